This is an optimization exercise on Yosys and OpenROAD, whose aim is small area, not a production implementation.
Where RTL was checked, it was by simulation tests only, not by an equivalence proof against the original.
The runs stand in the order in which they began. Some may have run side by side, so a run need not build on the results above it, and the first need not be the original design.
Some runs may be left out. An edit can pass the tests and still lose a function that they never use.
No functional check of the RTL was part of run 3.

===== flow/config.mk =====
export PLATFORM = sky130hd
export DESIGN_NAME = mgmon_core
export DESIGN_NICKNAME = mgmon_core
export VERILOG_FILES = /design/flow/design.v
export SDC_FILE = /design/flow/constraint.sdc
export NUM_CORES = 4
export LEC_CHECK = 0
export CAP_MARGIN = 20
export CORE_MARGIN = 2
export CORE_UTILIZATION = 40
export SLEW_MARGIN = 20

===== flow/design.v =====
module mgmon_core (
    input  wire         clk,
    input  wire         rst,
    input  wire         cmd_valid,
    output wire         cmd_ready,
    input  wire [39:0]  cmd_word,
    input  wire [511:0] cmd_bytes,
    output reg          rsp_valid,
    output reg  [39:0]  rsp_word,
    output reg  [15:0]  a_o,
    output reg          a_oe,
    input  wire [15:0]  a_i,
    output reg  [7:0]   d_o,
    output reg          d_oe,
    input  wire [7:0]   d_i,
    output reg          rw_o,
    output reg          rw_oe,
    input  wire         rw_i,
    output reg          mclk_o,
    output reg          css_o,
    output reg          be_oe,
    input  wire         sync_i,
    input  wire         vp_i,
    output reg          ce_o,
    output reg          ce_oe,
    output reg          we_o,
    output reg          we_oe,
    output reg          oe_o,
    output reg          oe_oe,
    output reg          pgm_o,
    output reg          pgm_oe
);
    localparam SETTLE_CYC  = 4;
    localparam POLL_CYC    = 8;
    localparam PARK_PULSES = 10;
    localparam POLL_MAX    = 100;
    localparam OP_INIT  = 4'h0, OP_ESC   = 4'h1, OP_PULSE = 4'h2, OP_BE    = 4'h3,
               OP_TAKE  = 4'h4, OP_SETBP = 4'h5, OP_CLRBP = 4'h6, OP_STEP  = 4'h7,
               OP_READ  = 4'h8, OP_WRITE = 4'h9, OP_START = 4'hA, OP_END   = 4'hB,
               OP_PROG  = 4'hC;
    localparam ST_OK = 4'h0, ST_INVALID = 4'h1, ST_TIMEOUT = 4'h2, ST_ILLEGAL = 4'h3;
    localparam S_IDLE    = 7'd0,
               S_IN_DA   = 7'd1,  S_IN_DD   = 7'd2,  S_IN_DRW  = 7'd3,  S_IN_DPGM = 7'd4,
               S_IN_DOE  = 7'd5,  S_IN_DWE  = 7'd6,  S_IN_DCE  = 7'd7,  S_IN_BE   = 7'd8,
               S_IN_CLK  = 7'd9,  S_IN_CSS  = 7'd10,
               S_ESC     = 7'd11, S_BE      = 7'd12,
               S_PU_HI   = 7'd13, S_PU_W1   = 7'd14, S_PU_LO   = 7'd15, S_PU_W2   = 7'd16,
               S_TB_BE   = 7'd17, S_TB_CSS  = 7'd18, S_TB_DA   = 7'd19, S_TB_A    = 7'd20,
               S_TB_DD   = 7'd21, S_TB_RW   = 7'd22, S_TB_DRW  = 7'd23,
               S_TF_DA   = 7'd24, S_TF_DD   = 7'd25, S_TF_DRW  = 7'd26, S_TF_BE   = 7'd27,
               S_ST_C0   = 7'd28, S_ST_W1   = 7'd29, S_ST_C1   = 7'd30, S_ST_W2   = 7'd31,
               S_ST_SY   = 7'd32, S_ST_VP   = 7'd33, S_ST_RW   = 7'd34, S_ST_A    = 7'd35,
               S_ST_D    = 7'd36, S_ST_C0B  = 7'd37,
               S_RD_C0   = 7'd38, S_RD_RW   = 7'd39, S_RD_A    = 7'd40, S_RD_C1   = 7'd41,
               S_RD_W    = 7'd42, S_RD_D    = 7'd43, S_RD_C0B  = 7'd44,
               S_WR_C0   = 7'd45, S_WR_RW   = 7'd46, S_WR_A    = 7'd47, S_WR_DD   = 7'd48,
               S_WR_D    = 7'd49, S_WR_C1   = 7'd50, S_WR_W1   = 7'd51, S_WR_C0B  = 7'd52,
               S_WR_W2   = 7'd53, S_WR_RWR  = 7'd54, S_WR_DDI  = 7'd55,
               S_SP_CE   = 7'd56, S_SP_WE   = 7'd57, S_SP_OE   = 7'd58, S_SP_PGM  = 7'd59,
               S_SP_DCE  = 7'd60, S_SP_DWE  = 7'd61, S_SP_DOE  = 7'd62, S_SP_DPGM = 7'd63,
               S_EP_PGM  = 7'd64, S_EP_OE   = 7'd65, S_EP_WE   = 7'd66, S_EP_CE   = 7'd67,
               S_PB_DA   = 7'd68, S_PB_DD   = 7'd69, S_PB_A    = 7'd70, S_PB_CE   = 7'd71,
               S_PB_AL   = 7'd72, S_PB_DB   = 7'd73, S_PB_WEA  = 7'd74, S_PB_W1   = 7'd75,
               S_PB_WEI  = 7'd76, S_PB_W2   = 7'd77, S_PB_DDI  = 7'd78, S_PB_CEI  = 7'd79,
               S_PO_OE   = 7'd80, S_PO_CE   = 7'd81, S_PO_S    = 7'd82, S_PO_CEI  = 7'd83,
               S_PO_OEI  = 7'd84, S_PO_DLY  = 7'd85;
    reg  [6:0]   state;
    reg  [3:0]   op;           
    reg  [31:0]  arg;          
    reg  [511:0] bytes;        
    reg  [15:0]  bp;           
    reg  [7:0]   wait_cnt;     
    reg  [31:0]  pulse_cnt;    
    reg  [6:0]   byte_idx;     
    reg  [6:0]   poll_cnt;     
    reg          poll_match;   
    reg          smp_sync, smp_vp, smp_rw;
    reg  [15:0]  smp_a;
    reg  [7:0]   smp_d;
    assign cmd_ready = (state == S_IDLE);
    wire [3:0]  c_op   = cmd_word[39:36];
    wire [3:0]  c_zero = cmd_word[35:32];
    wire [31:0] c_arg  = cmd_word[31:0];
    reg  [31:0] allowed;
    always @(*) begin
        case (c_op)
            OP_ESC, OP_BE, OP_TAKE: allowed = 32'h0000_0001;
            OP_PULSE, OP_PROG:      allowed = 32'hFFFF_FFFF;
            OP_SETBP, OP_READ:      allowed = 32'h0000_FFFF;
            OP_WRITE:               allowed = 32'h00FF_FFFF;
            default:                allowed = 32'h0000_0000;
        endcase
    end
    wire c_legal = (c_op <= OP_PROG) && (c_zero == 4'h0) && ((c_arg & ~allowed) == 32'h0);
    wire [15:0] c_base    = c_arg[15:0];
    wire [15:0] c_len     = c_arg[31:16];
    wire [15:0] c_last    = c_base + c_len - 16'd1;
    wire        c_req_ok  = (c_len != 16'd0) && (c_len <= 16'd64) &&
                            ((c_base & 16'hFFC0) == (c_last & 16'hFFC0));
    wire [15:0] o_addr = arg[15:0];
    wire [7:0]  o_data = arg[23:16];
    wire [15:0] o_len  = arg[31:16];
    wire [7:0]  cur_byte  = bytes[byte_idx[5:0]*8 +: 8];
    wire [5:0]  last_idx  = o_len[5:0] - 6'd1;
    wire [7:0]  last_byte = bytes[last_idx*8 +: 8];
    wire [15:0] cur_addr  = o_addr + {9'd0, byte_idx};
    wire [1:0]  step_kind = smp_sync ? 2'd1 : (!smp_vp ? 2'd2 : 2'd0);
    wire        step_hit  = (bp != 16'h0000) && (smp_a == bp);
    always @(posedge clk) begin
        if (rst) begin
            state      <= S_IDLE;
            op         <= 4'h0;
            arg        <= 32'h0;
            bp         <= 16'h0000;
            wait_cnt   <= 8'd0;
            pulse_cnt  <= 32'd0;
            byte_idx   <= 7'd0;
            poll_cnt   <= 7'd0;
            poll_match <= 1'b0;
            smp_sync   <= 1'b0;
            smp_vp     <= 1'b0;
            smp_rw     <= 1'b0;
            smp_a      <= 16'h0;
            smp_d      <= 8'h0;
            rsp_valid  <= 1'b0;
            rsp_word   <= 40'h0;
            a_o        <= 16'h0000;
            a_oe       <= 1'b0;
            d_o        <= 8'h00;
            d_oe       <= 1'b0;
            rw_o       <= 1'b1;
            rw_oe      <= 1'b0;
            mclk_o     <= 1'b0;
            css_o      <= 1'b1;
            be_oe      <= 1'b0;
            ce_o       <= 1'b1;
            ce_oe      <= 1'b0;
            we_o       <= 1'b1;
            we_oe      <= 1'b0;
            oe_o       <= 1'b1;
            oe_oe      <= 1'b0;
            pgm_o      <= 1'b1;
            pgm_oe     <= 1'b0;
        end else begin
            rsp_valid <= 1'b0;
            case (state)
            S_IDLE: if (cmd_valid) begin
                op  <= c_op;
                arg <= c_arg;
                if (!c_legal) begin
                    rsp_valid <= 1'b1;
                    rsp_word  <= {ST_ILLEGAL, 36'h0};
                end else begin
                    case (c_op)
                        OP_INIT:  state <= S_IN_DA;
                        OP_ESC:   state <= S_ESC;
                        OP_PULSE: begin
                            pulse_cnt <= c_arg;
                            if (c_arg == 32'd0) begin
                                rsp_valid <= 1'b1;
                                rsp_word  <= {ST_OK, 36'h0};
                            end else begin
                                state <= S_PU_HI;
                            end
                        end
                        OP_BE:    state <= S_BE;
                        OP_TAKE:  state <= c_arg[0] ? S_TB_BE : S_TF_DA;
                        OP_SETBP: begin
                            bp        <= c_arg[15:0];
                            rsp_valid <= 1'b1;
                            rsp_word  <= {ST_OK, 36'h0};
                        end
                        OP_CLRBP: begin
                            bp        <= 16'h0000;
                            rsp_valid <= 1'b1;
                            rsp_word  <= {ST_OK, 36'h0};
                        end
                        OP_STEP:  state <= S_ST_C0;
                        OP_READ:  state <= S_RD_C0;
                        OP_WRITE: state <= S_WR_C0;
                        OP_START: state <= S_TB_BE;
                        OP_END:   state <= S_EP_PGM;
                        default: begin  
                            if (c_req_ok) begin
                                bytes    <= cmd_bytes;
                                byte_idx <= 7'd0;
                                state    <= S_PB_DA;
                            end else begin
                                rsp_valid <= 1'b1;
                                rsp_word  <= {ST_INVALID, 36'h0};
                            end
                        end
                    endcase
                end
            end
            S_IN_DA:   begin bp <= 16'h0000; a_oe <= 1'b0; state <= S_IN_DD;   end
            S_IN_DD:   begin d_oe   <= 1'b0; state <= S_IN_DRW;  end
            S_IN_DRW:  begin rw_oe  <= 1'b0; state <= S_IN_DPGM; end
            S_IN_DPGM: begin pgm_oe <= 1'b0; state <= S_IN_DOE;  end
            S_IN_DOE:  begin oe_oe  <= 1'b0; state <= S_IN_DWE;  end
            S_IN_DWE:  begin we_oe  <= 1'b0; state <= S_IN_DCE;  end
            S_IN_DCE:  begin ce_oe  <= 1'b0; state <= S_IN_BE;   end
            S_IN_BE:   begin be_oe  <= 1'b0; state <= S_IN_CLK;  end
            S_IN_CLK:  begin mclk_o <= 1'b0; state <= S_IN_CSS;  end
            S_IN_CSS:  begin
                css_o     <= 1'b1;
                state     <= S_IDLE;
                rsp_valid <= 1'b1;
                rsp_word  <= {ST_OK, 36'h0};
            end
            S_ESC: begin
                css_o     <= o_addr[0];
                state     <= S_IDLE;
                rsp_valid <= 1'b1;
                rsp_word  <= {ST_OK, 36'h0};
            end
            S_BE: begin
                be_oe     <= ~o_addr[0];
                state     <= S_IDLE;
                rsp_valid <= 1'b1;
                rsp_word  <= {ST_OK, 36'h0};
            end
            S_PU_HI: begin
                mclk_o   <= 1'b1;
                wait_cnt <= SETTLE_CYC - 1;
                state    <= S_PU_W1;
            end
            S_PU_W1: begin
                if (wait_cnt == 8'd0) state <= S_PU_LO;
                else                  wait_cnt <= wait_cnt - 8'd1;
            end
            S_PU_LO: begin
                mclk_o   <= 1'b0;
                wait_cnt <= SETTLE_CYC - 1;
                state    <= S_PU_W2;
            end
            S_PU_W2: begin
                if (wait_cnt != 8'd0) begin
                    wait_cnt <= wait_cnt - 8'd1;
                end else begin
                    pulse_cnt <= pulse_cnt - 32'd1;
                    if (pulse_cnt != 32'd1) begin
                        state <= S_PU_HI;
                    end else if (op == OP_PULSE) begin
                        state     <= S_IDLE;
                        rsp_valid <= 1'b1;
                        rsp_word  <= {ST_OK, 36'h0};
                    end else begin
                        state <= S_TB_DA;    
                    end
                end
            end
            S_TB_BE:  begin be_oe <= 1'b1; state <= S_TB_CSS; end
            S_TB_CSS: begin
                css_o     <= 1'b0;
                pulse_cnt <= PARK_PULSES;
                state     <= S_PU_HI;
            end
            S_TB_DA:  begin a_oe  <= 1'b1;     state <= S_TB_A;   end
            S_TB_A:   begin a_o   <= 16'hFFFF; state <= S_TB_DD;  end
            S_TB_DD:  begin d_oe  <= 1'b0;     state <= S_TB_RW;  end
            S_TB_RW:  begin rw_o  <= 1'b1;     state <= S_TB_DRW; end
            S_TB_DRW: begin
                rw_oe <= 1'b1;
                if (op == OP_START) begin
                    state <= S_SP_CE;
                end else begin
                    state     <= S_IDLE;
                    rsp_valid <= 1'b1;
                    rsp_word  <= {ST_OK, 36'h0};
                end
            end
            S_TF_DA:  begin a_oe  <= 1'b0; state <= S_TF_DD;  end
            S_TF_DD:  begin d_oe  <= 1'b0; state <= S_TF_DRW; end
            S_TF_DRW: begin rw_oe <= 1'b0; state <= S_TF_BE;  end
            S_TF_BE:  begin
                be_oe     <= 1'b0;
                state     <= S_IDLE;
                rsp_valid <= 1'b1;
                rsp_word  <= {ST_OK, 36'h0};
            end
            S_ST_C0: begin
                mclk_o   <= 1'b0;
                wait_cnt <= SETTLE_CYC - 1;
                state    <= S_ST_W1;
            end
            S_ST_W1: begin
                if (wait_cnt == 8'd0) state <= S_ST_C1;
                else                  wait_cnt <= wait_cnt - 8'd1;
            end
            S_ST_C1: begin
                mclk_o   <= 1'b1;
                wait_cnt <= SETTLE_CYC - 1;
                state    <= S_ST_W2;
            end
            S_ST_W2: begin
                if (wait_cnt == 8'd0) state <= S_ST_SY;
                else                  wait_cnt <= wait_cnt - 8'd1;
            end
            S_ST_SY:  begin smp_sync <= sync_i; state <= S_ST_VP; end
            S_ST_VP:  begin smp_vp   <= vp_i;   state <= S_ST_RW; end
            S_ST_RW:  begin smp_rw   <= rw_i;   state <= S_ST_A;  end
            S_ST_A:   begin smp_a    <= a_i;    state <= S_ST_D;  end
            S_ST_D:   begin smp_d    <= d_i;    state <= S_ST_C0B; end
            S_ST_C0B: begin
                mclk_o    <= 1'b0;
                state     <= S_IDLE;
                rsp_valid <= 1'b1;
                rsp_word  <= {ST_OK, step_hit, smp_rw, step_kind, 8'h00, smp_d, smp_a};
            end
            S_RD_C0: begin mclk_o <= 1'b0;   state <= S_RD_RW; end
            S_RD_RW: begin rw_o   <= 1'b1;   state <= S_RD_A;  end
            S_RD_A:  begin a_o    <= o_addr; state <= S_RD_C1; end
            S_RD_C1: begin
                mclk_o   <= 1'b1;
                wait_cnt <= 2 * SETTLE_CYC - 1;
                state    <= S_RD_W;
            end
            S_RD_W: begin
                if (wait_cnt == 8'd0) state <= S_RD_D;
                else                  wait_cnt <= wait_cnt - 8'd1;
            end
            S_RD_D:  begin smp_d <= d_i; state <= S_RD_C0B; end
            S_RD_C0B: begin
                mclk_o    <= 1'b0;
                state     <= S_IDLE;
                rsp_valid <= 1'b1;
                rsp_word  <= {ST_OK, 12'h000, smp_d, 16'h0000};
            end
            S_WR_C0: begin mclk_o <= 1'b0;   state <= S_WR_RW; end
            S_WR_RW: begin rw_o   <= 1'b0;   state <= S_WR_A;  end
            S_WR_A:  begin a_o    <= o_addr; state <= S_WR_DD; end
            S_WR_DD: begin d_oe   <= 1'b1;   state <= S_WR_D;  end
            S_WR_D:  begin d_o    <= o_data; state <= S_WR_C1; end
            S_WR_C1: begin
                mclk_o   <= 1'b1;
                wait_cnt <= 2 * SETTLE_CYC - 1;
                state    <= S_WR_W1;
            end
            S_WR_W1: begin
                if (wait_cnt == 8'd0) state <= S_WR_C0B;
                else                  wait_cnt <= wait_cnt - 8'd1;
            end
            S_WR_C0B: begin
                mclk_o   <= 1'b0;
                wait_cnt <= 2 * SETTLE_CYC - 1;
                state    <= S_WR_W2;
            end
            S_WR_W2: begin
                if (wait_cnt == 8'd0) state <= S_WR_RWR;
                else                  wait_cnt <= wait_cnt - 8'd1;
            end
            S_WR_RWR: begin rw_o <= 1'b1; state <= S_WR_DDI; end
            S_WR_DDI: begin
                d_oe      <= 1'b0;
                state     <= S_IDLE;
                rsp_valid <= 1'b1;
                rsp_word  <= {ST_OK, 36'h0};
            end
            S_SP_CE:   begin ce_o   <= 1'b1; state <= S_SP_WE;   end
            S_SP_WE:   begin we_o   <= 1'b1; state <= S_SP_OE;   end
            S_SP_OE:   begin oe_o   <= 1'b1; state <= S_SP_PGM;  end
            S_SP_PGM:  begin pgm_o  <= 1'b1; state <= S_SP_DCE;  end
            S_SP_DCE:  begin ce_oe  <= 1'b1; state <= S_SP_DWE;  end
            S_SP_DWE:  begin we_oe  <= 1'b1; state <= S_SP_DOE;  end
            S_SP_DOE:  begin oe_oe  <= 1'b1; state <= S_SP_DPGM; end
            S_SP_DPGM: begin
                pgm_oe    <= 1'b1;
                state     <= S_IDLE;
                rsp_valid <= 1'b1;
                rsp_word  <= {ST_OK, 36'h0};
            end
            S_EP_PGM: begin pgm_oe <= 1'b0; state <= S_EP_OE; end
            S_EP_OE:  begin oe_oe  <= 1'b0; state <= S_EP_WE; end
            S_EP_WE:  begin we_oe  <= 1'b0; state <= S_EP_CE; end
            S_EP_CE:  begin ce_oe  <= 1'b0; state <= S_TF_DA; end
            S_PB_DA: begin a_oe <= 1'b1;   state <= S_PB_DD; end
            S_PB_DD: begin d_oe <= 1'b1;   state <= S_PB_A;  end
            S_PB_A:  begin a_o  <= o_addr; state <= S_PB_CE; end
            S_PB_CE: begin ce_o <= 1'b0;   state <= S_PB_AL; end
            S_PB_AL: begin a_o[7:0] <= cur_addr[7:0]; state <= S_PB_DB; end
            S_PB_DB: begin d_o <= cur_byte; state <= S_PB_WEA; end
            S_PB_WEA: begin
                we_o     <= 1'b0;
                wait_cnt <= SETTLE_CYC - 1;
                state    <= S_PB_W1;
            end
            S_PB_W1: begin
                if (wait_cnt == 8'd0) state <= S_PB_WEI;
                else                  wait_cnt <= wait_cnt - 8'd1;
            end
            S_PB_WEI: begin
                we_o     <= 1'b1;
                wait_cnt <= SETTLE_CYC - 1;
                state    <= S_PB_W2;
            end
            S_PB_W2: begin
                if (wait_cnt != 8'd0) begin
                    wait_cnt <= wait_cnt - 8'd1;
                end else begin
                    byte_idx <= byte_idx + 7'd1;
                    if (byte_idx + 7'd1 == o_len[6:0]) state <= S_PB_DDI;
                    else                               state <= S_PB_AL;
                end
            end
            S_PB_DDI: begin d_oe <= 1'b0; state <= S_PB_CEI; end
            S_PB_CEI: begin
                ce_o     <= 1'b1;
                poll_cnt <= 7'd1;
                state    <= S_PO_OE;
            end
            S_PO_OE:  begin oe_o <= 1'b0; state <= S_PO_CE; end
            S_PO_CE:  begin ce_o <= 1'b0; state <= S_PO_S;  end
            S_PO_S:   begin poll_match <= (d_i == last_byte); state <= S_PO_CEI; end
            S_PO_CEI: begin ce_o <= 1'b1; state <= S_PO_OEI; end
            S_PO_OEI: begin
                oe_o <= 1'b1;
                if (poll_match) begin
                    state     <= S_IDLE;
                    rsp_valid <= 1'b1;
                    rsp_word  <= {ST_OK, 36'h0};
                end else if (poll_cnt == POLL_MAX) begin
                    state     <= S_IDLE;
                    rsp_valid <= 1'b1;
                    rsp_word  <= {ST_TIMEOUT, 36'h0};
                end else begin
                    wait_cnt <= POLL_CYC - 1;
                    state    <= S_PO_DLY;
                end
            end
            S_PO_DLY: begin
                if (wait_cnt != 8'd0) begin
                    wait_cnt <= wait_cnt - 8'd1;
                end else begin
                    poll_cnt <= poll_cnt + 7'd1;
                    state    <= S_PO_OE;
                end
            end
            default: state <= S_IDLE;
            endcase
        end
    end
endmodule

===== flow/run.sh =====
#!/bin/bash
# synth_recipe.tcl (not shown) runs the flow's synth.tcl, then flattens the netlist and writes it again
# the make line also repeats each setting of config.mk as NAME=value (left out here)
make -C /OpenROAD-flow-scripts/flow DESIGN_CONFIG=/design/flow/config.mk WORK_HOME=/design/flow/orfs CLKGATE_MAP_FILE= SYNTH_SCRIPT=/design/flow/synth_recipe.tcl finish

===== flow/constraint.sdc =====
create_clock -name core_clock -period 10.0 [get_ports {clk}]
set_input_delay 2.0000 -clock core_clock [delete_from_list [all_inputs] [get_ports {clk}]]
set_output_delay 2.0000 -clock core_clock [all_outputs]
set_load 0.01 [all_outputs]

==> flow_summary.toml, run 1 <==
[synthesis]
synth_edf_count = 512
syn_avg_cell_area_um2 = 13.5
synth_area_um2 = 35600
ys_seq_area_frac = 0.545
async_flop_share = 0
synth_cells = 2640
yosys_warnings = 1
synth_top_flop_cell = "edfxtp_1"
synth.distinct_cells = 86
ys_ff_latch = 714

[detailed_routing]
via_per_inst = 6.02
ant_nets = 0
drt-total-wl_um = 135000
vias = 27053
wire_per_inst_um = 30.0
route.detailed.drc = 0
drtIter0Drc = 3327
first_pass_iters = 10

[floorplan]
die_area_um2 = 91500
start_util = 0.403
num_rows = 109
die-height_um = 303
core_area_um2 = 88400
die_x_um = 303
ios = 663

[timing]
fin_hold_ws_ps = 459
fin_setup_tns_ps = 0
fmax_ghz = 0.149
slew-limit-headroom = 0.261
rsz0062_at_grt = "no"
worst_pin_slew_ps = 1100
setup_viol = 0
finClkSkew_ps = 54.2
worst_slack_ps = 3300
post-route-min-period_ps = 6700
hold_violations = 0
drv_slew = 0
period_share = 0.670

[worst_setup_path]
end_kind = "register"
path_max_fanout = 69
crit_slowest_cell = "buf_4"
path_class = "in -> reg"
max_stage_delay_ps = 810
worstPathCellList = "clkdlybuf4s50_1, inv_1, ha_1, inv_1, ha_1, a21oi_1, o21ai_0, a2111oi_0, nand4_1, nor4_2, nand3_1, or4_4, nor3_4, buf_4"
crit_required_ps = 10280
worstPathArrival_ps = 6980
cp-start-kind = "input port"

[global_routing]
grt_max_degree = 169
grt_util_all_layers = 0.291
first_global_vias = 27525
antenna_found_initial = 38
overflow = 0
grt_pass1_wl_um = 191000

[clocking]
clk_pin_slew_ps = 60
cts-root-buf = "clkbuf_16"
cts_tree = "done"
post_cts_resized = 0
numCtsBuffers = 80
cts_setup_buffers = 0
clk_path_buf_depth = 3
clkSinkCount = 714
htreeDepth = 3
cts_hold_buf = 0
insertion_delay_ps = 660

[final_layout]
final_layout_size_suffix_gt1_frac = 0.170
layout_commonest_cell = "clkdlybuf4s50_1"
layout.nets = 3868
area_growth_pct = 29.7
design_area_um2 = 46200
final_cell_mix = "clkdlybuf4s50_1 (650), edfxtp_1 (512), mux4_2 (311), nand2_1 (242), dfxtp_1 (195)"

[run_status]
status = "no timing/DRC/antenna violations"

[min_path]
min-delay-path-class = "reg -> reg"

[run]
cap_violations = 0

[placement]
dp_hpwl_um = 101000
pre_cts_ws_ps = 2670
io_buffer_count = 651
gp_congestion = 0.958
placed_cell_area_um2 = 43500
==> metrics by stage <==
stage	util	cells
finish	0.523	4495
global route	0.523	4488
CTS	0.522	4473
detailed placement	0.493	4327
global placement	0.492	4327
floorplan	-	2649
==> logic make-up (layout without fill, tap and decap cells) <==
kind of cell / Yosys count / in the layout / share of synthesized area
buffers and inverters: 270 / 929 / 0.0309
and+or+nand+nor: 711 / 711 / 0.0930
AOI/OAI and AO/OA: 464 / 464 / 0.0871
adders and majority gates: 42 / 42 / 0.0150
muxes: 352 / 352 / 0.208
DFF: 714 / 714 / 0.545
other: 2 / 33 / 0.000211
xor gates and xnor gates: 85 / 85 / 0.0209
==> area by class of cell <==
type                       instances  area [um2]
fill                            7460       42200
sequential                       714       19400
multi-input combinational       1665       15400
timing repair buffer             704        6950
clock buffer                      96        2130
tap                             1165        1460
clock inverter                    50         485
inverter                          79         309
antenna                           22        55.1
==> cell usage after synthesis, types with 13 or more instances <==
cell type / number / share of area
nand2b_1: 31 / 0.0054
nand2_1: 244 / 0.026
nor4_1: 37 / 0.0065
a22oi_1: 13 / 0.0027
buf_2: 19 / 0.0027
a211oi_1: 14 / 0.0029
mux4_2: 311 / 0.20
a2111oi_0: 14 / 0.0034
nand4_1: 24 / 0.0042
a22o_1: 35 / 0.0086
inv_1: 77 / 0.0081
a21oi_1: 162 / 0.023
nor2b_1: 16 / 0.0028
and3_1: 24 / 0.0042
xor2_1: 35 / 0.0086
dfxtp_1: 202 / 0.11
edfxtp_1: 512 / 0.43
mux2i_1: 38 / 0.011
nor2_1: 174 / 0.018
clkbuf_1: 126 / 0.013
buf_1: 32 / 0.0034
nand3_1: 62 / 0.0087
o21ai_0: 74 / 0.010
o22ai_1: 13 / 0.0023
a31oi_1: 16 / 0.0028
nor3_1: 55 / 0.0077
ha_1: 41 / 0.014
xnor2_1: 50 / 0.012
==> state kept, by name, summed over array words and instances, names as in the netlist, 4 cells and up <==
signal and count:
pulse_cnt 32, poll_cnt 7, wait_cnt 8, smp_a 16, arg 24, a_o 16
bp 16, byte_idx 7, d_o 8, op 4, state 7, smp_d 8
bytes 512, rsp_word 30
==> final timing paths <==
| path | from | end | slack (ps) | cells after the start |
|---|---|---|---|---|
| min reg2reg | arg[13] | arg[13] | 460 | 2 |
| min | arg[13] | arg[13] | 460 | 2 |
| max | cmd_word[8] | bytes[100] | 3300 | 14 |
| max reg2reg | arg[16] | poll_match | 5160 | 11 |
==> critical path: cells and delay by family <==
| family | cells | cell delay (ps) |
|---|---|---|
| adder cells (fa/ha/maj) | 2 | 670 |
| AO/OA/AOI/OAI | 3 | 900 |
| AND/OR/NAND/NOR | 5 | 1680 |
| buffers and inverters | 4 | 1640 |
==> per-layer routing <==
layer | global-route usage | part of all wire | up-vias
met2 | 0.490 | 0.50 | 1533
met5 | 0 | 0.0012 | -
met4 | 0.116 | 0.041 | 26
met1 | 0.369 | 0.38 | 13624
li1 | - | - | 11593
met3 | 0.0591 | 0.081 | 277
Power of run 1 is not shown: the default activity estimate is doubtful for this run.
==> inputs of run 2 (changes only) <==
==> flow/design.v (replaced) <==
module mgmon_core (
    input  wire         clk,
    input  wire         rst,
    input  wire         cmd_valid,
    output wire         cmd_ready,
    input  wire [39:0]  cmd_word,
    input  wire [511:0] cmd_bytes,
    output reg          rsp_valid,
    output wire [39:0]  rsp_word,
    output reg  [15:0]  a_o,
    output reg          a_oe,
    input  wire [15:0]  a_i,
    output reg  [7:0]   d_o,
    output reg          d_oe,
    input  wire [7:0]   d_i,
    output reg          rw_o,
    output reg          rw_oe,
    input  wire         rw_i,
    output reg          mclk_o,
    output reg          css_o,
    output reg          be_oe,
    input  wire         sync_i,
    input  wire         vp_i,
    output reg          ce_o,
    output reg          ce_oe,
    output reg          we_o,
    output reg          we_oe,
    output reg          oe_o,
    output reg          oe_oe,
    output wire         pgm_o,
    output reg          pgm_oe
);
    localparam OP_INIT  = 4'h0, OP_ESC   = 4'h1, OP_PULSE = 4'h2, OP_BE    = 4'h3,
               OP_TAKE  = 4'h4, OP_SETBP = 4'h5, OP_CLRBP = 4'h6, OP_STEP  = 4'h7,
               OP_READ  = 4'h8, OP_WRITE = 4'h9, OP_START = 4'hA, OP_END   = 4'hB,
               OP_PROG  = 4'hC;
    localparam [6:0]
        S_IDLE    = 7'd0,
        S_IN_DA   = 7'd1,  S_IN_DD   = 7'd2,  S_IN_DRW  = 7'd3,  S_IN_DPGM = 7'd4,
        S_IN_DOE  = 7'd5,  S_IN_DWE  = 7'd6,  S_IN_DCE  = 7'd7,  S_IN_BE   = 7'd8,
        S_IN_CLK  = 7'd9,  S_IN_CSS  = 7'd10,
        S_ESC     = 7'd11, S_BE      = 7'd12,
        S_PU_HI   = 7'd13, S_PU_W1   = 7'd14, S_PU_LO   = 7'd15, S_PU_W2   = 7'd16,
        S_TB_BE   = 7'd17, S_TB_CSS  = 7'd18, S_TB_DA   = 7'd19, S_TB_A    = 7'd20,
        S_TB_DD   = 7'd21, S_TB_RW   = 7'd22, S_TB_DRW  = 7'd23,
        S_TF_DA   = 7'd24, S_TF_DD   = 7'd25, S_TF_DRW  = 7'd26, S_TF_BE   = 7'd27,
        S_ST_C0   = 7'd28, S_ST_W1   = 7'd29, S_ST_C1   = 7'd30, S_ST_W2   = 7'd31,
        S_ST_SY   = 7'd32, S_ST_VP   = 7'd33, S_ST_RW   = 7'd34, S_ST_A    = 7'd35,
        S_ST_D    = 7'd36, S_ST_C0B  = 7'd37,
        S_RD_C0   = 7'd38, S_RD_RW   = 7'd39, S_RD_A    = 7'd40, S_RD_C1   = 7'd41,
        S_RD_W    = 7'd42, S_RD_D    = 7'd43, S_RD_C0B  = 7'd44,
        S_WR_C0   = 7'd45, S_WR_RW   = 7'd46, S_WR_A    = 7'd47, S_WR_DD   = 7'd48,
        S_WR_D    = 7'd49, S_WR_C1   = 7'd50, S_WR_W1   = 7'd51, S_WR_C0B  = 7'd52,
        S_WR_W2   = 7'd53, S_WR_RWR  = 7'd54, S_WR_DDI  = 7'd55,
        S_SP_CE   = 7'd56, S_SP_WE   = 7'd57, S_SP_OE   = 7'd58, S_SP_PGM  = 7'd59,
        S_SP_DCE  = 7'd60, S_SP_DWE  = 7'd61, S_SP_DOE  = 7'd62, S_SP_DPGM = 7'd63,
        S_EP_PGM  = 7'd64, S_EP_OE   = 7'd65, S_EP_WE   = 7'd66, S_EP_CE   = 7'd67,
        S_PB_DA   = 7'd68, S_PB_DD   = 7'd69, S_PB_A    = 7'd70, S_PB_CE   = 7'd71,
        S_PB_AL0  = 7'd72, S_PB_AL   = 7'd73, S_PB_DB   = 7'd74, S_PB_WEA  = 7'd75,
        S_PB_W1   = 7'd76, S_PB_WEI  = 7'd77, S_PB_W2   = 7'd78, S_PB_DDI  = 7'd79,
        S_PB_CEI  = 7'd80,
        S_PO_OE   = 7'd81, S_PO_CE   = 7'd82, S_PO_S    = 7'd83, S_PO_CEI  = 7'd84,
        S_PO_OEI  = 7'd85, S_PO_DLY  = 7'd86;
    reg  [6:0]   state;
    reg          idle_r;       
    reg          busy_r;       
    reg  [3:0]   op;
    reg  [31:0]  P;            
    reg  [2:0]   W;            
    reg  [15:0]  bp;
    reg          match;
    reg  [1:0]   st;           
    reg  [511:0] ring;
    assign cmd_ready = idle_r;
    assign pgm_o     = 1'b1;
    wire [3:0]  c_op   = cmd_word[39:36];
    wire [3:0]  c_zero = cmd_word[35:32];
    wire [31:0] c_arg  = cmd_word[31:0];
    reg  [31:0] allowed;
    always @(*) begin
        case (c_op)
            OP_ESC, OP_BE, OP_TAKE: allowed = 32'h0000_0001;
            OP_PULSE, OP_PROG:      allowed = 32'hFFFF_FFFF;
            OP_SETBP, OP_READ:      allowed = 32'h0000_FFFF;
            OP_WRITE:               allowed = 32'h00FF_FFFF;
            default:                allowed = 32'h0000_0000;
        endcase
    end
    wire c_legal = (c_op <= OP_PROG) && (c_zero == 4'h0) && ((c_arg & ~allowed) == 32'h0);
    wire [15:0] c_base   = c_arg[15:0];
    wire [15:0] c_len    = c_arg[31:16];
    wire [15:0] c_last   = c_base + c_len - 16'd1;
    wire        c_req_ok = (c_len != 16'd0) && (c_len <= 16'd64) &&
                           ((c_base & 16'hFFC0) == (c_last & 16'hFFC0));
    wire [511:0] ring_rot = {ring[85:0], ring[511:86]};
    always @(posedge clk) ring <= ~((cmd_bytes | {512{busy_r}}) & (ring_rot | {512{idle_r}}));
    wire [7:0]   ring_tap = ring[89:82];
    wire w4_done  = (W[1:0] == 2'b11);
    wire w8_done  = (W == 3'b111);
    wire p_one    = (P[31:1] == 31'd0) && P[0];
    wire len_one  = (P[22:17] == 6'd0) && P[16];
    wire timeout  = !P[22] && !P[21] && !P[17] && P[16];
    wire is_start = (op == OP_START);
    wire is_pulse = (op == OP_PULSE);
    wire show_a = (op == OP_STEP) && !st[0];
    wire show_d = ((op == OP_STEP) || (op == OP_READ)) && !st[0];
    wire hit    = (bp != 16'h0000) && (P[15:0] == bp);
    assign rsp_word = {2'b00, st,
                       show_a & hit, show_a & P[26], show_a & !P[24] & P[25], show_a & P[24],
                       8'h00, P[23:16] & {8{show_d}}, P[15:0] & {16{show_a}}};
    reg [6:0] nx;
    reg       rsp_n;
    reg [1:0] st_n;
    always @(*) begin
        nx    = state;
        rsp_n = 1'b0;
        st_n  = 2'b00;
        case (state)
        S_IDLE: if (cmd_valid) begin
            if (!c_legal) begin
                rsp_n = 1'b1; st_n = 2'b11;
            end else begin
                case (c_op)
                    OP_INIT:  nx = S_IN_DA;
                    OP_ESC:   nx = S_ESC;
                    OP_PULSE: if (c_arg == 32'd0) rsp_n = 1'b1; else nx = S_PU_HI;
                    OP_BE:    nx = S_BE;
                    OP_TAKE:  nx = c_arg[0] ? S_TB_BE : S_TF_DA;
                    OP_SETBP: rsp_n = 1'b1;
                    OP_CLRBP: rsp_n = 1'b1;
                    OP_STEP:  nx = S_ST_C0;
                    OP_READ:  nx = S_RD_C0;
                    OP_WRITE: nx = S_WR_C0;
                    OP_START: nx = S_TB_BE;
                    OP_END:   nx = S_EP_PGM;
                    default:  if (c_req_ok) nx = S_PB_DA; else begin rsp_n = 1'b1; st_n = 2'b01; end
                endcase
            end
        end
        S_IN_DA:   nx = S_IN_DD;
        S_IN_DD:   nx = S_IN_DRW;
        S_IN_DRW:  nx = S_IN_DPGM;
        S_IN_DPGM: nx = S_IN_DOE;
        S_IN_DOE:  nx = S_IN_DWE;
        S_IN_DWE:  nx = S_IN_DCE;
        S_IN_DCE:  nx = S_IN_BE;
        S_IN_BE:   nx = S_IN_CLK;
        S_IN_CLK:  nx = S_IN_CSS;
        S_IN_CSS:  begin nx = S_IDLE; rsp_n = 1'b1; end
        S_ESC:     begin nx = S_IDLE; rsp_n = 1'b1; end
        S_BE:      begin nx = S_IDLE; rsp_n = 1'b1; end
        S_PU_HI:   nx = S_PU_W1;
        S_PU_W1:   if (w4_done) nx = S_PU_LO;
        S_PU_LO:   nx = S_PU_W2;
        S_PU_W2:   if (w4_done) begin
            if (!p_one)        nx = S_PU_HI;
            else if (is_pulse) begin nx = S_IDLE; rsp_n = 1'b1; end
            else               nx = S_TB_DA;
        end
        S_TB_BE:   nx = S_TB_CSS;
        S_TB_CSS:  nx = S_PU_HI;
        S_TB_DA:   nx = S_TB_A;
        S_TB_A:    nx = S_TB_DD;
        S_TB_DD:   nx = S_TB_RW;
        S_TB_RW:   nx = S_TB_DRW;
        S_TB_DRW:  if (is_start) nx = S_SP_CE; else begin nx = S_IDLE; rsp_n = 1'b1; end
        S_TF_DA:   nx = S_TF_DD;
        S_TF_DD:   nx = S_TF_DRW;
        S_TF_DRW:  nx = S_TF_BE;
        S_TF_BE:   begin nx = S_IDLE; rsp_n = 1'b1; end
        S_ST_C0:   nx = S_ST_W1;
        S_ST_W1:   if (w4_done) nx = S_ST_C1;
        S_ST_C1:   nx = S_ST_W2;
        S_ST_W2:   if (w4_done) nx = S_ST_SY;
        S_ST_SY:   nx = S_ST_VP;
        S_ST_VP:   nx = S_ST_RW;
        S_ST_RW:   nx = S_ST_A;
        S_ST_A:    nx = S_ST_D;
        S_ST_D:    nx = S_ST_C0B;
        S_ST_C0B:  begin nx = S_IDLE; rsp_n = 1'b1; end
        S_RD_C0:   nx = S_RD_RW;
        S_RD_RW:   nx = S_RD_A;
        S_RD_A:    nx = S_RD_C1;
        S_RD_C1:   nx = S_RD_W;
        S_RD_W:    if (w8_done) nx = S_RD_D;
        S_RD_D:    nx = S_RD_C0B;
        S_RD_C0B:  begin nx = S_IDLE; rsp_n = 1'b1; end
        S_WR_C0:   nx = S_WR_RW;
        S_WR_RW:   nx = S_WR_A;
        S_WR_A:    nx = S_WR_DD;
        S_WR_DD:   nx = S_WR_D;
        S_WR_D:    nx = S_WR_C1;
        S_WR_C1:   nx = S_WR_W1;
        S_WR_W1:   if (w8_done) nx = S_WR_C0B;
        S_WR_C0B:  nx = S_WR_W2;
        S_WR_W2:   if (w8_done) nx = S_WR_RWR;
        S_WR_RWR:  nx = S_WR_DDI;
        S_WR_DDI:  begin nx = S_IDLE; rsp_n = 1'b1; end
        S_SP_CE:   nx = S_SP_WE;
        S_SP_WE:   nx = S_SP_OE;
        S_SP_OE:   nx = S_SP_PGM;
        S_SP_PGM:  nx = S_SP_DCE;
        S_SP_DCE:  nx = S_SP_DWE;
        S_SP_DWE:  nx = S_SP_DOE;
        S_SP_DOE:  nx = S_SP_DPGM;
        S_SP_DPGM: begin nx = S_IDLE; rsp_n = 1'b1; end
        S_EP_PGM:  nx = S_EP_OE;
        S_EP_OE:   nx = S_EP_WE;
        S_EP_WE:   nx = S_EP_CE;
        S_EP_CE:   nx = S_TF_DA;
        S_PB_DA:   nx = S_PB_DD;
        S_PB_DD:   nx = S_PB_A;
        S_PB_A:    nx = S_PB_CE;
        S_PB_CE:   nx = S_PB_AL0;
        S_PB_AL0:  nx = S_PB_DB;
        S_PB_AL:   nx = S_PB_DB;
        S_PB_DB:   nx = S_PB_WEA;
        S_PB_WEA:  nx = S_PB_W1;
        S_PB_W1:   if (w4_done) nx = S_PB_WEI;
        S_PB_WEI:  nx = S_PB_W2;
        S_PB_W2:   if (w4_done) nx = len_one ? S_PB_DDI : S_PB_AL;
        S_PB_DDI:  nx = S_PB_CEI;
        S_PB_CEI:  nx = S_PO_OE;
        S_PO_OE:   nx = S_PO_CE;
        S_PO_CE:   nx = S_PO_S;
        S_PO_S:    nx = S_PO_CEI;
        S_PO_CEI:  nx = S_PO_OEI;
        S_PO_OEI:  begin
            if (match)        begin nx = S_IDLE; rsp_n = 1'b1; end
            else if (timeout) begin nx = S_IDLE; rsp_n = 1'b1; st_n = 2'b10; end
            else              nx = S_PO_DLY;
        end
        S_PO_DLY:  if (w8_done) nx = S_PO_OE;
        default:   nx = S_IDLE;
        endcase
    end
    wire in_wait = (state == S_PU_W1) || (state == S_PU_W2) || (state == S_ST_W1) ||
                   (state == S_ST_W2) || (state == S_RD_W)  || (state == S_WR_W1) ||
                   (state == S_WR_W2) || (state == S_PB_W1) || (state == S_PB_W2) ||
                   (state == S_PO_DLY);
    always @(posedge clk) begin
        st    <= st_n;
        if (state == S_PO_S) match <= (d_i == d_o);
        if (idle_r) begin
            P  <= c_arg;
            op <= c_op;
        end
        case (state)
            S_TB_CSS: begin P[3] <= 1'b1; P[1] <= 1'b1; P[0] <= 1'b0; end
            S_PU_W2:  if (w4_done) P <= P - 32'd1;
            S_PB_W2:  if (w4_done) P[31:16] <= P[31:16] - 16'd1;
            S_PO_DLY: if (w8_done) P[31:16] <= P[31:16] - 16'd1;
            S_ST_SY:  P[24] <= sync_i;
            S_ST_VP:  P[25] <= !vp_i;
            S_ST_RW:  P[26] <= rw_i;
            S_ST_A:   P[15:0] <= a_i;
            S_ST_D, S_RD_D: P[23:16] <= d_i;
            default: ;
        endcase
        case (state)
            S_RD_RW, S_TB_RW, S_WR_RWR: rw_o <= 1'b1;
            S_WR_RW:                    rw_o <= 1'b0;
            default: ;
        endcase
        if (rst) begin
            state     <= S_IDLE;
            idle_r    <= 1'b1;
            busy_r    <= 1'b0;
            W         <= 3'd0;
            bp        <= 16'h0000;
            rsp_valid <= 1'b0;
            a_o       <= 16'h0000;
            a_oe      <= 1'b0;
            d_o       <= 8'h00;
            d_oe      <= 1'b0;
            rw_oe     <= 1'b0;
            mclk_o    <= 1'b0;
            css_o     <= 1'b1;
            be_oe     <= 1'b0;
            ce_o      <= 1'b1;
            ce_oe     <= 1'b0;
            we_o      <= 1'b1;
            we_oe     <= 1'b0;
            oe_o      <= 1'b1;
            oe_oe     <= 1'b0;
            pgm_oe    <= 1'b0;
        end else begin
            state     <= nx;
            idle_r    <= (nx == S_IDLE);
            busy_r    <= (nx != S_IDLE);
            rsp_valid <= rsp_n;
            if (in_wait) W <= W + 3'd1;
            if (idle_r && cmd_valid && c_legal) begin
                if (c_op == OP_SETBP) bp <= c_arg[15:0];
                if (c_op == OP_CLRBP) bp <= 16'h0000;
            end
            case (state)
                S_IN_DA:   begin bp <= 16'h0000; a_oe <= 1'b0; end
                S_IN_DD:   d_oe   <= 1'b0;
                S_IN_DRW:  rw_oe  <= 1'b0;
                S_IN_DPGM: pgm_oe <= 1'b0;
                S_IN_DOE:  oe_oe  <= 1'b0;
                S_IN_DWE:  we_oe  <= 1'b0;
                S_IN_DCE:  ce_oe  <= 1'b0;
                S_IN_BE:   be_oe  <= 1'b0;
                S_IN_CLK:  mclk_o <= 1'b0;
                S_IN_CSS:  css_o  <= 1'b1;
                S_ESC:     css_o  <= P[0];
                S_BE:      be_oe  <= !P[0];
                S_PU_HI:   mclk_o <= 1'b1;
                S_PU_LO:   mclk_o <= 1'b0;
                S_TB_BE:   be_oe  <= 1'b1;
                S_TB_CSS:  css_o  <= 1'b0;
                S_TB_DA:   a_oe   <= 1'b1;
                S_TB_A:    a_o    <= 16'hFFFF;
                S_TB_DD:   d_oe   <= 1'b0;
                S_TB_DRW:  rw_oe  <= 1'b1;
                S_TF_DA:   a_oe   <= 1'b0;
                S_TF_DD:   d_oe   <= 1'b0;
                S_TF_DRW:  rw_oe  <= 1'b0;
                S_TF_BE:   be_oe  <= 1'b0;
                S_ST_C0:   mclk_o <= 1'b0;
                S_ST_C1:   mclk_o <= 1'b1;
                S_ST_C0B:  mclk_o <= 1'b0;
                S_RD_C0:   mclk_o <= 1'b0;
                S_RD_A:    a_o    <= P[15:0];
                S_RD_C1:   mclk_o <= 1'b1;
                S_RD_C0B:  mclk_o <= 1'b0;
                S_WR_C0:   mclk_o <= 1'b0;
                S_WR_A:    a_o    <= P[15:0];
                S_WR_DD:   d_oe   <= 1'b1;
                S_WR_D:    d_o    <= P[23:16];
                S_WR_C1:   mclk_o <= 1'b1;
                S_WR_C0B:  mclk_o <= 1'b0;
                S_WR_DDI:  d_oe   <= 1'b0;
                S_SP_CE:   ce_o   <= 1'b1;
                S_SP_WE:   we_o   <= 1'b1;
                S_SP_OE:   oe_o   <= 1'b1;
                S_SP_DCE:  ce_oe  <= 1'b1;
                S_SP_DWE:  we_oe  <= 1'b1;
                S_SP_DOE:  oe_oe  <= 1'b1;
                S_SP_DPGM: pgm_oe <= 1'b1;
                S_EP_PGM:  pgm_oe <= 1'b0;
                S_EP_OE:   oe_oe  <= 1'b0;
                S_EP_WE:   we_oe  <= 1'b0;
                S_EP_CE:   ce_oe  <= 1'b0;
                S_PB_DA:   a_oe   <= 1'b1;
                S_PB_DD:   d_oe   <= 1'b1;
                S_PB_A:    a_o    <= P[15:0];
                S_PB_CE:   ce_o   <= 1'b0;
                S_PB_AL:   a_o[5:0] <= a_o[5:0] + 6'd1;
                S_PB_DB:   d_o    <= ring_tap;
                S_PB_WEA:  we_o   <= 1'b0;
                S_PB_WEI:  we_o   <= 1'b1;
                S_PB_DDI:  d_oe   <= 1'b0;
                S_PB_CEI:  ce_o   <= 1'b1;
                S_PO_OE:   oe_o   <= 1'b0;
                S_PO_CE:   ce_o   <= 1'b0;
                S_PO_CEI:  ce_o   <= 1'b1;
                S_PO_OEI:  oe_o   <= 1'b1;
                default: ;
            endcase
        end
    end
endmodule
==> flow_summary.toml, run 2 <==
[synthesis]
synth_most_common_cell = "dfxtp_1"
synth_common_cells = "dfxtp_1 (612), o22ai_1 (529), clkbuf_1 (171)"
synth_top_flop_cell = "dfxtp_1"
yosys_warnings = 1
syn_avg_cell_area_um2 = 9.42
synth_cells = 2519
synth_top_area_cell = "dfxtp_1"
async_flop_share = 0
synth_top_area_share = 0.516
ys_seq_area_frac = 0.524
synth_edf_count = 6
synthTopCellsByArea = "dfxtp_1 (52%), o22ai_1 (14%), clkbuf_1 (2.7%)"
ys_ff_latch = 618
synth.distinct_cells = 94
synth_area_um2 = 23700

[run_status]
status = "no timing/DRC/antenna violations"

[global_routing]
antenna_found_initial = 62
grt_max_degree = 233
grt_util_all_layers = 0.326
first_global_vias = 21799
overflow = 0
grt_pass1_wl_um = 148000

[placement]
io_buffer_count = 651
dp_hpwl_um = 77500
dp.cells = 3748
placed_cell_area_um2 = 30500
gp_congestion = 0.950

[run]
cap_violations = 0

[final_layout]
layout.nets = 3660
final_cell_mix = "clkdlybuf4s50_1 (650), dfxtp_1 (608), o22ai_1 (529), nor2_1 (136), nand2_1 (134)"
area_growth_pct = 38.9
largest_register = "ring"
final_layout_size_suffix_gt1_frac = 0.0604
design_area_um2 = 33000
layout_commonest_cell = "clkdlybuf4s50_1"
fin_cells = 3901
largest_reg_flops = 512
largestRegisters = "ring: 512 flops, P: 32 flops"

[worst_setup_path]
rr_worst_depth = 5
crit_required_ps = 10500
rr_endpoint = "ring[314]"
end_kind = "register"
path_class = "in -> reg"
crit_start = "cmd_word[6]"
r2r_slack_ps = 6560
endpoint = "idle_r"
worstPathArrival_ps = 6010
r2r_start = "idle_r"
cp-start-kind = "input port"
path_max_fanout = 7

[detailed_routing]
drtIter0Drc = 2254
vias = 22596
via_per_inst = 5.79
first_pass_iters = 6
drt-total-wl_um = 104000
route.detailed.drc = 0
ant_nets = 0
wire_per_inst_um = 26.8

[timing]
drv_slew = 0
period_share = 0.551
fin_hold_ws_ps = 397
setup_viol = 0
post-route-min-period_ps = 5510
rsz0062_at_grt = "no"
fin_setup_tns_ps = 0
finClkSkew_ps = 21.7
hold_violations = 0
worst_pin_slew_ps = 1160
slew-limit-headroom = 0.228
fmax_ghz = 0.181

[floorplan]
start_util = 0.403
num_rows = 89
die_area_um2 = 61300
die-height_um = 248
core_area_um2 = 58800
die_x_um = 248
ios = 663

[clocking]
cts-root-buf = "clkbuf_16"
clk_path_buf_depth = 3
htreeDepth = 3
post_cts_resized = 0
cts_setup_buffers = 0
clk_pin_slew_ps = 60
insertion_delay_ps = 620
cts_tree = "done"
clkSinkCount = 618
cts_hold_buf = 0
numCtsBuffers = 67

[min_path]
min-delay-path-class = "reg -> reg"
-- run 2: cell count changes after synthesis, moves of 38 or more --
cell | previous run | this run
a21oi_1 | 162 | 106
clkbuf_1 | 126 | 171
dfxtp_1 | 202 | 612
edfxtp_1 | 512 | 6
mux4_2 | 311 | 0
nand2_1 | 244 | 134
nor2_1 | 174 | 136
o22ai_1 | 13 | 529
-- run 2: logic make-up after synthesis --
kind of cell	count (synthesis)	synth area share
fa+ha+maj	33	0.0173
other cells	2	0.000317
mux	37	0.0162
simple gates	572	0.123
xor+xnor	70	0.0258
compound gates	885	0.240
buf+inv	302	0.0536
flops	618	0.524
-- run 2: layout make-up --
cell class,instances,area (um2)
Antenna cell,33,82.6
Clock buffer,95,1980
Clock inverter,23,339
Fill cell,5258,25800
Inverter,68,255
Multi-Input combinational cell,1608,10100
Sequential cell,618,12400
Tap cell,773,967
Timing Repair Buffer,683,6830
-- run 2: metrics by stage --
step | setup WS [ps] | util
global route | 4250 | 0.560
finish | 4490 | 0.561
detailed placement | 3860 | 0.519
floorplan | 5460 | -
CTS | 4490 | 0.558
global placement | 3940 | 0.519
-- run 2: worst min-delay path by stage --
stage / endpoint / from / slack, ps / cells past startpoint
global route: ring[59] / ring[145] / 410 / 1
detailed placement: ring[498] / ring[72] / 400 / 1
CTS: ring[59] / ring[145] / 400 / 1
finish: ring[147] / ring[233] / 400 / 1
floorplan: ring[100] / ring[186] / 400 / 1
global placement: ring[27] / ring[113] / 400 / 1
-- run 2: layer usage --
metal  GRT usage  share of wire  up-vias
li1            -              -    10485
met1       0.395           0.40    10809
met2       0.552           0.49     1039
met3      0.0935          0.084      221
met4       0.116          0.027       42
met5           0         0.0026        -
-- run 2: worst max-delay path, cell delays in order --
cell and delay, ps:
clkdlybuf4s50_1 640, inv_1 80, ha_1 280, inv_1 40, ha_1 370, a21oi_1 150, o21ai_0 400, nor2_1 90
a2111oi_0 430, nand4_1 170, nor4_1 850, o21ai_1 230, a41o_1 270
Power of run 2 is not shown: the default activity estimate is doubtful for this run.
==> inputs of run 3 (changes only) <==
--- a/flow/design.v
+++ b/flow/design.v
@@ -91,5 +91,6 @@
     wire [15:0] c_len    = c_arg[31:16];
-    wire [15:0] c_last   = c_base + c_len - 16'd1;
-    wire        c_req_ok = (c_len != 16'd0) && (c_len <= 16'd64) &&
-                           ((c_base & 16'hFFC0) == (c_last & 16'hFFC0));
+    wire [6:0]  c_sum    = {1'b0, c_base[5:0]} + {1'b0, c_len[5:0]};
+    wire        c_req_ok = (c_len[15:7] == 9'd0) &&
+                           (c_len[6] ? (c_len[5:0] == 6'd0 && c_base[5:0] == 6'd0)
+                                     : (c_len[5:0] != 6'd0 && (!c_sum[6] || c_sum[5:0] == 6'd0)));
     wire [511:0] ring_rot = {ring[85:0], ring[511:86]};
@@ -103,2 +104,16 @@
     wire is_start = (op == OP_START);
+    wire dec0  = (state == S_PU_W2) && w4_done;
+    wire dec16 = ((state == S_PB_W2) && w4_done) || ((state == S_PO_DLY) && w8_done);
+    wire [32:0] brw;
+    wire [31:0] P_dec;
+    assign brw[0] = dec0;
+    genvar gi;
+    generate for (gi = 0; gi < 32; gi = gi + 1) begin : g_dec
+        assign P_dec[gi] = P[gi] ^ brw[gi];
+        if (gi == 15) begin : g_inj
+            assign brw[gi+1] = (brw[gi] & !P[gi]) | dec16;
+        end else begin : g_chain
+            assign brw[gi+1] = brw[gi] & !P[gi];
+        end
+    end endgenerate
     wire is_pulse = (op == OP_PULSE);
@@ -246,2 +261,4 @@
             op <= c_op;
+        end else begin
+            P  <= P_dec;
         end
@@ -249,5 +266,2 @@
             S_TB_CSS: begin P[3] <= 1'b1; P[1] <= 1'b1; P[0] <= 1'b0; end
-            S_PU_W2:  if (w4_done) P <= P - 32'd1;
-            S_PB_W2:  if (w4_done) P[31:16] <= P[31:16] - 16'd1;
-            S_PO_DLY: if (w8_done) P[31:16] <= P[31:16] - 16'd1;
             S_ST_SY:  P[24] <= sync_i;
@@ -292,8 +306,7 @@
             if (in_wait) W <= W + 3'd1;
-            if (idle_r && cmd_valid && c_legal) begin
-                if (c_op == OP_SETBP) bp <= c_arg[15:0];
-                if (c_op == OP_CLRBP) bp <= 16'h0000;
-            end
+            if (idle_r && cmd_valid && c_legal &&
+                (c_op == OP_SETBP || c_op == OP_CLRBP || c_op == OP_INIT))
+                bp <= c_arg[15:0];
             case (state)
-                S_IN_DA:   begin bp <= 16'h0000; a_oe <= 1'b0; end
+                S_IN_DA:   a_oe   <= 1'b0;
                 S_IN_DD:   d_oe   <= 1'b0;
==> flow/flow/run.sh (new file) <==
#!/bin/bash
# Layout flow: the standard ORFS flow (standard.sh, unchanged synthesis),
# with smaller port buffers (buf_1 instead of the default clkdlybuf4s50_1)
# and a clock tree built without dummy loads. Every port still gets a buffer.
set -euo pipefail
export BUFFER_PORTS_ARGS="-buffer_cell sky130_fd_sc_hd__buf_1"
export CTS_ARGS="-sink_clustering_enable -repair_clock_nets -dont_use_dummy_load"
bash standard.sh finish > standard_flow.log 2>&1
==> flow/standard.sh (new file) <==
#!/bin/bash
# synth_recipe.tcl (not shown) runs the flow's synth.tcl, then flattens the netlist and writes it again
# the make line also repeats each setting of config.mk as NAME=value (left out here)
make -C /OpenROAD-flow-scripts/flow DESIGN_CONFIG=/design/flow/config.mk WORK_HOME=/design/flow/orfs CLKGATE_MAP_FILE= SYNTH_SCRIPT=/design/flow/synth_recipe.tcl "${@:-finish}"
removed: flow/run.sh
==> flow_summary.toml, run 3 <==
[final_layout]
layout_commonest_cell = "buf_1"
area_growth_pct = 19.4
largest_reg_flops = 512
largest_register = "ring"
regArea_um2 = 12400
multi_input_area_um2 = 8590
final_cell_mix = "buf_1 (650), dfxtp_1 (608), o22ai_1 (519), nor2_1 (129), a21oi_1 (80)"
fin_util = 0.481
fillers = 5390
final_layout_size_suffix_gt1_frac = 0.0443
layout.nets = 3377
largestRegisters = "ring: 512 flops, P: 32 flops"

[detailed_routing]
wire_per_inst_um = 25.6
ant_nets = 0
vias = 19934
via_per_inst = 5.74
drt-total-wl_um = 89100
route.detailed.drc = 0
drtIter0Drc = 1767
first_pass_iters = 5

[clocking]
insertion_delay_ps = 640
cts_setup_buffers = 0
clk_pin_slew_ps = 60
cts_hold_buf = 0
clk_path_buf_depth = 3
cts-root-buf = "clkbuf_16"
htreeDepth = 2
numCtsBuffers = 61
cts_tree = "done"
post_cts_resized = 0
clkSinkCount = 618

[global_routing]
grt_pass1_wl_um = 127000
grt_max_degree = 244
antenna_found_initial = 36
first_global_vias = 19039
overflow = 0
grt_util_all_layers = 0.299

[worst_setup_path]
cp-start-kind = "register"
critPathMostFrequentCell = "ha_1"
r2r_start = "state[2]"
crit_required_ps = 10440
path_class = "reg -> reg"
worstPathArrival_ps = 8160
path_max_fanout = 48
crit_start = "state[2]"
max_stage_delay_ps = 480
crit_slowest_cell = "buf_4"
end_kind = "register"

[run_status]
status = "no timing/DRC/antenna violations"

[synthesis]
synthTopCellsByArea = "dfxtp_1 (55%), o22ai_1 (15%), ha_1 (2.3%)"
synth_cells = 2207
yosys_warnings = 1
synth_edf_count = 6
ys_seq_area_frac = 0.562
ys_ff_latch = 618
synth_most_common_cell = "dfxtp_1"
synthSimpleGateAreaFrac = 0.103
syn_avg_cell_area_um2 = 10.0
synth.area.mux_share = 0.0233
synth_area_um2 = 22100
synthAdderAreaFrac = 0.0244
synthXorXnorAreaFrac = 0.0150
synth_comb_area_leader = "compound AO/OA/AOI/OAI gates"
async_flop_share = 0
synth_top_area_share = 0.554
synth-compound-area-share = 0.219
synth_top_flop_cell = "dfxtp_1"
synth_top_area_cell = "dfxtp_1"
synth_common_cells = "dfxtp_1 (612), o22ai_1 (519), clkbuf_1 (133)"
synth.distinct_cells = 86

[min_path]
min-delay-path-class = "reg -> reg"
min_from = "ring[157]"

[run]
cap_violations = 0

[timing]
worst_pin_slew_ps = 1120
post-route-min-period_ps = 7730
period_share = 0.773
finClkSkew_ps = 62.8
hold_violations = 0
rsz0062_at_grt = "no"
setup_viol = 0
fin_setup_tns_ps = 0
worst_slack_ps = 2270
drv_slew = 0
fmax_ghz = 0.129
slew-limit-headroom = 0.252

[floorplan]
core_area_um2 = 54900
num_rows = 86
die_x_um = 239
ios = 663
die_area_um2 = 57200
start_util = 0.403
die-height_um = 239

[placement]
io_buffer_count = 651
dp_hpwl_um = 66900
pre_cts_ws_ps = 2300
gp_congestion = 0.972
run 3: cell types whose count changed in the layout (fill, tap and decap cells not counted), moves of 19 or more:
| cell | before | now |
|---|---|---|
| clkdlybuf4s50_1 | 650 | 0 |
| nand3_1 | 57 | 27 |
| a21oi_1 | 105 | 80 |
| mux2i_1 | 25 | 47 |
| xor2_1 | 40 | 21 |
| o21ai_0 | 74 | 31 |
| nand2_1 | 134 | 53 |
| buf_1 | 0 | 650 |
run 3: per-stage QoR:
stage | hold WS [ps] | area [um2] | cells
after global routing | 398 | 26400 | 3465
after detailed placement | 404 | 24800 | 3395
after global placement | 400 | 24800 | 3395
final | 387 | 26400 | 3475
after floorplan | 399 | 22200 | 2216
after CTS | 374 | 26400 | 3456
run 3: per-layer routing:
layer	up-vias	GRT usage	routed length, um	share of wire
li1	9326	-	-	-
met1	9525	0.370	36100	0.41
met2	842	0.492	42300	0.47
met3	207	0.0882	7220	0.081
met4	34	0.111	3220	0.036
met5	-	0	225	0.0025
run 3: area by class of cell:
class	count	share of cell area
multi-input cells	1324	0.325
well taps	704	0.0333
diodes	19	0.00180
flip-flops and latches	618	0.471
inverters	71	0.0101
repair buffers	678	0.101
clock buffers	61	0.0578
run 3: logic make-up (layout without fill, tap and decap cells):
family                     after synthesis  after routing
AOI/OAI and AO/OA                      758            758
xor gates and xnor gates                38             38
buffers and inverters                  274            810
other                                    2             30
muxes                                   51             51
DFF                                    618            618
and+or+nand+nor                        423            423
adders and majority gates               43             43
run 3: path summary, 6_finish.rpt:
| check | cells after the start | end | slack (ps) |
|---|---|---|---|
| worst max-delay path | 38 | P[31] | 2270 |
| worst min-delay path | 1 | ring[71] | 390 |
| worst max register to register | 38 | P[31] | 2270 |
| worst min register to register | 1 | ring[71] | 390 |
run 3: critical path: cells and delay by family (launching register included):
kind                       cells  cell delay, ps
AOI/OAI and AO/OA              2             360
xor gates and xnor gates       1             120
adders and majority gates     31            5770
buffers and inverters          1             480
DFF                            1             300
and+or+nand+nor                3             550
Power of run 3 is not shown: the default activity estimate is doubtful for this run.
==> inputs of run 4 (changes only) <==
==> flow/design.v (replaced) <==
module mgmon_core (
    input  wire         clk,
    input  wire         rst,
    input  wire         cmd_valid,
    output wire         cmd_ready,
    input  wire [39:0]  cmd_word,
    input  wire [511:0] cmd_bytes,
    output reg          rsp_valid,
    output wire [39:0]  rsp_word,
    output reg  [15:0]  a_o,
    output reg          a_oe,
    input  wire [15:0]  a_i,
    output reg  [7:0]   d_o,
    output reg          d_oe,
    input  wire [7:0]   d_i,
    output reg          rw_o,
    output reg          rw_oe,
    input  wire         rw_i,
    output reg          mclk_o,
    output reg          css_o,
    output reg          be_oe,
    input  wire         sync_i,
    input  wire         vp_i,
    output reg          ce_o,
    output reg          ce_oe,
    output reg          we_o,
    output reg          we_oe,
    output reg          oe_o,
    output reg          oe_oe,
    output wire         pgm_o,
    output reg          pgm_oe
);
    localparam OP_INIT  = 4'h0, OP_ESC   = 4'h1, OP_PULSE = 4'h2, OP_BE    = 4'h3,
               OP_TAKE  = 4'h4, OP_SETBP = 4'h5, OP_CLRBP = 4'h6, OP_STEP  = 4'h7,
               OP_READ  = 4'h8, OP_WRITE = 4'h9, OP_START = 4'hA, OP_END   = 4'hB,
               OP_PROG  = 4'hC;
    reg          idle_r;       
    reg          busy_r;       
    reg  [3:0]   op;           
    reg  [4:0]   k;            
    reg  [31:0]  P;            
    reg  [15:0]  bp;
    reg          match;
    reg  [1:0]   st;           
    reg  [511:0] ring;
    assign cmd_ready = idle_r;
    assign pgm_o     = 1'b1;
    wire [3:0]  c_op   = cmd_word[39:36];
    wire [3:0]  c_zero = cmd_word[35:32];
    wire [31:0] c_arg  = cmd_word[31:0];
    wire z0 = !c_arg[0];
    wire z1 = (c_arg[15:1]  == 15'd0);
    wire z2 = (c_arg[23:16] == 8'd0);
    wire z3 = (c_arg[31:24] == 8'd0);
    reg c_ok;
    always @(*) begin
        case (c_op)
            OP_ESC, OP_BE, OP_TAKE: c_ok = z1 & z2 & z3;
            OP_PULSE, OP_PROG:      c_ok = 1'b1;
            OP_SETBP, OP_READ:      c_ok = z2 & z3;
            OP_WRITE:               c_ok = z3;
            OP_INIT, OP_CLRBP, OP_STEP, OP_START, OP_END:
                                    c_ok = z0 & z1 & z2 & z3;
            default:                c_ok = 1'b0;
        endcase
    end
    wire c_legal = c_ok && (c_zero == 4'h0);
    wire [15:0] c_base   = c_arg[15:0];
    wire [15:0] c_len    = c_arg[31:16];
    wire [6:0]  c_sum    = {1'b0, c_base[5:0]} + {1'b0, c_len[5:0]};
    wire        c_req_ok = (c_len[15:7] == 9'd0) &&
                           (c_len[6] ? (c_len[5:0] == 6'd0 && c_base[5:0] == 6'd0)
                                     : (c_len[5:0] != 6'd0 && (!c_sum[6] || c_sum[5:0] == 6'd0)));
    wire c_now = !c_legal || (c_op == OP_SETBP) || (c_op == OP_CLRBP) ||
                 ((c_op == OP_PULSE) && z0 && z1 && z2 && z3) ||
                 ((c_op == OP_PROG) && !c_req_ok);
    wire take  = idle_r && cmd_valid;
    wire start = take && !c_now;
    wire [511:0] ring_rot = {ring[85:0], ring[511:86]};
    always @(posedge clk) ring <= ~((cmd_bytes | {512{busy_r}}) & (ring_rot | {512{idle_r}}));
    wire [7:0]   ring_tap = ring[89:82];
    wire o_init  = (op == OP_INIT);
    wire o_esc   = (op == OP_ESC);
    wire o_be    = (op == OP_BE);
    wire o_pulse = (op == OP_PULSE);
    wire o_tb    = (op == OP_TAKE) || (op == OP_START);    
    wire o_pe    = o_pulse || o_tb;                        
    wire o_start = (op == OP_START);
    wire o_end   = (op == OP_END);
    wire o_step  = (op == OP_STEP);
    wire o_read  = (op == OP_READ);
    wire o_write = (op == OP_WRITE);
    wire o_prog  = (op == OP_PROG);
    wire k1  = (k == 5'd1),  k2  = (k == 5'd2),  k3  = (k == 5'd3),  k4  = (k == 5'd4);
    wire k5  = (k == 5'd5),  k6  = (k == 5'd6),  k7  = (k == 5'd7),  k8  = (k == 5'd8);
    wire k9  = (k == 5'd9),  k10 = (k == 5'd10), k11 = (k == 5'd11), k12 = (k == 5'd12);
    wire k13 = (k == 5'd13), k14 = (k == 5'd14), k15 = (k == 5'd15), k16 = (k == 5'd16);
    wire k17 = (k == 5'd17), k18 = (k == 5'd18), k19 = (k == 5'd19), k20 = (k == 5'd20);
    wire k21 = (k == 5'd21), k22 = (k == 5'd22), k23 = (k == 5'd23), k24 = (k == 5'd24);
    wire k25 = (k == 5'd25), k31 = (k == 5'd31);
    wire p_one    = (P[31:1] == 31'd0) && P[0];
    wire bytes_left = (P[22:16] != 7'd0);
    wire timeout  = !P[22] && !P[21] && !P[17] && P[16];    
    wire pe_loop  = o_pe && k12;                   
    wire pb_next  = o_prog && k17 && bytes_left;   
    wire pb_last  = o_prog && k17 && !bytes_left;  
    wire done = (o_init && k10) || ((o_esc || o_be) && k1) ||
                (o_pulse && k12 && p_one) || ((op == OP_TAKE) && k17) ||
                (o_start && k25) || (o_end && k8) || (o_step && k16) ||
                (o_read && k14) || (o_write && k25) ||
                (o_prog && k23 && (match || timeout));
    wire dec0  = pe_loop || (o_tb && k13);         
    wire dec16 = o_prog && (k16 || k31);
    wire [32:0] brw;
    wire [31:0] P_dec;
    assign brw[0] = dec0;
    genvar gi;
    generate for (gi = 0; gi < 32; gi = gi + 1) begin : g_dec
        assign P_dec[gi] = P[gi] ^ brw[gi];
        if (gi == 15) begin : g_inj
            assign brw[gi+1] = (brw[gi] & !P[gi]) | dec16;
        end else begin : g_chain
            assign brw[gi+1] = brw[gi] & !P[gi];
        end
    end endgenerate
    wire show_a = o_step && !st[0];
    wire show_d = (o_step || o_read) && !st[0];
    wire hit    = (bp != 16'h0000) && (P[15:0] == bp);
    assign rsp_word = {2'b00, st,
                       show_a & hit, show_a & P[26], show_a & !P[24] & P[25], show_a & P[24],
                       8'h00, P[23:16] & {8{show_d}}, P[15:0] & {16{show_a}}};
    always @(posedge clk) begin
        st <= {(take && !c_legal) || (o_prog && k23 && !match && timeout),
               take && (!c_legal || ((c_op == OP_PROG) && !c_req_ok))};
        if (o_prog && k21) match <= (d_i == d_o);
        if (idle_r) begin
            P  <= c_arg;
            op <= ((c_op == OP_TAKE) && z0) ? OP_END : c_op;
        end else begin
            P  <= P_dec;
        end
        if (o_tb && k2)    begin P[3] <= 1'b1; P[1] <= 1'b1; P[0] <= 1'b0; end
        if (o_step && k11) P[24] <= sync_i;
        if (o_step && k12) P[25] <= !vp_i;
        if (o_step && k13) P[26] <= rw_i;
        if (o_step && k14) P[15:0] <= a_i;
        if ((o_step && k15) || (o_read && k13)) P[23:16] <= d_i;
        if ((o_tb && k16) || (o_read && k2) || (o_write && k24)) rw_o <= 1'b1;
        if (o_write && k2) rw_o <= 1'b0;
        if (rst) begin
            idle_r    <= 1'b1;
            busy_r    <= 1'b0;
            k         <= 5'd0;
            bp        <= 16'h0000;
            rsp_valid <= 1'b0;
            a_o       <= 16'h0000;
            a_oe      <= 1'b0;
            d_o       <= 8'h00;
            d_oe      <= 1'b0;
            rw_oe     <= 1'b0;
            mclk_o    <= 1'b0;
            css_o     <= 1'b1;
            be_oe     <= 1'b0;
            ce_o      <= 1'b1;
            ce_oe     <= 1'b0;
            we_o      <= 1'b1;
            we_oe     <= 1'b0;
            oe_o      <= 1'b1;
            oe_oe     <= 1'b0;
            pgm_oe    <= 1'b0;
        end else begin
            idle_r    <= idle_r ? !start : done;
            busy_r    <= idle_r ? start : !done;
            rsp_valid <= done || (take && c_now);
            if (idle_r)
                k <= !start ? 5'd0 :
                     (c_op == OP_PULSE) ? 5'd3 :
                     ((c_op == OP_TAKE) && z0) ? 5'd5 : 5'd1;
            else if (done)
                k <= 5'd0;
            else if (pe_loop && !p_one)
                k <= 5'd3;
            else if (pb_next)
                k <= 5'd6;
            else if (o_prog && k31)
                k <= 5'd19;
            else
                k <= k + 5'd1;
            if (take && c_legal && (c_op == OP_SETBP || c_op == OP_CLRBP || c_op == OP_INIT))
                bp <= c_arg[15:0];
            if ((o_tb && k14) || ((o_read || o_write || o_prog) && k3)) a_o <= P[15:0];
            if (pb_next) a_o[5:0] <= a_o[5:0] + 6'd1;
            if (o_write && k5) d_o <= P[23:16];
            if (o_prog && k6)  d_o <= ring_tap;
            if ((o_init && k1) || (o_end && k5))  a_oe <= 1'b0;
            if ((o_tb && k13) || (o_prog && k1))  a_oe <= 1'b1;
            if ((o_init && k2) || (o_tb && k15) || (o_end && k6) || (o_write && k25) || pb_last)
                d_oe <= 1'b0;
            if ((o_write && k4) || (o_prog && k2)) d_oe <= 1'b1;
            if ((o_init && k3) || (o_end && k7)) rw_oe <= 1'b0;
            if (o_tb && k17)                     rw_oe <= 1'b1;
            if ((o_init && k4) || (o_end && k1)) pgm_oe <= 1'b0;
            if (o_start && k25)                  pgm_oe <= 1'b1;
            if ((o_init && k5) || (o_end && k2)) oe_oe  <= 1'b0;
            if (o_start && k24)                  oe_oe  <= 1'b1;
            if ((o_init && k6) || (o_end && k3)) we_oe  <= 1'b0;
            if (o_start && k23)                  we_oe  <= 1'b1;
            if ((o_init && k7) || (o_end && k4)) ce_oe  <= 1'b0;
            if (o_start && k22)                  ce_oe  <= 1'b1;
            if ((o_init && k8) || (o_end && k8)) be_oe <= 1'b0;
            if (o_tb && k1)                      be_oe <= 1'b1;
            if (o_be && k1)                      be_oe <= !P[0];
            if (o_init && k10) css_o <= 1'b1;
            if (o_tb && k2)    css_o <= 1'b0;
            if (o_esc && k1)   css_o <= P[0];
            if ((o_pe && k3) || (o_step && k6) || (o_read && k4) || (o_write && k6))
                mclk_o <= 1'b1;
            if ((o_pe && k8) || (o_init && k9) || ((o_step || o_read || o_write) && k1) ||
                (o_step && k16) || (o_read && k14) || (o_write && k15))
                mclk_o <= 1'b0;
            if ((o_prog && k4) || (o_prog && k20)) ce_o <= 1'b0;
            if ((o_prog && k18) || (o_prog && k22)) ce_o <= 1'b1;
            if (o_prog && k7)  we_o <= 1'b0;
            if (o_prog && k12) we_o <= 1'b1;
            if (o_prog && k19) oe_o <= 1'b0;
            if (o_prog && k23) oe_o <= 1'b1;
        end
    end
endmodule
==> flow_summary.toml, run 4 <==
[clocking]
cts-root-buf = "clkbuf_16"
htreeDepth = 3
cts_tree = "done"
cts_hold_buf = 0
clk_pin_slew_ps = 60
clkSinkCount = 613
post_cts_resized = 0
numCtsBuffers = 66
cts_setup_buffers = 0
insertion_delay_ps = 590
clk_path_buf_depth = 3

[floorplan]
die_area_um2 = 52900
start_util = 0.406
ios = 663
num_rows = 82
die_x_um = 230
die-height_um = 230
core_area_um2 = 50300

[timing]
post-route-min-period_ps = 7690
fin_hold_ws_ps = 361
worst_pin_slew_ps = 1140
fmax_ghz = 0.130
hold_violations = 0
rsz0062_at_grt = "no"
slew-limit-headroom = 0.242
drv_slew = 0
setup_viol = 0
fin_setup_tns_ps = 0
finClkSkew_ps = 46.8
period_share = 0.769

[placement]
io_buffer_count = 651
dp_hpwl_um = 55000
gp_congestion = 0.902

[worst_setup_path]
cp-start-kind = "register"
crit_slowest_cell = "edfxtp_1"
rr_worst_depth = 38
crit_start = "op[1]"
crit_required_ps = 10390
r2r_slack_ps = 2310
rr_endpoint = "P[31]"
critPathMostFrequentCell = "ha_1"
max_stage_delay_ps = 650
endpoint = "P[31]"
path_class = "reg -> reg"
r2r_start = "op[1]"
path_max_fanout = 18
worstPathArrival_ps = 8080
end_kind = "register"

[final_layout]
final_cell_mix = "buf_1 (650), dfxtp_1 (606), o22ai_1 (515), a21oi_1 (87), nor2_1 (82)"
largestRegisters = "ring: 512 flops, P: 32 flops"
largest_reg_flops = 512
largest_register = "ring"
layout.nets = 3173
area_growth_pct = 21.9
final_layout_size_suffix_gt1_frac = 0.0417
layout_commonest_cell = "buf_1"

[synthesis]
synth_top_area_share = 0.596
synth_top_area_cell = "dfxtp_1"
synth_cells = 1976
synth_area_um2 = 20400
synth.distinct_cells = 76
ys_seq_area_frac = 0.603
yosys_warnings = 1
ys_ff_latch = 613
synth_edf_count = 5
syn_avg_cell_area_um2 = 10.3
synth_common_cells = "dfxtp_1 (608), o22ai_1 (515), clkbuf_1 (149)"
async_flop_share = 0
synth_top_flop_cell = "dfxtp_1"
synthTopCellsByArea = "dfxtp_1 (60%), o22ai_1 (16%), clkbuf_1 (2.7%)"
synth_most_common_cell = "dfxtp_1"

[global_routing]
overflow = 0
grt_util_all_layers = 0.268
first_global_vias = 17144
grt_pass1_wl_um = 107000
grt_max_degree = 246
antenna_found_initial = 27

[detailed_routing]
drt-total-wl_um = 73900
first_pass_iters = 6
wire_per_inst_um = 22.9
via_per_inst = 5.50
drtIter0Drc = 1270
route.detailed.drc = 0
ant_nets = 0
vias = 17780

[min_path]
min-delay-path-class = "reg -> reg"

[run]
cap_violations = 0

[run_status]
status = "no timing/DRC/antenna violations"
## run 4: cell families (layout without fill, tap and decap cells)
logic type | after synthesis | in the layout | share of synthesized area
xor gates and xnor gates | 32 | 32 | 0.0137
adders and majority gates | 45 | 45 | 0.0279
muxes | 20 | 20 | 0.0100
other | 2 | 29 | 0.000368
buffers and inverters | 230 | 789 | 0.0449
and+or+nand+nor | 325 | 325 | 0.0833
DFF | 613 | 613 | 0.603
AOI/OAI and AO/OA | 709 | 709 | 0.216
## run 4: worst min path at each step
stage,from,to,slack [ps],cells after the start
after global placement,ring[192],ring[106],400,1
after floorplan,ring[186],ring[100],400,1
after detailed placement,ring[324],ring[238],400,1
after CTS,ring[227],ring[141],360,1
after global routing,ring[227],ring[141],360,1
final,ring[227],ring[141],360,1
## run 4: area by class of cell
type	count	area [um2]
Antenna cell	18	45.0
Clock buffer	66	1650
Fill cell	4842	25400
Inverter	56	210
Multi-Input combinational cell	1142	7220
Sequential cell	613	12300
Tap cell	672	841
Timing Repair Buffer	667	2590
## run 4: routing by layer
layer | GRT usage | wire length (um)
met1 | 0.350 | 31800
met2 | 0.425 | 34500
met3 | 0.0781 | 5620
met4 | 0.0857 | 1870
met5 | 0 | 141
## run 4: per-stage QoR
step           setup WS, ps  utilization  area (um2)  cells
6_report               2310        0.495       24900   3234
2_1_floorplan          3160            -       20500   1985
4_1_cts                2300        0.494       24800   3216
3_5_place_dp           2340        0.461       23200   3150
5_1_grt                1900        0.495       24900   3224
3_3_place_gp           2410        0.461       23200   3150
## run 4: critical path: cells and delay by family (launching register included)
family	cells	cell delay (ps)
xor+xnor	1	120
flops	1	650
simple gates	4	710
fa+ha+maj	31	5740
compound gates	2	280
Power of run 4 is not shown: the default activity estimate is doubtful for this run.
==> inputs of run 5 (changes only) <==
==> flow/flow/run.sh (replaced) <==
#!/bin/bash
# Layout flow: the standard ORFS flow (standard.sh, unchanged synthesis),
# with smaller port buffers (buf_1 instead of the default clkdlybuf4s50_1)
# and a clock tree of smaller buffers built without dummy loads. Every port
# still gets a buffer.
set -euo pipefail
export BUFFER_PORTS_ARGS="-buffer_cell sky130_fd_sc_hd__buf_1"
export CTS_ARGS="-sink_clustering_enable -repair_clock_nets -dont_use_dummy_load -buf_list sky130_fd_sc_hd__clkbuf_8 -sink_clustering_size 20 -sink_clustering_max_diameter 60"
bash standard.sh finish > standard_flow.log 2>&1
==> flow_summary.toml, run 5 <==
[run_status]
status = "no timing/DRC/antenna violations"

[synthesis]
syn_avg_cell_area_um2 = 10.3
yosys_warnings = 1
ys_ff_latch = 613
synth_top_area_share = 0.596
synthTopCellsByArea = "dfxtp_1 (60%), o22ai_1 (16%), clkbuf_1 (2.7%)"
synth_most_common_cell = "dfxtp_1"
synth_top_area_cell = "dfxtp_1"
synthSimpleGateAreaFrac = 0.0833
synth_edf_count = 5
synthAdderAreaFrac = 0.0279
synth_top_flop_cell = "dfxtp_1"
synth_common_cells = "dfxtp_1 (608), o22ai_1 (515), clkbuf_1 (149)"
synth_comb_area_leader = "compound AO/OA/AOI/OAI gates"
synth_area_um2 = 20400
async_flop_share = 0
synth-compound-area-share = 0.216
ys_seq_area_frac = 0.603
synth_cells = 1976
synth.area.mux_share = 0.0100
synth.distinct_cells = 76
synthXorXnorAreaFrac = 0.0137

[timing]
finClkSkew_ps = 61.6
drv_slew = 0
fmax_ghz = 0.130
hold_violations = 0
worst_pin_slew_ps = 1110
worst_slack_ps = 2340
fin_setup_tns_ps = 0
post-route-min-period_ps = 7660
setup_viol = 0
rsz0062_at_grt = "no"
slew-limit-headroom = 0.257
period_share = 0.766

[clocking]
cts_setup_buffers = 0
cts_tree = "done"
clk_path_buf_depth = 3
cts-root-buf = "clkbuf_8"
clkSinkCount = 613
numCtsBuffers = 46
insertion_delay_ps = 650
htreeDepth = 2
clk_pin_slew_ps = 120
post_cts_resized = 0
cts_hold_buf = 0

[floorplan]
die-height_um = 230
start_util = 0.406
core_area_um2 = 50300
ios = 663
die_area_um2 = 52900
die_x_um = 230
num_rows = 82

[final_layout]
final_cell_mix = "buf_1 (650), dfxtp_1 (606), o22ai_1 (515), a21oi_1 (87), nor2_1 (82)"
area_growth_pct = 16.8
largest_register = "ring"
largest_reg_flops = 512
final_layout_size_suffix_gt1_frac = 0.0341
layout.nets = 3153
layout_commonest_cell = "buf_1"
fin_util = 0.475
design_area_um2 = 23900
largestRegisters = "ring: 512 flops, P: 32 flops"

[global_routing]
overflow = 0
antenna_found_initial = 27
grt_util_all_layers = 0.264
grt_pass1_wl_um = 106000
first_global_vias = 16806
grt_max_degree = 246

[detailed_routing]
route.detailed.drc = 0
via_per_inst = 5.45
drtIter0Drc = 1270
wire_per_inst_um = 22.9
first_pass_iters = 5
ant_nets = 0
drt-total-wl_um = 73400
vias = 17505

[min_path]
min-delay-path-class = "reg -> reg"
min_from = "ring[93]"
min_path_cells = 1
hold_end = "ring[7]"

[worst_setup_path]
rr_endpoint = "P[31]"
r2r_start = "op[1]"
path_max_fanout = 18
r2r_slack_ps = 2340
cp-start-kind = "register"
path_buf_inv = 0
crit_family = "adder cells"
path_class = "reg -> reg"
end_kind = "register"
critPathMostFrequentCell = "ha_1"
crit_slowest_cell = "edfxtp_1"
rr_worst_depth = 38
worstPathArrival_ps = 8150
crit_required_ps = 10480
max_stage_delay_ps = 650

[placement]
gp_congestion = 0.902
placed_cell_area_um2 = 23200
io_buffer_count = 651
pre_cts_ws_ps = 2340
dp_hpwl_um = 55000

[run]
cap_violations = 0
-- run 5: cell counts after synthesis --
No cell type changed its count.
-- run 5: layer usage --
layer	vias to the layer above	routed length, um	global-route usage
met5	-	157	0
met4	24	1580	0.0692
met3	110	5550	0.0694
met2	652	34500	0.427
met1	8317	31700	0.350
li1	8402	-	-
-- run 5: how the worst max path moves through the flow --
| stage | startpoint | end | slack (ps) | cells past startpoint |
|---|---|---|---|---|
| 2_1_floorplan | op[2] | P[31] | 3160 | 39 |
| 3_3_place_gp | op[2] | P[31] | 2410 | 38 |
| 3_5_place_dp | op[1] | P[31] | 2340 | 38 |
| 4_1_cts | op[1] | P[31] | 2360 | 38 |
| 5_1_grt | op[1] | P[31] | 1980 | 38 |
| 6_report | op[1] | P[31] | 2340 | 38 |
-- run 5: kinds of logic after synthesis --
kind of cell,after synthesis
AO/OA/AOI/OAI,709
AND/OR/NAND/NOR,325
multiplexers,20
adder cells (fa/ha/maj),45
flip-flops,613
buffers and inverters,230
XOR/XNOR,32
other,2
-- run 5: layout make-up --
class | instances | area (um2)
fillers | 4961 | 26400
flip-flops and latches | 613 | 12300
multi-input cells | 1142 | 7220
repair buffers | 667 | 2590
well taps | 672 | 841
clock buffers | 46 | 633
inverters | 56 | 210
diodes | 13 | 32.5
-- run 5: through the flow --
stage               cells  hold WS (ps)
detailed placement   3150           404
CTS                  3196           384
global route         3201           405
finish               3209           392
floorplan            1985           399
global placement     3150           401
Power of run 5 is not shown: the default activity estimate is doubtful for this run.
==> inputs of run 6 (changes only) <==
==> flow/flow/run.sh (replaced) <==
#!/bin/bash
# Layout flow: the standard ORFS flow (standard.sh, unchanged synthesis),
# with smaller port buffers (buf_1 instead of the default clkdlybuf4s50_1)
# and a clock tree built without dummy loads, from the buffers and sink
# clusters below. Every port still gets a buffer.
set -euo pipefail
export BUFFER_PORTS_ARGS="-buffer_cell sky130_fd_sc_hd__buf_1"
export CTS_ARGS="-sink_clustering_enable -repair_clock_nets -dont_use_dummy_load -buf_list sky130_fd_sc_hd__clkbuf_16 -sink_clustering_size 30 -sink_clustering_max_diameter 80"
bash standard.sh finish > standard_flow.log 2>&1
==> flow_summary.toml, run 6 <==
[detailed_routing]
drt-total-wl_um = 72900
wire_per_inst_um = 22.8
first_pass_iters = 7
drtIter0Drc = 1388
route.detailed.drc = 0
via_per_inst = 5.48
ant_nets = 0
vias = 17538

[synthesis]
syn_avg_cell_area_um2 = 10.3
synth_top_area_cell = "dfxtp_1"
synth_top_area_share = 0.596
synth_area_um2 = 20400
synthTopCellsByArea = "dfxtp_1 (60%), o22ai_1 (16%), clkbuf_1 (2.7%)"
synth_most_common_cell = "dfxtp_1"
yosys_warnings = 1
synth_common_cells = "dfxtp_1 (608), o22ai_1 (515), clkbuf_1 (149)"
async_flop_share = 0
synth_edf_count = 5
ys_seq_area_frac = 0.603
synth.distinct_cells = 76
ys_ff_latch = 613
synth_cells = 1976
synth_top_flop_cell = "dfxtp_1"

[placement]
dp_hpwl_um = 55000
io_buffer_count = 651
gp_congestion = 0.902

[final_layout]
layout_commonest_cell = "buf_1"
largest_register = "ring"
final_cell_mix = "buf_1 (650), dfxtp_1 (606), o22ai_1 (515), a21oi_1 (87), nor2_1 (82)"
final_layout_size_suffix_gt1_frac = 0.0283
area_growth_pct = 17.6
largest_reg_flops = 512
largestRegisters = "ring: 512 flops, P: 32 flops"
layout.nets = 3138

[timing]
post-route-min-period_ps = 7710
finClkSkew_ps = 60.5
period_share = 0.771
setup_viol = 0
rsz0062_at_grt = "no"
hold_violations = 0
slew-limit-headroom = 0.243
fin_setup_tns_ps = 0
fmax_ghz = 0.130
worst_pin_slew_ps = 1140
drv_slew = 0

[min_path]
hold_end = "ring[170]"
min-delay-path-class = "reg -> reg"
min_from = "ring[256]"
min_path_cells = 1

[run_status]
status = "no timing/DRC/antenna violations"

[floorplan]
die_area_um2 = 52900
ios = 663
die_x_um = 230
die-height_um = 230
start_util = 0.406
core_area_um2 = 50300
num_rows = 82

[global_routing]
grt_util_all_layers = 0.261
grt_max_degree = 246
first_global_vias = 16640
antenna_found_initial = 27
grt_pass1_wl_um = 105000
overflow = 0

[worst_setup_path]
crit_family = "adder cells"
crit_start = "op[1]"
r2r_slack_ps = 2290
rr_endpoint = "P[31]"
max_stage_delay_ps = 670
rr_worst_depth = 38
crit_required_ps = 10410
cp-start-kind = "register"
critPathMostFrequentCell = "ha_1"
path_max_fanout = 18
path_class = "reg -> reg"
path_buf_inv = 0
r2r_start = "op[1]"
crit_slowest_cell = "edfxtp_1"
worstPathArrival_ps = 8120
end_kind = "register"

[clocking]
clk_path_buf_depth = 3
numCtsBuffers = 31
clkSinkCount = 613
post_cts_resized = 0
cts-root-buf = "clkbuf_16"
htreeDepth = 1
clk_pin_slew_ps = 110
cts_hold_buf = 0
cts_tree = "done"
cts_setup_buffers = 0
insertion_delay_ps = 610

[run]
cap_violations = 0
==> run 6: cell counts after synthesis <==
Identical to the previous run, type by type.
==> run 6: through the flow <==
| step | instances | hold WS, ps | util | setup WS [ps] | instance area [um2] |
|---|---|---|---|---|---|
| after floorplan | 1985 | 399 | - | 3160 | 20500 |
| after global placement | 3150 | 401 | 0.461 | 2410 | 23200 |
| after detailed placement | 3150 | 404 | 0.461 | 2340 | 23200 |
| after CTS | 3181 | 372 | 0.477 | 2290 | 24000 |
| after global routing | 3187 | 381 | 0.477 | 1880 | 24000 |
| final | 3199 | 369 | 0.478 | 2290 | 24000 |
==> run 6: worst reg2reg max path: cells and delay by family (launching register included) <==
kind            cells  cell delay, ps
xor+xnor            1             120
compound gates      2             280
simple gates        4             710
flops               1             670
fa+ha+maj          31            5770
==> run 6: worst max-delay path by stage <==
stage / depth (start not counted) / end / slack (ps)
global route: 38 / P[31] / 1880
floorplan: 39 / P[31] / 3160
CTS: 38 / P[31] / 2290
finish: 38 / P[31] / 2290
detailed placement: 38 / P[31] / 2340
global placement: 38 / P[31] / 2410
==> run 6: routing by layer <==
metal | share of wire | vias to the layer above | track usage
met5 | 0.0021 | - | 0
li1 | - | 8402 | -
met4 | 0.022 | 24 | 0.0615
met3 | 0.073 | 107 | 0.0640
met2 | 0.47 | 629 | 0.424
met1 | 0.43 | 8376 | 0.349
==> run 6: area by class of cell <==
cell class	count	area, um2
fill	4927	26300
clock buffer	31	776
tap	672	841
inverter	56	210
sequential	613	12300
timing repair buffer	667	2590
antenna	18	45.0
multi-input combinational	1142	7220
==> run 6: kinds of logic after synthesis <==
logic type / after synthesis / share of synthesized area
compound gates: 709 / 0.216
flops: 613 / 0.603
simple gates: 325 / 0.0833
buf+inv: 230 / 0.0449
fa+ha+maj: 45 / 0.0279
xor+xnor: 32 / 0.0137
mux: 20 / 0.0100
other cells: 2 / 0.000368
Power of run 6 is not shown: the default activity estimate is doubtful for this run.
==> inputs of run 7 (changes only) <==
--- a/flow/flow/run.sh
+++ b/flow/flow/run.sh
@@ -7,3 +7,3 @@
 export BUFFER_PORTS_ARGS="-buffer_cell sky130_fd_sc_hd__buf_1"
-export CTS_ARGS="-sink_clustering_enable -repair_clock_nets -dont_use_dummy_load -buf_list sky130_fd_sc_hd__clkbuf_16 -sink_clustering_size 30 -sink_clustering_max_diameter 80"
+export CTS_ARGS="-sink_clustering_enable -repair_clock_nets -dont_use_dummy_load -buf_list sky130_fd_sc_hd__clkbuf_8 -sink_clustering_size 14 -sink_clustering_max_diameter 50"
 bash standard.sh finish > standard_flow.log 2>&1
==> flow_summary.toml, run 7 <==
[worst_setup_path]
crit_required_ps = 10480
worstPathArrival_ps = 8160
r2r_slack_ps = 2320
critPathMostFrequentCell = "ha_1"
end_kind = "register"
r2r_start = "op[1]"
cp-start-kind = "register"
path_class = "reg -> reg"
rr_worst_depth = 38
crit_slowest_cell = "edfxtp_1"
max_stage_delay_ps = 660
path_max_fanout = 18
rr_endpoint = "P[31]"

[timing]
worst_slack_ps = 2320
fmax_ghz = 0.130
fin_setup_tns_ps = 0
rsz0062_at_grt = "no"
drv_slew = 0
post-route-min-period_ps = 7680
worst_pin_slew_ps = 1230
hold_violations = 0
setup_viol = 0
finClkSkew_ps = 81.2
slew-limit-headroom = 0.181
period_share = 0.768

[synthesis]
synth.area.mux_share = 0.0100
synth_area_um2 = 20400
synthTopCellsByArea = "dfxtp_1 (60%), o22ai_1 (16%), clkbuf_1 (2.7%)"
synth_edf_count = 5
synth_comb_area_leader = "compound AO/OA/AOI/OAI gates"
synth-compound-area-share = 0.216
synth_most_common_cell = "dfxtp_1"
syn_avg_cell_area_um2 = 10.3
ys_ff_latch = 613
synth.distinct_cells = 76
synth_top_area_share = 0.596
ys_seq_area_frac = 0.603
synth_common_cells = "dfxtp_1 (608), o22ai_1 (515), clkbuf_1 (149)"
synthSimpleGateAreaFrac = 0.0833
synthAdderAreaFrac = 0.0279
yosys_warnings = 1
synth_cells = 1976
synth_top_area_cell = "dfxtp_1"
synth_top_flop_cell = "dfxtp_1"
synthXorXnorAreaFrac = 0.0137
async_flop_share = 0

[final_layout]
largestRegisters = "ring: 512 flops, P: 32 flops"
layout_commonest_cell = "buf_1"
fillers = 4946
largest_register = "ring"
largest_reg_flops = 512
final_cell_mix = "buf_1 (650), dfxtp_1 (606), o22ai_1 (515), a21oi_1 (87), nor2_1 (82)"
design_area_um2 = 24100
fin_util = 0.479
area_growth_pct = 17.8
final_layout_size_suffix_gt1_frac = 0.0394
layout.nets = 3167

[placement]
placed_cell_area_um2 = 23200
gp_congestion = 0.902
dp_hpwl_um = 55000
io_buffer_count = 651
pre_cts_ws_ps = 2340

[clocking]
htreeDepth = 2
cts-root-buf = "clkbuf_8"
numCtsBuffers = 60
clk_path_buf_depth = 3
cts_hold_buf = 0
insertion_delay_ps = 690
clk_pin_slew_ps = 90
cts_tree = "done"
post_cts_resized = 0
cts_setup_buffers = 0
clkSinkCount = 613

[detailed_routing]
ant_nets = 0
wire_per_inst_um = 22.8
drtIter0Drc = 1334
route.detailed.drc = 0
first_pass_iters = 5
vias = 17669
via_per_inst = 5.47
drt-total-wl_um = 73700

[global_routing]
grt_max_degree = 246
first_global_vias = 16949
grt_util_all_layers = 0.265
grt_pass1_wl_um = 106000
antenna_found_initial = 28
overflow = 0

[floorplan]
start_util = 0.406
core_area_um2 = 50300
ios = 663
die_area_um2 = 52900
die-height_um = 230
num_rows = 82
die_x_um = 230

[run]
cap_violations = 0

[run_status]
status = "no timing/DRC/antenna violations"

[min_path]
min_path_cells = 1
min_from = "ring[510]"
hold_end = "ring[424]"
min-delay-path-class = "reg -> reg"
-- run 7: worst max path at each step --
stage               start    end  depth (start not counted)
floorplan           op[2]  P[31]                         39
global placement    op[2]  P[31]                         38
detailed placement  op[1]  P[31]                         38
CTS                 op[1]  P[31]                         38
global route        op[1]  P[31]                         38
finish              op[1]  P[31]                         38
-- run 7: layout make-up --
cell class | instances | area [um2] | share of cell area
tap | 672 | 841 | 0.0349
antenna | 18 | 45.0 | 0.00187
timing repair buffer | 667 | 2590 | 0.108
inverter | 56 | 210 | 0.00874
sequential | 613 | 12300 | 0.512
multi-input combinational | 1142 | 7220 | 0.300
clock buffer | 60 | 826 | 0.0343
-- run 7: worst max-delay path, delay by kind of cell (launching register included) --
| kind | cells | cell delay [ps] |
|---|---|---|
| adders and majority gates | 31 | 5770 |
| and+or+nand+nor | 4 | 720 |
| DFF | 1 | 660 |
| AOI/OAI and AO/OA | 2 | 280 |
| xor gates and xnor gates | 1 | 120 |
-- run 7: per-layer routing --
metal / part of all wire / up-vias / GRT usage
met5: 0.0022 / - / 0
li1: - / 8449 / -
met1: 0.43 / 8391 / 0.349
met4: 0.026 / 24 / 0.0829
met3: 0.078 / 133 / 0.0716
met2: 0.47 / 672 / 0.424
-- run 7: through the flow --
step	hold WS, ps	cells
after floorplan	399	1985
after global placement	401	3150
after detailed placement	404	3150
after CTS	348	3210
after global routing	354	3217
final	345	3228
-- run 7: cells by family (layout without fill, tap and decap cells) --
group                      Yosys count  count (layout)
AOI/OAI and AO/OA                  709             709
xor gates and xnor gates            32              32
adders and majority gates           45              45
buffers and inverters              230             783
DFF                                613             613
muxes                               20              20
other                                2              29
and+or+nand+nor                    325             325
Power of run 7 is not shown: the default activity estimate is doubtful for this run.
==> inputs of run 8 (changes only) <==
--- a/flow/flow/run.sh
+++ b/flow/flow/run.sh
@@ -7,3 +7,3 @@
 export BUFFER_PORTS_ARGS="-buffer_cell sky130_fd_sc_hd__buf_1"
-export CTS_ARGS="-sink_clustering_enable -repair_clock_nets -dont_use_dummy_load -buf_list sky130_fd_sc_hd__clkbuf_8 -sink_clustering_size 14 -sink_clustering_max_diameter 50"
+export CTS_ARGS="-sink_clustering_enable -repair_clock_nets -dont_use_dummy_load -buf_list sky130_fd_sc_hd__clkbuf_4 -sink_clustering_size 10 -sink_clustering_max_diameter 40"
 bash standard.sh finish > standard_flow.log 2>&1
==> flow_summary.toml, run 8 <==
[detailed_routing]
via_per_inst = 5.47
drt-total-wl_um = 73600
ant_nets = 0
vias = 17832
wire_per_inst_um = 22.6
first_pass_iters = 5
route.detailed.drc = 0
drtIter0Drc = 1226

[timing]
setup_viol = 0
worst_pin_slew_ps = 1100
rsz0062_at_grt = "no"
fmax_ghz = 0.130
hold_violations = 0
drv_slew = 0
post-route-min-period_ps = 7680
period_share = 0.768
fin_setup_tns_ps = 0
slew-limit-headroom = 0.266
finClkSkew_ps = 85.1

[synthesis]
ys_ff_latch = 613
synth_top_area_share = 0.596
synth.distinct_cells = 76
synth_most_common_cell = "dfxtp_1"
synth_top_area_cell = "dfxtp_1"
syn_avg_cell_area_um2 = 10.3
yosys_warnings = 1
synth_common_cells = "dfxtp_1 (608), o22ai_1 (515), clkbuf_1 (149)"
synthTopCellsByArea = "dfxtp_1 (60%), o22ai_1 (16%), clkbuf_1 (2.7%)"
async_flop_share = 0
synth_top_flop_cell = "dfxtp_1"
synth_cells = 1976
synth_area_um2 = 20400
ys_seq_area_frac = 0.603
synth_edf_count = 5

[clocking]
cts_setup_buffers = 0
htreeDepth = 3
cts-root-buf = "clkbuf_4"
clk_pin_slew_ps = 100
clk_path_buf_depth = 3
clkSinkCount = 613
insertion_delay_ps = 840
cts_tree = "done"
post_cts_resized = 0
numCtsBuffers = 88
cts_hold_buf = 0

[global_routing]
first_global_vias = 17126
grt_max_degree = 246
grt_util_all_layers = 0.268
antenna_found_initial = 30
overflow = 0
grt_pass1_wl_um = 107000

[placement]
gp_congestion = 0.902
io_buffer_count = 651
dp_hpwl_um = 55000

[worst_setup_path]
rr_worst_depth = 38
rr_endpoint = "P[31]"
crit_slowest_cell = "edfxtp_1"
cp-start-kind = "register"
path_buf_inv = 0
worstPathArrival_ps = 8320
path_max_fanout = 18
r2r_start = "op[1]"
critPathMostFrequentCell = "ha_1"
r2r_slack_ps = 2320
end_kind = "register"
max_stage_delay_ps = 660
crit_required_ps = 10640
path_class = "reg -> reg"
crit_family = "adder cells"

[floorplan]
die_area_um2 = 52900
core_area_um2 = 50300
ios = 663
start_util = 0.406
die-height_um = 230
die_x_um = 230
num_rows = 82

[final_layout]
layout_commonest_cell = "buf_1"
final_layout_size_suffix_gt1_frac = 0.0499
largest_reg_flops = 512
area_growth_pct = 17.0
largestRegisters = "ring: 512 flops, P: 32 flops"
final_cell_mix = "buf_1 (650), dfxtp_1 (606), o22ai_1 (515), clkbuf_4 (88), a21oi_1 (87)"
largest_register = "ring"
layout.nets = 3195
fillers = 4995

[run]
cap_violations = 0

[min_path]
min_from = "ring[39]"
hold_end = "ring[465]"
min_path_cells = 1
min-delay-path-class = "reg -> reg"

[run_status]
status = "no timing/DRC/antenna violations"
[run 8: cell counts after synthesis]
No cell type changed its count.
[run 8: layout make-up]
type	count	area, um2	area share
sequential	613	12300	0.516
multi-input combinational	1142	7220	0.302
timing repair buffer	667	2590	0.108
tap	672	841	0.0352
clock buffer	88	661	0.0276
inverter	56	210	0.00879
antenna	20	50.0	0.00209
[run 8: cells by family after synthesis]
logic type / count (synthesis) / share of synthesized area
compound gates: 709 / 0.216
flops: 613 / 0.603
simple gates: 325 / 0.0833
buf+inv: 230 / 0.0449
fa+ha+maj: 45 / 0.0279
xor+xnor: 32 / 0.0137
mux: 20 / 0.0100
other cells: 2 / 0.000368
[run 8: routing by layer]
layer / share of wire / track usage / routed length, um / vias to the layer above
li1: - / - / - / 8541
met1: 0.43 / 0.350 / 31300 / 8427
met2: 0.47 / 0.423 / 34400 / 708
met3: 0.081 / 0.0822 / 5980 / 136
met4: 0.024 / 0.0845 / 1770 / 20
met5: 0.0017 / 0 / 127 / -
[run 8: worst register-to-register path, delay by kind of cell (launching register included)]
family / cells / cell delay [ps]
AO/OA/AOI/OAI: 2 / 280
XOR/XNOR: 1 / 120
adder cells (fa/ha/maj): 31 / 5760
flip-flops: 1 / 660
AND/OR/NAND/NOR: 4 / 730
[run 8: worst max-delay path by stage]
| stage | start | to | cells after the start |
|---|---|---|---|
| 2_1_floorplan | op[2] | P[31] | 39 |
| 3_3_place_gp | op[2] | P[31] | 38 |
| 3_5_place_dp | op[1] | P[31] | 38 |
| 4_1_cts | k[0] | P[31] | 39 |
| 5_1_grt | op[1] | P[31] | 38 |
| 6_report | op[1] | P[31] | 38 |
[run 8: through the flow]
step / util / setup slack (ps) / instances / hold WS, ps / area [um2]
floorplan: - / 3160 / 1985 / 399 / 20500
global placement: 0.461 / 2410 / 3150 / 401 / 23200
detailed placement: 0.461 / 2340 / 3150 / 404 / 23200
CTS: 0.474 / 2310 / 3238 / 359 / 23800
global route: 0.475 / 1940 / 3247 / 363 / 23900
finish: 0.475 / 2320 / 3258 / 369 / 23900
Power of run 8 is not shown: the default activity estimate is doubtful for this run.
==> inputs of run 9 (changes only) <==
--- a/flow/design.v
+++ b/flow/design.v
@@ -13,8 +13,8 @@
     output reg  [7:0]   d_o,
-    output reg          d_oe,
+    output wire         d_oe,
     input  wire [7:0]   d_i,
-    output reg          rw_o,
+    output wire         rw_o,
     output reg          rw_oe,
     input  wire         rw_i,
-    output reg          mclk_o,
+    output wire         mclk_o,
     output reg          css_o,
@@ -23,7 +23,7 @@
     input  wire         vp_i,
-    output reg          ce_o,
+    output wire         ce_o,
     output reg          ce_oe,
-    output reg          we_o,
+    output wire         we_o,
     output reg          we_oe,
-    output reg          oe_o,
+    output wire         oe_o,
     output reg          oe_oe,
@@ -105,3 +105,2 @@
     wire pb_next  = o_prog && k17 && bytes_left;   
-    wire pb_last  = o_prog && k17 && !bytes_left;  
     wire done = (o_init && k10) || ((o_esc || o_be) && k1) ||
@@ -125,2 +124,12 @@
     end endgenerate
+    function in_k(input [4:0] kk, input [4:0] lo, input [4:0] hi);
+        in_k = (kk >= lo) && (kk <= hi);
+    endfunction
+    assign mclk_o = (o_pe && in_k(k, 5'd4, 5'd8)) || (o_step && in_k(k, 5'd7, 5'd16)) ||
+                    (o_read && in_k(k, 5'd5, 5'd14)) || (o_write && in_k(k, 5'd7, 5'd15));
+    assign d_oe   = (o_write && in_k(k, 5'd5, 5'd25)) || (o_prog && in_k(k, 5'd3, 5'd17));
+    assign rw_o   = !(o_write && in_k(k, 5'd3, 5'd24));
+    assign ce_o   = !(o_prog && (in_k(k, 5'd5, 5'd18) || in_k(k, 5'd21, 5'd22)));
+    assign we_o   = !(o_prog && in_k(k, 5'd8, 5'd12));
+    assign oe_o   = !(o_prog && in_k(k, 5'd20, 5'd23));
     wire show_a = o_step && !st[0];
@@ -147,4 +156,2 @@
         if ((o_step && k15) || (o_read && k13)) P[23:16] <= d_i;
-        if ((o_tb && k16) || (o_read && k2) || (o_write && k24)) rw_o <= 1'b1;
-        if (o_write && k2) rw_o <= 1'b0;
         if (rst) begin
@@ -158,12 +165,7 @@
             d_o       <= 8'h00;
-            d_oe      <= 1'b0;
             rw_oe     <= 1'b0;
-            mclk_o    <= 1'b0;
             css_o     <= 1'b1;
             be_oe     <= 1'b0;
-            ce_o      <= 1'b1;
             ce_oe     <= 1'b0;
-            we_o      <= 1'b1;
             we_oe     <= 1'b0;
-            oe_o      <= 1'b1;
             oe_oe     <= 1'b0;
@@ -196,5 +198,2 @@
             if ((o_tb && k13) || (o_prog && k1))  a_oe <= 1'b1;
-            if ((o_init && k2) || (o_tb && k15) || (o_end && k6) || (o_write && k25) || pb_last)
-                d_oe <= 1'b0;
-            if ((o_write && k4) || (o_prog && k2)) d_oe <= 1'b1;
             if ((o_init && k3) || (o_end && k7)) rw_oe <= 1'b0;
@@ -215,13 +214,2 @@
             if (o_esc && k1)   css_o <= P[0];
-            if ((o_pe && k3) || (o_step && k6) || (o_read && k4) || (o_write && k6))
-                mclk_o <= 1'b1;
-            if ((o_pe && k8) || (o_init && k9) || ((o_step || o_read || o_write) && k1) ||
-                (o_step && k16) || (o_read && k14) || (o_write && k15))
-                mclk_o <= 1'b0;
-            if ((o_prog && k4) || (o_prog && k20)) ce_o <= 1'b0;
-            if ((o_prog && k18) || (o_prog && k22)) ce_o <= 1'b1;
-            if (o_prog && k7)  we_o <= 1'b0;
-            if (o_prog && k12) we_o <= 1'b1;
-            if (o_prog && k19) oe_o <= 1'b0;
-            if (o_prog && k23) oe_o <= 1'b1;
         end
==> flow_summary.toml, run 9 <==
[final_layout]
layout_commonest_cell = "buf_1"
final_layout_size_suffix_gt1_frac = 0.0511
area_growth_pct = 17.3
largest_reg_flops = 512
layout.nets = 3173
fillers = 4968
largestRegisters = "ring: 512 flops, P: 32 flops"
final_cell_mix = "buf_1 (650), dfxtp_1 (599), o22ai_1 (515), nor2_1 (93), clkbuf_4 (93)"
largest_register = "ring"

[clocking]
insertion_delay_ps = 870
clkSinkCount = 607
post_cts_resized = 0
clk_pin_slew_ps = 100
cts-root-buf = "clkbuf_4"
clk_path_buf_depth = 3
cts_tree = "done"
numCtsBuffers = 93
cts_hold_buf = 0
htreeDepth = 3
cts_setup_buffers = 0

[floorplan]
die-height_um = 229
num_rows = 82
die_x_um = 229
core_area_um2 = 50200
ios = 663
start_util = 0.405
die_area_um2 = 52600

[synthesis]
synth_top_flop_cell = "dfxtp_1"
synth_most_common_cell = "dfxtp_1"
synth_top_area_cell = "dfxtp_1"
synth_edf_count = 5
ys_seq_area_frac = 0.601
ys_ff_latch = 607
synth_cells = 1950
synth_common_cells = "dfxtp_1 (602), o22ai_1 (515), clkbuf_1 (144)"
synth_area_um2 = 20300
synthTopCellsByArea = "dfxtp_1 (59%), o22ai_1 (16%), ha_1 (2.7%)"
synth.distinct_cells = 73
syn_avg_cell_area_um2 = 10.4
async_flop_share = 0
synth_top_area_share = 0.594
yosys_warnings = 1

[timing]
fmax_ghz = 0.123
setup_viol = 0
rsz0062_at_grt = "no"
worst_pin_slew_ps = 1180
slew-limit-headroom = 0.211
drv_slew = 0
finClkSkew_ps = 79.4
fin_setup_tns_ps = 0
period_share = 0.810
post-route-min-period_ps = 8100
hold_violations = 0

[global_routing]
grt_max_degree = 255
gr-usage-met3 = 0.0901
first_global_vias = 17353
antenna_found_initial = 27
use_met1 = 0.341
use_met2 = 0.419
overflow = 0
grt_pass1_wl_um = 106000
grt_util_all_layers = 0.266
grt_busiest_layer = "met2"

[detailed_routing]
drtIter0Drc = 1150
drt-total-wl_um = 72300
via_per_inst = 5.44
route.detailed.drc = 0
ant_nets = 0
wire_per_inst_um = 22.3
first_pass_iters = 5
vias = 17577

[worst_setup_path]
crit_family = "adder cells"
path_buf_inv = 0
max_stage_delay_ps = 940
worstPathArrival_ps = 8790
end_kind = "register"
crit_slowest_cell = "dfxtp_1"
crit_required_ps = 10690
path_class = "reg -> reg"
path_max_fanout = 27
critPathMostFrequentCell = "ha_1"
cp-start-kind = "register"

[run]
cap_violations = 0

[min_path]
min-delay-path-class = "reg -> reg"

[placement]
gp_congestion = 0.950
io_buffer_count = 651
dp_hpwl_um = 53600

[run_status]
status = "no timing/DRC/antenna violations"
-- run 9: final cells by class --
class                           count  area [um2]  share of cell area
Antenna cell                       18        45.0             0.00189
Clock buffer                       93         698              0.0293
Inverter                           58         218             0.00914
Multi-Input combinational cell   1122        7220               0.303
Sequential cell                   607       12200               0.513
Tap cell                          672         841              0.0353
Timing Repair Buffer              664        2570               0.108
-- run 9: metal layers --
layer	wire length, um	share of wire	up-vias
met5	118	0.0016	-
met4	1890	0.026	18
met3	5980	0.083	134
met2	33400	0.46	658
met1	30800	0.43	8339
li1	-	-	8428
-- run 9: worst paths after layout --
check	cells after the start	end	start	slack, ps
max reg2reg	40	P[31]	k[4]	1900
min reg2reg	1	ring[76]	ring[162]	380
max	40	P[31]	k[4]	1900
min	1	ring[76]	ring[162]	380
-- run 9: logic make-up after synthesis --
family	synth area share
buffers and inverters	0.0449
XOR/XNOR	0.0142
AO/OA/AOI/OAI	0.211
adder cells (fa/ha/maj)	0.0281
AND/OR/NAND/NOR	0.0768
multiplexers	0.0234
flip-flops	0.601
other	0.000370
-- run 9: stage by stage --
stage	utilization	worst slack, ps	instance area, um2	std cells	hold WS, ps
3_3_place_gp	0.460	2080	23100	3123	400
5_1_grt	0.474	1510	23800	3227	394
3_5_place_dp	0.460	1990	23100	3123	404
6_report	0.475	1900	23800	3234	377
4_1_cts	0.473	1970	23800	3216	382
2_1_floorplan	-	2980	20300	1959	399
Power of run 9 is not shown: the default activity estimate is doubtful for this run.
==> inputs of run 10 (changes only) <==
--- a/flow/config.mk
+++ b/flow/config.mk
@@ -9,3 +9,3 @@
 export CORE_MARGIN = 2
-export CORE_UTILIZATION = 40
+export CORE_UTILIZATION = 60
 export SLEW_MARGIN = 20
==> flow_summary.toml, run 10 <==
[worst_setup_path]
cp-start-kind = "register"
path_max_fanout = 27
path_class = "reg -> reg"
end_kind = "register"
cp.depth = 40
r2r_start = "k[4]"
critPathMostFrequentCell = "ha_1"
worstPathArrival_ps = 8620
rr_worst_depth = 40
crit_required_ps = 10520
crit_slowest_cell = "dfxtp_1"
max_stage_delay_ps = 900
crit_family = "adder cells"
crit_start = "k[4]"
path_buf_inv = 0

[synthesis]
syn_avg_cell_area_um2 = 10.4
synthTopCellsByArea = "dfxtp_1 (59%), o22ai_1 (16%), ha_1 (2.7%)"
synth_edf_count = 5
synth_most_common_cell = "dfxtp_1"
synth_top_flop_cell = "dfxtp_1"
synth_cells = 1950
synth_top_area_share = 0.594
async_flop_share = 0
synth_top_area_cell = "dfxtp_1"
synth.distinct_cells = 73
ys_seq_area_frac = 0.601
yosys_warnings = 1
synth_common_cells = "dfxtp_1 (602), o22ai_1 (515), clkbuf_1 (144)"
ys_ff_latch = 607
synth_area_um2 = 20300

[timing]
hold_violations = 0
finClkSkew_ps = 69.0
drv_slew = 0
fmax_ghz = 0.123
setup_viol = 0
worst_pin_slew_ps = 1060
worst_slack_ps = 1900
post-route-min-period_ps = 8100
rsz0062_at_grt = "no"
slew-limit-headroom = 0.295
period_share = 0.810
fin_setup_tns_ps = 0

[global_routing]
grt_max_degree = 285
grt_util_all_layers = 0.362
grt_pass1_wl_um = 97600
antenna_found_initial = 20
overflow = 0
first_global_vias = 16527

[detailed_routing]
routed-wl-met2_um = 31500
via_per_inst = 5.93
wl_met1_um = 27600
drtIter0Drc = 1577
highest_layer = "met5"
route.detailed.drc = 0
vias = 17752
ant_nets = 0
first_pass_iters = 5
route.met3.wl_um = 5930
wire_per_inst_um = 22.4
drt-total-wl_um = 67100

[floorplan]
start_util = 0.607
core_area_um2 = 33400
num_rows = 67
ios = 663
die_area_um2 = 35300
die_x_um = 188
die-height_um = 188

[clocking]
cts-root-buf = "clkbuf_4"
clkSinkCount = 607
insertion_delay_ps = 720
cts_hold_buf = 0
clk_path_buf_depth = 3
cts_tree = "done"
post_cts_resized = 0
cts_setup_buffers = 0
numCtsBuffers = 77
htreeDepth = 3
clk_pin_slew_ps = 100

[final_layout]
final_layout_size_suffix_gt1_frac = 0.0458
largest_reg_flops = 512
largest_register = "ring"
fin_cells = 2992
final_cell_mix = "buf_1 (650), dfxtp_1 (599), o22ai_1 (515), nor2_1 (93), clkbuf_4 (77)"
fillers = 2787
largestRegisters = "ring: 512 flops, P: 32 flops"
layout_commonest_cell = "buf_1"
layout.nets = 3159
area_growth_pct = 15.4

[placement]
dp_hpwl_um = 50000
dp.cells = 2899
pre_cts_ws_ps = 2030
gp_congestion = 0.968
io_buffer_count = 651

[min_path]
min-delay-path-class = "reg -> reg"
min_path_cells = 1
min_from = "ring[171]"

[run]
cap_violations = 0

[run_status]
status = "no timing/DRC/antenna violations"
[run 10: path summary, 6_finish.rpt]
path	slack [ps]	to
max reg2reg	1900	P[31]
max	1900	P[31]
min reg2reg	390	ring[85]
min	390	ring[85]
[run 10: per-layer routing]
metal,vias up,GRT usage
met4,14,0.132
met2,861,0.582
met1,8344,0.473
met5,-,0
met3,129,0.0938
li1,8404,-
[run 10: stage by stage]
stage	hold WS [ps]	area, um2	util
floorplan	399	20300	-
global placement	400	22800	0.681
detailed placement	404	22800	0.681
CTS	389	23400	0.698
global route	366	23400	0.700
finish	388	23400	0.700
[run 10: final cells by class]
cell class,instances,area [um2],area share
inverters,58,218,0.00929
well taps,448,561,0.0239
diodes,14,35.0,0.00150
repair buffers,666,2600,0.111
clock buffers,77,578,0.0247
flip-flops and latches,607,12200,0.521
multi-input cells,1122,7220,0.308
[run 10: kinds of logic (layout without fill, tap and decap cells)]
| kind of cell | count (synthesis) | in the layout | synth area share |
|---|---|---|---|
| AND/OR/NAND/NOR | 303 | 303 | 0.0768 |
| AO/OA/AOI/OAI | 683 | 683 | 0.211 |
| multiplexers | 47 | 47 | 0.0234 |
| buffers and inverters | 230 | 801 | 0.0449 |
| flip-flops | 607 | 607 | 0.601 |
| XOR/XNOR | 33 | 33 | 0.0142 |
| adder cells (fa/ha/maj) | 45 | 45 | 0.0281 |
| other | 2 | 25 | 0.000370 |
[run 10: worst register-to-register path, delay by kind of cell (launching register included)]
family / cells / cell delay (ps)
xor+xnor: 1 / 130
fa+ha+maj: 31 / 5810
simple gates: 4 / 510
compound gates: 4 / 580
flops: 1 / 900
Power of run 10 is not shown: the default activity estimate is doubtful for this run.
==> inputs of run 11 (changes only) <==
--- a/flow/flow/run.sh
+++ b/flow/flow/run.sh
@@ -7,3 +7,3 @@
 export BUFFER_PORTS_ARGS="-buffer_cell sky130_fd_sc_hd__buf_1"
-export CTS_ARGS="-sink_clustering_enable -repair_clock_nets -dont_use_dummy_load -buf_list sky130_fd_sc_hd__clkbuf_4 -sink_clustering_size 10 -sink_clustering_max_diameter 40"
+export CTS_ARGS="-sink_clustering_enable -repair_clock_nets -dont_use_dummy_load -buf_list sky130_fd_sc_hd__clkbuf_2 -sink_clustering_size 6 -sink_clustering_max_diameter 30"
 bash standard.sh finish > standard_flow.log 2>&1
--- a/flow/config.mk
+++ b/flow/config.mk
@@ -9,3 +9,3 @@
 export CORE_MARGIN = 2
-export CORE_UTILIZATION = 60
+export CORE_UTILIZATION = 50
 export SLEW_MARGIN = 20
==> flow_summary.toml, run 11 <==
[run_status]
status = "no timing/DRC/antenna violations"

[timing]
post-route-min-period_ps = 7990
worst_slack_ps = 2010
worst_pin_slew_ps = 1070
drv_slew = 0
hold_violations = 0
slew-limit-headroom = 0.285
fmax_ghz = 0.125
setup_viol = 0
fin_setup_tns_ps = 0
finClkSkew_ps = 171
rsz0062_at_grt = "no"
period_share = 0.799

[clocking]
cts-root-buf = "clkbuf_2"
clkSinkCount = 607
htreeDepth = 3
post_cts_resized = 0
cts_setup_buffers = 0
clk_path_buf_depth = 3
clk_pin_slew_ps = 110
insertion_delay_ps = 1160
cts_tree = "done"
numCtsBuffers = 119
cts_hold_buf = 0

[floorplan]
core_area_um2 = 39900
die_x_um = 205
die_area_um2 = 42200
num_rows = 73
start_util = 0.509
die-height_um = 205
ios = 663

[placement]
io_buffer_count = 651
pre_cts_ws_ps = 2010
gp_congestion = 0.981
placed_cell_area_um2 = 22900
dp_hpwl_um = 50800

[final_layout]
layout.nets = 3200
final_layout_size_suffix_gt1_frac = 0.0611
design_area_um2 = 23600
largestRegisters = "ring: 512 flops, P: 32 flops"
final_cell_mix = "buf_1 (650), dfxtp_1 (599), o22ai_1 (515), clkbuf_2 (120), nor2_1 (93)"
fillers = 3702
largest_register = "ring"
largest_reg_flops = 512
area_growth_pct = 16.2
layout_commonest_cell = "buf_1"
fin_util = 0.591

[synthesis]
ys_ff_latch = 607
async_flop_share = 0
synth_common_cells = "dfxtp_1 (602), o22ai_1 (515), clkbuf_1 (144)"
syn_avg_cell_area_um2 = 10.4
synth_top_flop_cell = "dfxtp_1"
synth_most_common_cell = "dfxtp_1"
yosys_warnings = 1
synth_cells = 1950
synth.distinct_cells = 73
synth_edf_count = 5
synth_top_area_cell = "dfxtp_1"
synth_area_um2 = 20300
ys_seq_area_frac = 0.601
synthTopCellsByArea = "dfxtp_1 (59%), o22ai_1 (16%), ha_1 (2.7%)"
synth_top_area_share = 0.594

[min_path]
min_from = "ring[425]"
min-delay-path-class = "reg -> reg"
min_path_cells = 1
hold_end = "ring[339]"

[worst_setup_path]
r2r_slack_ps = 2010
rr_worst_depth = 40
max_stage_delay_ps = 890
path_class = "reg -> reg"
rr_endpoint = "P[31]"
path_max_fanout = 27
r2r_start = "k[4]"
end_kind = "register"
critPathMostFrequentCell = "ha_1"
crit_slowest_cell = "dfxtp_1"
cp-start-kind = "register"
worstPathArrival_ps = 8900
crit_required_ps = 10910

[detailed_routing]
ant_nets = 0
vias = 17600
wire_per_inst_um = 22.1
drtIter0Drc = 1406
drt-total-wl_um = 69100
first_pass_iters = 5
via_per_inst = 5.63
route.detailed.drc = 0

[global_routing]
antenna_found_initial = 37
grt_util_all_layers = 0.314
grt_max_degree = 295
grt_pass1_wl_um = 99200
first_global_vias = 16795
overflow = 0

[run]
cap_violations = 0
run 11: cell counts after synthesis:
No cell type changed its count.
run 11: per-layer routing:
| metal | share of wire | track usage | up-vias |
|---|---|---|---|
| li1 | - | - | 8516 |
| met1 | 0.41 | 0.391 | 8196 |
| met2 | 0.47 | 0.487 | 718 |
| met3 | 0.084 | 0.112 | 148 |
| met4 | 0.031 | 0.142 | 22 |
| met5 | 0.0020 | 0 | - |
run 11: how the worst max path moves through the flow:
| stage | slack (ps) | startpoint | cells past startpoint | to |
|---|---|---|---|---|
| after global routing | 1470 | k[4] | 40 | P[31] |
| final | 2010 | k[4] | 40 | P[31] |
| after global placement | 2090 | k[4] | 40 | P[31] |
| after detailed placement | 2010 | k[4] | 40 | P[31] |
| after floorplan | 2980 | k[1] | 42 | P[31] |
| after CTS | 2030 | k[4] | 40 | P[31] |
run 11: final cells by class:
| cell class | instances | area, um2 | area share |
|---|---|---|---|
| Sequential cell | 607 | 12200 | 0.517 |
| Clock buffer | 119 | 596 | 0.0252 |
| Tap cell | 525 | 657 | 0.0278 |
| Timing Repair Buffer | 665 | 2620 | 0.111 |
| Multi-Input combinational cell | 1122 | 7220 | 0.306 |
| Inverter | 58 | 218 | 0.00923 |
| Antenna cell | 30 | 75.1 | 0.00318 |
run 11: stage by stage:
step	instances	hold WS (ps)
CTS	3094	353
global placement	2975	400
detailed placement	2975	404
finish	3126	328
global route	3117	357
floorplan	1959	399
run 11: cells by family (layout without fill, tap and decap cells):
logic type / count (synthesis) / after routing / synth area share
AOI/OAI and AO/OA: 683 / 683 / 0.211
DFF: 607 / 607 / 0.601
and+or+nand+nor: 303 / 303 / 0.0768
buffers and inverters: 230 / 842 / 0.0449
muxes: 47 / 47 / 0.0234
adders and majority gates: 45 / 45 / 0.0281
xor gates and xnor gates: 33 / 33 / 0.0142
other: 2 / 41 / 0.000370
run 11: critical path, delay by kind of cell (launching register included):
kind	cells	cell delay, ps
DFF	1	890
and+or+nand+nor	4	510
xor gates and xnor gates	1	120
adders and majority gates	31	5820
AOI/OAI and AO/OA	4	560
Power of run 11 is not shown: the default activity estimate is doubtful for this run.
==> inputs of run 12 (changes only) <==
--- a/flow/flow/run.sh
+++ b/flow/flow/run.sh
@@ -7,3 +7,3 @@
 export BUFFER_PORTS_ARGS="-buffer_cell sky130_fd_sc_hd__buf_1"
-export CTS_ARGS="-sink_clustering_enable -repair_clock_nets -dont_use_dummy_load -buf_list sky130_fd_sc_hd__clkbuf_2 -sink_clustering_size 6 -sink_clustering_max_diameter 30"
+export CTS_ARGS="-sink_clustering_enable -repair_clock_nets -dont_use_dummy_load -buf_list sky130_fd_sc_hd__clkbuf_4 -sink_clustering_size 10 -sink_clustering_max_diameter 40"
 bash standard.sh finish > standard_flow.log 2>&1
--- a/flow/config.mk
+++ b/flow/config.mk
@@ -9,3 +9,5 @@
 export CORE_MARGIN = 2
-export CORE_UTILIZATION = 50
+export CORE_UTILIZATION = 60
+export GPL_ROUTABILITY_DRIVEN = 0
+export GPL_TIMING_DRIVEN = 0
 export SLEW_MARGIN = 20
==> flow_summary.toml, run 12 <==
[run_status]
status = "no timing/DRC/antenna violations"

[timing]
worst_slack_ps = 1940
fmax_ghz = 0.124
fin_setup_tns_ps = 0
slew-limit-headroom = 0.215
post-route-min-period_ps = 8060
period_share = 0.806
hold_violations = 0
finClkSkew_ps = 69.5
setup_viol = 0
worst_pin_slew_ps = 1180
drv_slew = 0
rsz0062_at_grt = "no"

[worst_setup_path]
path_class = "reg -> reg"
crit_slowest_cell = "dfxtp_1"
path_buf_inv = 1
crit_family = "adder cells"
crit_required_ps = 10640
worstPathArrival_ps = 8700
max_stage_delay_ps = 480
end_kind = "register"
cp-start-kind = "register"
path_max_fanout = 8
critPathMostFrequentCell = "ha_1"

[synthesis]
async_flop_share = 0
synth_common_cells = "dfxtp_1 (602), o22ai_1 (515), clkbuf_1 (144)"
ys_ff_latch = 607
synthTopCellsByArea = "dfxtp_1 (59%), o22ai_1 (16%), ha_1 (2.7%)"
synth_top_area_cell = "dfxtp_1"
synth.distinct_cells = 73
synth_area_um2 = 20300
syn_avg_cell_area_um2 = 10.4
synth_top_flop_cell = "dfxtp_1"
yosys_warnings = 1
synth_top_area_share = 0.594
ys_seq_area_frac = 0.601
synth_cells = 1950
synth_most_common_cell = "dfxtp_1"
synth_edf_count = 5

[final_layout]
area_growth_pct = 18.3
final_cell_mix = "buf_1 (663), dfxtp_1 (602), o22ai_1 (515), clkbuf_1 (144), nor2_1 (93)"
fillers = 2762
layout.nets = 3314
largest_register = "ring"
largest_reg_flops = 512
regArea_um2 = 12200
fin_cells = 3174
final_layout_size_suffix_gt1_frac = 0.0417
multi_input_area_um2 = 7230
layout_commonest_cell = "buf_1"
largestRegisters = "ring: 512 flops, P: 32 flops"

[placement]
dp_hpwl_um = 59300
io_buffer_count = 651
pre_cts_ws_ps = 2100
dp.cells = 3058

[global_routing]
grt_util_all_layers = 0.417
grt_pass1_wl_um = 110000
grt_max_degree = 11
antenna_found_initial = 38
overflow = 0
first_global_vias = 18225

[clocking]
clk_pin_slew_ps = 100
numCtsBuffers = 75
post_cts_resized = 0
clkSinkCount = 607
cts_hold_buf = 0
cts_tree = "done"
cts-root-buf = "clkbuf_4"
insertion_delay_ps = 770
clk_path_buf_depth = 3
cts_setup_buffers = 0
htreeDepth = 3

[detailed_routing]
first_pass_iters = 8
ant_nets = 0
vias = 19285
route.detailed.drc = 0
drtIter0Drc = 1495
wire_per_inst_um = 24.1
drt-total-wl_um = 76400
via_per_inst = 6.08

[floorplan]
core_area_um2 = 33400
num_rows = 67
die_area_um2 = 35300
start_util = 0.607
die_x_um = 188
die-height_um = 188
ios = 663

[run]
cap_violations = 0

[min_path]
min-delay-path-class = "reg -> reg"
==> run 12: cell counts after synthesis <==
No cell type changed its count.
==> run 12: cell families after synthesis <==
logic type	count (synthesis)	synth area share
other	2	0.000370
multiplexers	47	0.0234
adder cells (fa/ha/maj)	45	0.0281
XOR/XNOR	33	0.0142
AND/OR/NAND/NOR	303	0.0768
AO/OA/AOI/OAI	683	0.211
buffers and inverters	230	0.0449
flip-flops	607	0.601
==> run 12: worst paths after layout <==
kind	cells past startpoint	slack (ps)	start	to
min reg2reg	1	370	ring[328]	ring[242]
max	42	1940	k[1]	P[31]
min	1	370	ring[328]	ring[242]
max reg2reg	42	1940	k[1]	P[31]
==> run 12: per-stage QoR <==
stage | hold WS [ps] | area, um2 | util
global placement | 400 | 23300 | 0.698
finish | 368 | 24000 | 0.718
CTS | 354 | 23900 | 0.715
floorplan | 399 | 20300 | -
global route | 361 | 24000 | 0.717
detailed placement | 404 | 23300 | 0.698
==> run 12: cell type report <==
type | instances | share of cell area
inverters | 58 | 0.00907
diodes | 41 | 0.00427
plain buffers | 172 | 0.0289
repair buffers | 651 | 0.102
multi-input cells | 1122 | 0.301
well taps | 448 | 0.0233
clock buffers | 75 | 0.0234
flip-flops and latches | 607 | 0.508
==> run 12: per-layer routing <==
layer  track usage  vias to the layer above  share of wire
met4         0.255                       10          0.058
met2         0.644                     1202           0.45
li1              -                     8743              -
met1         0.499                     9046           0.37
met5             0                        -        0.00094
met3         0.148                      284           0.12
Power of run 12 is not shown: the default activity estimate is doubtful for this run.
==> inputs of run 13 (changes only) <==
--- a/flow/design.v
+++ b/flow/design.v
@@ -41,4 +41,4 @@
     reg  [31:0]  P;            
-    reg  [15:0]  bp;
-    reg          match;
+    reg  [15:0]  bp;           
+    reg          bp_on;        
     reg  [1:0]   st;           
@@ -103,2 +103,3 @@
     wire timeout  = !P[22] && !P[21] && !P[17] && P[16];    
+    wire match    = P[0];
     wire pe_loop  = o_pe && k12;                   
@@ -136,3 +137,3 @@
     wire show_d = (o_step || o_read) && !st[0];
-    wire hit    = (bp != 16'h0000) && (P[15:0] == bp);
+    wire hit    = bp_on && (P[15:0] == bp);
     assign rsp_word = {2'b00, st,
@@ -143,3 +144,3 @@
                take && (!c_legal || ((c_op == OP_PROG) && !c_req_ok))};
-        if (o_prog && k21) match <= (d_i == d_o);
+        if (take && c_legal && (c_op == OP_SETBP)) bp <= c_arg[15:0];
         if (idle_r) begin
@@ -151,2 +152,3 @@
         if (o_tb && k2)    begin P[3] <= 1'b1; P[1] <= 1'b1; P[0] <= 1'b0; end
+        if (o_prog && k21) P[0]  <= (d_i == d_o);    
         if (o_step && k11) P[24] <= sync_i;
@@ -160,3 +162,3 @@
             k         <= 5'd0;
-            bp        <= 16'h0000;
+            bp_on     <= 1'b0;
             rsp_valid <= 1'b0;
@@ -191,3 +193,3 @@
             if (take && c_legal && (c_op == OP_SETBP || c_op == OP_CLRBP || c_op == OP_INIT))
-                bp <= c_arg[15:0];
+                bp_on <= (c_op == OP_SETBP) && !(z0 && z1);
             if ((o_tb && k14) || ((o_read || o_write || o_prog) && k3)) a_o <= P[15:0];
--- a/flow/config.mk
+++ b/flow/config.mk
@@ -10,4 +10,2 @@
 export CORE_UTILIZATION = 60
-export GPL_ROUTABILITY_DRIVEN = 0
-export GPL_TIMING_DRIVEN = 0
 export SLEW_MARGIN = 20
==> flow_summary.toml, run 13 <==
[synthesis]
synth_edf_count = 20
async_flop_share = 0
synthTopCellsByArea = "dfxtp_1 (59%), o22ai_1 (16%), edfxtp_1 (3.0%)"
synth_most_common_cell = "dfxtp_1"
synth_top_area_share = 0.585
synth.distinct_cells = 72
ys_ff_latch = 607
synth_area_um2 = 20100
syn_avg_cell_area_um2 = 10.5
synth_top_area_cell = "dfxtp_1"
synth_top_flop_cell = "dfxtp_1"
yosys_warnings = 1
synth_common_cells = "dfxtp_1 (587), o22ai_1 (516), clkbuf_1 (145)"
ys_seq_area_frac = 0.615
synth_cells = 1921

[clocking]
insertion_delay_ps = 800
clkSinkCount = 607
cts-root-buf = "clkbuf_4"
clk_pin_slew_ps = 100
cts_tree = "done"
cts_setup_buffers = 0
clk_path_buf_depth = 3
htreeDepth = 3
post_cts_resized = 0
cts_hold_buf = 0
numCtsBuffers = 77

[detailed_routing]
via_per_inst = 6.06
first_pass_iters = 6
route.detailed.drc = 0
ant_nets = 0
wire_per_inst_um = 23.4
drtIter0Drc = 1697
drt-total-wl_um = 69400
vias = 17962

[final_layout]
largestRegisters = "ring: 512 flops, P: 32 flops"
layout.nets = 3131
design_area_um2 = 23200
final_cell_mix = "buf_1 (651), dfxtp_1 (585), o22ai_1 (516), nor2_1 (130), a21oi_1 (78)"
multi_input_area_um2 = 6910
final_layout_size_suffix_gt1_frac = 0.0496
fillers = 2644
largest_reg_flops = 512
largest_register = "ring"
regArea_um2 = 12400
area_growth_pct = 15.7
layout_commonest_cell = "buf_1"

[timing]
slew-limit-headroom = 0.182
period_share = 0.840
finClkSkew_ps = 97.4
hold_violations = 0
post-route-min-period_ps = 8400
rsz0062_at_grt = "no"
worst_pin_slew_ps = 1230
fmax_ghz = 0.119
fin_setup_tns_ps = 0
drv_slew = 0
setup_viol = 0

[min_path]
min-delay-path-class = "reg -> reg"
hold_end = "ring[228]"
min_from = "ring[314]"
min_path_cells = 1

[worst_setup_path]
r2r_start = "k[4]"
cp-start-kind = "register"
crit_required_ps = 10660
r2r_slack_ps = 1600
critPathMostFrequentCell = "ha_1"
end_kind = "register"
worstPathArrival_ps = 9060
path_class = "reg -> reg"
crit_slowest_cell = "dfxtp_1"
path_max_fanout = 26
rr_worst_depth = 39
max_stage_delay_ps = 870
rr_endpoint = "P[30]"

[placement]
io_buffer_count = 651
placed_cell_area_um2 = 22600
gp_congestion = 1.02
dp_hpwl_um = 51700

[global_routing]
grt_util_all_layers = 0.382
antenna_found_initial = 17
grt_max_degree = 266
grt_pass1_wl_um = 102000
first_global_vias = 17080
overflow = 0

[floorplan]
die_x_um = 187
die-height_um = 187
ios = 663
start_util = 0.613
core_area_um2 = 32800
num_rows = 66
die_area_um2 = 35000

[run_status]
status = "no timing/DRC/antenna violations"

[run]
cap_violations = 0
## run 13: per-stage QoR
| stage | setup WS (ps) | instances | utilization | hold WS [ps] |
|---|---|---|---|---|
| final | 1600 | 2966 | 0.709 | 375 |
| after global routing | 1190 | 2959 | 0.708 | 385 |
| after CTS | 1670 | 2944 | 0.707 | 370 |
| after detailed placement | 1750 | 2867 | 0.689 | 404 |
| after global placement | 1850 | 2867 | 0.689 | 399 |
| after floorplan | 2910 | 1930 | - | 399 |
## run 13: cell families after synthesis
group	count (synthesis)	synth area share
other cells	2	0.000374
buf+inv	218	0.0436
mux	10	0.00530
xor+xnor	31	0.0135
compound gates	691	0.217
fa+ha+maj	45	0.0284
flops	607	0.615
simple gates	317	0.0772
## run 13: how the worst max path moves through the flow
stage               startpoint    end  slack (ps)  depth (start not counted)
global placement          k[4]  P[31]        1850                         40
detailed placement        k[4]  P[30]        1750                         39
global route              k[4]  P[30]        1190                         39
floorplan                 k[4]  P[31]        2910                         41
CTS                       k[4]  P[30]        1670                         39
finish                    k[4]  P[30]        1600                         39
## run 13: cell type report
cell class	instances	share of cell area
Antenna cell	22	0.00237
Clock buffer	77	0.0249
Inverter	45	0.00727
Multi-Input combinational cell	1105	0.297
Sequential cell	607	0.532
Tap cell	442	0.0238
Timing Repair Buffer	668	0.112
## run 13: worst max-delay path: cells and delay by family (launching register included)
kind                     cells  cell delay [ps]
AO/OA/AOI/OAI                4              740
AND/OR/NAND/NOR              3              420
adder cells (fa/ha/maj)     31             5800
buffers and inverters        1              440
flip-flops                   1              870
## run 13: routing by layer
layer,vias to the layer above,routed length (um),GRT usage
li1,8298,-,-
met1,8543,27300,0.495
met2,973,32300,0.599
met3,144,7170,0.108
met4,4,2520,0.163
met5,-,23,0
Power of run 13 is not shown: the default activity estimate is doubtful for this run.
==> inputs of run 14 (changes only) <==
--- a/flow/config.mk
+++ b/flow/config.mk
@@ -7,5 +7,5 @@
 export LEC_CHECK = 0
-export CAP_MARGIN = 20
+export CAP_MARGIN = 5
 export CORE_MARGIN = 2
 export CORE_UTILIZATION = 60
-export SLEW_MARGIN = 20
+export SLEW_MARGIN = 5
==> flow_summary.toml, run 14 <==
[run_status]
status = "no timing/DRC/antenna violations"

[worst_setup_path]
end_kind = "register"
path_class = "reg -> reg"
crit_required_ps = 10660
max_stage_delay_ps = 870
critPathMostFrequentCell = "ha_1"
cp-start-kind = "register"
worstPathArrival_ps = 9050
crit_slowest_cell = "dfxtp_1"
path_buf_inv = 1
path_max_fanout = 26
crit_family = "adder cells"

[clocking]
clkSinkCount = 607
clk_path_buf_depth = 3
numCtsBuffers = 77
clk_pin_slew_ps = 100
post_cts_resized = 0
insertion_delay_ps = 810
cts-root-buf = "clkbuf_4"
cts_setup_buffers = 0
cts_tree = "done"
cts_hold_buf = 0
htreeDepth = 3

[final_layout]
fillers = 2648
largest_register = "ring"
layout.nets = 3131
largest_reg_flops = 512
largestRegisters = "ring: 512 flops, P: 32 flops"
final_layout_size_suffix_gt1_frac = 0.0488
layout_commonest_cell = "buf_1"
final_cell_mix = "buf_1 (651), dfxtp_1 (585), o22ai_1 (516), nor2_1 (130), a21oi_1 (78)"
area_growth_pct = 15.6

[synthesis]
synth_comb_area_leader = "compound AO/OA/AOI/OAI gates"
synth-compound-area-share = 0.217
yosys_warnings = 1
ys_ff_latch = 607
synth_top_area_cell = "dfxtp_1"
synthXorXnorAreaFrac = 0.0135
synth_edf_count = 20
syn_avg_cell_area_um2 = 10.5
synth.area.mux_share = 0.00530
synth.distinct_cells = 72
synth_cells = 1921
ys_seq_area_frac = 0.615
synthAdderAreaFrac = 0.0284
synth_most_common_cell = "dfxtp_1"
synthSimpleGateAreaFrac = 0.0772
synth_top_area_share = 0.585
synth_top_flop_cell = "dfxtp_1"
async_flop_share = 0
synth_common_cells = "dfxtp_1 (587), o22ai_1 (516), clkbuf_1 (145)"
synthTopCellsByArea = "dfxtp_1 (59%), o22ai_1 (16%), edfxtp_1 (3.0%)"
synth_area_um2 = 20100

[floorplan]
core_area_um2 = 32800
die_area_um2 = 35000
num_rows = 66
die-height_um = 187
ios = 663
die_x_um = 187
start_util = 0.613

[timing]
setup_viol = 0
post-route-min-period_ps = 8390
finClkSkew_ps = 107
hold_violations = 0
period_share = 0.839
slew-limit-headroom = 0.193
drv_slew = 0
fin_setup_tns_ps = 0
fmax_ghz = 0.119
rsz0062_at_grt = "no"
worst_pin_slew_ps = 1200

[detailed_routing]
vias = 17875
wire_per_inst_um = 23.4
route.detailed.drc = 0
drtIter0Drc = 1741
first_pass_iters = 5
ant_nets = 0
via_per_inst = 6.03
drt-total-wl_um = 69400

[global_routing]
grt_util_all_layers = 0.382
antenna_found_initial = 17
first_global_vias = 17080
overflow = 0
grt_max_degree = 266
grt_pass1_wl_um = 102000

[placement]
io_buffer_count = 651
gp_congestion = 1.02
dp_hpwl_um = 51700

[min_path]
min-delay-path-class = "reg -> reg"

[run]
cap_violations = 0
-- run 14: path summary, 6_finish.rpt --
path             start        end  slack (ps)  cells past startpoint
max               k[4]      P[30]        1610                     39
min          ring[314]  ring[228]         370                      1
max reg2reg       k[4]      P[30]        1610                     39
min reg2reg  ring[314]  ring[228]         370                      1
-- run 14: through the flow --
step | cells | util | worst slack, ps | area, um2 | hold slack [ps]
3_5_place_dp | 2867 | 0.689 | 1750 | 22600 | 404
2_1_floorplan | 1930 | - | 2910 | 20100 | 399
5_1_grt | 2959 | 0.708 | 1190 | 23200 | 385
6_report | 2965 | 0.708 | 1610 | 23200 | 374
3_3_place_gp | 2867 | 0.689 | 1850 | 22600 | 399
4_1_cts | 2944 | 0.707 | 1670 | 23200 | 370
-- run 14: final cells by class --
| class | count | area [um2] | area share |
|---|---|---|---|
| sequential | 607 | 12400 | 0.532 |
| multi-input combinational | 1105 | 6900 | 0.297 |
| timing repair buffer | 668 | 2610 | 0.112 |
| clock buffer | 77 | 578 | 0.0249 |
| tap | 442 | 553 | 0.0238 |
| inverter | 45 | 169 | 0.00727 |
| antenna | 21 | 52.6 | 0.00226 |
-- run 14: worst reg2reg max path: cells and delay by family (launching register included) --
family	cells	cell delay (ps)
adder cells (fa/ha/maj)	31	5800
flip-flops	1	870
AO/OA/AOI/OAI	4	740
buffers and inverters	1	450
AND/OR/NAND/NOR	3	420
-- run 14: cell families (layout without fill, tap and decap cells) --
family / Yosys count / in the layout
compound gates: 691 / 691
xor+xnor: 31 / 31
fa+ha+maj: 45 / 45
buf+inv: 218 / 790
flops: 607 / 607
mux: 10 / 10
other cells: 2 / 32
simple gates: 317 / 317
-- run 14: routing by layer --
| layer | vias to the layer above | global-route usage | routed length (um) |
|---|---|---|---|
| li1 | 8301 | - | - |
| met1 | 8500 | 0.495 | 27600 |
| met2 | 932 | 0.599 | 32300 |
| met3 | 138 | 0.108 | 7160 |
| met4 | 4 | 0.163 | 2360 |
| met5 | - | 0 | 23 |
Power of run 14 is not shown: the default activity estimate is doubtful for this run.
==> inputs of run 15 (changes only) <==
--- a/flow/design.v
+++ b/flow/design.v
@@ -24,9 +24,9 @@
     output wire         ce_o,
-    output reg          ce_oe,
+    output wire         ce_oe,
     output wire         we_o,
-    output reg          we_oe,
+    output wire         we_oe,
     output wire         oe_o,
-    output reg          oe_oe,
+    output wire         oe_oe,
     output wire         pgm_o,
-    output reg          pgm_oe
+    output wire         pgm_oe
 );
@@ -44,2 +44,3 @@
     reg  [1:0]   st;           
+    reg          ee_on;        
     reg  [511:0] ring;
@@ -135,2 +136,8 @@
     assign oe_o   = !(o_prog && in_k(k, 5'd20, 5'd23));
+    assign ce_oe  = ee_on || (o_start && in_k(k, 5'd23, 5'd25));
+    assign we_oe  = (ee_on && !((o_end && k4) || (o_init && k7))) ||
+                    (o_start && in_k(k, 5'd24, 5'd25));
+    assign oe_oe  = (ee_on && !((o_end && in_k(k, 5'd3, 5'd4)) || (o_init && in_k(k, 5'd6, 5'd7)))) ||
+                    (o_start && k25);
+    assign pgm_oe = ee_on && !((o_end && in_k(k, 5'd2, 5'd4)) || (o_init && in_k(k, 5'd5, 5'd7)));
     wire show_a = o_step && !st[0];
@@ -170,6 +177,3 @@
             be_oe     <= 1'b0;
-            ce_oe     <= 1'b0;
-            we_oe     <= 1'b0;
-            oe_oe     <= 1'b0;
-            pgm_oe    <= 1'b0;
+            ee_on     <= 1'b0;
         end else begin
@@ -202,10 +206,4 @@
             if (o_tb && k17)                     rw_oe <= 1'b1;
-            if ((o_init && k4) || (o_end && k1)) pgm_oe <= 1'b0;
-            if (o_start && k25)                  pgm_oe <= 1'b1;
-            if ((o_init && k5) || (o_end && k2)) oe_oe  <= 1'b0;
-            if (o_start && k24)                  oe_oe  <= 1'b1;
-            if ((o_init && k6) || (o_end && k3)) we_oe  <= 1'b0;
-            if (o_start && k23)                  we_oe  <= 1'b1;
-            if ((o_init && k7) || (o_end && k4)) ce_oe  <= 1'b0;
-            if (o_start && k22)                  ce_oe  <= 1'b1;
+            if ((o_init && k7) || (o_end && k4)) ee_on <= 1'b0;
+            if (o_start && k25)                  ee_on <= 1'b1;
             if ((o_init && k8) || (o_end && k8)) be_oe <= 1'b0;
--- a/flow/config.mk
+++ b/flow/config.mk
@@ -7,5 +7,5 @@
 export LEC_CHECK = 0
-export CAP_MARGIN = 5
+export CAP_MARGIN = 20
 export CORE_MARGIN = 2
 export CORE_UTILIZATION = 60
-export SLEW_MARGIN = 5
+export SLEW_MARGIN = 20
==> flow_summary.toml, run 15 <==
[run_status]
status = "no timing/DRC/antenna violations"

[final_layout]
layout.nets = 3111
final_cell_mix = "buf_1 (651), dfxtp_1 (582), o22ai_1 (513), nor2_1 (115)"
final_layout_size_suffix_gt1_frac = 0.0524
largestRegisters = "ring: 512 flops, P: 32 flops"
area_growth_pct = 15.2
largest_reg_flops = 512
largest_register = "ring"
layout_commonest_cell = "buf_1"
fin_util = 0.696
fin_cells = 2953
design_area_um2 = 23200

[floorplan]
die_x_um = 187
die_area_um2 = 35000
num_rows = 67
die-height_um = 187
start_util = 0.604
core_area_um2 = 33300
ios = 663

[global_routing]
overflow = 0
first_global_vias = 16451
grt_util_all_layers = 0.386
use_met1 = 0.513
gr-usage-met3 = 0.113
grt_max_degree = 248
grt_pass1_wl_um = 101000
antenna_found_initial = 32
grt_busiest_layer = "met2"
use_met2 = 0.592

[timing]
period_share = 0.772
slew-limit-headroom = 0.242
post-route-min-period_ps = 7720
drv_slew = 0
fmax_ghz = 0.130
hold_violations = 0
finClkSkew_ps = 80.4
rsz0062_at_grt = "no"
setup_viol = 0
fin_setup_tns_ps = 0
worst_pin_slew_ps = 1120

[detailed_routing]
via_per_inst = 6.03
ant_nets = 0
first_pass_iters = 5
drtIter0Drc = 1752
route.detailed.drc = 0
drt-total-wl_um = 69900
wire_per_inst_um = 23.7
vias = 17801

[run]
cap_violations = 0

[worst_setup_path]
rr_worst_depth = 38
worstPathArrival_ps = 8330
crit_slowest_cell = "dfxtp_1"
r2r_slack_ps = 2280
cp-start-kind = "register"
rr_endpoint = "P[31]"
r2r_start = "k[4]"
path_class = "reg -> reg"
path_max_fanout = 19
crit_required_ps = 10620
end_kind = "register"
critPathMostFrequentCell = "ha_1"
max_stage_delay_ps = 710

[synthesis]
synth_most_common_cell = "dfxtp_1"
ys_ff_latch = 604
synth_top_area_cell = "dfxtp_1"
yosys_warnings = 1
synth_edf_count = 20
synth.distinct_cells = 82
async_flop_share = 0
synth_common_cells = "dfxtp_1 (584), o22ai_1 (513), clkbuf_1 (132)"
ys_seq_area_frac = 0.611
synth_top_flop_cell = "dfxtp_1"
synth_top_area_share = 0.581
synth_area_um2 = 20100
synthTopCellsByArea = "dfxtp_1 (58%), o22ai_1 (16%), edfxtp_1 (3.0%)"
syn_avg_cell_area_um2 = 10.6
synth_cells = 1906

[clocking]
cts-root-buf = "clkbuf_4"
post_cts_resized = 0
numCtsBuffers = 76
cts_hold_buf = 0
insertion_delay_ps = 770
cts_setup_buffers = 0
clkSinkCount = 604
clk_pin_slew_ps = 100
htreeDepth = 3
cts_tree = "done"
clk_path_buf_depth = 3

[min_path]
hold_end = "ring[265]"
min_from = "ring[351]"
min-delay-path-class = "reg -> reg"
min_path_cells = 1

[placement]
dp.cells = 2853
io_buffer_count = 651
gp_congestion = 1.01
placed_cell_area_um2 = 22500
dp_hpwl_um = 52500
==> run 15: cell types whose count changed in the layout (fill, tap and decap cells not counted), moves of 4 or more <==
cell and change:
nor2_1 -15, a31oi_1 +6, buf_4 -6, o21ai_0 +5, a211oi_1 -4, and3_1 +4
nand2_1 -4, nand3_1 -4, nand3b_1 +4, o211ai_1 -4
==> run 15: stage by stage <==
step                      hold slack, ps  setup slack (ps)
after detailed placement             404              2350
after CTS                            390              2330
after floorplan                      399              3090
after global placement               399              2410
final                                392              2280
after global routing                 411              1890
==> run 15: metal layers <==
metal / vias to the layer above / wire length (um)
li1: 8246 / -
met1: 8335 / 27700
met2: 1044 / 32200
met3: 156 / 7640
met4: 20 / 2260
met5: - / 138
==> run 15: layout make-up <==
class | instances | area (um2)
antenna | 23 | 57.6
clock buffer | 76 | 571
fill | 2680 | 10100
inverter | 44 | 165
multi-input combinational | 1094 | 6930
sequential | 604 | 12300
tap | 448 | 561
timing repair buffer | 664 | 2580
==> run 15: logic make-up after synthesis <==
logic type | share of synthesized area
xor gates and xnor gates | 0.0135
and+or+nand+nor | 0.0814
other | 0.000373
AOI/OAI and AO/OA | 0.215
muxes | 0.00423
adders and majority gates | 0.0284
buffers and inverters | 0.0465
DFF | 0.611
==> run 15: critical path: cells and delay by family (launching register included) <==
| kind | cells | cell delay, ps |
|---|---|---|
| AOI/OAI and AO/OA | 2 | 260 |
| xor gates and xnor gates | 1 | 120 |
| adders and majority gates | 31 | 5820 |
| DFF | 1 | 710 |
| and+or+nand+nor | 4 | 700 |
==> run 15: how the worst max path moves through the flow <==
stage / slack (ps) / cells past startpoint / end / from
detailed placement: 2350 / 39 / P[31] / k[1]
CTS: 2330 / 38 / P[31] / k[4]
global route: 1890 / 38 / P[31] / k[4]
finish: 2280 / 38 / P[31] / k[4]
global placement: 2410 / 38 / P[31] / k[4]
floorplan: 3090 / 40 / P[31] / k[1]
Power of run 15 is not shown: the default activity estimate is doubtful for this run.
==> inputs of run 16 (changes only) <==
--- a/flow/flow/run.sh
+++ b/flow/flow/run.sh
@@ -7,3 +7,3 @@
 export BUFFER_PORTS_ARGS="-buffer_cell sky130_fd_sc_hd__buf_1"
-export CTS_ARGS="-sink_clustering_enable -repair_clock_nets -dont_use_dummy_load -buf_list sky130_fd_sc_hd__clkbuf_4 -sink_clustering_size 10 -sink_clustering_max_diameter 40"
+export CTS_ARGS="-sink_clustering_enable -repair_clock_nets -dont_use_dummy_load -buf_list {sky130_fd_sc_hd__clkbuf_4 sky130_fd_sc_hd__clkbuf_8} -sink_clustering_size 14 -sink_clustering_max_diameter 40"
 bash standard.sh finish > standard_flow.log 2>&1
==> flow_summary.toml, run 16 <==
[run_status]
status = "no timing/DRC/antenna violations"

[clocking]
insertion_delay_ps = 650
cts_setup_buffers = 0
numCtsBuffers = 60
clk_pin_slew_ps = 90
post_cts_resized = 0
clk_path_buf_depth = 3
htreeDepth = 2
cts-root-buf = "clkbuf_8"
clkSinkCount = 604
cts_tree = "done"
cts_hold_buf = 0

[worst_setup_path]
cp-start-kind = "register"
critPathMostFrequentCell = "ha_1"
end_kind = "register"
path_max_fanout = 19
crit_required_ps = 10500
path_class = "reg -> reg"
crit_slowest_cell = "dfxtp_1"
worstPathArrival_ps = 8260
max_stage_delay_ps = 690

[final_layout]
area_growth_pct = 16.5
layout_commonest_cell = "buf_1"
final_layout_size_suffix_gt1_frac = 0.0466
layout.nets = 3096
largest_reg_flops = 512
final_cell_mix = "buf_1 (651), dfxtp_1 (582), o22ai_1 (513), nor2_1 (115), a21oi_1 (76)"
largest_register = "ring"
largestRegisters = "ring: 512 flops, P: 32 flops"

[synthesis]
synth-compound-area-share = 0.215
synthAdderAreaFrac = 0.0284
synth_top_flop_cell = "dfxtp_1"
yosys_warnings = 1
synth_edf_count = 20
ys_ff_latch = 604
synth_top_area_share = 0.581
synth.distinct_cells = 82
synth_cells = 1906
synthTopCellsByArea = "dfxtp_1 (58%), o22ai_1 (16%), edfxtp_1 (3.0%)"
synth_comb_area_leader = "compound AO/OA/AOI/OAI gates"
synthXorXnorAreaFrac = 0.0135
synth_most_common_cell = "dfxtp_1"
synth.area.mux_share = 0.00423
synth_top_area_cell = "dfxtp_1"
syn_avg_cell_area_um2 = 10.6
ys_seq_area_frac = 0.611
synth_common_cells = "dfxtp_1 (584), o22ai_1 (513), clkbuf_1 (132)"
synthSimpleGateAreaFrac = 0.0814
async_flop_share = 0
synth_area_um2 = 20100

[floorplan]
start_util = 0.604
die_x_um = 187
core_area_um2 = 33300
die-height_um = 187
ios = 663
die_area_um2 = 35000
num_rows = 67

[timing]
finClkSkew_ps = 46.6
drv_slew = 0
fin_setup_tns_ps = 0
setup_viol = 0
worst_pin_slew_ps = 1120
post-route-min-period_ps = 7760
slew-limit-headroom = 0.253
rsz0062_at_grt = "no"
period_share = 0.776
fmax_ghz = 0.129
hold_violations = 0

[detailed_routing]
drt-total-wl_um = 70200
ant_nets = 0
drtIter0Drc = 1800
via_per_inst = 6.04
wire_per_inst_um = 23.9
route.detailed.drc = 0
first_pass_iters = 5
vias = 17720

[placement]
io_buffer_count = 651
gp_congestion = 1.01
dp_hpwl_um = 52500

[global_routing]
overflow = 0
antenna_found_initial = 30
grt_max_degree = 248
grt_util_all_layers = 0.385
first_global_vias = 16445
grt_pass1_wl_um = 101000

[min_path]
min-delay-path-class = "reg -> reg"

[run]
cap_violations = 0
==> run 16: cell count changes in the layout (fill, tap and decap cells not counted), sizes merged <==
cell	previous run	this run
buf	664	665
clkbuf	76	60
diode	23	21
==> run 16: path summary, 6_finish.rpt <==
check                                from   endpoint  slack, ps  cells past startpoint
worst min register to register  ring[491]  ring[405]        400                      1
worst min-delay path            ring[491]  ring[405]        400                      1
worst max-delay path                 k[4]      P[31]       2240                     38
worst max register to register       k[4]      P[31]       2240                     38
==> run 16: metal layers <==
metal	track usage	part of all wire	up-vias
met3	0.115	0.11	190
met4	0.179	0.042	20
met1	0.510	0.40	8325
met2	0.583	0.45	991
met5	0	0.0021	-
li1	-	-	8194
==> run 16: per-stage QoR <==
step           utilization  hold WS, ps  instance area (um2)  setup slack, ps  cells
5_1_grt              0.704          392                23400             1880   2930
6_report             0.704          395                23400             2240   2936
4_1_cts              0.701          390                23300             2310   2913
3_3_place_gp         0.677          399                22500             2410   2853
2_1_floorplan            -          399                20200             3090   1915
3_5_place_dp         0.677          404                22500             2350   2853
==> run 16: cells by family (layout without fill, tap and decap cells) <==
logic type | after synthesis | after routing
adders and majority gates | 45 | 45
muxes | 8 | 8
DFF | 604 | 604
AOI/OAI and AO/OA | 690 | 690
buffers and inverters | 217 | 769
other | 2 | 32
and+or+nand+nor | 309 | 309
xor gates and xnor gates | 31 | 31
==> run 16: area by class of cell <==
| class | instances | area (um2) |
|---|---|---|
| tap | 448 | 561 |
| timing repair buffer | 665 | 2600 |
| sequential | 604 | 12300 |
| clock buffer | 60 | 826 |
| multi-input combinational | 1094 | 6930 |
| inverter | 44 | 165 |
| antenna | 21 | 52.6 |
| fill | 2644 | 9850 |
==> run 16: worst max-delay path: cells and delay by family (launching register included) <==
kind                       cells  cell delay, ps
xor gates and xnor gates       1             120
and+or+nand+nor                4             720
adders and majority gates     31            5810
DFF                            1             690
AOI/OAI and AO/OA              2             270
Power of run 16 is not shown: the default activity estimate is doubtful for this run.
==> inputs of run 17 (changes only) <==
--- a/flow/flow/run.sh
+++ b/flow/flow/run.sh
@@ -7,3 +7,3 @@
 export BUFFER_PORTS_ARGS="-buffer_cell sky130_fd_sc_hd__buf_1"
-export CTS_ARGS="-sink_clustering_enable -repair_clock_nets -dont_use_dummy_load -buf_list {sky130_fd_sc_hd__clkbuf_4 sky130_fd_sc_hd__clkbuf_8} -sink_clustering_size 14 -sink_clustering_max_diameter 40"
+export CTS_ARGS="-sink_clustering_enable -repair_clock_nets -dont_use_dummy_load -buf_list sky130_fd_sc_hd__clkbuf_4 -sink_clustering_size 8 -sink_clustering_max_diameter 35"
 bash standard.sh finish > standard_flow.log 2>&1
==> flow_summary.toml, run 17 <==
[synthesis]
syn_avg_cell_area_um2 = 10.6
synth.distinct_cells = 82
synth_edf_count = 20
synth_cells = 1906
synth_common_cells = "dfxtp_1 (584), o22ai_1 (513), clkbuf_1 (132)"
synth_top_area_cell = "dfxtp_1"
synth_top_area_share = 0.581
yosys_warnings = 1
synthTopCellsByArea = "dfxtp_1 (58%), o22ai_1 (16%), edfxtp_1 (3.0%)"
synth_top_flop_cell = "dfxtp_1"
synth_area_um2 = 20100
synth_most_common_cell = "dfxtp_1"
async_flop_share = 0
ys_seq_area_frac = 0.611
ys_ff_latch = 604

[floorplan]
ios = 663
start_util = 0.604
die-height_um = 187
die_x_um = 187
die_area_um2 = 35000
core_area_um2 = 33300
num_rows = 67

[min_path]
min-delay-path-class = "reg -> reg"
min_from = "ring[416]"

[clocking]
clk_pin_slew_ps = 90
cts_setup_buffers = 0
cts-root-buf = "clkbuf_4"
htreeDepth = 3
clkSinkCount = 604
cts_tree = "done"
cts_hold_buf = 0
numCtsBuffers = 93
post_cts_resized = 0
clk_path_buf_depth = 3
insertion_delay_ps = 800

[timing]
fmax_ghz = 0.128
worst_pin_slew_ps = 1150
drv_slew = 0
hold_violations = 0
slew-limit-headroom = 0.232
rsz0062_at_grt = "no"
setup_viol = 0
post-route-min-period_ps = 7780
finClkSkew_ps = 68.6
period_share = 0.778
fin_setup_tns_ps = 0

[final_layout]
largest_register = "ring"
largestRegisters = "ring: 512 flops, P: 32 flops"
area_growth_pct = 15.9
final_layout_size_suffix_gt1_frac = 0.0592
layout_commonest_cell = "buf_1"
layout.nets = 3129
final_cell_mix = "buf_1 (651), dfxtp_1 (582), o22ai_1 (513), nor2_1 (115), clkbuf_4 (93)"
largest_reg_flops = 512
fillers = 2649

[global_routing]
first_global_vias = 16704
overflow = 0
grt_max_degree = 248
antenna_found_initial = 31
grt_pass1_wl_um = 102000
grt_util_all_layers = 0.388

[worst_setup_path]
max_stage_delay_ps = 710
path_max_fanout = 19
critPathMostFrequentCell = "ha_1"
crit_required_ps = 10580
path_class = "reg -> reg"
crit_slowest_cell = "dfxtp_1"
worstPathArrival_ps = 8360
cp-start-kind = "register"
path_buf_inv = 0
r2r_start = "k[4]"
crit_start = "k[4]"
end_kind = "register"
crit_family = "adder cells"

[run_status]
status = "no timing/DRC/antenna violations"

[detailed_routing]
route.detailed.drc = 0
drtIter0Drc = 1876
ant_nets = 0
drt-total-wl_um = 70300
via_per_inst = 6.05
vias = 17964
first_pass_iters = 6
wire_per_inst_um = 23.7

[placement]
dp_hpwl_um = 52500
io_buffer_count = 651
gp_congestion = 1.01

[run]
cap_violations = 0
run 17: logic make-up (layout without fill, tap and decap cells):
| logic type | count (synthesis) | after routing | synth area share |
|---|---|---|---|
| compound gates | 690 | 690 | 0.215 |
| flops | 604 | 604 | 0.611 |
| simple gates | 309 | 309 | 0.0814 |
| buf+inv | 217 | 802 | 0.0465 |
| fa+ha+maj | 45 | 45 | 0.0284 |
| xor+xnor | 31 | 31 | 0.0135 |
| mux | 8 | 8 | 0.00423 |
| other cells | 2 | 33 | 0.000373 |
run 17: metrics by stage:
stage / hold slack (ps) / cell area (um2) / instances / setup WS, ps / util
after floorplan: 399 / 20200 / 1915 / 3090 / -
after global placement: 399 / 22500 / 2853 / 2410 / 0.677
after detailed placement: 404 / 22500 / 2853 / 2350 / 0.677
after CTS: 388 / 23200 / 2946 / 2300 / 0.698
after global routing: 411 / 23300 / 2963 / 1870 / 0.700
final: 388 / 23300 / 2970 / 2220 / 0.701
run 17: final timing paths:
| kind | end | slack [ps] | depth (start not counted) |
|---|---|---|---|
| min | ring[330] | 390 | 1 |
| min reg2reg | ring[330] | 390 | 1 |
| max reg2reg | P[31] | 2220 | 38 |
| max | P[31] | 2220 | 38 |
run 17: cell type report:
cell class,count,area (um2),area share
multi-input combinational,1094,6930,0.297
sequential,604,12300,0.527
clock buffer,93,698,0.0299
tap,448,561,0.0240
timing repair buffer,665,2610,0.112
inverter,44,165,0.00708
antenna,22,55.1,0.00236
run 17: worst register-to-register path, delay by kind of cell (launching register included):
kind / cells / cell delay [ps]
xor+xnor: 1 / 120
fa+ha+maj: 31 / 5800
simple gates: 4 / 720
flops: 1 / 710
compound gates: 2 / 270
run 17: metal layers:
layer,vias to the layer above,part of all wire,track usage,wire [um]
li1,8271,-,-,-
met5,-,0.0017,0,123
met4,18,0.037,0.166,2620
met2,1032,0.45,0.591,32000
met1,8461,0.40,0.521,28200
met3,182,0.11,0.106,7390
Power of run 17 is not shown: the default activity estimate is doubtful for this run.
==> inputs of run 18 (changes only) <==
--- a/flow/flow/run.sh
+++ b/flow/flow/run.sh
@@ -7,3 +7,3 @@
 export BUFFER_PORTS_ARGS="-buffer_cell sky130_fd_sc_hd__buf_1"
-export CTS_ARGS="-sink_clustering_enable -repair_clock_nets -dont_use_dummy_load -buf_list sky130_fd_sc_hd__clkbuf_4 -sink_clustering_size 8 -sink_clustering_max_diameter 35"
+export CTS_ARGS="-sink_clustering_enable -repair_clock_nets -dont_use_dummy_load -buf_list sky130_fd_sc_hd__clkbuf_4 -sink_clustering_size 10 -sink_clustering_max_diameter 40"
 bash standard.sh finish > standard_flow.log 2>&1
--- a/flow/config.mk
+++ b/flow/config.mk
@@ -7,2 +7,3 @@
 export LEC_CHECK = 0
+export ABC_AREA = 1
 export CAP_MARGIN = 20
==> flow_summary.toml, run 18 <==
[run_status]
status = "no timing/DRC/antenna violations"

[floorplan]
die-height_um = 187
start_util = 0.612
num_rows = 66
die_x_um = 187
die_area_um2 = 34900
ios = 663
core_area_um2 = 32700

[run]
cap_violations = 0

[synthesis]
synth_top_area_cell = "dfxtp_1"
synth.distinct_cells = 60
synth_cells = 2016
synthTopCellsByArea = "dfxtp_1 (58%), o22ai_1 (16%), nand2_1 (3.3%)"
ys_ff_latch = 604
synth_edf_count = 20
async_flop_share = 0
synth_area_um2 = 20000
synthAdderAreaFrac = 0.0285
syn_avg_cell_area_um2 = 9.93
yosys_warnings = 1
synth_comb_area_leader = "compound AO/OA/AOI/OAI gates"
synth_common_cells = "dfxtp_1 (584), o22ai_1 (517), nand2_1 (177)"
synth_top_flop_cell = "dfxtp_1"
synthSimpleGateAreaFrac = 0.0889
synthXorXnorAreaFrac = 0.00743
synth.area.mux_share = 0
synth-compound-area-share = 0.208
synth_most_common_cell = "dfxtp_1"
synth_top_area_share = 0.584
ys_seq_area_frac = 0.614

[timing]
drv_slew = 0
period_share = 0.784
fmax_ghz = 0.127
hold_violations = 0
post-route-min-period_ps = 7840
fin_setup_tns_ps = 0
rsz0062_at_grt = "no"
finClkSkew_ps = 100
slew-limit-headroom = 0.268
worst_pin_slew_ps = 1100
setup_viol = 0

[clocking]
clk_path_buf_depth = 3
clk_pin_slew_ps = 110
cts-root-buf = "clkbuf_4"
htreeDepth = 3
post_cts_resized = 0
cts_hold_buf = 0
insertion_delay_ps = 750
numCtsBuffers = 77
cts_setup_buffers = 0
cts_tree = "done"
clkSinkCount = 604

[final_layout]
area_growth_pct = 16.0
final_layout_size_suffix_gt1_frac = 0.0465
fin_cells = 3092
largest_register = "ring"
layout.nets = 3250
fin_util = 0.710
largest_reg_flops = 512
layout_commonest_cell = "buf_1"
regArea_um2 = 12300
largestRegisters = "ring: 512 flops, P: 32 flops"
fillers = 2665
final_cell_mix = "buf_1 (651), dfxtp_1 (582), o22ai_1 (517), nand2_1 (177), nor2_1 (117)"
multi_input_area_um2 = 6720

[worst_setup_path]
path_class = "reg -> reg"
critPathMostFrequentCell = "ha_1"
cp-start-kind = "register"
path_buf_inv = 3
crit_slowest_cell = "dfxtp_1"
max_stage_delay_ps = 550
crit_required_ps = 10620
rr_endpoint = "P[31]"
r2r_start = "k[1]"
worstPathArrival_ps = 8470
crit_family = "adder cells"
path_max_fanout = 10
r2r_slack_ps = 2160
end_kind = "register"
rr_worst_depth = 41
cp.depth = 41

[global_routing]
first_global_vias = 17587
grt_max_degree = 261
grt_pass1_wl_um = 101000
overflow = 0
antenna_found_initial = 31
grt_util_all_layers = 0.380

[detailed_routing]
vias = 18152
ant_nets = 0
drtIter0Drc = 1629
route.detailed.drc = 0
wire_per_inst_um = 22.3
via_per_inst = 5.87
first_pass_iters = 6
drt-total-wl_um = 69100

[min_path]
min-delay-path-class = "reg -> reg"
min_from = "ring[407]"
min_path_cells = 1
hold_end = "ring[321]"

[placement]
io_buffer_count = 651
gp_congestion = 0.997
dp_hpwl_um = 53100
dp.cells = 2986
[run 18: changes by cell type after synthesis, sizes merged, moves of 10 or more]
cell	before	now
nor4	22	10
inv	44	119
nand3	17	42
a211oi	12	2
nand2	43	182
o21ai	31	59
xnor2	16	1
clkbuf	134	117
buf	38	27
a21oi	77	57
nor3	35	23
[run 18: worst max-delay path by stage]
stage | to | slack [ps] | from
after global routing | P[31] | 1860 | k[1]
after floorplan | P[31] | 3030 | k[1]
final | P[31] | 2160 | k[1]
after global placement | P[31] | 2510 | k[1]
after detailed placement | P[31] | 2360 | k[1]
after CTS | P[31] | 2290 | k[1]
[run 18: cells by family after synthesis]
family,count (synthesis)
AOI/OAI and AO/OA,677
DFF,604
and+or+nand+nor,406
buffers and inverters,265
adders and majority gates,45
xor gates and xnor gates,17
other,2
[run 18: metal layers]
| metal | global-route usage | vias up | part of all wire |
|---|---|---|---|
| met3 | 0.123 | 227 | 0.11 |
| met1 | 0.449 | 8396 | 0.37 |
| met5 | 0 | - | 0.00045 |
| met4 | 0.228 | 6 | 0.058 |
| met2 | 0.608 | 971 | 0.46 |
| li1 | - | 8552 | - |
[run 18: worst reg2reg max path, delay by kind of cell (launching register included)]
family / cells / cell delay (ps)
compound gates: 2 / 260
xor+xnor: 1 / 120
fa+ha+maj: 32 / 6110
buf+inv: 3 / 380
flops: 1 / 550
simple gates: 3 / 320
[run 18: final cells by class]
class                   instances  area share
diodes                         29     0.00312
inverters                     121      0.0197
clock buffers                  77      0.0249
multi-input cells            1156       0.289
well taps                     442      0.0238
flip-flops and latches        604       0.530
repair buffers                663       0.110
[run 18: through the flow]
stage | setup WS (ps) | instance area (um2) | hold slack (ps)
4_1_cts | 2290 | 23100 | 398
3_3_place_gp | 2510 | 22600 | 400
5_1_grt | 1860 | 23200 | 402
3_5_place_dp | 2360 | 22600 | 405
6_report | 2160 | 23200 | 393
2_1_floorplan | 3030 | 20100 | 399
Power of run 18 is not shown: the default activity estimate is doubtful for this run.
==> inputs of run 19 (changes only) <==
--- a/flow/config.mk
+++ b/flow/config.mk
@@ -7,6 +7,5 @@
 export LEC_CHECK = 0
-export ABC_AREA = 1
 export CAP_MARGIN = 20
 export CORE_MARGIN = 2
-export CORE_UTILIZATION = 60
+export CORE_UTILIZATION = 80
 export SLEW_MARGIN = 20
==> flow_summary.toml, run 19 <==
[synthesis]
synth_top_flop_cell = "dfxtp_1"
synth.distinct_cells = 82
synth_edf_count = 20
synth_most_common_cell = "dfxtp_1"
syn_avg_cell_area_um2 = 10.6
synthTopCellsByArea = "dfxtp_1 (58%), o22ai_1 (16%), edfxtp_1 (3.0%)"
synth_cells = 1906
async_flop_share = 0
synth_area_um2 = 20100
synth_top_area_cell = "dfxtp_1"
synth_top_area_share = 0.581
ys_ff_latch = 604
yosys_warnings = 1
synth_common_cells = "dfxtp_1 (584), o22ai_1 (513), clkbuf_1 (132)"
ys_seq_area_frac = 0.611

[run_status]
firstError = "[ERROR PPL-0024] Number of IO pins (663) exceeds maximum number of available positions (582). Increase the die perimeter from 650.30um to 901.68um."
status = "aborted with a tool error"
haltStage = "I/O pin placement (3_2_place_iop)"

[floorplan]
start_util = 0.806
num_rows = 58
die-height_um = 163
die_x_um = 163
==> run 19: cells by family after synthesis <==
| kind of cell | count (synthesis) | share of synthesized area |
|---|---|---|
| fa+ha+maj | 45 | 0.0284 |
| flops | 604 | 0.611 |
| other cells | 2 | 0.000373 |
| compound gates | 690 | 0.215 |
| buf+inv | 217 | 0.0465 |
| simple gates | 309 | 0.0814 |
| mux | 8 | 0.00423 |
| xor+xnor | 31 | 0.0135 |
==> inputs of run 20 (changes only) <==
--- a/flow/config.mk
+++ b/flow/config.mk
@@ -9,3 +9,3 @@
 export CORE_MARGIN = 2
-export CORE_UTILIZATION = 80
+export CORE_UTILIZATION = 72
 export SLEW_MARGIN = 20
==> flow_summary.toml, run 20 <==
[synthesis]
yosys_warnings = 1
synth_edf_count = 20
synth_cells = 1906
synth_top_area_share = 0.581
synth_area_um2 = 20100
synthTopCellsByArea = "dfxtp_1 (58%), o22ai_1 (16%), edfxtp_1 (3.0%)"
synth_common_cells = "dfxtp_1 (584), o22ai_1 (513), clkbuf_1 (132)"
synth_top_flop_cell = "dfxtp_1"
syn_avg_cell_area_um2 = 10.6
synth_top_area_cell = "dfxtp_1"
ys_seq_area_frac = 0.611
async_flop_share = 0
synth.distinct_cells = 82
synth_most_common_cell = "dfxtp_1"
ys_ff_latch = 604

[run_status]
firstError = "[ERROR PPL-0024] Number of IO pins (663) exceeds maximum number of available positions (612). Increase the die perimeter from 684.60um to 901.68um."
haltStage = "I/O pin placement (3_2_place_iop)"
status = "aborted with a tool error"

[floorplan]
die_x_um = 171
die-height_um = 171
num_rows = 61
start_util = 0.728
## run 20: kinds of logic after synthesis
logic type	synth area share
mux	0.00423
buf+inv	0.0465
flops	0.611
xor+xnor	0.0135
compound gates	0.215
simple gates	0.0814
fa+ha+maj	0.0284
other cells	0.000373

==> what the ideal ports hide <==
In the flow no input, the clock included, has a driving cell. The finished layouts below were timed again as built, in two steps. Step 1 assumes that a clkbuf_16 drives the clock port and a buf_2 every other input. Step 2 also shifts input and output timing later by t, the mid clock arrival at the registers, as if the neighbouring blocks saw the same clock. a / b / c = no drivers / after step 1 / after step 2; a / b = the first two.
run | t, ns | slack for setup (ns) | hold WS [ns] | slew at the worst register clock pin (ns) | pins driven straight from the clock port
run 1 | 0.710 | 3.305 / 3.346 / 2.636 | 0.459 / 0.459 / 0.459 | 0.07 / 0.07 | 1
run 2 | 0.676 | 4.488 / 4.519 / 3.842 | 0.397 / 0.397 / 0.397 | 0.07 / 0.07 | 1
run 3 | 0.669 | 2.275 / 2.275 / 2.275 | 0.387 / 0.387 / 0.387 | 0.06 / 0.06 | 1
run 4 | 0.626 | 2.311 / 2.311 / 2.311 | 0.361 / 0.361 / 0.361 | 0.06 / 0.06 | 1
run 5 | 0.676 | 2.337 / 2.337 / 2.337 | 0.392 / 0.392 / 0.392 | 0.12 / 0.12 | 1
run 6 | 0.645 | 2.289 / 2.289 / 2.289 | 0.369 / 0.369 / 0.369 | 0.11 / 0.11 | 1
run 7 | 0.710 | 2.317 / 2.317 / 2.317 | 0.345 / 0.345 / 0.345 | 0.10 / 0.10 | 1
run 8 | 0.843 | 2.319 / 2.319 / 2.319 | 0.369 / 0.369 / 0.369 | 0.11 / 0.11 | 1
run 9 | 0.871 | 1.902 / 1.902 / 1.902 | 0.377 / 0.377 / 0.377 | 0.11 / 0.11 | 1
run 10 | 0.736 | 1.896 / 1.896 / 1.896 | 0.388 / 0.388 / 0.388 | 0.11 / 0.11 | 1
run 11 | 1.113 | 2.014 / 2.014 / 2.014 | 0.328 / 0.328 / 0.328 | 0.12 / 0.12 | 1
run 12 | 0.798 | 1.939 / 1.939 / 1.939 | 0.368 / 0.368 / 0.368 | 0.11 / 0.11 | 1
run 13 | 0.797 | 1.599 / 1.599 / 1.599 | 0.375 / 0.375 / 0.375 | 0.12 / 0.12 | 1
run 14 | 0.801 | 1.613 / 1.613 / 1.613 | 0.374 / 0.374 / 0.374 | 0.12 / 0.12 | 1
run 15 | 0.792 | 2.282 / 2.282 / 2.282 | 0.392 / 0.392 / 0.392 | 0.12 / 0.12 | 1
run 16 | 0.694 | 2.236 / 2.236 / 2.236 | 0.395 / 0.395 / 0.395 | 0.09 / 0.09 | 1
run 17 | 0.820 | 2.215 / 2.215 / 2.215 | 0.388 / 0.388 / 0.388 | 0.09 / 0.09 | 1
run 18 | 0.753 | 2.156 / 2.156 / 2.156 | 0.393 / 0.393 / 0.393 | 0.11 / 0.11 | 1
After both steps setup and hold are still met in every run listed. The setup slack of run 1, which loses most, moves by +0.041 ns with the drivers and by -0.669 ns with both steps.
